From an optimization exercise on the open Yosys and OpenROAD flow, aimed at small area; shortcuts taken in it are not production practice. Where RTL was checked, it was by simulation tests only, not by an equivalence proof against the original. Order is by start time. A run may have started before the one above it ended, and the first run may already hold edits. The series may have gaps, and a smaller design here may also do less where the tests do not look. The RTL of run 1 was laid out without a check of its function.

==> flow/design.v <==
module cs_sine_rom (
    input  wire [9:0] idx,
    output reg  [9:0] val
);
    always @(*) begin
        case (idx)
            10'd0: val = 10'd512;
            10'd1: val = 10'd515;
            10'd2: val = 10'd518;
            10'd3: val = 10'd521;
            10'd4: val = 10'd524;
            10'd5: val = 10'd527;
            10'd6: val = 10'd530;
            10'd7: val = 10'd533;
            10'd8: val = 10'd537;
            10'd9: val = 10'd540;
            10'd10: val = 10'd543;
            10'd11: val = 10'd546;
            10'd12: val = 10'd549;
            10'd13: val = 10'd552;
            10'd14: val = 10'd555;
            10'd15: val = 10'd558;
            10'd16: val = 10'd562;
            10'd17: val = 10'd565;
            10'd18: val = 10'd568;
            10'd19: val = 10'd571;
            10'd20: val = 10'd574;
            10'd21: val = 10'd577;
            10'd22: val = 10'd580;
            10'd23: val = 10'd583;
            10'd24: val = 10'd586;
            10'd25: val = 10'd590;
            10'd26: val = 10'd593;
            10'd27: val = 10'd596;
            10'd28: val = 10'd599;
            10'd29: val = 10'd602;
            10'd30: val = 10'd605;
            10'd31: val = 10'd608;
            10'd32: val = 10'd611;
            10'd33: val = 10'd614;
            10'd34: val = 10'd617;
            10'd35: val = 10'd620;
            10'd36: val = 10'd623;
            10'd37: val = 10'd627;
            10'd38: val = 10'd630;
            10'd39: val = 10'd633;
            10'd40: val = 10'd636;
            10'd41: val = 10'd639;
            10'd42: val = 10'd642;
            10'd43: val = 10'd645;
            10'd44: val = 10'd648;
            10'd45: val = 10'd651;
            10'd46: val = 10'd654;
            10'd47: val = 10'd657;
            10'd48: val = 10'd660;
            10'd49: val = 10'd663;
            10'd50: val = 10'd666;
            10'd51: val = 10'd669;
            10'd52: val = 10'd672;
            10'd53: val = 10'd675;
            10'd54: val = 10'd678;
            10'd55: val = 10'd681;
            10'd56: val = 10'd684;
            10'd57: val = 10'd687;
            10'd58: val = 10'd690;
            10'd59: val = 10'd692;
            10'd60: val = 10'd695;
            10'd61: val = 10'd698;
            10'd62: val = 10'd701;
            10'd63: val = 10'd704;
            10'd64: val = 10'd707;
            10'd65: val = 10'd710;
            10'd66: val = 10'd713;
            10'd67: val = 10'd716;
            10'd68: val = 10'd719;
            10'd69: val = 10'd721;
            10'd70: val = 10'd724;
            10'd71: val = 10'd727;
            10'd72: val = 10'd730;
            10'd73: val = 10'd733;
            10'd74: val = 10'd736;
            10'd75: val = 10'd738;
            10'd76: val = 10'd741;
            10'd77: val = 10'd744;
            10'd78: val = 10'd747;
            10'd79: val = 10'd750;
            10'd80: val = 10'd752;
            10'd81: val = 10'd755;
            10'd82: val = 10'd758;
            10'd83: val = 10'd761;
            10'd84: val = 10'd763;
            10'd85: val = 10'd766;
            10'd86: val = 10'd769;
            10'd87: val = 10'd772;
            10'd88: val = 10'd774;
            10'd89: val = 10'd777;
            10'd90: val = 10'd780;
            10'd91: val = 10'd782;
            10'd92: val = 10'd785;
            10'd93: val = 10'd788;
            10'd94: val = 10'd790;
            10'd95: val = 10'd793;
            10'd96: val = 10'd795;
            10'd97: val = 10'd798;
            10'd98: val = 10'd801;
            10'd99: val = 10'd803;
            10'd100: val = 10'd806;
            10'd101: val = 10'd808;
            10'd102: val = 10'd811;
            10'd103: val = 10'd813;
            10'd104: val = 10'd816;
            10'd105: val = 10'd818;
            10'd106: val = 10'd821;
            10'd107: val = 10'd823;
            10'd108: val = 10'd826;
            10'd109: val = 10'd828;
            10'd110: val = 10'd831;
            10'd111: val = 10'd833;
            10'd112: val = 10'd836;
            10'd113: val = 10'd838;
            10'd114: val = 10'd840;
            10'd115: val = 10'd843;
            10'd116: val = 10'd845;
            10'd117: val = 10'd848;
            10'd118: val = 10'd850;
            10'd119: val = 10'd852;
            10'd120: val = 10'd855;
            10'd121: val = 10'd857;
            10'd122: val = 10'd859;
            10'd123: val = 10'd862;
            10'd124: val = 10'd864;
            10'd125: val = 10'd866;
            10'd126: val = 10'd868;
            10'd127: val = 10'd871;
            10'd128: val = 10'd873;
            10'd129: val = 10'd875;
            10'd130: val = 10'd877;
            10'd131: val = 10'd879;
            10'd132: val = 10'd882;
            10'd133: val = 10'd884;
            10'd134: val = 10'd886;
            10'd135: val = 10'd888;
            10'd136: val = 10'd890;
            10'd137: val = 10'd892;
            10'd138: val = 10'd894;
            10'd139: val = 10'd896;
            10'd140: val = 10'd898;
            10'd141: val = 10'd900;
            10'd142: val = 10'd903;
            10'd143: val = 10'd905;
            10'd144: val = 10'd907;
            10'd145: val = 10'd908;
            10'd146: val = 10'd910;
            10'd147: val = 10'd912;
            10'd148: val = 10'd914;
            10'd149: val = 10'd916;
            10'd150: val = 10'd918;
            10'd151: val = 10'd920;
            10'd152: val = 10'd922;
            10'd153: val = 10'd924;
            10'd154: val = 10'd926;
            10'd155: val = 10'd927;
            10'd156: val = 10'd929;
            10'd157: val = 10'd931;
            10'd158: val = 10'd933;
            10'd159: val = 10'd935;
            10'd160: val = 10'd936;
            10'd161: val = 10'd938;
            10'd162: val = 10'd940;
            10'd163: val = 10'd942;
            10'd164: val = 10'd943;
            10'd165: val = 10'd945;
            10'd166: val = 10'd947;
            10'd167: val = 10'd948;
            10'd168: val = 10'd950;
            10'd169: val = 10'd951;
            10'd170: val = 10'd953;
            10'd171: val = 10'd955;
            10'd172: val = 10'd956;
            10'd173: val = 10'd958;
            10'd174: val = 10'd959;
            10'd175: val = 10'd961;
            10'd176: val = 10'd962;
            10'd177: val = 10'd964;
            10'd178: val = 10'd965;
            10'd179: val = 10'd967;
            10'd180: val = 10'd968;
            10'd181: val = 10'd969;
            10'd182: val = 10'd971;
            10'd183: val = 10'd972;
            10'd184: val = 10'd973;
            10'd185: val = 10'd975;
            10'd186: val = 10'd976;
            10'd187: val = 10'd977;
            10'd188: val = 10'd979;
            10'd189: val = 10'd980;
            10'd190: val = 10'd981;
            10'd191: val = 10'd982;
            10'd192: val = 10'd984;
            10'd193: val = 10'd985;
            10'd194: val = 10'd986;
            10'd195: val = 10'd987;
            10'd196: val = 10'd988;
            10'd197: val = 10'd989;
            10'd198: val = 10'd990;
            10'd199: val = 10'd992;
            10'd200: val = 10'd993;
            10'd201: val = 10'd994;
            10'd202: val = 10'd995;
            10'd203: val = 10'd996;
            10'd204: val = 10'd997;
            10'd205: val = 10'd998;
            10'd206: val = 10'd999;
            10'd207: val = 10'd1000;
            10'd208: val = 10'd1000;
            10'd209: val = 10'd1001;
            10'd210: val = 10'd1002;
            10'd211: val = 10'd1003;
            10'd212: val = 10'd1004;
            10'd213: val = 10'd1005;
            10'd214: val = 10'd1006;
            10'd215: val = 10'd1006;
            10'd216: val = 10'd1007;
            10'd217: val = 10'd1008;
            10'd218: val = 10'd1009;
            10'd219: val = 10'd1009;
            10'd220: val = 10'd1010;
            10'd221: val = 10'd1011;
            10'd222: val = 10'd1011;
            10'd223: val = 10'd1012;
            10'd224: val = 10'd1013;
            10'd225: val = 10'd1013;
            10'd226: val = 10'd1014;
            10'd227: val = 10'd1014;
            10'd228: val = 10'd1015;
            10'd229: val = 10'd1016;
            10'd230: val = 10'd1016;
            10'd231: val = 10'd1016;
            10'd232: val = 10'd1017;
            10'd233: val = 10'd1017;
            10'd234: val = 10'd1018;
            10'd235: val = 10'd1018;
            10'd236: val = 10'd1019;
            10'd237: val = 10'd1019;
            10'd238: val = 10'd1019;
            10'd239: val = 10'd1020;
            10'd240: val = 10'd1020;
            10'd241: val = 10'd1020;
            10'd242: val = 10'd1021;
            10'd243: val = 10'd1021;
            10'd244: val = 10'd1021;
            10'd245: val = 10'd1021;
            10'd246: val = 10'd1022;
            10'd247: val = 10'd1022;
            10'd248: val = 10'd1022;
            10'd249: val = 10'd1022;
            10'd250: val = 10'd1022;
            10'd251: val = 10'd1022;
            10'd252: val = 10'd1022;
            10'd253: val = 10'd1022;
            10'd254: val = 10'd1022;
            10'd255: val = 10'd1022;
            10'd256: val = 10'd1023;
            10'd257: val = 10'd1022;
            10'd258: val = 10'd1022;
            10'd259: val = 10'd1022;
            10'd260: val = 10'd1022;
            10'd261: val = 10'd1022;
            10'd262: val = 10'd1022;
            10'd263: val = 10'd1022;
            10'd264: val = 10'd1022;
            10'd265: val = 10'd1022;
            10'd266: val = 10'd1022;
            10'd267: val = 10'd1021;
            10'd268: val = 10'd1021;
            10'd269: val = 10'd1021;
            10'd270: val = 10'd1021;
            10'd271: val = 10'd1020;
            10'd272: val = 10'd1020;
            10'd273: val = 10'd1020;
            10'd274: val = 10'd1019;
            10'd275: val = 10'd1019;
            10'd276: val = 10'd1019;
            10'd277: val = 10'd1018;
            10'd278: val = 10'd1018;
            10'd279: val = 10'd1017;
            10'd280: val = 10'd1017;
            10'd281: val = 10'd1016;
            10'd282: val = 10'd1016;
            10'd283: val = 10'd1016;
            10'd284: val = 10'd1015;
            10'd285: val = 10'd1014;
            10'd286: val = 10'd1014;
            10'd287: val = 10'd1013;
            10'd288: val = 10'd1013;
            10'd289: val = 10'd1012;
            10'd290: val = 10'd1011;
            10'd291: val = 10'd1011;
            10'd292: val = 10'd1010;
            10'd293: val = 10'd1009;
            10'd294: val = 10'd1009;
            10'd295: val = 10'd1008;
            10'd296: val = 10'd1007;
            10'd297: val = 10'd1006;
            10'd298: val = 10'd1006;
            10'd299: val = 10'd1005;
            10'd300: val = 10'd1004;
            10'd301: val = 10'd1003;
            10'd302: val = 10'd1002;
            10'd303: val = 10'd1001;
            10'd304: val = 10'd1000;
            10'd305: val = 10'd1000;
            10'd306: val = 10'd999;
            10'd307: val = 10'd998;
            10'd308: val = 10'd997;
            10'd309: val = 10'd996;
            10'd310: val = 10'd995;
            10'd311: val = 10'd994;
            10'd312: val = 10'd993;
            10'd313: val = 10'd992;
            10'd314: val = 10'd990;
            10'd315: val = 10'd989;
            10'd316: val = 10'd988;
            10'd317: val = 10'd987;
            10'd318: val = 10'd986;
            10'd319: val = 10'd985;
            10'd320: val = 10'd984;
            10'd321: val = 10'd982;
            10'd322: val = 10'd981;
            10'd323: val = 10'd980;
            10'd324: val = 10'd979;
            10'd325: val = 10'd977;
            10'd326: val = 10'd976;
            10'd327: val = 10'd975;
            10'd328: val = 10'd973;
            10'd329: val = 10'd972;
            10'd330: val = 10'd971;
            10'd331: val = 10'd969;
            10'd332: val = 10'd968;
            10'd333: val = 10'd967;
            10'd334: val = 10'd965;
            10'd335: val = 10'd964;
            10'd336: val = 10'd962;
            10'd337: val = 10'd961;
            10'd338: val = 10'd959;
            10'd339: val = 10'd958;
            10'd340: val = 10'd956;
            10'd341: val = 10'd955;
            10'd342: val = 10'd953;
            10'd343: val = 10'd951;
            10'd344: val = 10'd950;
            10'd345: val = 10'd948;
            10'd346: val = 10'd947;
            10'd347: val = 10'd945;
            10'd348: val = 10'd943;
            10'd349: val = 10'd942;
            10'd350: val = 10'd940;
            10'd351: val = 10'd938;
            10'd352: val = 10'd936;
            10'd353: val = 10'd935;
            10'd354: val = 10'd933;
            10'd355: val = 10'd931;
            10'd356: val = 10'd929;
            10'd357: val = 10'd927;
            10'd358: val = 10'd926;
            10'd359: val = 10'd924;
            10'd360: val = 10'd922;
            10'd361: val = 10'd920;
            10'd362: val = 10'd918;
            10'd363: val = 10'd916;
            10'd364: val = 10'd914;
            10'd365: val = 10'd912;
            10'd366: val = 10'd910;
            10'd367: val = 10'd908;
            10'd368: val = 10'd907;
            10'd369: val = 10'd905;
            10'd370: val = 10'd903;
            10'd371: val = 10'd900;
            10'd372: val = 10'd898;
            10'd373: val = 10'd896;
            10'd374: val = 10'd894;
            10'd375: val = 10'd892;
            10'd376: val = 10'd890;
            10'd377: val = 10'd888;
            10'd378: val = 10'd886;
            10'd379: val = 10'd884;
            10'd380: val = 10'd882;
            10'd381: val = 10'd879;
            10'd382: val = 10'd877;
            10'd383: val = 10'd875;
            10'd384: val = 10'd873;
            10'd385: val = 10'd871;
            10'd386: val = 10'd868;
            10'd387: val = 10'd866;
            10'd388: val = 10'd864;
            10'd389: val = 10'd862;
            10'd390: val = 10'd859;
            10'd391: val = 10'd857;
            10'd392: val = 10'd855;
            10'd393: val = 10'd852;
            10'd394: val = 10'd850;
            10'd395: val = 10'd848;
            10'd396: val = 10'd845;
            10'd397: val = 10'd843;
            10'd398: val = 10'd840;
            10'd399: val = 10'd838;
            10'd400: val = 10'd836;
            10'd401: val = 10'd833;
            10'd402: val = 10'd831;
            10'd403: val = 10'd828;
            10'd404: val = 10'd826;
            10'd405: val = 10'd823;
            10'd406: val = 10'd821;
            10'd407: val = 10'd818;
            10'd408: val = 10'd816;
            10'd409: val = 10'd813;
            10'd410: val = 10'd811;
            10'd411: val = 10'd808;
            10'd412: val = 10'd806;
            10'd413: val = 10'd803;
            10'd414: val = 10'd801;
            10'd415: val = 10'd798;
            10'd416: val = 10'd795;
            10'd417: val = 10'd793;
            10'd418: val = 10'd790;
            10'd419: val = 10'd788;
            10'd420: val = 10'd785;
            10'd421: val = 10'd782;
            10'd422: val = 10'd780;
            10'd423: val = 10'd777;
            10'd424: val = 10'd774;
            10'd425: val = 10'd772;
            10'd426: val = 10'd769;
            10'd427: val = 10'd766;
            10'd428: val = 10'd763;
            10'd429: val = 10'd761;
            10'd430: val = 10'd758;
            10'd431: val = 10'd755;
            10'd432: val = 10'd752;
            10'd433: val = 10'd750;
            10'd434: val = 10'd747;
            10'd435: val = 10'd744;
            10'd436: val = 10'd741;
            10'd437: val = 10'd738;
            10'd438: val = 10'd736;
            10'd439: val = 10'd733;
            10'd440: val = 10'd730;
            10'd441: val = 10'd727;
            10'd442: val = 10'd724;
            10'd443: val = 10'd721;
            10'd444: val = 10'd719;
            10'd445: val = 10'd716;
            10'd446: val = 10'd713;
            10'd447: val = 10'd710;
            10'd448: val = 10'd707;
            10'd449: val = 10'd704;
            10'd450: val = 10'd701;
            10'd451: val = 10'd698;
            10'd452: val = 10'd695;
            10'd453: val = 10'd692;
            10'd454: val = 10'd690;
            10'd455: val = 10'd687;
            10'd456: val = 10'd684;
            10'd457: val = 10'd681;
            10'd458: val = 10'd678;
            10'd459: val = 10'd675;
            10'd460: val = 10'd672;
            10'd461: val = 10'd669;
            10'd462: val = 10'd666;
            10'd463: val = 10'd663;
            10'd464: val = 10'd660;
            10'd465: val = 10'd657;
            10'd466: val = 10'd654;
            10'd467: val = 10'd651;
            10'd468: val = 10'd648;
            10'd469: val = 10'd645;
            10'd470: val = 10'd642;
            10'd471: val = 10'd639;
            10'd472: val = 10'd636;
            10'd473: val = 10'd633;
            10'd474: val = 10'd630;
            10'd475: val = 10'd627;
            10'd476: val = 10'd623;
            10'd477: val = 10'd620;
            10'd478: val = 10'd617;
            10'd479: val = 10'd614;
            10'd480: val = 10'd611;
            10'd481: val = 10'd608;
            10'd482: val = 10'd605;
            10'd483: val = 10'd602;
            10'd484: val = 10'd599;
            10'd485: val = 10'd596;
            10'd486: val = 10'd593;
            10'd487: val = 10'd590;
            10'd488: val = 10'd586;
            10'd489: val = 10'd583;
            10'd490: val = 10'd580;
            10'd491: val = 10'd577;
            10'd492: val = 10'd574;
            10'd493: val = 10'd571;
            10'd494: val = 10'd568;
            10'd495: val = 10'd565;
            10'd496: val = 10'd562;
            10'd497: val = 10'd558;
            10'd498: val = 10'd555;
            10'd499: val = 10'd552;
            10'd500: val = 10'd549;
            10'd501: val = 10'd546;
            10'd502: val = 10'd543;
            10'd503: val = 10'd540;
            10'd504: val = 10'd537;
            10'd505: val = 10'd533;
            10'd506: val = 10'd530;
            10'd507: val = 10'd527;
            10'd508: val = 10'd524;
            10'd509: val = 10'd521;
            10'd510: val = 10'd518;
            10'd511: val = 10'd515;
            10'd512: val = 10'd512;
            10'd513: val = 10'd508;
            10'd514: val = 10'd505;
            10'd515: val = 10'd502;
            10'd516: val = 10'd499;
            10'd517: val = 10'd496;
            10'd518: val = 10'd493;
            10'd519: val = 10'd490;
            10'd520: val = 10'd486;
            10'd521: val = 10'd483;
            10'd522: val = 10'd480;
            10'd523: val = 10'd477;
            10'd524: val = 10'd474;
            10'd525: val = 10'd471;
            10'd526: val = 10'd468;
            10'd527: val = 10'd465;
            10'd528: val = 10'd461;
            10'd529: val = 10'd458;
            10'd530: val = 10'd455;
            10'd531: val = 10'd452;
            10'd532: val = 10'd449;
            10'd533: val = 10'd446;
            10'd534: val = 10'd443;
            10'd535: val = 10'd440;
            10'd536: val = 10'd437;
            10'd537: val = 10'd433;
            10'd538: val = 10'd430;
            10'd539: val = 10'd427;
            10'd540: val = 10'd424;
            10'd541: val = 10'd421;
            10'd542: val = 10'd418;
            10'd543: val = 10'd415;
            10'd544: val = 10'd412;
            10'd545: val = 10'd409;
            10'd546: val = 10'd406;
            10'd547: val = 10'd403;
            10'd548: val = 10'd400;
            10'd549: val = 10'd396;
            10'd550: val = 10'd393;
            10'd551: val = 10'd390;
            10'd552: val = 10'd387;
            10'd553: val = 10'd384;
            10'd554: val = 10'd381;
            10'd555: val = 10'd378;
            10'd556: val = 10'd375;
            10'd557: val = 10'd372;
            10'd558: val = 10'd369;
            10'd559: val = 10'd366;
            10'd560: val = 10'd363;
            10'd561: val = 10'd360;
            10'd562: val = 10'd357;
            10'd563: val = 10'd354;
            10'd564: val = 10'd351;
            10'd565: val = 10'd348;
            10'd566: val = 10'd345;
            10'd567: val = 10'd342;
            10'd568: val = 10'd339;
            10'd569: val = 10'd336;
            10'd570: val = 10'd333;
            10'd571: val = 10'd331;
            10'd572: val = 10'd328;
            10'd573: val = 10'd325;
            10'd574: val = 10'd322;
            10'd575: val = 10'd319;
            10'd576: val = 10'd316;
            10'd577: val = 10'd313;
            10'd578: val = 10'd310;
            10'd579: val = 10'd307;
            10'd580: val = 10'd304;
            10'd581: val = 10'd302;
            10'd582: val = 10'd299;
            10'd583: val = 10'd296;
            10'd584: val = 10'd293;
            10'd585: val = 10'd290;
            10'd586: val = 10'd287;
            10'd587: val = 10'd285;
            10'd588: val = 10'd282;
            10'd589: val = 10'd279;
            10'd590: val = 10'd276;
            10'd591: val = 10'd273;
            10'd592: val = 10'd271;
            10'd593: val = 10'd268;
            10'd594: val = 10'd265;
            10'd595: val = 10'd262;
            10'd596: val = 10'd260;
            10'd597: val = 10'd257;
            10'd598: val = 10'd254;
            10'd599: val = 10'd251;
            10'd600: val = 10'd249;
            10'd601: val = 10'd246;
            10'd602: val = 10'd243;
            10'd603: val = 10'd241;
            10'd604: val = 10'd238;
            10'd605: val = 10'd235;
            10'd606: val = 10'd233;
            10'd607: val = 10'd230;
            10'd608: val = 10'd228;
            10'd609: val = 10'd225;
            10'd610: val = 10'd222;
            10'd611: val = 10'd220;
            10'd612: val = 10'd217;
            10'd613: val = 10'd215;
            10'd614: val = 10'd212;
            10'd615: val = 10'd210;
            10'd616: val = 10'd207;
            10'd617: val = 10'd205;
            10'd618: val = 10'd202;
            10'd619: val = 10'd200;
            10'd620: val = 10'd197;
            10'd621: val = 10'd195;
            10'd622: val = 10'd192;
            10'd623: val = 10'd190;
            10'd624: val = 10'd187;
            10'd625: val = 10'd185;
            10'd626: val = 10'd183;
            10'd627: val = 10'd180;
            10'd628: val = 10'd178;
            10'd629: val = 10'd175;
            10'd630: val = 10'd173;
            10'd631: val = 10'd171;
            10'd632: val = 10'd168;
            10'd633: val = 10'd166;
            10'd634: val = 10'd164;
            10'd635: val = 10'd161;
            10'd636: val = 10'd159;
            10'd637: val = 10'd157;
            10'd638: val = 10'd155;
            10'd639: val = 10'd152;
            10'd640: val = 10'd150;
            10'd641: val = 10'd148;
            10'd642: val = 10'd146;
            10'd643: val = 10'd144;
            10'd644: val = 10'd141;
            10'd645: val = 10'd139;
            10'd646: val = 10'd137;
            10'd647: val = 10'd135;
            10'd648: val = 10'd133;
            10'd649: val = 10'd131;
            10'd650: val = 10'd129;
            10'd651: val = 10'd127;
            10'd652: val = 10'd125;
            10'd653: val = 10'd123;
            10'd654: val = 10'd120;
            10'd655: val = 10'd118;
            10'd656: val = 10'd116;
            10'd657: val = 10'd115;
            10'd658: val = 10'd113;
            10'd659: val = 10'd111;
            10'd660: val = 10'd109;
            10'd661: val = 10'd107;
            10'd662: val = 10'd105;
            10'd663: val = 10'd103;
            10'd664: val = 10'd101;
            10'd665: val = 10'd99;
            10'd666: val = 10'd97;
            10'd667: val = 10'd96;
            10'd668: val = 10'd94;
            10'd669: val = 10'd92;
            10'd670: val = 10'd90;
            10'd671: val = 10'd88;
            10'd672: val = 10'd87;
            10'd673: val = 10'd85;
            10'd674: val = 10'd83;
            10'd675: val = 10'd81;
            10'd676: val = 10'd80;
            10'd677: val = 10'd78;
            10'd678: val = 10'd76;
            10'd679: val = 10'd75;
            10'd680: val = 10'd73;
            10'd681: val = 10'd72;
            10'd682: val = 10'd70;
            10'd683: val = 10'd68;
            10'd684: val = 10'd67;
            10'd685: val = 10'd65;
            10'd686: val = 10'd64;
            10'd687: val = 10'd62;
            10'd688: val = 10'd61;
            10'd689: val = 10'd59;
            10'd690: val = 10'd58;
            10'd691: val = 10'd56;
            10'd692: val = 10'd55;
            10'd693: val = 10'd54;
            10'd694: val = 10'd52;
            10'd695: val = 10'd51;
            10'd696: val = 10'd50;
            10'd697: val = 10'd48;
            10'd698: val = 10'd47;
            10'd699: val = 10'd46;
            10'd700: val = 10'd44;
            10'd701: val = 10'd43;
            10'd702: val = 10'd42;
            10'd703: val = 10'd41;
            10'd704: val = 10'd39;
            10'd705: val = 10'd38;
            10'd706: val = 10'd37;
            10'd707: val = 10'd36;
            10'd708: val = 10'd35;
            10'd709: val = 10'd34;
            10'd710: val = 10'd33;
            10'd711: val = 10'd31;
            10'd712: val = 10'd30;
            10'd713: val = 10'd29;
            10'd714: val = 10'd28;
            10'd715: val = 10'd27;
            10'd716: val = 10'd26;
            10'd717: val = 10'd25;
            10'd718: val = 10'd24;
            10'd719: val = 10'd23;
            10'd720: val = 10'd23;
            10'd721: val = 10'd22;
            10'd722: val = 10'd21;
            10'd723: val = 10'd20;
            10'd724: val = 10'd19;
            10'd725: val = 10'd18;
            10'd726: val = 10'd17;
            10'd727: val = 10'd17;
            10'd728: val = 10'd16;
            10'd729: val = 10'd15;
            10'd730: val = 10'd14;
            10'd731: val = 10'd14;
            10'd732: val = 10'd13;
            10'd733: val = 10'd12;
            10'd734: val = 10'd12;
            10'd735: val = 10'd11;
            10'd736: val = 10'd10;
            10'd737: val = 10'd10;
            10'd738: val = 10'd9;
            10'd739: val = 10'd9;
            10'd740: val = 10'd8;
            10'd741: val = 10'd7;
            10'd742: val = 10'd7;
            10'd743: val = 10'd7;
            10'd744: val = 10'd6;
            10'd745: val = 10'd6;
            10'd746: val = 10'd5;
            10'd747: val = 10'd5;
            10'd748: val = 10'd4;
            10'd749: val = 10'd4;
            10'd750: val = 10'd4;
            10'd751: val = 10'd3;
            10'd752: val = 10'd3;
            10'd753: val = 10'd3;
            10'd754: val = 10'd2;
            10'd755: val = 10'd2;
            10'd756: val = 10'd2;
            10'd757: val = 10'd2;
            10'd758: val = 10'd1;
            10'd759: val = 10'd1;
            10'd760: val = 10'd1;
            10'd761: val = 10'd1;
            10'd762: val = 10'd1;
            10'd763: val = 10'd1;
            10'd764: val = 10'd1;
            10'd765: val = 10'd1;
            10'd766: val = 10'd1;
            10'd767: val = 10'd1;
            10'd768: val = 10'd1;
            10'd769: val = 10'd1;
            10'd770: val = 10'd1;
            10'd771: val = 10'd1;
            10'd772: val = 10'd1;
            10'd773: val = 10'd1;
            10'd774: val = 10'd1;
            10'd775: val = 10'd1;
            10'd776: val = 10'd1;
            10'd777: val = 10'd1;
            10'd778: val = 10'd1;
            10'd779: val = 10'd2;
            10'd780: val = 10'd2;
            10'd781: val = 10'd2;
            10'd782: val = 10'd2;
            10'd783: val = 10'd3;
            10'd784: val = 10'd3;
            10'd785: val = 10'd3;
            10'd786: val = 10'd4;
            10'd787: val = 10'd4;
            10'd788: val = 10'd4;
            10'd789: val = 10'd5;
            10'd790: val = 10'd5;
            10'd791: val = 10'd6;
            10'd792: val = 10'd6;
            10'd793: val = 10'd7;
            10'd794: val = 10'd7;
            10'd795: val = 10'd7;
            10'd796: val = 10'd8;
            10'd797: val = 10'd9;
            10'd798: val = 10'd9;
            10'd799: val = 10'd10;
            10'd800: val = 10'd10;
            10'd801: val = 10'd11;
            10'd802: val = 10'd12;
            10'd803: val = 10'd12;
            10'd804: val = 10'd13;
            10'd805: val = 10'd14;
            10'd806: val = 10'd14;
            10'd807: val = 10'd15;
            10'd808: val = 10'd16;
            10'd809: val = 10'd17;
            10'd810: val = 10'd17;
            10'd811: val = 10'd18;
            10'd812: val = 10'd19;
            10'd813: val = 10'd20;
            10'd814: val = 10'd21;
            10'd815: val = 10'd22;
            10'd816: val = 10'd23;
            10'd817: val = 10'd23;
            10'd818: val = 10'd24;
            10'd819: val = 10'd25;
            10'd820: val = 10'd26;
            10'd821: val = 10'd27;
            10'd822: val = 10'd28;
            10'd823: val = 10'd29;
            10'd824: val = 10'd30;
            10'd825: val = 10'd31;
            10'd826: val = 10'd33;
            10'd827: val = 10'd34;
            10'd828: val = 10'd35;
            10'd829: val = 10'd36;
            10'd830: val = 10'd37;
            10'd831: val = 10'd38;
            10'd832: val = 10'd39;
            10'd833: val = 10'd41;
            10'd834: val = 10'd42;
            10'd835: val = 10'd43;
            10'd836: val = 10'd44;
            10'd837: val = 10'd46;
            10'd838: val = 10'd47;
            10'd839: val = 10'd48;
            10'd840: val = 10'd50;
            10'd841: val = 10'd51;
            10'd842: val = 10'd52;
            10'd843: val = 10'd54;
            10'd844: val = 10'd55;
            10'd845: val = 10'd56;
            10'd846: val = 10'd58;
            10'd847: val = 10'd59;
            10'd848: val = 10'd61;
            10'd849: val = 10'd62;
            10'd850: val = 10'd64;
            10'd851: val = 10'd65;
            10'd852: val = 10'd67;
            10'd853: val = 10'd68;
            10'd854: val = 10'd70;
            10'd855: val = 10'd72;
            10'd856: val = 10'd73;
            10'd857: val = 10'd75;
            10'd858: val = 10'd76;
            10'd859: val = 10'd78;
            10'd860: val = 10'd80;
            10'd861: val = 10'd81;
            10'd862: val = 10'd83;
            10'd863: val = 10'd85;
            10'd864: val = 10'd87;
            10'd865: val = 10'd88;
            10'd866: val = 10'd90;
            10'd867: val = 10'd92;
            10'd868: val = 10'd94;
            10'd869: val = 10'd96;
            10'd870: val = 10'd97;
            10'd871: val = 10'd99;
            10'd872: val = 10'd101;
            10'd873: val = 10'd103;
            10'd874: val = 10'd105;
            10'd875: val = 10'd107;
            10'd876: val = 10'd109;
            10'd877: val = 10'd111;
            10'd878: val = 10'd113;
            10'd879: val = 10'd115;
            10'd880: val = 10'd116;
            10'd881: val = 10'd118;
            10'd882: val = 10'd120;
            10'd883: val = 10'd123;
            10'd884: val = 10'd125;
            10'd885: val = 10'd127;
            10'd886: val = 10'd129;
            10'd887: val = 10'd131;
            10'd888: val = 10'd133;
            10'd889: val = 10'd135;
            10'd890: val = 10'd137;
            10'd891: val = 10'd139;
            10'd892: val = 10'd141;
            10'd893: val = 10'd144;
            10'd894: val = 10'd146;
            10'd895: val = 10'd148;
            10'd896: val = 10'd150;
            10'd897: val = 10'd152;
            10'd898: val = 10'd155;
            10'd899: val = 10'd157;
            10'd900: val = 10'd159;
            10'd901: val = 10'd161;
            10'd902: val = 10'd164;
            10'd903: val = 10'd166;
            10'd904: val = 10'd168;
            10'd905: val = 10'd171;
            10'd906: val = 10'd173;
            10'd907: val = 10'd175;
            10'd908: val = 10'd178;
            10'd909: val = 10'd180;
            10'd910: val = 10'd183;
            10'd911: val = 10'd185;
            10'd912: val = 10'd187;
            10'd913: val = 10'd190;
            10'd914: val = 10'd192;
            10'd915: val = 10'd195;
            10'd916: val = 10'd197;
            10'd917: val = 10'd200;
            10'd918: val = 10'd202;
            10'd919: val = 10'd205;
            10'd920: val = 10'd207;
            10'd921: val = 10'd210;
            10'd922: val = 10'd212;
            10'd923: val = 10'd215;
            10'd924: val = 10'd217;
            10'd925: val = 10'd220;
            10'd926: val = 10'd222;
            10'd927: val = 10'd225;
            10'd928: val = 10'd228;
            10'd929: val = 10'd230;
            10'd930: val = 10'd233;
            10'd931: val = 10'd235;
            10'd932: val = 10'd238;
            10'd933: val = 10'd241;
            10'd934: val = 10'd243;
            10'd935: val = 10'd246;
            10'd936: val = 10'd249;
            10'd937: val = 10'd251;
            10'd938: val = 10'd254;
            10'd939: val = 10'd257;
            10'd940: val = 10'd260;
            10'd941: val = 10'd262;
            10'd942: val = 10'd265;
            10'd943: val = 10'd268;
            10'd944: val = 10'd271;
            10'd945: val = 10'd273;
            10'd946: val = 10'd276;
            10'd947: val = 10'd279;
            10'd948: val = 10'd282;
            10'd949: val = 10'd285;
            10'd950: val = 10'd287;
            10'd951: val = 10'd290;
            10'd952: val = 10'd293;
            10'd953: val = 10'd296;
            10'd954: val = 10'd299;
            10'd955: val = 10'd302;
            10'd956: val = 10'd304;
            10'd957: val = 10'd307;
            10'd958: val = 10'd310;
            10'd959: val = 10'd313;
            10'd960: val = 10'd316;
            10'd961: val = 10'd319;
            10'd962: val = 10'd322;
            10'd963: val = 10'd325;
            10'd964: val = 10'd328;
            10'd965: val = 10'd331;
            10'd966: val = 10'd333;
            10'd967: val = 10'd336;
            10'd968: val = 10'd339;
            10'd969: val = 10'd342;
            10'd970: val = 10'd345;
            10'd971: val = 10'd348;
            10'd972: val = 10'd351;
            10'd973: val = 10'd354;
            10'd974: val = 10'd357;
            10'd975: val = 10'd360;
            10'd976: val = 10'd363;
            10'd977: val = 10'd366;
            10'd978: val = 10'd369;
            10'd979: val = 10'd372;
            10'd980: val = 10'd375;
            10'd981: val = 10'd378;
            10'd982: val = 10'd381;
            10'd983: val = 10'd384;
            10'd984: val = 10'd387;
            10'd985: val = 10'd390;
            10'd986: val = 10'd393;
            10'd987: val = 10'd396;
            10'd988: val = 10'd400;
            10'd989: val = 10'd403;
            10'd990: val = 10'd406;
            10'd991: val = 10'd409;
            10'd992: val = 10'd412;
            10'd993: val = 10'd415;
            10'd994: val = 10'd418;
            10'd995: val = 10'd421;
            10'd996: val = 10'd424;
            10'd997: val = 10'd427;
            10'd998: val = 10'd430;
            10'd999: val = 10'd433;
            10'd1000: val = 10'd437;
            10'd1001: val = 10'd440;
            10'd1002: val = 10'd443;
            10'd1003: val = 10'd446;
            10'd1004: val = 10'd449;
            10'd1005: val = 10'd452;
            10'd1006: val = 10'd455;
            10'd1007: val = 10'd458;
            10'd1008: val = 10'd461;
            10'd1009: val = 10'd465;
            10'd1010: val = 10'd468;
            10'd1011: val = 10'd471;
            10'd1012: val = 10'd474;
            10'd1013: val = 10'd477;
            10'd1014: val = 10'd480;
            10'd1015: val = 10'd483;
            10'd1016: val = 10'd486;
            10'd1017: val = 10'd490;
            10'd1018: val = 10'd493;
            10'd1019: val = 10'd496;
            10'd1020: val = 10'd499;
            10'd1021: val = 10'd502;
            10'd1022: val = 10'd505;
            10'd1023: val = 10'd508;
            default: val = 10'd0;
        endcase
    end
endmodule
module cs_gain_rom (
    input  wire [7:0]  code,
    output reg  [16:0] gain
);
    always @(*) begin
        case (code)
            8'd0: gain = 17'd0;
            8'd1: gain = 17'd1;
            8'd2: gain = 17'd1;
            8'd3: gain = 17'd1;
            8'd4: gain = 17'd1;
            8'd5: gain = 17'd1;
            8'd6: gain = 17'd1;
            8'd7: gain = 17'd1;
            8'd8: gain = 17'd1;
            8'd9: gain = 17'd1;
            8'd10: gain = 17'd1;
            8'd11: gain = 17'd1;
            8'd12: gain = 17'd1;
            8'd13: gain = 17'd1;
            8'd14: gain = 17'd1;
            8'd15: gain = 17'd2;
            8'd16: gain = 17'd2;
            8'd17: gain = 17'd2;
            8'd18: gain = 17'd2;
            8'd19: gain = 17'd2;
            8'd20: gain = 17'd2;
            8'd21: gain = 17'd2;
            8'd22: gain = 17'd2;
            8'd23: gain = 17'd2;
            8'd24: gain = 17'd2;
            8'd25: gain = 17'd3;
            8'd26: gain = 17'd3;
            8'd27: gain = 17'd3;
            8'd28: gain = 17'd3;
            8'd29: gain = 17'd3;
            8'd30: gain = 17'd3;
            8'd31: gain = 17'd4;
            8'd32: gain = 17'd4;
            8'd33: gain = 17'd4;
            8'd34: gain = 17'd4;
            8'd35: gain = 17'd4;
            8'd36: gain = 17'd4;
            8'd37: gain = 17'd5;
            8'd38: gain = 17'd5;
            8'd39: gain = 17'd5;
            8'd40: gain = 17'd5;
            8'd41: gain = 17'd6;
            8'd42: gain = 17'd6;
            8'd43: gain = 17'd6;
            8'd44: gain = 17'd7;
            8'd45: gain = 17'd7;
            8'd46: gain = 17'd7;
            8'd47: gain = 17'd8;
            8'd48: gain = 17'd8;
            8'd49: gain = 17'd8;
            8'd50: gain = 17'd9;
            8'd51: gain = 17'd9;
            8'd52: gain = 17'd9;
            8'd53: gain = 17'd10;
            8'd54: gain = 17'd10;
            8'd55: gain = 17'd11;
            8'd56: gain = 17'd11;
            8'd57: gain = 17'd12;
            8'd58: gain = 17'd12;
            8'd59: gain = 17'd13;
            8'd60: gain = 17'd14;
            8'd61: gain = 17'd14;
            8'd62: gain = 17'd15;
            8'd63: gain = 17'd16;
            8'd64: gain = 17'd16;
            8'd65: gain = 17'd17;
            8'd66: gain = 17'd18;
            8'd67: gain = 17'd19;
            8'd68: gain = 17'd19;
            8'd69: gain = 17'd20;
            8'd70: gain = 17'd21;
            8'd71: gain = 17'd22;
            8'd72: gain = 17'd23;
            8'd73: gain = 17'd24;
            8'd74: gain = 17'd25;
            8'd75: gain = 17'd26;
            8'd76: gain = 17'd28;
            8'd77: gain = 17'd29;
            8'd78: gain = 17'd30;
            8'd79: gain = 17'd32;
            8'd80: gain = 17'd33;
            8'd81: gain = 17'd34;
            8'd82: gain = 17'd36;
            8'd83: gain = 17'd38;
            8'd84: gain = 17'd39;
            8'd85: gain = 17'd41;
            8'd86: gain = 17'd43;
            8'd87: gain = 17'd45;
            8'd88: gain = 17'd47;
            8'd89: gain = 17'd49;
            8'd90: gain = 17'd51;
            8'd91: gain = 17'd53;
            8'd92: gain = 17'd56;
            8'd93: gain = 17'd58;
            8'd94: gain = 17'd61;
            8'd95: gain = 17'd64;
            8'd96: gain = 17'd66;
            8'd97: gain = 17'd69;
            8'd98: gain = 17'd72;
            8'd99: gain = 17'd76;
            8'd100: gain = 17'd79;
            8'd101: gain = 17'd82;
            8'd102: gain = 17'd86;
            8'd103: gain = 17'd90;
            8'd104: gain = 17'd94;
            8'd105: gain = 17'd98;
            8'd106: gain = 17'd103;
            8'd107: gain = 17'd107;
            8'd108: gain = 17'd112;
            8'd109: gain = 17'd117;
            8'd110: gain = 17'd122;
            8'd111: gain = 17'd128;
            8'd112: gain = 17'd133;
            8'd113: gain = 17'd139;
            8'd114: gain = 17'd145;
            8'd115: gain = 17'd152;
            8'd116: gain = 17'd158;
            8'd117: gain = 17'd165;
            8'd118: gain = 17'd173;
            8'd119: gain = 17'd181;
            8'd120: gain = 17'd189;
            8'd121: gain = 17'd197;
            8'd122: gain = 17'd206;
            8'd123: gain = 17'd215;
            8'd124: gain = 17'd224;
            8'd125: gain = 17'd234;
            8'd126: gain = 17'd245;
            8'd127: gain = 17'd256;
            8'd128: gain = 17'd267;
            8'd129: gain = 17'd279;
            8'd130: gain = 17'd291;
            8'd131: gain = 17'd304;
            8'd132: gain = 17'd317;
            8'd133: gain = 17'd331;
            8'd134: gain = 17'd346;
            8'd135: gain = 17'd362;
            8'd136: gain = 17'd378;
            8'd137: gain = 17'd394;
            8'd138: gain = 17'd412;
            8'd139: gain = 17'd430;
            8'd140: gain = 17'd449;
            8'd141: gain = 17'd469;
            8'd142: gain = 17'd490;
            8'd143: gain = 17'd512;
            8'd144: gain = 17'd534;
            8'd145: gain = 17'd558;
            8'd146: gain = 17'd583;
            8'd147: gain = 17'd608;
            8'd148: gain = 17'd635;
            8'd149: gain = 17'd663;
            8'd150: gain = 17'd693;
            8'd151: gain = 17'd724;
            8'd152: gain = 17'd756;
            8'd153: gain = 17'd789;
            8'd154: gain = 17'd824;
            8'd155: gain = 17'd861;
            8'd156: gain = 17'd899;
            8'd157: gain = 17'd939;
            8'd158: gain = 17'd980;
            8'd159: gain = 17'd1024;
            8'd160: gain = 17'd1069;
            8'd161: gain = 17'd1116;
            8'd162: gain = 17'd1166;
            8'd163: gain = 17'd1217;
            8'd164: gain = 17'd1271;
            8'd165: gain = 17'd1327;
            8'd166: gain = 17'd1386;
            8'd167: gain = 17'd1448;
            8'd168: gain = 17'd1512;
            8'd169: gain = 17'd1579;
            8'd170: gain = 17'd1649;
            8'd171: gain = 17'd1722;
            8'd172: gain = 17'd1798;
            8'd173: gain = 17'd1878;
            8'd174: gain = 17'd1961;
            8'd175: gain = 17'd2048;
            8'd176: gain = 17'd2138;
            8'd177: gain = 17'd2233;
            8'd178: gain = 17'd2332;
            8'd179: gain = 17'd2435;
            8'd180: gain = 17'd2543;
            8'd181: gain = 17'd2655;
            8'd182: gain = 17'd2773;
            8'd183: gain = 17'd2896;
            8'd184: gain = 17'd3024;
            8'd185: gain = 17'd3158;
            8'd186: gain = 17'd3298;
            8'd187: gain = 17'd3444;
            8'd188: gain = 17'd3596;
            8'd189: gain = 17'd3756;
            8'd190: gain = 17'd3922;
            8'd191: gain = 17'd4096;
            8'd192: gain = 17'd4277;
            8'd193: gain = 17'd4466;
            8'd194: gain = 17'd4664;
            8'd195: gain = 17'd4870;
            8'd196: gain = 17'd5086;
            8'd197: gain = 17'd5311;
            8'd198: gain = 17'd5547;
            8'd199: gain = 17'd5792;
            8'd200: gain = 17'd6049;
            8'd201: gain = 17'd6316;
            8'd202: gain = 17'd6596;
            8'd203: gain = 17'd6888;
            8'd204: gain = 17'd7193;
            8'd205: gain = 17'd7512;
            8'd206: gain = 17'd7844;
            8'd207: gain = 17'd8192;
            8'd208: gain = 17'd8554;
            8'd209: gain = 17'd8933;
            8'd210: gain = 17'd9328;
            8'd211: gain = 17'd9741;
            8'd212: gain = 17'd10173;
            8'd213: gain = 17'd10623;
            8'd214: gain = 17'd11094;
            8'd215: gain = 17'd11585;
            8'd216: gain = 17'd12098;
            8'd217: gain = 17'd12633;
            8'd218: gain = 17'd13193;
            8'd219: gain = 17'd13777;
            8'd220: gain = 17'd14387;
            8'd221: gain = 17'd15024;
            8'd222: gain = 17'd15689;
            8'd223: gain = 17'd16384;
            8'd224: gain = 17'd17109;
            8'd225: gain = 17'd17866;
            8'd226: gain = 17'd18657;
            8'd227: gain = 17'd19483;
            8'd228: gain = 17'd20346;
            8'd229: gain = 17'd21247;
            8'd230: gain = 17'd22188;
            8'd231: gain = 17'd23170;
            8'd232: gain = 17'd24196;
            8'd233: gain = 17'd25267;
            8'd234: gain = 17'd26386;
            8'd235: gain = 17'd27554;
            8'd236: gain = 17'd28774;
            8'd237: gain = 17'd30048;
            8'd238: gain = 17'd31378;
            8'd239: gain = 17'd32768;
            8'd240: gain = 17'd34218;
            8'd241: gain = 17'd35733;
            8'd242: gain = 17'd37315;
            8'd243: gain = 17'd38967;
            8'd244: gain = 17'd40693;
            8'd245: gain = 17'd42494;
            8'd246: gain = 17'd44376;
            8'd247: gain = 17'd46340;
            8'd248: gain = 17'd48392;
            8'd249: gain = 17'd50535;
            8'd250: gain = 17'd52772;
            8'd251: gain = 17'd55108;
            8'd252: gain = 17'd57548;
            8'd253: gain = 17'd60096;
            8'd254: gain = 17'd62757;
            8'd255: gain = 17'd65536;
            default: gain = 17'd0;
        endcase
    end
endmodule
module cs_fifo #(
    parameter WIDTH = 40,
    parameter DEPTH = 16,
    parameter AW    = 4
) (
    input  wire             clk,
    input  wire             rst_n,
    input  wire             push,
    input  wire [WIDTH-1:0] din,
    input  wire             pop,
    output wire [WIDTH-1:0] dout,
    output wire             empty,
    output wire             full,
    output reg  [AW:0]      count
);
    reg [WIDTH-1:0] mem [0:DEPTH-1];
    reg [AW-1:0]    rd_ptr;
    reg [AW-1:0]    wr_ptr;
    assign empty = (count == 0);
    assign full  = (count == DEPTH);
    assign dout  = mem[rd_ptr];
    wire do_push = push && !full;
    wire do_pop  = pop && !empty;
    always @(posedge clk) begin
        if (do_push)
            mem[wr_ptr] <= din;
    end
    always @(posedge clk) begin
        if (!rst_n) begin
            rd_ptr <= 0;
            wr_ptr <= 0;
            count  <= 0;
        end else begin
            if (do_push)
                wr_ptr <= wr_ptr + 1'b1;
            if (do_pop)
                rd_ptr <= rd_ptr + 1'b1;
            case ({do_push, do_pop})
                2'b10:   count <= count + 1'b1;
                2'b01:   count <= count - 1'b1;
                default: count <= count;
            endcase
        end
    end
endmodule
module cs_volctl #(
    parameter [9:0] ZC_TOL = 10'd16
) (
    input  wire       clk,
    input  wire       rst_n,      
    input  wire       srst,       
    input  wire       wr_vol,     
    input  wire       wr_zcen,    
    input  wire [7:0] value,      
    input  wire       step,       
    input  wire [9:0] w_new,      
    output reg  [7:0] vol
);
    reg [7:0] pvol;
    reg       pvalid;
    reg       zcen;
    reg       armed;
    always @(posedge clk) begin
        if (!rst_n) begin
            vol    <= 8'd255;
            pvol   <= 8'd0;
            pvalid <= 1'b0;
            zcen   <= 1'b0;
            armed  <= 1'b0;
        end else if (srst) begin
            vol    <= pvalid ? pvol : 8'd255;
            pvol   <= 8'd0;
            pvalid <= 1'b0;
            zcen   <= 1'b0;
            armed  <= 1'b0;
        end else if (wr_vol) begin
            if (!zcen) begin
                vol <= value;
            end else begin
                pvol   <= value;
                pvalid <= 1'b1;
            end
        end else if (wr_zcen) begin
            if (!value[0] && pvalid) begin
                vol    <= pvol;
                pvalid <= 1'b0;
            end
            zcen <= value[0];
        end else if (step) begin
            if (w_new > ZC_TOL) begin
                armed <= 1'b1;
            end else if (armed) begin
                armed <= 1'b0;
                if (pvalid) begin
                    vol    <= pvol;
                    pvalid <= 1'b0;
                end
            end
        end
    end
endmodule
module cs_atten (
    input  wire [9:0] w,
    input  wire [7:0] vol,
    output wire [9:0] y
);
    wire [16:0] gain;
    wire [26:0] prod;
    cs_gain_rom u_gain (
        .code (vol),
        .gain (gain)
    );
    assign prod = w * gain;
    assign y    = prod[25:16];
endmodule
module cs_dds (
    input  wire        clk,
    input  wire        rst_n,
    input  wire        srst,
    input  wire        wr,         
    input  wire [3:0]  cmd,
    input  wire [31:0] value,
    input  wire        step,       
    input  wire        prst,       
    output reg  [9:0]  w,
    output wire [7:0]  vol
);
    localparam WAVE_NONE   = 3'd0;
    localparam WAVE_SINE   = 3'd1;
    localparam WAVE_TRI    = 3'd2;
    localparam WAVE_SQFULL = 3'd3;
    localparam WAVE_SQHALF = 3'd4;
    localparam WAVE_PWM    = 3'd5;
    reg [27:0] acc;
    reg [27:0] tacc;
    reg [27:0] freq;
    reg [2:0]  wave;
    reg [9:0]  pw;
    wire [27:0] acc_base  = prst ? 28'd0 : acc;
    wire [27:0] tacc_base = prst ? 28'd0 : tacc;
    wire [27:0] acc_next  = (wave == WAVE_PWM) ? acc_base : acc_base + freq;
    wire [27:0] tacc_next = (wave == WAVE_PWM) ? tacc_base + freq : tacc_base;
    wire [9:0] sine_val;
    cs_sine_rom u_sine (
        .idx (acc_next[27:18]),
        .val (sine_val)
    );
    reg [9:0] w_next;
    always @(*) begin
        case (wave)
            WAVE_SINE:   w_next = sine_val;
            WAVE_TRI:    w_next = acc_next[27] ? ~acc_next[26:17] : acc_next[26:17];
            WAVE_SQFULL: w_next = acc_next[27] ? 10'd0 : 10'd1023;
            WAVE_SQHALF: w_next = acc_next[27] ? 10'd0 : 10'd511;
            WAVE_PWM:    w_next = (tacc_next[27:18] < pw) ? 10'd1023 : 10'd0;
            default:     w_next = 10'd0;
        endcase
    end
    always @(posedge clk) begin
        if (!rst_n || srst) begin
            acc  <= 28'd0;
            tacc <= 28'd0;
            freq <= 28'd0;
            wave <= WAVE_NONE;
            pw   <= 10'd0;
            w    <= 10'd0;
        end else if (wr) begin
            case (cmd)
                4'd0: freq <= value[27:0];
                4'd1: if (value <= 32'd5) wave <= value[2:0];
                4'd2: pw <= value[9:0];
                default: ;
            endcase
        end else if (step) begin
            acc  <= acc_next;
            tacc <= tacc_next;
            w    <= w_next;
        end
    end
    cs_volctl u_vol (
        .clk     (clk),
        .rst_n   (rst_n),
        .srst    (srst),
        .wr_vol  (wr && cmd == 4'd3),
        .wr_zcen (wr && cmd == 4'd4),
        .value   (value[7:0]),
        .step    (step),
        .w_new   (w_next),
        .vol     (vol)
    );
endmodule
module cs_noise #(
    parameter [31:0] INT_INC = 32'h8000_0000
) (
    input  wire        clk,
    input  wire        rst_n,
    input  wire        srst,
    input  wire        wr,
    input  wire [3:0]  cmd,
    input  wire [31:0] value,
    input  wire        step,
    input  wire        prst,
    output reg  [9:0]  w,
    output wire [7:0]  vol
);
    reg [22:0] lfsr;
    reg [22:0] reload;
    reg [31:0] acc;
    reg [31:0] freq;
    reg        intclk;
    wire [31:0] inc       = intclk ? INT_INC : freq;
    wire [32:0] sum       = {1'b0, acc} + {1'b0, inc};
    wire [22:0] lfsr_base = prst ? reload : lfsr;
    wire        fb        = lfsr_base[22] ^ lfsr_base[17];
    wire [22:0] lfsr_next = sum[32] ? {lfsr_base[21:0], fb} : lfsr_base;
    wire [9:0]  w_next    = sum[32] ? (fb ? 10'd1023 : 10'd0) : w;
    wire [22:0] seed = (value[22:0] == 23'd0) ? 23'd1 : value[22:0];
    always @(posedge clk) begin
        if (!rst_n || srst) begin
            lfsr   <= 23'd1;
            reload <= 23'd1;
            acc    <= 32'd0;
            freq   <= 32'd0;
            intclk <= 1'b0;
            w      <= 10'd0;
        end else if (wr) begin
            case (cmd)
                4'd0: if (!intclk) freq <= value;
                4'd1: intclk <= value[0];
                4'd2: begin
                    reload <= seed;
                    lfsr   <= seed;
                end
                default: ;
            endcase
        end else if (step) begin
            acc  <= sum[31:0];
            lfsr <= lfsr_next;
            w    <= w_next;
        end
    end
    cs_volctl u_vol (
        .clk     (clk),
        .rst_n   (rst_n),
        .srst    (srst),
        .wr_vol  (wr && cmd == 4'd3),
        .wr_zcen (wr && cmd == 4'd4),
        .value   (value[7:0]),
        .step    (step),
        .w_new   (w_next),
        .vol     (vol)
    );
endmodule
module cs_prt (
    input  wire        clk,
    input  wire        rst_n,
    input  wire        srst,
    input  wire        wr,
    input  wire [3:0]  cmd,
    input  wire [31:0] value,
    input  wire        step,
    output wire [7:0]  pulse       
);
    reg [31:0] acc;
    reg [31:0] freq;
    reg [7:0]  mask;
    reg        en;
    wire [32:0] sum  = {1'b0, acc} + {1'b0, freq};
    wire        fire = en && sum[32];
    assign pulse = fire ? mask : 8'd0;
    always @(posedge clk) begin
        if (!rst_n || srst) begin
            acc  <= 32'd0;
            freq <= 32'd0;
            mask <= 8'd0;
            en   <= 1'b0;
        end else if (wr) begin
            case (cmd)
                4'd0: freq <= value;
                4'd1: mask <= value[7:0];
                4'd2: en <= value[0];
                default: ;
            endcase
        end else if (step && en) begin
            acc <= sum[31:0];
        end
    end
endmodule
module crapsynth (
    input  wire               clk,
    input  wire               rst_n,             
    input  wire               enq_valid,
    input  wire [7:0]         enq_addr,
    input  wire [31:0]        enq_value,
    input  wire               mute_we,
    input  wire [2:0]         mute_ch,
    input  wire               mute_val,
    input  wire               sreset,
    input  wire               sreset_preserve,
    input  wire               tick,
    input  wire [11:0]        dac_out0,
    input  wire [11:0]        dac_out1,
    output wire               busy,
    output wire               done,
    output wire [4:0]         q_count,
    output reg                q_ovf,
    output reg  signed [15:0] y0,
    output reg  signed [15:0] y1,
    output reg  signed [15:0] y2,
    output reg  signed [15:0] y3,
    output reg  signed [15:0] y4,
    output reg  signed [15:0] y5,
    output reg  signed [15:0] y6,
    output reg  signed [15:0] master,
    output wire               dac_wr,
    output wire               dac_wr_k,
    output wire [3:0]         dac_wr_cmd,
    output wire [31:0]        dac_wr_value,
    output wire [1:0]         dac_prst,
    output wire               dac_step,
    output reg                dac_reset,
    output reg                dac_reset_preserve
);
    localparam S_IDLE  = 2'd0;
    localparam S_DRAIN = 2'd1;
    localparam S_STEP  = 2'd2;
    localparam S_MIX   = 2'd3;
    reg [1:0] state;
    reg       done_r;
    reg [6:0] mute;
    wire idle = (state == S_IDLE);
    assign busy = !idle;
    assign done = done_r;
    wire srst = idle && sreset;
    wire [39:0] q_head;
    wire        q_empty;
    wire        q_full;
    wire        q_push = idle && enq_valid;
    wire        q_pop  = (state == S_DRAIN);
    cs_fifo #(.WIDTH(40), .DEPTH(16), .AW(4)) u_fifo (
        .clk   (clk),
        .rst_n (rst_n),
        .push  (q_push),
        .din   ({enq_addr, enq_value}),
        .pop   (q_pop),
        .dout  (q_head),
        .empty (q_empty),
        .full  (q_full),
        .count (q_count)
    );
    wire        drain   = (state == S_DRAIN) && !q_empty;
    wire [3:0]  cmd_ch  = q_head[39:36];
    wire [3:0]  cmd_typ = q_head[35:32];
    wire [31:0] cmd_val = q_head[31:0];
    wire [3:0] wr_dds;
    wire       wr_noise = drain && (cmd_ch == 4'd4);
    wire [3:0] wr_prt;
    genvar g;
    generate
        for (g = 0; g < 4; g = g + 1) begin : g_dec
            assign wr_dds[g] = drain && (cmd_ch == g);
            assign wr_prt[g] = drain && (cmd_ch == 8 + g);
        end
    endgenerate
    assign dac_wr       = drain && (cmd_ch == 4'd5 || cmd_ch == 4'd6);
    assign dac_wr_k     = (cmd_ch == 4'd6);
    assign dac_wr_cmd   = cmd_typ;
    assign dac_wr_value = cmd_val;
    wire       step = (state == S_STEP);
    wire [7:0] prt_pulse [0:3];
    wire [7:0] pulses = prt_pulse[0] | prt_pulse[1] | prt_pulse[2] | prt_pulse[3];
    generate
        for (g = 0; g < 4; g = g + 1) begin : g_prt
            cs_prt u_prt (
                .clk   (clk),
                .rst_n (rst_n),
                .srst  (srst),
                .wr    (wr_prt[g]),
                .cmd   (cmd_typ),
                .value (cmd_val),
                .step  (step),
                .pulse (prt_pulse[g])
            );
        end
    endgenerate
    assign dac_step = step;
    assign dac_prst = step ? pulses[6:5] : 2'b00;
    wire [9:0] dds_w   [0:3];
    wire [7:0] dds_vol [0:3];
    generate
        for (g = 0; g < 4; g = g + 1) begin : g_dds
            cs_dds u_dds (
                .clk   (clk),
                .rst_n (rst_n),
                .srst  (srst),
                .wr    (wr_dds[g]),
                .cmd   (cmd_typ),
                .value (cmd_val),
                .step  (step),
                .prst  (pulses[g]),
                .w     (dds_w[g]),
                .vol   (dds_vol[g])
            );
        end
    endgenerate
    wire [9:0] nz_w;
    wire [7:0] nz_vol;
    cs_noise u_noise (
        .clk   (clk),
        .rst_n (rst_n),
        .srst  (srst),
        .wr    (wr_noise),
        .cmd   (cmd_typ),
        .value (cmd_val),
        .step  (step),
        .prst  (pulses[4]),
        .w     (nz_w),
        .vol   (nz_vol)
    );
    wire [9:0] att [0:4];
    generate
        for (g = 0; g < 4; g = g + 1) begin : g_att
            cs_atten u_att (
                .w   (dds_w[g]),
                .vol (dds_vol[g]),
                .y   (att[g])
            );
        end
    endgenerate
    cs_atten u_att_nz (
        .w   (nz_w),
        .vol (nz_vol),
        .y   (att[4])
    );
    wire signed [12:0] dac_c0 = $signed({1'b0, dac_out0}) - 13'sd2047;
    wire signed [12:0] dac_c1 = $signed({1'b0, dac_out1}) - 13'sd2047;
    wire signed [15:0] dac_t0 = $signed({{3{dac_c0[12]}}, dac_c0}) >>> 2;
    wire signed [15:0] dac_t1 = $signed({{3{dac_c1[12]}}, dac_c1}) >>> 2;
    wire signed [15:0] y_next [0:6];
    generate
        for (g = 0; g < 5; g = g + 1) begin : g_ych
            assign y_next[g] = mute[g] ? 16'sd0 : $signed({6'd0, att[g]});
        end
    endgenerate
    assign y_next[5] = mute[5] ? 16'sd0 : dac_t0;
    assign y_next[6] = mute[6] ? 16'sd0 : dac_t1;
    wire signed [15:0] sum_next = y_next[0] + y_next[1] + y_next[2] + y_next[3]
                                + y_next[4] + y_next[5] + y_next[6];
    always @(posedge clk) begin
        if (!rst_n) begin
            state              <= S_IDLE;
            done_r             <= 1'b0;
            q_ovf              <= 1'b0;
            mute               <= 7'd0;
            dac_reset          <= 1'b0;
            dac_reset_preserve <= 1'b0;
            y0 <= 16'sd0; y1 <= 16'sd0; y2 <= 16'sd0; y3 <= 16'sd0;
            y4 <= 16'sd0; y5 <= 16'sd0; y6 <= 16'sd0;
            master <= 16'sd0;
        end else begin
            done_r    <= 1'b0;
            dac_reset <= 1'b0;
            case (state)
                S_IDLE: begin
                    if (sreset) begin
                        if (!sreset_preserve)
                            mute <= 7'd0;
                        dac_reset          <= 1'b1;
                        dac_reset_preserve <= sreset_preserve;
                        y0 <= 16'sd0; y1 <= 16'sd0; y2 <= 16'sd0; y3 <= 16'sd0;
                        y4 <= 16'sd0; y5 <= 16'sd0; y6 <= 16'sd0;
                        master <= 16'sd0;
                    end
                    if (mute_we && mute_ch != 3'd7)
                        mute[mute_ch] <= mute_val;
                    if (enq_valid && q_full)
                        q_ovf <= 1'b1;
                    if (tick)
                        state <= S_DRAIN;
                end
                S_DRAIN: state <= S_STEP;
                S_STEP:  state <= S_MIX;
                S_MIX: begin
                    y0 <= y_next[0];
                    y1 <= y_next[1];
                    y2 <= y_next[2];
                    y3 <= y_next[3];
                    y4 <= y_next[4];
                    y5 <= y_next[5];
                    y6 <= y_next[6];
                    master <= sum_next;
                    state  <= S_IDLE;
                    done_r <= 1'b1;
                end
                default: state <= S_IDLE;
            endcase
        end
    end
endmodule
==> flow/run.sh <==
#!/bin/bash
# synth_recipe.tcl (not shown) runs the flow's synth.tcl, then flattens the netlist and writes it again
# the make line also repeats each setting of config.mk as NAME=value (left out here)
make -C /OpenROAD-flow-scripts/flow DESIGN_CONFIG=/design/flow/config.mk WORK_HOME=/design/flow/orfs CLKGATE_MAP_FILE= SYNTH_SCRIPT=/design/flow/synth_recipe.tcl finish
==> flow/config.mk <==
export PLATFORM = sky130hd
export DESIGN_NAME = crapsynth
export DESIGN_NICKNAME = crapsynth
export VERILOG_FILES = /design/flow/design.v
export SDC_FILE = /design/flow/constraint.sdc
export NUM_CORES = 4
export LEC_CHECK = 0
export CAP_MARGIN = 20
export CORE_MARGIN = 2
export CORE_UTILIZATION = 40
export SLEW_MARGIN = 20
export SYNTH_MEMORY_MAX_BITS = 65536
==> flow/constraint.sdc <==
create_clock -name core_clock -period 20.0 [get_ports {clk}]
set_input_delay 4.0000 -clock core_clock [delete_from_list [all_inputs] [get_ports {clk}]]
set_output_delay 4.0000 -clock core_clock [all_outputs]
set_load 0.01 [all_outputs]
==> impl_metrics.toml, run 1 <==
[synthesis]
syn-instance-count = 17700
synthArstFlopShare = 0
synth_edf_count = 640
synth_warnings = 8
synthTopCellsByArea = "dfxtp_1 15%, edfxtp_1 13%, fa_1 8.6%, ha_1 6.8%, nand2_1 5.9%"
yosysTopAreaCell = "dfxtp_1"
netlist_area_um2 = 149000
synth_cell_type_count = 143
ys_ff_latch = 1775
synth_top_cell_area_share = 0.152
yosys_most_used_dff = "dfxtp_1"
avgSynthCellArea_um2 = 8.42
synth_seq_area_share = 0.281

[global_routing]
grt_pass1_wl_mm = 878
grt_pass1_vias = 135000
overflow = 0
grt_usage = 0.298
antenna_found_initial = 31
grt_max_degree = 211

[drt]
wl_per_cell_um = 26.2
drc = 0
drt-pass1-iter-count = 10
dr.first_iter.drc_count = 17900
dr_total_vias = 141000
routed_wl_mm = 587
vias_per_cell = 6.30
antenna_left = 0

[setup_path]
critPathLaunchType = "flip-flop"
cp-end-kind = "flip-flop"
crit_path_max_incr_delay_ps = 850
crit_required_ps = 20710
path_class = "reg2reg"
crit_fanout = 44
crit_slowest_cell = "a222oi_1"
cp.arrival_ps = 15580
path_common_cell = "a21oi_1"

[min_path]
hp-class = "reg2reg"

[clock_network]
cts-hold-fix-buffers = 0
insertion_delay_ps = 910
postCtsResizedCells = 0
cts_made_buffers = 199
cts_tree = "built"
cts_max_level = 4
cts_buffer_depth = 4
postCtsSetupBuffers = 0
cts_root_buf = "clkbuf_16"
path_clk_slew_ps = 60
cts_sinks = 1775

[timing]
period_needed_ps = 14870
worst_slew_margin_rel = 0.146
max_freq_mhz = 67.2
finalSetupTns_ps = 0
maxSlewViolCount = 0
finalSetupViolations = 0
finClkSkew_ps = 123
tightest_slew_ps = 1270
hold_violations = 0
rsz0062_at_grt = "no"
layout_setup_ws_ps = 5130
finalCritPeriodShare = 0.744

[die]
core_um2 = 372000
fp.dieW_um = 615
io_pins = 254
start_util = 0.402
die_h_um = 615
die-area_um2 = 378000
rows = 224

[layout]
final_cells = 22400
fill_cells = 36900
final_cell_mix = "2324 x nand2_1, 1506 x a21oi_1, 1319 x nor2_1"
final_common_cell = "nand2_1"
finalNetCount = 18800
syn2layout_area_growth_pct = 8.96
drive_gt1_frac = 0.0769

[placed_design]
gp_congestion = 1.07
io_buffers = 223
hpwl_mm = 393
place_inst = 22100
dp_slack_ps = 5290

[outcome]
status = "complete, no violations"

[flow_run]
cap_violations = 0
## registers in the layout (all words and copies together) (netlist names), 40 cells and up, named ones only
signal / cells
g_dds.u_dds.freq: 112
g_prt.u_prt.acc: 128
u_fifo.mem: 640
g_prt.u_prt.freq: 128
g_att.u_att.gain: 68
g_dds.u_dds.acc: 112
g_dds.u_dds.pw: 40
g_dds.u_dds.tacc: 112
g_dds.u_dds.w: 40
## per-stage QoR
step                      hold WS [ps]   util  instance area (µm²)
final                              448  0.438               163000
after global routing               464  0.437               163000
after CTS                          450  0.437               163000
after detailed placement           442  0.420               156000
after global placement             437  0.420               156000
after floorplan                    432      -               149000
## Yosys cell counts, drive strengths merged, types with 290 or more instances
master / number
dfxtp: 1135
nor2: 1363
nand3: 371
edfxtp: 640
fa: 643
buf: 498
a211oi: 323
xnor2: 348
inv: 902
nand2: 2334
mux2i: 313
o21ai: 850
clkbuf: 866
ha: 816
a21oi: 1522
and2: 624
nor3: 414
a22oi: 290
## routing by layer
layer,part of all wire,global-route usage,up-vias
li1,-,-,63100
met1,0.41,0.394,68500
met2,0.44,0.459,7515
met3,0.095,0.0672,2061
met4,0.057,0.144,32
met5,0.00065,0.00391,-
## critical path: cells and delay by family, from the launching register on
kind,cells,cell delay (ps)
XOR/XNOR,1,140
AND/OR/NAND/NOR,13,2390
flip-flops,1,310
adder cells (fa/ha/maj),5,1570
AO/OA/AOI/OAI,39,8870
multiplexers,1,350
buffers and inverters,4,1020
## final timing paths
kind	to	start	slack [ps]	cells past startpoint
worst min register to register	g_dds[1].u_dds.tacc[22]	g_dds[1].u_dds.tacc[22]	450	2
worst max-delay path	g_att[1].u_att.gain[5]	g_prt[0].u_prt.freq[0]	5130	63
worst max register to register	g_att[1].u_att.gain[5]	g_prt[0].u_prt.freq[0]	5130	63
worst min-delay path	g_dds[1].u_dds.tacc[22]	g_dds[1].u_dds.tacc[22]	450	2
## cell families after synthesis
family / synth area share
AOI/OAI and AO/OA: 0.232
xor gates and xnor gates: 0.0283
adders and majority gates: 0.155
buffers and inverters: 0.0627
DFF: 0.281
muxes: 0.0549
other: 0.0000251
and+or+nand+nor: 0.186
## area by class of cell
type                            instances  area [µm²]  area share
Clock inverter                         83         940     0.00577
Multi-Input combinational cell      13700       98900       0.608
Inverter                              911        3420      0.0210
Tap cell                             4972        6220      0.0382
Antenna cell                           13        32.5    0.000200
Sequential cell                      1775       42000       0.258
Clock buffer                          275        5600      0.0344
Timing Repair Buffer                  677        5680      0.0349
Power of run 1 is not shown: the default activity estimate is doubtful for this run.
==> run 2: changes to the inputs <==
==> flow/design.v (replaced) <==
module cs_sine_rom (
    input  wire [7:0] k,
    output reg  [8:0] f
);
    always @(*) begin
        case (k)
            8'd0: f = 9'd0;
            8'd1: f = 9'd3;
            8'd2: f = 9'd6;
            8'd3: f = 9'd9;
            8'd4: f = 9'd12;
            8'd5: f = 9'd15;
            8'd6: f = 9'd18;
            8'd7: f = 9'd21;
            8'd8: f = 9'd25;
            8'd9: f = 9'd28;
            8'd10: f = 9'd31;
            8'd11: f = 9'd34;
            8'd12: f = 9'd37;
            8'd13: f = 9'd40;
            8'd14: f = 9'd43;
            8'd15: f = 9'd46;
            8'd16: f = 9'd50;
            8'd17: f = 9'd53;
            8'd18: f = 9'd56;
            8'd19: f = 9'd59;
            8'd20: f = 9'd62;
            8'd21: f = 9'd65;
            8'd22: f = 9'd68;
            8'd23: f = 9'd71;
            8'd24: f = 9'd74;
            8'd25: f = 9'd78;
            8'd26: f = 9'd81;
            8'd27: f = 9'd84;
            8'd28: f = 9'd87;
            8'd29: f = 9'd90;
            8'd30: f = 9'd93;
            8'd31: f = 9'd96;
            8'd32: f = 9'd99;
            8'd33: f = 9'd102;
            8'd34: f = 9'd105;
            8'd35: f = 9'd108;
            8'd36: f = 9'd111;
            8'd37: f = 9'd115;
            8'd38: f = 9'd118;
            8'd39: f = 9'd121;
            8'd40: f = 9'd124;
            8'd41: f = 9'd127;
            8'd42: f = 9'd130;
            8'd43: f = 9'd133;
            8'd44: f = 9'd136;
            8'd45: f = 9'd139;
            8'd46: f = 9'd142;
            8'd47: f = 9'd145;
            8'd48: f = 9'd148;
            8'd49: f = 9'd151;
            8'd50: f = 9'd154;
            8'd51: f = 9'd157;
            8'd52: f = 9'd160;
            8'd53: f = 9'd163;
            8'd54: f = 9'd166;
            8'd55: f = 9'd169;
            8'd56: f = 9'd172;
            8'd57: f = 9'd175;
            8'd58: f = 9'd178;
            8'd59: f = 9'd180;
            8'd60: f = 9'd183;
            8'd61: f = 9'd186;
            8'd62: f = 9'd189;
            8'd63: f = 9'd192;
            8'd64: f = 9'd195;
            8'd65: f = 9'd198;
            8'd66: f = 9'd201;
            8'd67: f = 9'd204;
            8'd68: f = 9'd207;
            8'd69: f = 9'd209;
            8'd70: f = 9'd212;
            8'd71: f = 9'd215;
            8'd72: f = 9'd218;
            8'd73: f = 9'd221;
            8'd74: f = 9'd224;
            8'd75: f = 9'd226;
            8'd76: f = 9'd229;
            8'd77: f = 9'd232;
            8'd78: f = 9'd235;
            8'd79: f = 9'd238;
            8'd80: f = 9'd240;
            8'd81: f = 9'd243;
            8'd82: f = 9'd246;
            8'd83: f = 9'd249;
            8'd84: f = 9'd251;
            8'd85: f = 9'd254;
            8'd86: f = 9'd257;
            8'd87: f = 9'd260;
            8'd88: f = 9'd262;
            8'd89: f = 9'd265;
            8'd90: f = 9'd268;
            8'd91: f = 9'd270;
            8'd92: f = 9'd273;
            8'd93: f = 9'd276;
            8'd94: f = 9'd278;
            8'd95: f = 9'd281;
            8'd96: f = 9'd283;
            8'd97: f = 9'd286;
            8'd98: f = 9'd289;
            8'd99: f = 9'd291;
            8'd100: f = 9'd294;
            8'd101: f = 9'd296;
            8'd102: f = 9'd299;
            8'd103: f = 9'd301;
            8'd104: f = 9'd304;
            8'd105: f = 9'd306;
            8'd106: f = 9'd309;
            8'd107: f = 9'd311;
            8'd108: f = 9'd314;
            8'd109: f = 9'd316;
            8'd110: f = 9'd319;
            8'd111: f = 9'd321;
            8'd112: f = 9'd324;
            8'd113: f = 9'd326;
            8'd114: f = 9'd328;
            8'd115: f = 9'd331;
            8'd116: f = 9'd333;
            8'd117: f = 9'd336;
            8'd118: f = 9'd338;
            8'd119: f = 9'd340;
            8'd120: f = 9'd343;
            8'd121: f = 9'd345;
            8'd122: f = 9'd347;
            8'd123: f = 9'd350;
            8'd124: f = 9'd352;
            8'd125: f = 9'd354;
            8'd126: f = 9'd356;
            8'd127: f = 9'd359;
            8'd128: f = 9'd361;
            8'd129: f = 9'd363;
            8'd130: f = 9'd365;
            8'd131: f = 9'd367;
            8'd132: f = 9'd370;
            8'd133: f = 9'd372;
            8'd134: f = 9'd374;
            8'd135: f = 9'd376;
            8'd136: f = 9'd378;
            8'd137: f = 9'd380;
            8'd138: f = 9'd382;
            8'd139: f = 9'd384;
            8'd140: f = 9'd386;
            8'd141: f = 9'd388;
            8'd142: f = 9'd391;
            8'd143: f = 9'd393;
            8'd144: f = 9'd395;
            8'd145: f = 9'd396;
            8'd146: f = 9'd398;
            8'd147: f = 9'd400;
            8'd148: f = 9'd402;
            8'd149: f = 9'd404;
            8'd150: f = 9'd406;
            8'd151: f = 9'd408;
            8'd152: f = 9'd410;
            8'd153: f = 9'd412;
            8'd154: f = 9'd414;
            8'd155: f = 9'd415;
            8'd156: f = 9'd417;
            8'd157: f = 9'd419;
            8'd158: f = 9'd421;
            8'd159: f = 9'd423;
            8'd160: f = 9'd424;
            8'd161: f = 9'd426;
            8'd162: f = 9'd428;
            8'd163: f = 9'd430;
            8'd164: f = 9'd431;
            8'd165: f = 9'd433;
            8'd166: f = 9'd435;
            8'd167: f = 9'd436;
            8'd168: f = 9'd438;
            8'd169: f = 9'd439;
            8'd170: f = 9'd441;
            8'd171: f = 9'd443;
            8'd172: f = 9'd444;
            8'd173: f = 9'd446;
            8'd174: f = 9'd447;
            8'd175: f = 9'd449;
            8'd176: f = 9'd450;
            8'd177: f = 9'd452;
            8'd178: f = 9'd453;
            8'd179: f = 9'd455;
            8'd180: f = 9'd456;
            8'd181: f = 9'd457;
            8'd182: f = 9'd459;
            8'd183: f = 9'd460;
            8'd184: f = 9'd461;
            8'd185: f = 9'd463;
            8'd186: f = 9'd464;
            8'd187: f = 9'd465;
            8'd188: f = 9'd467;
            8'd189: f = 9'd468;
            8'd190: f = 9'd469;
            8'd191: f = 9'd470;
            8'd192: f = 9'd472;
            8'd193: f = 9'd473;
            8'd194: f = 9'd474;
            8'd195: f = 9'd475;
            8'd196: f = 9'd476;
            8'd197: f = 9'd477;
            8'd198: f = 9'd478;
            8'd199: f = 9'd480;
            8'd200: f = 9'd481;
            8'd201: f = 9'd482;
            8'd202: f = 9'd483;
            8'd203: f = 9'd484;
            8'd204: f = 9'd485;
            8'd205: f = 9'd486;
            8'd206: f = 9'd487;
            8'd207: f = 9'd488;
            8'd208: f = 9'd488;
            8'd209: f = 9'd489;
            8'd210: f = 9'd490;
            8'd211: f = 9'd491;
            8'd212: f = 9'd492;
            8'd213: f = 9'd493;
            8'd214: f = 9'd494;
            8'd215: f = 9'd494;
            8'd216: f = 9'd495;
            8'd217: f = 9'd496;
            8'd218: f = 9'd497;
            8'd219: f = 9'd497;
            8'd220: f = 9'd498;
            8'd221: f = 9'd499;
            8'd222: f = 9'd499;
            8'd223: f = 9'd500;
            8'd224: f = 9'd501;
            8'd225: f = 9'd501;
            8'd226: f = 9'd502;
            8'd227: f = 9'd502;
            8'd228: f = 9'd503;
            8'd229: f = 9'd504;
            8'd230: f = 9'd504;
            8'd231: f = 9'd504;
            8'd232: f = 9'd505;
            8'd233: f = 9'd505;
            8'd234: f = 9'd506;
            8'd235: f = 9'd506;
            8'd236: f = 9'd507;
            8'd237: f = 9'd507;
            8'd238: f = 9'd507;
            8'd239: f = 9'd508;
            8'd240: f = 9'd508;
            8'd241: f = 9'd508;
            8'd242: f = 9'd509;
            8'd243: f = 9'd509;
            8'd244: f = 9'd509;
            8'd245: f = 9'd509;
            8'd246: f = 9'd510;
            8'd247: f = 9'd510;
            8'd248: f = 9'd510;
            8'd249: f = 9'd510;
            8'd250: f = 9'd510;
            8'd251: f = 9'd510;
            8'd252: f = 9'd510;
            8'd253: f = 9'd510;
            8'd254: f = 9'd510;
            8'd255: f = 9'd510;
            default: f = 9'd0;
        endcase
    end
endmodule
module cs_gain_rom (
    input  wire [7:0]  code,
    output wire [16:0] gain
);
    wire [7:0] d = ~code;
    reg  [16:0] gf;
    always @(*) begin
        case (d[3:0])
            4'd0: gf = 17'd65536;
            4'd1: gf = 17'd62757;
            4'd2: gf = 17'd60096;
            4'd3: gf = 17'd57548;
            4'd4: gf = 17'd55108;
            4'd5: gf = 17'd52772;
            4'd6: gf = 17'd50535;
            4'd7: gf = 17'd48392;
            4'd8: gf = 17'd46340;
            4'd9: gf = 17'd44376;
            4'd10: gf = 17'd42494;
            4'd11: gf = 17'd40693;
            4'd12: gf = 17'd38967;
            4'd13: gf = 17'd37315;
            4'd14: gf = 17'd35733;
            4'd15: gf = 17'd34218;
            default: gf = 17'd0;
        endcase
    end
    assign gain = (code == 8'd0) ? 17'd0 : (gf >> d[7:4]);
endmodule
module cs_ring #(
    parameter W = 4,
    parameter N = 7
) (
    input  wire         clk,
    input  wire [W-1:0] din,
    output wire [W-1:0] tap
);
    reg [W*N-1:0] r;
    always @(posedge clk)
        r <= {r[W*(N-1)-1:0], din};
    assign tap = r[W*N-1 -: W];
endmodule
module cs_volctl (
    input  wire       clk,
    input  wire       rst_n,      
    input  wire       srst,       
    input  wire       wr_vol,     
    input  wire       wr_zcen,    
    input  wire [7:0] value,      
    input  wire       zc,         
    input  wire       big,        
    output reg  [7:0] vol,
    output reg  [7:0] pvol,
    output reg        pvalid,
    output reg        armed
);
    reg zcen;
    always @(posedge clk) begin
        if (!rst_n) begin
            vol    <= 8'd255;
            pvol   <= 8'd0;
            pvalid <= 1'b0;
            zcen   <= 1'b0;
            armed  <= 1'b0;
        end else if (srst) begin
            vol    <= pvalid ? pvol : 8'd255;
            pvol   <= 8'd0;
            pvalid <= 1'b0;
            zcen   <= 1'b0;
            armed  <= 1'b0;
        end else if (wr_vol) begin
            if (!zcen) begin
                vol <= value;
            end else begin
                pvol   <= value;
                pvalid <= 1'b1;
            end
        end else if (wr_zcen) begin
            if (!value[0] && pvalid) begin
                vol    <= pvol;
                pvalid <= 1'b0;
            end
            zcen <= value[0];
        end else if (zc) begin
            if (big) begin
                armed <= 1'b1;
            end else if (armed) begin
                armed <= 1'b0;
                if (pvalid) begin
                    vol    <= pvol;
                    pvalid <= 1'b0;
                end
            end
        end
    end
endmodule
module cs_atten (
    input  wire [10:0] p,         
    input  wire [2:0]  wave,
    input  wire [9:0]  pw,
    input  wire        noise,     
    input  wire        nw,        
    input  wire [7:0]  vol,
    input  wire [7:0]  pvol,
    input  wire        pvalid,
    input  wire        armed,
    output wire        big,       
    output wire [9:0]  y
);
    wire       half = p[10];
    wire       top  = p[9];
    wire [7:0] low  = p[8:1];
    wire [7:0] k8   = top ? (8'd0 - low) : low;
    wire [8:0] fq;
    cs_sine_rom u_sine (.k(k8), .f(fq));
    wire       lowz = (low == 8'd0);
    wire [8:0] fv   = (top && lowz) ? 9'd511 : fq;
    wire [9:0] sine = half ? (10'd511 - {1'b0, fv} + {9'd0, lowz}) : (10'd512 + {1'b0, fv});
    reg [9:0] w;
    always @(*) begin
        if (noise)
            w = nw ? 10'd1023 : 10'd0;
        else case (wave)
            3'd1:    w = sine;
            3'd2:    w = p[10] ? ~p[9:0] : p[9:0];
            3'd3:    w = p[10] ? 10'd0 : 10'd1023;
            3'd4:    w = p[10] ? 10'd0 : 10'd511;
            3'd5:    w = (p[10:1] < pw) ? 10'd1023 : 10'd0;
            default: w = 10'd0;
        endcase
    end
    assign big = (w > 10'd16);
    wire [7:0] veff = (!big && armed && pvalid) ? pvol : vol;
    wire [16:0] gain;
    cs_gain_rom u_gain (.code(veff), .gain(gain));
    wire [26:0] prod = w * gain;
    assign y = prod[25:16];
endmodule
module cs_dds (
    input  wire        clk,
    input  wire        rst,
    input  wire        clr,
    input  wire        p1,
    input  wire        p2,
    input  wire [2:0]  ph,
    input  wire        wr,
    input  wire [3:0]  cmd,
    input  wire [31:0] value,
    input  wire        wfreq,
    input  wire [3:0]  vdig,
    input  wire        prst_set,   
    input  wire        prst_in,
    output reg  [2:0]  wave,
    output reg  [9:0]  pw,
    output reg  [11:0] cap
);
    reg        pr;
    reg        c;
    wire [3:0] a, ta, f;
    wire       pwm = (wave == 3'd5);
    wire [3:0] fn  = (p1 && wfreq) ? vdig : f;
    wire [3:0] ab  = pr ? 4'd0 : a;
    wire [3:0] tb  = pr ? 4'd0 : ta;
    wire [3:0] x   = pwm ? tb : ab;
    wire [4:0] s   = x + f + ((ph == 3'd0) ? 1'b0 : c);
    wire [3:0] ain  = clr ? 4'd0 : p2 ? (pwm ? ab : s[3:0]) : a;
    wire [3:0] tain = clr ? 4'd0 : p2 ? (pwm ? s[3:0] : tb) : ta;
    wire [3:0] fin  = clr ? 4'd0 : fn;
    cs_ring #(.W(4), .N(7)) u_acc  (.clk(clk), .din(ain),  .tap(a));
    cs_ring #(.W(4), .N(7)) u_tacc (.clk(clk), .din(tain), .tap(ta));
    cs_ring #(.W(4), .N(7)) u_freq (.clk(clk), .din(fin),  .tap(f));
    always @(posedge clk) begin
        c <= s[4];
        if (prst_set) pr <= prst_in;
        if (p2 && ph[2] && (ph != 3'd7)) cap <= {s[3:0], cap[11:4]};
        if (rst) begin
            wave <= 3'd0;
            pw   <= 10'd0;
        end else if (wr) begin
            if (cmd == 4'd1 && value <= 32'd5) wave <= value[2:0];
            if (cmd == 4'd2) pw <= value[9:0];
        end
    end
endmodule
module cs_noise (
    input  wire        clk,
    input  wire        rst,
    input  wire        clr,
    input  wire        p1,
    input  wire [2:0]  ph,
    input  wire        wr,
    input  wire [3:0]  cmd,
    input  wire [31:0] value,
    input  wire        wfreq,      
    input  wire [4:0]  vdig,
    input  wire        prst,       
    output reg         nw
);
    reg [22:0] lfsr;
    reg [22:0] reload;
    reg        intclk;
    reg        c;
    wire [4:0] a, f;
    wire       last = (ph == 3'd6);
    wire [4:0] fn   = (p1 && wfreq && !intclk) ? vdig : f;
    wire [4:0] inc  = intclk ? (last ? 5'b00010 : 5'd0) : fn;
    wire [5:0] sm   = a + inc + ((ph == 3'd0) ? 1'b0 : c);
    wire [4:0] smk  = last ? {3'b000, sm[1:0]} : sm[4:0];
    wire [4:0] ain  = clr ? 5'd0 : p1 ? smk : a;
    wire [4:0] fin  = clr ? 5'd0 : fn;
    wire       carry = sm[2];
    cs_ring #(.W(5), .N(7)) u_acc  (.clk(clk), .din(ain), .tap(a));
    cs_ring #(.W(5), .N(7)) u_freq (.clk(clk), .din(fin), .tap(f));
    wire [22:0] lb   = prst ? reload : lfsr;
    wire        fb   = lb[22] ^ lb[17];
    wire [22:0] seed = (value[22:0] == 23'd0) ? 23'd1 : value[22:0];
    always @(posedge clk) begin
        c <= sm[5];
        if (rst) begin
            lfsr   <= 23'd1;
            reload <= 23'd1;
            intclk <= 1'b0;
            nw     <= 1'b0;
        end else if (wr) begin
            if (cmd == 4'd1) intclk <= value[0];
            if (cmd == 4'd2) begin
                reload <= seed;
                lfsr   <= seed;
            end
        end else if (p1 && last) begin
            lfsr <= carry ? {lb[21:0], fb} : lb;
            if (carry) nw <= fb;
        end
    end
endmodule
module cs_prt (
    input  wire        clk,
    input  wire        rst,        
    input  wire        clr,        
    input  wire        p1,         
    input  wire [2:0]  ph,         
    input  wire        wr,         
    input  wire [3:0]  cmd,
    input  wire [31:0] value,
    input  wire        wfreq,      
    input  wire [4:0]  vdig,       
    output wire [7:0]  pulse       
);
    reg [7:0] mask;
    reg       en;
    reg       c;
    wire [4:0] a, f;
    wire [4:0] fn  = (p1 && wfreq) ? vdig : f;
    wire [5:0] sm  = a + fn + ((ph == 3'd0) ? 1'b0 : c);
    wire       last = (ph == 3'd6);
    wire [4:0] smk = last ? {3'b000, sm[1:0]} : sm[4:0];
    wire [4:0] ain = clr ? 5'd0 : (p1 && en) ? smk : a;
    wire [4:0] fin = clr ? 5'd0 : fn;
    cs_ring #(.W(5), .N(7)) u_acc  (.clk(clk), .din(ain), .tap(a));
    cs_ring #(.W(5), .N(7)) u_freq (.clk(clk), .din(fin), .tap(f));
    assign pulse = (en && sm[2]) ? mask : 8'd0;
    always @(posedge clk) begin
        c <= sm[5];
        if (rst) begin
            mask <= 8'd0;
            en   <= 1'b0;
        end else if (wr) begin
            if (cmd == 4'd1) mask <= value[7:0];
            if (cmd == 4'd2) en   <= value[0];
        end
    end
endmodule
module crapsynth (
    input  wire               clk,
    input  wire               rst_n,             
    input  wire               enq_valid,
    input  wire [7:0]         enq_addr,
    input  wire [31:0]        enq_value,
    input  wire               mute_we,
    input  wire [2:0]         mute_ch,
    input  wire               mute_val,
    input  wire               sreset,
    input  wire               sreset_preserve,
    input  wire               tick,
    input  wire [11:0]        dac_out0,
    input  wire [11:0]        dac_out1,
    output wire               busy,
    output wire               done,
    output wire [4:0]         q_count,
    output reg                q_ovf,
    output wire signed [15:0] y0,
    output wire signed [15:0] y1,
    output wire signed [15:0] y2,
    output wire signed [15:0] y3,
    output wire signed [15:0] y4,
    output wire signed [15:0] y5,
    output wire signed [15:0] y6,
    output reg  signed [15:0] master,
    output wire               dac_wr,
    output wire               dac_wr_k,
    output wire [3:0]         dac_wr_cmd,
    output wire [31:0]        dac_wr_value,
    output wire [1:0]         dac_prst,
    output wire               dac_step,
    output reg                dac_reset,
    output reg                dac_reset_preserve
);
    localparam ST_IDLE  = 4'd0;
    localparam ST_ENQW  = 4'd1;
    localparam ST_HEAD  = 4'd2;
    localparam ST_APPLY = 4'd3;
    localparam ST_ALIGN = 4'd4;
    localparam ST_P1    = 4'd5;
    localparam ST_P2    = 4'd6;
    localparam ST_MIX   = 4'd7;
    localparam ST_SRW   = 4'd8;
    localparam ST_SRC   = 4'd9;
    reg [3:0] state;
    reg [2:0] ph;
    reg       clr;
    reg       done_r;
    reg [6:0] mute;
    wire idle = (state == ST_IDLE);
    wire last = (ph == 3'd6);
    assign busy = !idle;
    assign done = done_r;
    wire srst = rst_n && idle && sreset;
    wire rst  = !rst_n || srst;
    reg  [39:0] S;
    reg         cv;
    reg  [4:0]  cnt;
    reg  [3:0]  hp;
    wire [39:0] r15;
    wire [3:0]  tailpos  = hp - cnt[3:0];
    wire        fifo_wr  = (state == ST_ENQW) && (tailpos == 4'd15);
    wire        fifo_pop = (state == ST_HEAD) && (cnt != 5'd0) && (hp == 4'd15);
    cs_ring #(.W(40), .N(16)) u_fifo (
        .clk (clk),
        .din (fifo_wr ? S : r15),
        .tap (r15)
    );
    assign q_count = cnt;
    wire [3:0]  cmd_ch  = S[39:36];
    wire [3:0]  cmd_typ = S[35:32];
    wire [31:0] cmd_val = S[31:0];
    wire        ap      = (state == ST_APPLY) && cv;
    wire        p1      = (state == ST_P1);
    wire        p2      = (state == ST_P2);
    wire        isfreq  = cv && (cmd_typ == 4'd0);
    wire [34:0] vpad = {3'b000, cmd_val};
    wire [4:0]  vd5  = vpad[ph*5 +: 5];
    wire [3:0]  vd4  = cmd_val[ph*4 +: 4];
    assign dac_wr       = ap && (cmd_ch == 4'd5 || cmd_ch == 4'd6);
    assign dac_wr_k     = (cmd_ch == 4'd6);
    assign dac_wr_cmd   = cmd_typ;
    assign dac_wr_value = cmd_val;
    wire [7:0] prt_pulse [0:3];
    wire [7:0] pulses = prt_pulse[0] | prt_pulse[1] | prt_pulse[2] | prt_pulse[3];
    wire       p1end  = p1 && last;
    genvar g;
    generate
        for (g = 0; g < 4; g = g + 1) begin : g_prt
            cs_prt u_prt (
                .clk   (clk),
                .rst   (rst),
                .clr   (clr),
                .p1    (p1),
                .ph    (ph),
                .wr    (ap && cmd_ch == 8 + g),
                .cmd   (cmd_typ),
                .value (cmd_val),
                .wfreq (isfreq && cmd_ch == 8 + g),
                .vdig  (vd5),
                .pulse (prt_pulse[g])
            );
        end
    endgenerate
    assign dac_step = p1end;
    assign dac_prst = p1end ? pulses[6:5] : 2'b00;
    wire [2:0]  wave [0:3];
    wire [9:0]  pw   [0:3];
    wire [11:0] cap  [0:3];
    generate
        for (g = 0; g < 4; g = g + 1) begin : g_dds
            cs_dds u_dds (
                .clk      (clk),
                .rst      (rst),
                .clr      (clr),
                .p1       (p1),
                .p2       (p2),
                .ph       (ph),
                .wr       (ap && cmd_ch == g),
                .cmd      (cmd_typ),
                .value    (cmd_val),
                .wfreq    (isfreq && cmd_ch == g),
                .vdig     (vd4),
                .prst_set (p1end),
                .prst_in  (pulses[g]),
                .wave     (wave[g]),
                .pw       (pw[g]),
                .cap      (cap[g])
            );
        end
    endgenerate
    wire nw;
    cs_noise u_noise (
        .clk   (clk),
        .rst   (rst),
        .clr   (clr),
        .p1    (p1),
        .ph    (ph),
        .wr    (ap && cmd_ch == 4'd4),
        .cmd   (cmd_typ),
        .value (cmd_val),
        .wfreq (isfreq && cmd_ch == 4'd4),
        .vdig  (vd5),
        .prst  (pulses[4]),
        .nw    (nw)
    );
    wire       mix = (state == ST_MIX);
    wire [7:0] vol    [0:4];
    wire [7:0] pvol   [0:4];
    wire       pvalid [0:4];
    wire       armed  [0:4];
    wire       big;
    generate
        for (g = 0; g < 5; g = g + 1) begin : g_vol
            cs_volctl u_vol (
                .clk     (clk),
                .rst_n   (rst_n),
                .srst    (srst),
                .wr_vol  (ap && cmd_ch == g && cmd_typ == 4'd3),
                .wr_zcen (ap && cmd_ch == g && cmd_typ == 4'd4),
                .value   (cmd_val[7:0]),
                .zc      (mix && ph == g),
                .big     (big),
                .vol     (vol[g]),
                .pvol    (pvol[g]),
                .pvalid  (pvalid[g]),
                .armed   (armed[g])
            );
        end
    endgenerate
    wire [1:0] sel  = ph[1:0];
    wire [2:0] vsel = ph[2] ? 3'd4 : {1'b0, ph[1:0]};
    wire [9:0] ych;
    cs_atten u_mix (
        .p      (cap[sel][11:1]),
        .wave   (wave[sel]),
        .pw     (pw[sel]),
        .noise  (ph[2]),
        .nw     (nw),
        .vol    (vol[vsel]),
        .pvol   (pvol[vsel]),
        .pvalid (pvalid[vsel]),
        .armed  (armed[vsel]),
        .big    (big),
        .y      (ych)
    );
    wire [11:0]        dac_sel = ph[0] ? dac_out0 : dac_out1;    
    wire signed [12:0] dac_c   = $signed({1'b0, dac_sel}) - 13'sd2047;
    wire signed [10:0] dac_t   = dac_c[12:2];
    wire signed [15:0] ynew = mute[ph] ? 16'sd0
                            : (ph == 3'd5 || ph == 3'd6) ? {{5{dac_t[10]}}, dac_t}
                            : {6'd0, ych};
    reg [9:0]  yr [0:4];
    reg [10:0] y5r, y6r;
    assign y0 = {6'd0, yr[0]};
    assign y1 = {6'd0, yr[1]};
    assign y2 = {6'd0, yr[2]};
    assign y3 = {6'd0, yr[3]};
    assign y4 = {6'd0, yr[4]};
    assign y5 = {{5{y5r[10]}}, y5r};
    assign y6 = {{5{y6r[10]}}, y6r};
    integer i;
    always @(posedge clk) begin
        if (rst) begin
            for (i = 0; i < 5; i = i + 1) yr[i] <= 10'd0;
            y5r    <= 11'd0;
            y6r    <= 11'd0;
            master <= 16'sd0;
        end else if (mix) begin
            for (i = 0; i < 5; i = i + 1)
                if (ph == i) yr[i] <= ynew[9:0];
            if (ph == 3'd5) y5r <= ynew[10:0];
            if (ph == 3'd6) y6r <= ynew[10:0];
            master <= ((ph == 3'd0) ? 16'sd0 : master) + ynew;
        end
    end
    always @(posedge clk) begin
        if (!rst_n) begin
            state              <= ST_IDLE;
            ph                 <= 3'd0;
            clr                <= 1'b1;
            cnt                <= 5'd0;
            hp                 <= 4'd0;
            cv                 <= 1'b0;
            done_r             <= 1'b0;
            q_ovf              <= 1'b0;
            mute               <= 7'd0;
            dac_reset          <= 1'b0;
            dac_reset_preserve <= 1'b0;
        end else begin
            ph        <= last ? 3'd0 : ph + 3'd1;
            done_r    <= 1'b0;
            dac_reset <= 1'b0;
            if (clr && last) clr <= 1'b0;
            hp <= hp + {3'd0, !fifo_pop};
            if (fifo_wr)  cnt <= cnt + 5'd1;
            if (fifo_pop) cnt <= cnt - 5'd1;
            case (state)
                ST_IDLE: begin
                    if (enq_valid) begin
                        if (cnt[4]) q_ovf <= 1'b1;
                        else begin
                            S     <= {enq_addr, enq_value};
                            state <= ST_ENQW;
                        end
                    end
                    if (mute_we && mute_ch != 3'd7)
                        mute[mute_ch] <= mute_val;
                    if (tick)
                        state <= ST_HEAD;
                    if (sreset) begin
                        if (!sreset_preserve)
                            mute <= 7'd0;
                        dac_reset          <= 1'b1;
                        dac_reset_preserve <= sreset_preserve;
                        state              <= ST_SRW;
                    end
                end
                ST_ENQW: if (fifo_wr) state <= ST_IDLE;
                ST_HEAD: begin
                    if (cnt == 5'd0) begin
                        cv    <= 1'b0;
                        state <= ST_APPLY;
                    end else if (hp == 4'd15) begin
                        cv    <= 1'b1;
                        S     <= r15;
                        state <= ST_APPLY;
                    end
                end
                ST_APPLY: state <= last ? ST_P1 : ST_ALIGN;
                ST_ALIGN: if (last) state <= ST_P1;
                ST_P1:    if (last) state <= ST_P2;
                ST_P2:    if (last) state <= ST_MIX;
                ST_MIX: if (last) begin
                    state  <= ST_IDLE;
                    done_r <= 1'b1;
                end
                ST_SRW: if (last) begin
                    clr   <= 1'b1;
                    state <= ST_SRC;
                end
                ST_SRC: if (last) state <= ST_IDLE;
                default: state <= ST_IDLE;
            endcase
        end
    end
endmodule
==> impl_metrics.toml, run 2 <==
[outcome]
status = "complete, no violations"

[die]
die_h_um = 402
core_um2 = 158000
start_util = 0.402
die-area_um2 = 162000
fp.dieW_um = 402
rows = 146
io_pins = 254

[layout]
multi_input_area_um2 = 24600
finalNetCount = 6571
largest_reg_flops = 640
largest_registers = "u_fifo.r x640, g_prt.u_prt.u_acc.r x140, g_prt.u_prt.u_freq.r x140"
drive_gt1_frac = 0.0910
final_common_cell = "dfxtp_1"
regArea_um2 = 36300
syn2layout_area_growth_pct = 15.9
fill_cells = 14600
final_cell_mix = "1676 x dfxtp_1, 715 x nand2_1, 534 x nor2_1"
top_register = "u_fifo.r"

[min_path]
worstHoldPathCells = 0
min_from = "g_prt[0].u_prt.u_freq.r[17]"
hp-class = "reg2reg"
hold_end = "g_prt[0].u_prt.u_freq.r[22]"

[global_routing]
grt_pass1_vias = 43000
grt_usage = 0.213
overflow = 0
antenna_found_initial = 2
grt_pass1_wl_mm = 266
grt_max_degree = 97

[setup_path]
r2r-end = "master[15]"
r2r_slack_ps = 1360
ff2ff_path_depth = 69
crit_path_max_incr_delay_ps = 750
crit_slowest_cell = "a2111oi_2"
r2r-start = "ph[0]"
critPathLaunchType = "flip-flop"
crit_fanout = 36
crit_required_ps = 20590
cp.arrival_ps = 19230
path_class = "reg2reg"
cp-end-kind = "flip-flop"

[drt]
vias_per_cell = 5.26
dr_total_vias = 44300
antenna_left = 0
drt-pass1-iter-count = 6
wl_per_cell_um = 20.9
dr.first_iter.drc_count = 3417
drc = 0
routed_wl_mm = 176

[synthesis]
synth_warnings = 13
yosys-top-cells-count = "1679 x dfxtp_1, 717 x nand2_1, 534 x nor2_1"
ys_ff_latch = 1767
syn-instance-count = 6047
synthArstFlopShare = 0
yosys_most_used_dff = "dfxtp_1"
synth_seq_area_share = 0.572
yosysMostFrequentCell = "dfxtp_1"
avgSynthCellArea_um2 = 10.5
synth_edf_count = 88
synthTopCellsByArea = "dfxtp_1 53%, fa_1 4.3%, nand2_1 4.2%, edfxtp_1 4.2%, mux2i_1 3.6%"
synth_cell_type_count = 117
netlist_area_um2 = 63400
yosysTopAreaCell = "dfxtp_1"
synth_top_cell_area_share = 0.530

[clock_network]
cts_buffer_depth = 3
cts_max_level = 4
cts_made_buffers = 167
insertion_delay_ps = 830
path_clk_slew_ps = 60
postCtsSetupBuffers = 0
cts_sinks = 1767
cts-hold-fix-buffers = 0
cts_tree = "built"
cts_root_buf = "clkbuf_16"

[timing]
hold_violations = 0
finClkSkew_ps = 93.5
finalSetupTns_ps = 0
rsz0062_at_grt = "no"
maxSlewViolCount = 0
tightest_slew_ps = 1120
period_needed_ps = 18640
finalSetupViolations = 0
worst_slew_margin_rel = 0.252
max_freq_mhz = 53.6
finalCritPeriodShare = 0.932

[placed_design]
io_buffers = 223
gp_congestion = 0.963
hpwl_mm = 125

[flow_run]
cap_violations = 0
[run 2: cell count changes in the layout (fill, tap and decap cells not counted), moves of 545 or more]
cell      change
a21oi_1    -1174
and2_1      -578
dfxtp_1     +545
edfxtp_1    -552
ha_1        -662
inv_1       -654
nand2_1    -1609
nor2_1      -785
o21ai_0     -569
[run 2: worst max-delay path: cells and delay by family, from the launching register on]
| family | cells | cell delay [ps] |
|---|---|---|
| xor+xnor | 2 | 850 |
| fa+ha+maj | 11 | 4300 |
| flops | 1 | 340 |
| compound gates | 35 | 7360 |
| simple gates | 9 | 2600 |
| buf+inv | 8 | 1820 |
| mux | 4 | 1180 |
[run 2: routing by layer]
metal | vias up | share of wire | global-route usage
met5 | - | 0 | 0
met4 | 0 | 0.033 | 0.0772
met3 | 307 | 0.065 | 0.0434
met2 | 1489 | 0.44 | 0.329
met1 | 21600 | 0.46 | 0.296
li1 | 20900 | - | -
[run 2: worst max path at each step]
stage | from | endpoint | slack, ps | cells past startpoint
after global placement | ph[0] | master[15] | 1510 | 69
final | ph[0] | master[15] | 1360 | 69
after floorplan | ph[1] | master[15] | 2150 | 88
after global routing | ph[0] | master[15] | 80 | 72
after CTS | ph[0] | master[15] | 1510 | 69
after detailed placement | ph[0] | master[15] | 1600 | 74
[run 2: through the flow]
| step | setup slack (ps) | std cells | util | hold slack [ps] | area, µm² |
|---|---|---|---|---|---|
| final | 1360 | 8424 | 0.466 | 281 | 73500 |
| after global routing | 80.1 | 8422 | 0.466 | 276 | 73500 |
| after CTS | 1510 | 8422 | 0.466 | 270 | 73500 |
| after detailed placement | 1600 | 8109 | 0.428 | 312 | 67600 |
| after global placement | 1510 | 8109 | 0.428 | 310 | 67600 |
| after floorplan | 2150 | 6076 | - | 310 | 63500 |
[run 2: what timing repair did]
item / 4_1_cts / 5_1_grt
endpoints found under the hold margin: 0 / 0
setup endpoints to repair: 0 / 1
gates resized for setup: 0 / 3
[run 2: final cells by class]
cell class	instances	share of cell area
sequential	1767	0.493
inverter	241	0.0123
clock buffer	241	0.0668
multi-input combinational	3670	0.334
clock inverter	72	0.0135
antenna	2	0.0000681
timing repair buffer	359	0.0445
tap	2072	0.0353
[run 2: logic make-up (layout without fill, tap and decap cells)]
| logic type | count (synthesis) | after routing | synth area share |
|---|---|---|---|
| compound gates | 1208 | 1208 | 0.126 |
| xor+xnor | 91 | 91 | 0.0130 |
| fa+ha+maj | 290 | 290 | 0.0734 |
| buf+inv | 639 | 913 | 0.0443 |
| flops | 1767 | 1767 | 0.572 |
| mux | 302 | 302 | 0.0506 |
| other cells | 1 | 32 | 0.0000591 |
| simple gates | 1749 | 1749 | 0.121 |
Power of run 2 is not shown: the default activity estimate is doubtful for this run.
==> run 3: changes to the inputs <==
--- a/flow/design.v
+++ b/flow/design.v
@@ -371,7 +371,8 @@
     input  wire        pvalid,
     input  wire        armed,
     output wire        big,       
-    output wire [9:0]  y
+    output reg  [9:0]  w,
+    output wire [16:0] gain
 );
     wire       half = p[10];
     wire       top  = p[9];
@@ -382,7 +383,6 @@
     wire       lowz = (low == 8'd0);
     wire [8:0] fv   = (top && lowz) ? 9'd511 : fq;
     wire [9:0] sine = half ? (10'd511 - {1'b0, fv} + {9'd0, lowz}) : (10'd512 + {1'b0, fv});
-    reg [9:0] w;
     always @(*) begin
         if (noise)
             w = nw ? 10'd1023 : 10'd0;
@@ -397,10 +397,7 @@
     end
     assign big = (w > 10'd16);
     wire [7:0] veff = (!big && armed && pvalid) ? pvol : vol;
-    wire [16:0] gain;
     cs_gain_rom u_gain (.code(veff), .gain(gain));
-    wire [26:0] prod = w * gain;
-    assign y = prod[25:16];
 endmodule
 module cs_dds (
     input  wire        clk,
@@ -698,7 +695,7 @@
                 .wr_vol  (ap && cmd_ch == g && cmd_typ == 4'd3),
                 .wr_zcen (ap && cmd_ch == g && cmd_typ == 4'd4),
                 .value   (cmd_val[7:0]),
-                .zc      (mix && ph == g),
+                .zc      (mix && ch == g),
                 .big     (big),
                 .vol     (vol[g]),
                 .pvol    (pvol[g]),
@@ -707,27 +704,40 @@
             );
         end
     endgenerate
-    wire [1:0] sel  = ph[1:0];
-    wire [2:0] vsel = ph[2] ? 3'd4 : {1'b0, ph[1:0]};
-    wire [9:0] ych;
+    reg  [4:0] mc;
+    reg  [9:0] T;
+    wire [2:0] ch   = mc[4:2];
+    wire [1:0] dg   = mc[1:0];
+    wire [1:0] sel  = mc[3:2];
+    wire [2:0] vsel = mc[4] ? 3'd4 : {1'b0, mc[3:2]};
+    wire [9:0]  w;
+    wire [16:0] gain;
     cs_atten u_mix (
         .p      (cap[sel][11:1]),
         .wave   (wave[sel]),
         .pw     (pw[sel]),
-        .noise  (ph[2]),
+        .noise  (mc[4]),
         .nw     (nw),
         .vol    (vol[vsel]),
         .pvol   (pvol[vsel]),
         .pvalid (pvalid[vsel]),
         .armed  (armed[vsel]),
         .big    (big),
-        .y      (ych)
+        .w      (w),
+        .gain   (gain)
     );
-    wire [11:0]        dac_sel = ph[0] ? dac_out0 : dac_out1;    
+    wire [3:0]  gd    = gain[dg*4 +: 4];
+    wire [13:0] psum  = {4'd0, (dg == 2'd0) ? 10'd0 : T} + w * gd;
+    wire [9:0]  Tn    = psum[13:4];
+    wire [9:0]  ych   = gain[16] ? w : Tn;
+    wire        isdac   = (mc[4:1] == 4'b1010);                        
+    wire [11:0]        dac_sel = mc[0] ? dac_out1 : dac_out0;
     wire signed [12:0] dac_c   = $signed({1'b0, dac_sel}) - 13'sd2047;
     wire signed [10:0] dac_t   = dac_c[12:2];
-    wire signed [15:0] ynew = mute[ph] ? 16'sd0
-                            : (ph == 3'd5 || ph == 3'd6) ? {{5{dac_t[10]}}, dac_t}
+    wire [2:0]         mch     = isdac ? {2'b11, mc[0]} - 3'd1 : ch;   
+    wire               yv      = mix && (isdac || dg == 2'd3);         
+    wire signed [15:0] ynew = mute[mch] ? 16'sd0
+                            : isdac ? {{5{dac_t[10]}}, dac_t}
                             : {6'd0, ych};
     reg [9:0]  yr [0:4];
     reg [10:0] y5r, y6r;
@@ -745,15 +755,19 @@
             y5r    <= 11'd0;
             y6r    <= 11'd0;
             master <= 16'sd0;
-        end else if (mix) begin
+        end else if (yv) begin
             for (i = 0; i < 5; i = i + 1)
-                if (ph == i) yr[i] <= ynew[9:0];
-            if (ph == 3'd5) y5r <= ynew[10:0];
-            if (ph == 3'd6) y6r <= ynew[10:0];
-            master <= ((ph == 3'd0) ? 16'sd0 : master) + ynew;
+                if (mch == i) yr[i] <= ynew[9:0];
+            if (mch == 3'd5) y5r <= ynew[10:0];
+            if (mch == 3'd6) y6r <= ynew[10:0];
+            master <= ((mc == 5'd3) ? 16'sd0 : master) + ynew;
         end
     end
     always @(posedge clk) begin
+        T  <= Tn;
+        mc <= mix ? mc + 5'd1 : 5'd0;
+    end
+    always @(posedge clk) begin
         if (!rst_n) begin
             state              <= ST_IDLE;
             ph                 <= 3'd0;
@@ -810,7 +824,7 @@
                 ST_ALIGN: if (last) state <= ST_P1;
                 ST_P1:    if (last) state <= ST_P2;
                 ST_P2:    if (last) state <= ST_MIX;
-                ST_MIX: if (last) begin
+                ST_MIX: if (mc == 5'd21) begin
                     state  <= ST_IDLE;
                     done_r <= 1'b1;
                 end
==> impl_metrics.toml, run 3 <==
[synthesis]
synth_comb_area_leader = "compound AO/OA/AOI/OAI gates"
yosys_most_used_dff = "dfxtp_1"
synth_fa_ha_area_frac = 0.0396
netlist_area_um2 = 59300
yosysTopAreaCell = "dfxtp_1"
avgSynthCellArea_um2 = 11.1
muxShareOfSynthArea = 0.0673
synth_seq_area_share = 0.616
synth_edf_count = 88
synthTopCellsByArea = "dfxtp_1 57%, edfxtp_1 4.5%, nand2_1 3.7%, a21oi_1 2.8%, mux2i_1 2.8%"
synth_warnings = 13
syn-instance-count = 5356
synth_simple_gate_area_share = 0.112
yosysMostFrequentCell = "dfxtp_1"
ys_ff_latch = 1782
yosys-top-cells-count = "1694 x dfxtp_1, 592 x nand2_1, 412 x nor2_1"
synth-compound-area-share = 0.115
synth_xor_area_frac = 0.0147
synth_top_cell_area_share = 0.571
synth_cell_type_count = 108
synthArstFlopShare = 0

[layout]
final_cell_mix = "1691 x dfxtp_1, 591 x nand2_1, 410 x nor2_1"
largest_reg_flops = 640
syn2layout_area_growth_pct = 16.1
top_register = "u_fifo.r"
final_common_cell = "dfxtp_1"
finalNetCount = 5745
drive_gt1_frac = 0.0992
largest_registers = "u_fifo.r x640, g_prt.u_prt.u_acc.r x140, g_prt.u_prt.u_freq.r x140"

[clock_network]
cts_sinks = 1782
path_clk_slew_ps = 60
cts_buffer_depth = 3
cts-hold-fix-buffers = 0
cts_root_buf = "clkbuf_16"
cts_tree = "built"
insertion_delay_ps = 810
cts_made_buffers = 165
postCtsSetupBuffers = 0
cts_max_level = 4
postCtsResizedCells = 0

[setup_path]
critPathLaunchType = "flip-flop"
crit_required_ps = 20630
cp-end-kind = "flip-flop"
path_class = "reg2reg"
crit_fanout = 27
cp.arrival_ps = 18670
crit_slowest_cell = "clkinv_1"
crit_path_max_incr_delay_ps = 670
path_common_cell = "a21oi_1"

[die]
rows = 141
die-area_um2 = 151000
start_util = 0.402
io_pins = 254
fp.dieW_um = 389
core_um2 = 147000
die_h_um = 389

[timing]
finalSetupViolations = 0
worst_slew_margin_rel = 0.233
tightest_slew_ps = 1140
hold_violations = 0
rsz0062_at_grt = "no"
maxSlewViolCount = 0
max_freq_mhz = 55.4
finalCritPeriodShare = 0.902
finalSetupTns_ps = 0
finClkSkew_ps = 67.4
period_needed_ps = 18040

[global_routing]
grt_pass1_vias = 37800
grt_max_degree = 92
grt_pass1_wl_mm = 226
overflow = 0
grt_usage = 0.191
antenna_found_initial = 2

[flow_run]
cap_violations = 0

[drt]
vias_per_cell = 5.17
dr_total_vias = 39200
drt-pass1-iter-count = 6
wl_per_cell_um = 19.4
antenna_left = 0
dr.first_iter.drc_count = 2983
drc = 0
routed_wl_mm = 147

[placed_design]
hpwl_mm = 100
gp_congestion = 0.893
io_buffers = 223

[min_path]
hp-class = "reg2reg"

[outcome]
status = "complete, no violations"
[run 3: routing by layer]
layer  global-route usage  part of all wire  up-vias  routed length, µm
li1                     -                 -    18800                  -
met1                0.263              0.46    19000              68000
met2                0.303              0.45     1181              66500
met3               0.0297             0.053      259               7740
met4               0.0677             0.030        0               4410
met5                    0                 0        -                  0
[run 3: logic make-up (layout without fill, tap and decap cells)]
logic type	Yosys count	in the layout
DFF	1782	1782
other	1	32
adders and majority gates	161	161
xor gates and xnor gates	96	96
and+or+nand+nor	1478	1478
AOI/OAI and AO/OA	1062	1062
buffers and inverters	458	717
muxes	318	318
[run 3: per-stage QoR]
stage	worst slack, ps	instances	util	instance area (µm²)	hold slack [ps]
after global routing	528	7574	0.467	68900	295
after global placement	2240	7272	0.428	63100	310
final	1960	7576	0.467	68900	290
after CTS	2050	7574	0.467	68900	286
after floorplan	5100	5385	-	59500	310
after detailed placement	2130	7272	0.428	63100	312
[run 3: layout make-up]
class | count | area (µm²)
Fill cell | 13500 | 78600
Sequential cell | 1782 | 36600
Multi-Input combinational cell | 3145 | 20900
Clock buffer | 232 | 4780
Timing Repair Buffer | 285 | 2690
Tap cell | 1930 | 2410
Clock inverter | 70 | 1030
Inverter | 130 | 490
Antenna cell | 2 | 5.00
[run 3: final timing paths]
kind / endpoint / from / slack (ps) / cells past startpoint
min reg2reg: u_fifo.r[397] / u_fifo.r[357] / 290 / 0
min: u_fifo.r[397] / u_fifo.r[357] / 290 / 0
max: master[15] / mc[2] / 1960 / 66
max reg2reg: master[15] / mc[2] / 1960 / 66
[run 3: worst max-delay path, delay by kind of cell (launching register included)]
| family | cells | cell delay [ps] |
|---|---|---|
| multiplexers | 2 | 1130 |
| AO/OA/AOI/OAI | 34 | 6820 |
| AND/OR/NAND/NOR | 14 | 3620 |
| buffers and inverters | 6 | 1660 |
| adder cells (fa/ha/maj) | 9 | 3920 |
| XOR/XNOR | 1 | 150 |
| flip-flops | 1 | 540 |
Power of run 3 is not shown: the default activity estimate is doubtful for this run.
==> run 4: changes to the inputs <==
--- a/flow/design.v
+++ b/flow/design.v
@@ -299,12 +299,14 @@
 ) (
     input  wire         clk,
     input  wire [W-1:0] din,
-    output wire [W-1:0] tap
+    output wire [W-1:0] tap,
+    output wire [W*N-1:0] stages    
 );
     reg [W*N-1:0] r;
     always @(posedge clk)
         r <= {r[W*(N-1)-1:0], din};
-    assign tap = r[W*N-1 -: W];
+    assign tap    = r[W*N-1 -: W];
+    assign stages = r;
 endmodule
 module cs_volctl (
     input  wire       clk,
@@ -366,6 +368,7 @@
     input  wire [9:0]  pw,
     input  wire        noise,     
     input  wire        nw,        
+    input  wire [9:0]  wuse,      
     input  wire [7:0]  vol,
     input  wire [7:0]  pvol,
     input  wire        pvalid,
@@ -395,7 +398,7 @@
             default: w = 10'd0;
         endcase
     end
-    assign big = (w > 10'd16);
+    assign big = (wuse > 10'd16);
     wire [7:0] veff = (!big && armed && pvalid) ? pvol : vol;
     cs_gain_rom u_gain (.code(veff), .gain(gain));
 endmodule
@@ -404,43 +407,49 @@
     input  wire        rst,
     input  wire        clr,
     input  wire        p1,
-    input  wire        p2,
-    input  wire [2:0]  ph,
+    input  wire        act,        
+    input  wire        first,      
+    input  wire        lastd,      
     input  wire        wr,
     input  wire [3:0]  cmd,
     input  wire [31:0] value,
+    input  wire        wave_ok,    
     input  wire        wfreq,
     input  wire [3:0]  vdig,
     input  wire        prst_set,   
     input  wire        prst_in,
     output reg  [2:0]  wave,
     output reg  [9:0]  pw,
-    output reg  [11:0] cap
+    output wire [10:0] p           
 );
     reg        pr;
     reg        c;
-    wire [3:0] a, ta, f;
-    wire       pwm = (wave == 3'd5);
-    wire [3:0] fn  = (p1 && wfreq) ? vdig : f;
-    wire [3:0] ab  = pr ? 4'd0 : a;
-    wire [3:0] tb  = pr ? 4'd0 : ta;
-    wire [3:0] x   = pwm ? tb : ab;
-    wire [4:0] s   = x + f + ((ph == 3'd0) ? 1'b0 : c);
-    wire [3:0] ain  = clr ? 4'd0 : p2 ? (pwm ? ab : s[3:0]) : a;
-    wire [3:0] tain = clr ? 4'd0 : p2 ? (pwm ? s[3:0] : tb) : ta;
+    reg        aisT;
+    wire [3:0] a, b, f;
+    wire [27:0] ast;
+    wire       pwm  = (wave == 3'd5);
+    wire       swap = (pwm != aisT);
+    wire [3:0] fn   = (p1 && wfreq) ? vdig : f;
+    wire [3:0] ab   = pr ? 4'd0 : a;
+    wire [3:0] bb   = pr ? 4'd0 : b;
+    wire [3:0] x    = swap ? bb : ab;
+    wire [4:0] s    = x + f + (first ? 1'b0 : c);
+    wire [3:0] ain  = clr ? 4'd0 : act ? s[3:0] : a;
+    wire [3:0] bin  = clr ? 4'd0 : act ? (swap ? ab : bb) : b;
     wire [3:0] fin  = clr ? 4'd0 : fn;
-    cs_ring #(.W(4), .N(7)) u_acc  (.clk(clk), .din(ain),  .tap(a));
-    cs_ring #(.W(4), .N(7)) u_tacc (.clk(clk), .din(tain), .tap(ta));
-    cs_ring #(.W(4), .N(7)) u_freq (.clk(clk), .din(fin),  .tap(f));
+    cs_ring #(.W(4), .N(7)) u_a (.clk(clk), .din(ain), .tap(a), .stages(ast));
+    cs_ring #(.W(4), .N(7)) u_b (.clk(clk), .din(bin), .tap(b), .stages());
+    cs_ring #(.W(4), .N(7)) u_f (.clk(clk), .din(fin), .tap(f), .stages());
+    assign p = {ast[3:0], ast[7:4], ast[11:9]};
     always @(posedge clk) begin
         c <= s[4];
         if (prst_set) pr <= prst_in;
-        if (p2 && ph[2] && (ph != 3'd7)) cap <= {s[3:0], cap[11:4]};
+        if (act && lastd) aisT <= pwm;
         if (rst) begin
             wave <= 3'd0;
             pw   <= 10'd0;
         end else if (wr) begin
-            if (cmd == 4'd1 && value <= 32'd5) wave <= value[2:0];
+            if (cmd == 4'd1 && wave_ok) wave <= value[2:0];
             if (cmd == 4'd2) pw <= value[9:0];
         end
     end
@@ -574,7 +583,6 @@
     localparam ST_APPLY = 4'd3;
     localparam ST_ALIGN = 4'd4;
     localparam ST_P1    = 4'd5;
-    localparam ST_P2    = 4'd6;
     localparam ST_MIX   = 4'd7;
     localparam ST_SRW   = 4'd8;
     localparam ST_SRC   = 4'd9;
@@ -608,11 +616,15 @@
     wire [31:0] cmd_val = S[31:0];
     wire        ap      = (state == ST_APPLY) && cv;
     wire        p1      = (state == ST_P1);
-    wire        p2      = (state == ST_P2);
     wire        isfreq  = cv && (cmd_typ == 4'd0);
     wire [34:0] vpad = {3'b000, cmd_val};
     wire [4:0]  vd5  = vpad[ph*5 +: 5];
-    wire [3:0]  vd4  = cmd_val[ph*4 +: 4];
+    wire [2:0]  doff = (cmd_ch[1:0] == 2'd0) ? 3'd0 : (cmd_ch[1:0] == 2'd1) ? 3'd3
+                     : (cmd_ch[1:0] == 2'd2) ? 3'd6 : 3'd2;           
+    wire [3:0]  dsum = {1'b0, ph} + {1'b0, doff};
+    wire [2:0]  didx = (dsum >= 4'd7) ? dsum[2:0] - 3'd7 : dsum[2:0];
+    wire [3:0]  vd4  = cmd_val[didx*4 +: 4];
+    wire        wave_ok = (cmd_val <= 32'd5);
     assign dac_wr       = ap && (cmd_ch == 4'd5 || cmd_ch == 4'd6);
     assign dac_wr_k     = (cmd_ch == 4'd6);
     assign dac_wr_cmd   = cmd_typ;
@@ -642,7 +654,9 @@
     assign dac_prst = p1end ? pulses[6:5] : 2'b00;
     wire [2:0]  wave [0:3];
     wire [9:0]  pw   [0:3];
-    wire [11:0] cap  [0:3];
+    wire [10:0] pph  [0:3];
+    wire       mix = (state == ST_MIX);
+    reg  [4:0] mc;
     generate
         for (g = 0; g < 4; g = g + 1) begin : g_dds
             cs_dds u_dds (
@@ -650,18 +664,20 @@
                 .rst      (rst),
                 .clr      (clr),
                 .p1       (p1),
-                .p2       (p2),
-                .ph       (ph),
+                .act      (mix && ((mc - (4 * g + 25)) & 5'd31) <= 5'd6),
+                .first    (mc == ((4 * g + 25) & 31)),
+                .lastd    (mc == ((4 * g + 31) & 31)),
                 .wr       (ap && cmd_ch == g),
                 .cmd      (cmd_typ),
                 .value    (cmd_val),
+                .wave_ok  (wave_ok),
                 .wfreq    (isfreq && cmd_ch == g),
                 .vdig     (vd4),
                 .prst_set (p1end),
                 .prst_in  (pulses[g]),
                 .wave     (wave[g]),
                 .pw       (pw[g]),
-                .cap      (cap[g])
+                .p        (pph[g])
             );
         end
     endgenerate
@@ -680,7 +696,6 @@
         .prst  (pulses[4]),
         .nw    (nw)
     );
-    wire       mix = (state == ST_MIX);
     wire [7:0] vol    [0:4];
     wire [7:0] pvol   [0:4];
     wire       pvalid [0:4];
@@ -695,7 +710,7 @@
                 .wr_vol  (ap && cmd_ch == g && cmd_typ == 4'd3),
                 .wr_zcen (ap && cmd_ch == g && cmd_typ == 4'd4),
                 .value   (cmd_val[7:0]),
-                .zc      (mix && ch == g),
+                .zc      (mixon && ch == g),
                 .big     (big),
                 .vol     (vol[g]),
                 .pvol    (pvol[g]),
@@ -704,38 +719,42 @@
             );
         end
     endgenerate
-    reg  [4:0] mc;
+    wire [4:0] mx   = mc;
+    wire       mixon = mix && (mc <= 5'd21);
     reg  [9:0] T;
-    wire [2:0] ch   = mc[4:2];
-    wire [1:0] dg   = mc[1:0];
-    wire [1:0] sel  = mc[3:2];
-    wire [2:0] vsel = mc[4] ? 3'd4 : {1'b0, mc[3:2]};
-    wire [9:0]  w;
+    reg  [9:0] wr;
+    wire [2:0] ch   = mx[4:2];
+    wire [1:0] dg   = mx[1:0];
+    wire [1:0] sel  = mx[3:2];
+    wire [2:0] vsel = mx[4] ? 3'd4 : {1'b0, mx[3:2]};
+    wire [9:0]  wc;
+    wire [9:0]  w   = (dg == 2'd0) ? wc : wr;
     wire [16:0] gain;
     cs_atten u_mix (
-        .p      (cap[sel][11:1]),
+        .p      (pph[sel]),
         .wave   (wave[sel]),
         .pw     (pw[sel]),
-        .noise  (mc[4]),
+        .noise  (mx[4]),
+        .wuse   (w),
         .nw     (nw),
         .vol    (vol[vsel]),
         .pvol   (pvol[vsel]),
         .pvalid (pvalid[vsel]),
         .armed  (armed[vsel]),
         .big    (big),
-        .w      (w),
+        .w      (wc),
         .gain   (gain)
     );
     wire [3:0]  gd    = gain[dg*4 +: 4];
     wire [13:0] psum  = {4'd0, (dg == 2'd0) ? 10'd0 : T} + w * gd;
     wire [9:0]  Tn    = psum[13:4];
     wire [9:0]  ych   = gain[16] ? w : Tn;
-    wire        isdac   = (mc[4:1] == 4'b1010);                        
-    wire [11:0]        dac_sel = mc[0] ? dac_out1 : dac_out0;
+    wire        isdac   = (mx[4:1] == 4'b1010);                        
+    wire [11:0]        dac_sel = mx[0] ? dac_out1 : dac_out0;
     wire signed [12:0] dac_c   = $signed({1'b0, dac_sel}) - 13'sd2047;
     wire signed [10:0] dac_t   = dac_c[12:2];
-    wire [2:0]         mch     = isdac ? {2'b11, mc[0]} - 3'd1 : ch;   
-    wire               yv      = mix && (isdac || dg == 2'd3);         
+    wire [2:0]         mch     = isdac ? {2'b11, mx[0]} - 3'd1 : ch;   
+    wire               yv      = mixon && (isdac || dg == 2'd3);       
     wire signed [15:0] ynew = mute[mch] ? 16'sd0
                             : isdac ? {{5{dac_t[10]}}, dac_t}
                             : {6'd0, ych};
@@ -760,12 +779,13 @@
                 if (mch == i) yr[i] <= ynew[9:0];
             if (mch == 3'd5) y5r <= ynew[10:0];
             if (mch == 3'd6) y6r <= ynew[10:0];
-            master <= ((mc == 5'd3) ? 16'sd0 : master) + ynew;
+            master <= ((mx == 5'd3) ? 16'sd0 : master) + ynew;
         end
     end
     always @(posedge clk) begin
         T  <= Tn;
-        mc <= mix ? mc + 5'd1 : 5'd0;
+        mc <= mix ? mc + 5'd1 : 5'd25;
+        if (dg == 2'd0) wr <= wc;
     end
     always @(posedge clk) begin
         if (!rst_n) begin
@@ -822,8 +842,7 @@
                 end
                 ST_APPLY: state <= last ? ST_P1 : ST_ALIGN;
                 ST_ALIGN: if (last) state <= ST_P1;
-                ST_P1:    if (last) state <= ST_P2;
-                ST_P2:    if (last) state <= ST_MIX;
+                ST_P1:    if (last) state <= ST_MIX;
                 ST_MIX: if (mc == 5'd21) begin
                     state  <= ST_IDLE;
                     done_r <= 1'b1;
--- a/flow/config.mk
+++ b/flow/config.mk
@@ -5,8 +5,11 @@
 export SDC_FILE = /design/flow/constraint.sdc
 export NUM_CORES = 4
 export LEC_CHECK = 0
+export ABC_AREA = 1
 export CAP_MARGIN = 20
 export CORE_MARGIN = 2
 export CORE_UTILIZATION = 40
+export CTS_CLUSTER_DIAMETER = 80
+export CTS_CLUSTER_SIZE = 22
 export SLEW_MARGIN = 20
 export SYNTH_MEMORY_MAX_BITS = 65536
==> impl_metrics.toml, run 4 <==
[clock_network]
cts_max_level = 3
cts_made_buffers = 95
path_clk_slew_ps = 90
insertion_delay_ps = 750
postCtsResizedCells = 0
postCtsSetupBuffers = 0
cts-hold-fix-buffers = 0
cts_sinks = 1752
cts_root_buf = "clkbuf_16"
cts_tree = "built"
cts_buffer_depth = 3

[timing]
hold_violations = 0
period_needed_ps = 14320
finClkSkew_ps = 60.8
rsz0062_at_grt = "no"
finalSetupTns_ps = 0
maxSlewViolCount = 0
tightest_slew_ps = 1150
finalCritPeriodShare = 0.716
worst_slew_margin_rel = 0.231
finalSetupViolations = 0
max_freq_mhz = 69.9

[synthesis]
avgSynthCellArea_um2 = 9.52
yosys_most_used_dff = "dfxtp_1"
synth_seq_area_share = 0.610
yosysTopAreaCell = "dfxtp_1"
netlist_area_um2 = 58300
yosys-top-cells-count = "1704 x dfxtp_1, 1071 x nand2_1, 492 x inv_1, 492 x o21ai_0, 432 x nor2_1"
synthArstFlopShare = 0
synthTopCellsByArea = "dfxtp_1 59%, nand2_1 6.9%, o21ai_0 4.2%, a21oi_1 3.6%, inv_1 3.2%"
synth_cell_type_count = 71
syn-instance-count = 6121
synth_edf_count = 48
yosysMostFrequentCell = "dfxtp_1"
synth_top_cell_area_share = 0.585
synth_warnings = 13
ys_ff_latch = 1752

[drt]
antenna_left = 0
wl_per_cell_um = 17.7
dr_total_vias = 40500
drt-pass1-iter-count = 6
vias_per_cell = 4.94
routed_wl_mm = 145
dr.first_iter.drc_count = 3231
drc = 0

[setup_path]
path_class = "reg2reg"
r2r_slack_ps = 5680
crit_path_max_incr_delay_ps = 1000
crit_slowest_cell = "dfxtp_1"
cp-end-kind = "flip-flop"
cp.arrival_ps = 14920
crit_fanout = 24
startpoint = "mc[2]"
ff2ff_path_depth = 83
cp_top_family = "simple AND/OR/NAND/NOR gates"
crit_required_ps = 20600
path_common_cell = "nand2_1"
critical_path_buf_inv_count = 12
critPathLaunchType = "flip-flop"
r2r-start = "mc[2]"
r2r-end = "master[15]"

[placed_design]
gp_congestion = 0.922
io_buffers = 223
hpwl_mm = 102

[global_routing]
antenna_found_initial = 3
overflow = 0
grt_usage = 0.192
grt_max_degree = 98
grt_pass1_vias = 38000
grt_pass1_wl_mm = 223

[layout]
finalNetCount = 6468
fill_cells = 13700
top_register = "u_fifo.r"
final_common_cell = "dfxtp_1"
final_cell_mix = "1703 x dfxtp_1, 1070 x nand2_1, 490 x inv_1"
syn2layout_area_growth_pct = 11.4
drive_gt1_frac = 0.0619
largest_registers = "u_fifo.r x640, g_prt.u_prt.u_acc.r x140, g_prt.u_prt.u_freq.r x140"
largest_reg_flops = 640
utilization = 0.447

[die]
io_pins = 254
core_um2 = 145000
start_util = 0.401
die-area_um2 = 149000
rows = 140
fp.dieW_um = 386
die_h_um = 386

[min_path]
hold_end = "u_fifo.r[402]"
hp-class = "reg2reg"
min_from = "u_fifo.r[362]"
worstHoldPathCells = 0

[outcome]
status = "complete, no violations"

[flow_run]
cap_violations = 0
-- run 4: cell types whose count changed after synthesis, moves of 80 or more --
cell | before | now
nand3_1 | 115 | 332
o21ai_0 | 189 | 492
mux2i_1 | 167 | 31
nand2_1 | 592 | 1071
a22oi_1 | 84 | 4
mux2_2 | 95 | 8
inv_1 | 125 | 492
a21oi_1 | 337 | 417
-- run 4: stage by stage --
step	setup WS, ps	area [µm²]	std cells	hold WS [ps]
floorplan	8780	58400	6150	310
global placement	6040	61900	8046	310
detailed placement	5810	61900	8046	312
CTS	5740	64900	8190	301
global route	4110	64900	8190	303
finish	5680	64900	8191	288
-- run 4: logic make-up after synthesis --
| logic type | Yosys count | share of synthesized area |
|---|---|---|
| mux | 39 | 0.00687 |
| simple gates | 2030 | 0.149 |
| xor+xnor | 44 | 0.00687 |
| other cells | 1 | 0.0000643 |
| compound gates | 1248 | 0.123 |
| fa+ha+maj | 167 | 0.0418 |
| flops | 1752 | 0.610 |
| buf+inv | 840 | 0.0626 |
-- run 4: per-layer routing --
layer,GRT usage,vias up,routed length (µm)
met5,0,-,0
met4,0.0612,0,3960
met2,0.293,1065,63400
li1,-,20100,-
met1,0.276,19100,69000
met3,0.0306,224,8520
-- run 4: worst max path at each step --
stage | to | slack [ps] | depth (start not counted)
final | master[15] | 5680 | 83
after global routing | master[15] | 4110 | 85
after CTS | master[15] | 5740 | 83
after detailed placement | master[15] | 5810 | 83
after global placement | master[15] | 6040 | 86
after floorplan | master[15] | 8780 | 88
-- run 4: area by class of cell --
type / instances / area, µm² / area share
sequential: 1752 / 35600 / 0.548
multi-input combinational: 3558 / 19300 / 0.297
timing repair buffer: 281 / 2660 / 0.0410
clock buffer: 120 / 2520 / 0.0389
tap: 1917 / 2400 / 0.0369
inverter: 538 / 2030 / 0.0313
clock inverter: 24 / 435 / 0.00671
antenna: 1 / 2.50 / 0.0000385
Power of run 4 is not shown: the default activity estimate is doubtful for this run.
==> run 5: changes to the inputs <==
--- a/flow/design.v
+++ b/flow/design.v
@@ -464,7 +464,7 @@
     input  wire [3:0]  cmd,
     input  wire [31:0] value,
     input  wire        wfreq,      
-    input  wire [4:0]  vdig,
+    input  wire [3:0]  vdig,
     input  wire        prst,       
     output reg         nw
 );
@@ -472,22 +472,21 @@
     reg [22:0] reload;
     reg        intclk;
     reg        c;
-    wire [4:0] a, f;
-    wire       last = (ph == 3'd6);
-    wire [4:0] fn   = (p1 && wfreq && !intclk) ? vdig : f;
-    wire [4:0] inc  = intclk ? (last ? 5'b00010 : 5'd0) : fn;
-    wire [5:0] sm   = a + inc + ((ph == 3'd0) ? 1'b0 : c);
-    wire [4:0] smk  = last ? {3'b000, sm[1:0]} : sm[4:0];
-    wire [4:0] ain  = clr ? 5'd0 : p1 ? smk : a;
-    wire [4:0] fin  = clr ? 5'd0 : fn;
-    wire       carry = sm[2];
-    cs_ring #(.W(5), .N(7)) u_acc  (.clk(clk), .din(ain), .tap(a));
-    cs_ring #(.W(5), .N(7)) u_freq (.clk(clk), .din(fin), .tap(f));
+    wire [3:0] a, f;
+    wire       last = (ph == 3'd7);
+    wire [3:0] fn   = (p1 && wfreq && !intclk) ? vdig : f;
+    wire [3:0] inc  = intclk ? (last ? 4'b1000 : 4'd0) : fn;
+    wire [4:0] sm   = a + inc + ((ph == 3'd0) ? 1'b0 : c);
+    wire [3:0] ain  = clr ? 4'd0 : p1 ? sm[3:0] : a;
+    wire [3:0] fin  = clr ? 4'd0 : fn;
+    wire       carry = sm[4];
+    cs_ring #(.W(4), .N(8)) u_acc  (.clk(clk), .din(ain), .tap(a), .stages());
+    cs_ring #(.W(4), .N(8)) u_freq (.clk(clk), .din(fin), .tap(f), .stages());
     wire [22:0] lb   = prst ? reload : lfsr;
     wire        fb   = lb[22] ^ lb[17];
     wire [22:0] seed = (value[22:0] == 23'd0) ? 23'd1 : value[22:0];
     always @(posedge clk) begin
-        c <= sm[5];
+        c <= sm[4];
         if (rst) begin
             lfsr   <= 23'd1;
             reload <= 23'd1;
@@ -515,24 +514,22 @@
     input  wire [3:0]  cmd,
     input  wire [31:0] value,
     input  wire        wfreq,      
-    input  wire [4:0]  vdig,       
+    input  wire [3:0]  vdig,       
     output wire [7:0]  pulse       
 );
     reg [7:0] mask;
     reg       en;
     reg       c;
-    wire [4:0] a, f;
-    wire [4:0] fn  = (p1 && wfreq) ? vdig : f;
-    wire [5:0] sm  = a + fn + ((ph == 3'd0) ? 1'b0 : c);
-    wire       last = (ph == 3'd6);
-    wire [4:0] smk = last ? {3'b000, sm[1:0]} : sm[4:0];
-    wire [4:0] ain = clr ? 5'd0 : (p1 && en) ? smk : a;
-    wire [4:0] fin = clr ? 5'd0 : fn;
-    cs_ring #(.W(5), .N(7)) u_acc  (.clk(clk), .din(ain), .tap(a));
-    cs_ring #(.W(5), .N(7)) u_freq (.clk(clk), .din(fin), .tap(f));
-    assign pulse = (en && sm[2]) ? mask : 8'd0;
+    wire [3:0] a, f;
+    wire [3:0] fn  = (p1 && wfreq) ? vdig : f;
+    wire [4:0] sm  = a + fn + ((ph == 3'd0) ? 1'b0 : c);
+    wire [3:0] ain = clr ? 4'd0 : (p1 && en) ? sm[3:0] : a;
+    wire [3:0] fin = clr ? 4'd0 : fn;
+    cs_ring #(.W(4), .N(8)) u_acc  (.clk(clk), .din(ain), .tap(a), .stages());
+    cs_ring #(.W(4), .N(8)) u_freq (.clk(clk), .din(fin), .tap(f), .stages());
+    assign pulse = (en && sm[4]) ? mask : 8'd0;
     always @(posedge clk) begin
-        c <= sm[5];
+        c <= sm[4];
         if (rst) begin
             mask <= 8'd0;
             en   <= 1'b0;
@@ -577,34 +574,42 @@
     output reg                dac_reset,
     output reg                dac_reset_preserve
 );
-    localparam ST_IDLE  = 4'd0;
-    localparam ST_ENQW  = 4'd1;
-    localparam ST_HEAD  = 4'd2;
-    localparam ST_APPLY = 4'd3;
-    localparam ST_ALIGN = 4'd4;
-    localparam ST_P1    = 4'd5;
-    localparam ST_MIX   = 4'd7;
-    localparam ST_SRW   = 4'd8;
-    localparam ST_SRC   = 4'd9;
+    localparam ST_IDLE   = 4'd0;
+    localparam ST_ENQW   = 4'd1;
+    localparam ST_FETCH  = 4'd2;
+    localparam ST_APPLY  = 4'd3;
+    localparam ST_ALIGN  = 4'd4;
+    localparam ST_P1     = 4'd5;
+    localparam ST_ALIGN2 = 4'd6;
+    localparam ST_MIX    = 4'd7;
+    localparam ST_SRW    = 4'd8;
+    localparam ST_SRC    = 4'd9;
     reg [3:0] state;
-    reg [2:0] ph;
+    reg [2:0] ph;        
+    reg [2:0] dph;       
     reg       clr;
     reg       done_r;
     reg [6:0] mute;
     wire idle = (state == ST_IDLE);
-    wire last = (ph == 3'd6);
+    wire last  = (ph == 3'd7);
+    wire dlast = (dph == 3'd6);
     assign busy = !idle;
     assign done = done_r;
     wire srst = rst_n && idle && sreset;
     wire rst  = !rst_n || srst;
     reg  [39:0] S;
+    reg         sv;          
+    reg         tk;          
     reg         cv;
     reg  [4:0]  cnt;
     reg  [3:0]  hp;
     wire [39:0] r15;
     wire [3:0]  tailpos  = hp - cnt[3:0];
     wire        fifo_wr  = (state == ST_ENQW) && (tailpos == 4'd15);
-    wire        fifo_pop = (state == ST_HEAD) && (cnt != 5'd0) && (hp == 4'd15);
+    wire        fifo_pop = idle && tick && (cnt != 5'd0);
+    wire        s_busy   = (state == ST_ENQW) || (state == ST_APPLY) || (state == ST_ALIGN)
+                        || (state == ST_P1);
+    wire        fetch    = !s_busy && !sv && (cnt != 5'd0) && (hp == 4'd15);
     cs_ring #(.W(40), .N(16)) u_fifo (
         .clk (clk),
         .din (fifo_wr ? S : r15),
@@ -617,11 +622,10 @@
     wire        ap      = (state == ST_APPLY) && cv;
     wire        p1      = (state == ST_P1);
     wire        isfreq  = cv && (cmd_typ == 4'd0);
-    wire [34:0] vpad = {3'b000, cmd_val};
-    wire [4:0]  vd5  = vpad[ph*5 +: 5];
+    wire [3:0]  vd8  = cmd_val[ph*4 +: 4];
     wire [2:0]  doff = (cmd_ch[1:0] == 2'd0) ? 3'd0 : (cmd_ch[1:0] == 2'd1) ? 3'd3
                      : (cmd_ch[1:0] == 2'd2) ? 3'd6 : 3'd2;           
-    wire [3:0]  dsum = {1'b0, ph} + {1'b0, doff};
+    wire [3:0]  dsum = {1'b0, dph} + {1'b0, doff};
     wire [2:0]  didx = (dsum >= 4'd7) ? dsum[2:0] - 3'd7 : dsum[2:0];
     wire [3:0]  vd4  = cmd_val[didx*4 +: 4];
     wire        wave_ok = (cmd_val <= 32'd5);
@@ -645,7 +649,7 @@
                 .cmd   (cmd_typ),
                 .value (cmd_val),
                 .wfreq (isfreq && cmd_ch == 8 + g),
-                .vdig  (vd5),
+                .vdig  (vd8),
                 .pulse (prt_pulse[g])
             );
         end
@@ -692,7 +696,7 @@
         .cmd   (cmd_typ),
         .value (cmd_val),
         .wfreq (isfreq && cmd_ch == 4'd4),
-        .vdig  (vd5),
+        .vdig  (vd8),
         .prst  (pulses[4]),
         .nw    (nw)
     );
@@ -791,9 +795,12 @@
         if (!rst_n) begin
             state              <= ST_IDLE;
             ph                 <= 3'd0;
+            dph                <= 3'd0;
             clr                <= 1'b1;
             cnt                <= 5'd0;
             hp                 <= 4'd0;
+            sv                 <= 1'b0;
+            tk                 <= 1'b0;
             cv                 <= 1'b0;
             done_r             <= 1'b0;
             q_ovf              <= 1'b0;
@@ -801,26 +808,36 @@
             dac_reset          <= 1'b0;
             dac_reset_preserve <= 1'b0;
         end else begin
-            ph        <= last ? 3'd0 : ph + 3'd1;
+            ph        <= ph + 3'd1;
+            dph       <= dlast ? 3'd0 : dph + 3'd1;
             done_r    <= 1'b0;
             dac_reset <= 1'b0;
             if (clr && last) clr <= 1'b0;
             hp <= hp + {3'd0, !fifo_pop};
             if (fifo_wr)  cnt <= cnt + 5'd1;
             if (fifo_pop) cnt <= cnt - 5'd1;
+            if (fetch) begin
+                S  <= r15;
+                sv <= 1'b1;
+            end
             case (state)
                 ST_IDLE: begin
                     if (enq_valid) begin
                         if (cnt[4]) q_ovf <= 1'b1;
                         else begin
                             S     <= {enq_addr, enq_value};
+                            sv    <= 1'b0;
                             state <= ST_ENQW;
                         end
                     end
                     if (mute_we && mute_ch != 3'd7)
                         mute[mute_ch] <= mute_val;
-                    if (tick)
-                        state <= ST_HEAD;
+                    if (tick) begin
+                        cv    <= (cnt != 5'd0);
+                        sv    <= 1'b0;
+                        tk    <= 1'b1;
+                        state <= ST_APPLY;
+                    end
                     if (sreset) begin
                         if (!sreset_preserve)
                             mute <= 7'd0;
@@ -829,24 +846,17 @@
                         state              <= ST_SRW;
                     end
                 end
-                ST_ENQW: if (fifo_wr) state <= ST_IDLE;
-                ST_HEAD: begin
-                    if (cnt == 5'd0) begin
-                        cv    <= 1'b0;
-                        state <= ST_APPLY;
-                    end else if (hp == 4'd15) begin
-                        cv    <= 1'b1;
-                        S     <= r15;
-                        state <= ST_APPLY;
-                    end
+                ST_ENQW:  if (fifo_wr) state <= ST_FETCH;
+                ST_FETCH: if (sv || fetch || cnt == 5'd0) begin
+                    state  <= ST_IDLE;
+                    done_r <= tk;
+                    tk     <= 1'b0;
                 end
                 ST_APPLY: state <= last ? ST_P1 : ST_ALIGN;
                 ST_ALIGN: if (last) state <= ST_P1;
-                ST_P1:    if (last) state <= ST_MIX;
-                ST_MIX: if (mc == 5'd21) begin
-                    state  <= ST_IDLE;
-                    done_r <= 1'b1;
-                end
+                ST_P1:    if (last) state <= dlast ? ST_MIX : ST_ALIGN2;
+                ST_ALIGN2: if (dlast) state <= ST_MIX;
+                ST_MIX: if (mc == 5'd21) state <= ST_FETCH;
                 ST_SRW: if (last) begin
                     clr   <= 1'b1;
                     state <= ST_SRC;
--- a/flow/config.mk
+++ b/flow/config.mk
@@ -8,8 +8,8 @@
 export ABC_AREA = 1
 export CAP_MARGIN = 20
 export CORE_MARGIN = 2
-export CORE_UTILIZATION = 40
-export CTS_CLUSTER_DIAMETER = 80
-export CTS_CLUSTER_SIZE = 22
+export CORE_UTILIZATION = 65
+export CTS_CLUSTER_DIAMETER = 100
+export CTS_CLUSTER_SIZE = 25
 export SLEW_MARGIN = 20
 export SYNTH_MEMORY_MAX_BITS = 65536
==> impl_metrics.toml, run 5 <==
[synthesis]
synth_simple_gate_area_share = 0.143
synth_comb_area_leader = "simple AND/OR/NAND/NOR gates"
avgSynthCellArea_um2 = 9.48
yosys-top-cells-count = "1679 x dfxtp_1, 1028 x nand2_1, 554 x o21ai_0"
netlist_area_um2 = 57600
syn-instance-count = 6081
synth_seq_area_share = 0.608
yosysMostFrequentCell = "dfxtp_1"
synth_cell_type_count = 72
synth_edf_count = 48
muxShareOfSynthArea = 0.00552
synthArstFlopShare = 0
synth_xor_area_frac = 0.00860
yosysTopAreaCell = "dfxtp_1"
synth-compound-area-share = 0.130
synth_top_cell_area_share = 0.583
yosys_most_used_dff = "dfxtp_1"
ys_ff_latch = 1727
synth_warnings = 13
synthTopCellsByArea = "dfxtp_1 58%, nand2_1 6.7%, o21ai_0 4.8%, a21oi_1 4.2%, inv_1 3.2%"
synth_fa_ha_area_frac = 0.0416

[placed_design]
dpl_cell_area_um2 = 60300
place_inst = 7235
gp_congestion = 0.929
io_buffers = 223
hpwl_mm = 98.3

[min_path]
hp-class = "reg2reg"
min_from = "u_fifo.r[362]"
hold_end = "u_fifo.r[402]"
worstHoldPathCells = 0

[clock_network]
cts_max_level = 3
cts_made_buffers = 80
cts_root_buf = "clkbuf_16"
postCtsSetupBuffers = 0
cts-hold-fix-buffers = 0
cts_buffer_depth = 3
cts_tree = "built"
cts_sinks = 1727
insertion_delay_ps = 690
postCtsResizedCells = 0
path_clk_slew_ps = 110

[die]
io_pins = 254
core_um2 = 88100
die_h_um = 302
die-area_um2 = 91000
rows = 109
start_util = 0.654
fp.dieW_um = 302

[timing]
hold_violations = 0
period_needed_ps = 14110
finalSetupViolations = 0
finalCritPeriodShare = 0.705
tightest_slew_ps = 1190
hold_slack_ps = 316
max_freq_mhz = 70.9
finClkSkew_ps = 42.6
worst_slew_margin_rel = 0.208
rsz0062_at_grt = "no"
maxSlewViolCount = 0
finalSetupTns_ps = 0

[layout]
syn2layout_area_growth_pct = 8.59
finalInstanceArea_um2 = 62600
final_common_cell = "dfxtp_1"
top_register = "u_fifo.r"
fill_cells = 6538
largest_registers = "u_fifo.r x640, g_prt.u_prt.u_acc.r x128, g_prt.u_prt.u_freq.r x128"
largest_reg_flops = 640
final_cell_mix = "1678 x dfxtp_1, 1026 x nand2_1, 552 x o21ai_0"
drive_gt1_frac = 0.0514
finalNetCount = 6392
antennaDiodeCount = 0
final_cells = 7346

[setup_path]
ff2ff_path_depth = 76
path_common_cell = "nand2_1"
r2r-start = "mc[3]"
r2r_slack_ps = 5890
r2r-end = "master[14]"
cp-end-kind = "flip-flop"
critPathLaunchType = "flip-flop"
crit_required_ps = 20570
crit_fanout = 48
crit_path_max_incr_delay_ps = 910
cp.arrival_ps = 14680
path_class = "reg2reg"
crit_slowest_cell = "dfxtp_1"

[global_routing]
antenna_found_initial = 2
grt_usage = 0.312
grt_max_degree = 122
overflow = 0
grt_pass1_vias = 39400
grt_pass1_wl_mm = 223

[outcome]
status = "complete, no violations"

[drt]
wl_per_cell_um = 19.7
antenna_left = 0
dr_total_vias = 41200
dr.first_iter.drc_count = 3706
drc = 0
drt-pass1-iter-count = 8
routed_wl_mm = 144
vias_per_cell = 5.62

[flow_run]
cap_violations = 0
[run 5: changes by cell type in the layout (fill, tap and decap cells not counted), moves of 8 or more]
cell,change
a21oi_1,+67
o21ai_0,+65
nor2_1,-54
nand2_1,-44
dfxtp_1,-25
nand3_1,-25
a21oi_2,-21
clkbuf_16,-13
nand3_2,-11
nand4_1,+11
a211oi_1,-8
[run 5: critical path, delay by kind of cell, from the launching register on]
kind	cells	cell delay, ps
flip-flops	1	910
AO/OA/AOI/OAI	15	2680
XOR/XNOR	2	310
adder cells (fa/ha/maj)	9	3260
buffers and inverters	11	1890
AND/OR/NAND/NOR	39	4880
[run 5: how the worst max path moves through the flow]
stage,from,to,slack (ps),depth (start not counted)
6_report,mc[3],master[14],5890,76
5_1_grt,mc[3],master[15],4530,77
4_1_cts,mc[3],master[14],6100,75
3_5_place_dp,mc[3],master[15],6220,78
3_3_place_gp,mc[3],master[15],6460,78
2_1_floorplan,mc[2],master[15],8870,80
[run 5: metal layers]
layer	share of wire	vias up	global-route usage
met3	0.058	303	0.0399
li1	-	20000	-
met4	0.036	2	0.109
met2	0.47	1438	0.511
met5	0.000069	-	0
met1	0.44	19500	0.429
[run 5: cell families (layout without fill, tap and decap cells)]
group | Yosys count | in the layout
adders and majority gates | 164 | 164
buffers and inverters | 850 | 921
other | 1 | 30
and+or+nand+nor | 1916 | 1916
AOI/OAI and AO/OA | 1338 | 1338
muxes | 31 | 31
xor gates and xnor gates | 54 | 54
DFF | 1727 | 1727
[run 5: layout make-up]
class,count,area (µm²),share of cell area
clock inverters,8,133,0.00212
multi-input cells,3533,19100,0.306
inverters,537,2020,0.0324
flip-flops and latches,1727,35100,0.560
repair buffers,274,2610,0.0418
well taps,1165,1460,0.0233
clock buffers,102,2150,0.0343
[run 5: per-stage QoR]
step                setup slack [ps]  utilization
floorplan                       8870            -
global placement                6460        0.684
detailed placement              6220        0.684
CTS                             6100        0.710
global route                    4530        0.710
finish                          5890        0.710
Power of run 5 is not shown: the default activity estimate is doubtful for this run.
==> run 6: changes to the inputs <==
--- a/flow/design.v
+++ b/flow/design.v
@@ -597,27 +597,39 @@
     assign done = done_r;
     wire srst = rst_n && idle && sreset;
     wire rst  = !rst_n || srst;
-    reg  [39:0] S;
+    reg  [37:0] S;
     reg         sv;          
     reg         tk;          
     reg         cv;
     reg  [4:0]  cnt;
     reg  [3:0]  hp;
-    wire [39:0] r15;
+    wire [37:0] r15;
     wire [3:0]  tailpos  = hp - cnt[3:0];
     wire        fifo_wr  = (state == ST_ENQW) && (tailpos == 4'd15);
     wire        fifo_pop = idle && tick && (cnt != 5'd0);
     wire        s_busy   = (state == ST_ENQW) || (state == ST_APPLY) || (state == ST_ALIGN)
                         || (state == ST_P1);
     wire        fetch    = !s_busy && !sv && (cnt != 5'd0) && (hp == 4'd15);
-    cs_ring #(.W(40), .N(16)) u_fifo (
+    cs_ring #(.W(38), .N(16)) u_fifo (
         .clk (clk),
         .din (fifo_wr ? S : r15),
         .tap (r15)
     );
     assign q_count = cnt;
-    wire [3:0]  cmd_ch  = S[39:36];
-    wire [3:0]  cmd_typ = S[35:32];
+    wire [3:0]  ea_ch   = enq_addr[7:4];
+    wire [3:0]  ea_ty   = enq_addr[3:0];
+    wire        e_dac   = (ea_ch == 4'd5) || (ea_ch == 4'd6);
+    wire        e_long  = (ea_ty == 4'd0) && ((ea_ch == 4'd4) || (ea_ch[3:2] == 2'b10));
+    wire        e_badw  = (ea_ch[3:2] == 2'b00) && (ea_ty == 4'd1) && (enq_value > 32'd5);
+    wire [37:0] enc     = e_dac  ? {1'b1, ea_ch[1], ea_ty, enq_value}
+                        : e_long ? {3'b010, ea_ch == 4'd4, ea_ch[1:0], enq_value}
+                        : {2'b00, ea_ch, e_badw ? 4'd15 : ea_ty, enq_value[27:0]};
+    wire        is_dac  = S[37];
+    wire        is_long = !S[37] && S[36];
+    wire [3:0]  cmd_ch  = is_dac  ? {2'b01, S[36], !S[36]}
+                        : is_long ? (S[34] ? 4'd4 : {2'b10, S[33:32]})
+                        : S[35:32];
+    wire [3:0]  cmd_typ = is_long ? 4'd0 : S[31:28];
     wire [31:0] cmd_val = S[31:0];
     wire        ap      = (state == ST_APPLY) && cv;
     wire        p1      = (state == ST_P1);
@@ -628,11 +640,11 @@
     wire [3:0]  dsum = {1'b0, dph} + {1'b0, doff};
     wire [2:0]  didx = (dsum >= 4'd7) ? dsum[2:0] - 3'd7 : dsum[2:0];
     wire [3:0]  vd4  = cmd_val[didx*4 +: 4];
-    wire        wave_ok = (cmd_val <= 32'd5);
-    assign dac_wr       = ap && (cmd_ch == 4'd5 || cmd_ch == 4'd6);
-    assign dac_wr_k     = (cmd_ch == 4'd6);
-    assign dac_wr_cmd   = cmd_typ;
-    assign dac_wr_value = cmd_val;
+    wire        wave_ok = 1'b1;          
+    assign dac_wr       = ap && is_dac;
+    assign dac_wr_k     = S[36];
+    assign dac_wr_cmd   = S[35:32];
+    assign dac_wr_value = S[31:0];
     wire [7:0] prt_pulse [0:3];
     wire [7:0] pulses = prt_pulse[0] | prt_pulse[1] | prt_pulse[2] | prt_pulse[3];
     wire       p1end  = p1 && last;
@@ -825,7 +837,7 @@
                     if (enq_valid) begin
                         if (cnt[4]) q_ovf <= 1'b1;
                         else begin
-                            S     <= {enq_addr, enq_value};
+                            S     <= enc;
                             sv    <= 1'b0;
                             state <= ST_ENQW;
                         end
==> flow/flow/run.sh (new file) <==
#!/bin/bash
export BUFFER_PORTS_ARGS="-buffer_cell sky130_fd_sc_hd__buf_1"
cp standard.sh standard_sh.log
bash standard.sh > standard.log 2>&1
==> flow/standard.sh (new file) <==
#!/bin/bash
# synth_recipe.tcl (not shown) runs the flow's synth.tcl, then flattens the netlist and writes it again
# the make line also repeats each setting of config.mk as NAME=value (left out here)
make -C /OpenROAD-flow-scripts/flow DESIGN_CONFIG=/design/flow/config.mk WORK_HOME=/design/flow/orfs CLKGATE_MAP_FILE= SYNTH_SCRIPT=/design/flow/synth_recipe.tcl "${@:-finish}"
removed: flow/run.sh
==> impl_metrics.toml, run 6 <==
[outcome]
status = "complete, no violations"

[clock_network]
cts_sinks = 1693
cts-hold-fix-buffers = 0
cts_buffer_depth = 3
cts_tree = "built"
cts_root_buf = "clkbuf_16"
cts_made_buffers = 78
insertion_delay_ps = 690
cts_max_level = 3
postCtsSetupBuffers = 0
postCtsResizedCells = 0
path_clk_slew_ps = 100

[setup_path]
path_common_cell = "nand2_1"
path_class = "reg2reg"
crit_required_ps = 20570
r2r_slack_ps = 6150
crit_path_max_incr_delay_ps = 900
crit_slowest_cell = "dfxtp_1"
crit_fanout = 25
cp.arrival_ps = 14420
critPathLaunchType = "flip-flop"
cp-end-kind = "flip-flop"

[drt]
dr.first_iter.drc_count = 3918
drc = 0
drt-pass1-iter-count = 9
wl_per_cell_um = 19.3
antenna_left = 0
vias_per_cell = 5.62
routed_wl_mm = 143
dr_total_vias = 41600

[timing]
max_freq_mhz = 72.2
hold_violations = 0
maxSlewViolCount = 0
tightest_slew_ps = 1170
worst_slew_margin_rel = 0.218
period_needed_ps = 13850
finalSetupViolations = 0
finalSetupTns_ps = 0
finClkSkew_ps = 41.7
rsz0062_at_grt = "no"
finalCritPeriodShare = 0.692

[synthesis]
yosys-top-cells-count = "1647 x dfxtp_1, 1031 x nand2_1, 590 x o21ai_0"
synth_top_cell_area_share = 0.576
synth_warnings = 13
synth_xor_area_frac = 0.00776
synthArstFlopShare = 0
muxShareOfSynthArea = 0.00319
syn-instance-count = 6128
synth_cell_type_count = 69
avgSynthCellArea_um2 = 9.34
yosysMostFrequentCell = "dfxtp_1"
synth_seq_area_share = 0.600
synth-compound-area-share = 0.136
ys_ff_latch = 1693
synth_simple_gate_area_share = 0.146
netlist_area_um2 = 57200
synthTopCellsByArea = "dfxtp_1 58%, nand2_1 6.8%, o21ai_0 5.2%, a21oi_1 4.4%, inv_1 3.7%"
synth_fa_ha_area_frac = 0.0419
synth_edf_count = 46
synth_comb_area_leader = "simple AND/OR/NAND/NOR gates"
yosysTopAreaCell = "dfxtp_1"
yosys_most_used_dff = "dfxtp_1"

[layout]
largest_registers = "u_fifo.r x608, g_prt.u_prt.u_acc.r x128, g_prt.u_prt.u_freq.r x128"
finalNetCount = 6459
largest_reg_flops = 608
final_common_cell = "dfxtp_1"
syn2layout_area_growth_pct = 6.18
regArea_um2 = 34400
final_cell_mix = "1647 x dfxtp_1, 1029 x nand2_1, 587 x o21ai_0"
drive_gt1_frac = 0.0496
fill_cells = 6667
antennaDiodeCount = 0
multi_input_area_um2 = 19400
top_register = "u_fifo.r"

[die]
io_pins = 254
start_util = 0.658
rows = 108
fp.dieW_um = 301
core_um2 = 87000
die-area_um2 = 90400
die_h_um = 301

[global_routing]
grt_usage = 0.309
grt_pass1_wl_mm = 220
use_met3 = 0.0390
antenna_found_initial = 2
grt_util_met2 = 0.490
grt_busiest_layer = "met2"
overflow = 0
grtUsageMet1 = 0.435
grt_max_degree = 119
grt_pass1_vias = 39200

[flow_run]
cap_violations = 0

[placed_design]
gp_congestion = 0.915
hpwl_mm = 96.7
io_buffers = 223

[min_path]
hp-class = "reg2reg"
[run 6: cell types whose count changed after synthesis, sizes merged, moves of 32 or more]
cell	delta
a21oi	+33
dfxtp	-32
o21ai	+37
nand3	+34
buf	-33
inv	+57
[run 6: layout make-up]
cell class / instances / share of cell area
clock buffers: 93 / 0.0334
clock inverters: 11 / 0.00280
inverters: 592 / 0.0367
multi-input cells: 3590 / 0.319
flip-flops and latches: 1693 / 0.565
well taps: 1155 / 0.0238
repair buffers: 265 / 0.0190
[run 6: worst max-delay path: cells and delay by family, from the launching register on]
family / cells / cell delay (ps)
XOR/XNOR: 1 / 150
adder cells (fa/ha/maj): 9 / 3420
flip-flops: 1 / 900
buffers and inverters: 7 / 1020
AND/OR/NAND/NOR: 39 / 4720
AO/OA/AOI/OAI: 17 / 3490
[run 6: cell families (layout without fill, tap and decap cells)]
group	Yosys count	in the layout
AOI/OAI and AO/OA	1397	1397
xor gates and xnor gates	49	49
adders and majority gates	164	164
buffers and inverters	874	961
DFF	1693	1693
muxes	18	18
other	1	30
and+or+nand+nor	1932	1932
[run 6: final timing paths]
check / end / depth (start not counted) / startpoint
max: master[15] / 73 / mc[2]
min: g_dds[1].u_dds.u_a.r[27] / 0 / g_dds[1].u_dds.u_a.r[23]
max reg2reg: master[15] / 73 / mc[2]
min reg2reg: g_dds[1].u_dds.u_a.r[27] / 0 / g_dds[1].u_dds.u_a.r[23]
[run 6: per-stage QoR]
step / util / instances / hold slack, ps / setup WS [ps] / instance area [µm²]
floorplan: - / 6157 / 310 / 9120 / 57300
global placement: 0.673 / 7295 / 309 / 6740 / 58500
detailed placement: 0.673 / 7295 / 312 / 6360 / 58500
CTS: 0.698 / 7399 / 307 / 6260 / 60700
global route: 0.698 / 7399 / 320 / 4790 / 60800
finish: 0.698 / 7399 / 308 / 6150 / 60800
[run 6: per-layer routing]
layer / vias to the layer above / part of all wire
met3: 303 / 0.064
met4: 0 / 0.038
met5: - / 0
met1: 19600 / 0.44
li1: 20100 / -
met2: 1557 / 0.45
Power of run 6 is not shown: the default activity estimate is doubtful for this run.
==> run 7: changes to the inputs <==
--- a/flow/design.v
+++ b/flow/design.v
@@ -323,43 +323,17 @@
     output reg        armed
 );
     reg zcen;
+    wire rst    = !rst_n || srst;
+    wire apply  = pvalid && ((rst_n && srst) || (wr_zcen && !value[0]) || (zc && !big && armed));
+    wire set255 = !rst_n || (srst && !pvalid);
+    wire ldv    = wr_vol && !zcen;
+    wire ldp    = wr_vol && zcen;
     always @(posedge clk) begin
-        if (!rst_n) begin
-            vol    <= 8'd255;
-            pvol   <= 8'd0;
-            pvalid <= 1'b0;
-            zcen   <= 1'b0;
-            armed  <= 1'b0;
-        end else if (srst) begin
-            vol    <= pvalid ? pvol : 8'd255;
-            pvol   <= 8'd0;
-            pvalid <= 1'b0;
-            zcen   <= 1'b0;
-            armed  <= 1'b0;
-        end else if (wr_vol) begin
-            if (!zcen) begin
-                vol <= value;
-            end else begin
-                pvol   <= value;
-                pvalid <= 1'b1;
-            end
-        end else if (wr_zcen) begin
-            if (!value[0] && pvalid) begin
-                vol    <= pvol;
-                pvalid <= 1'b0;
-            end
-            zcen <= value[0];
-        end else if (zc) begin
-            if (big) begin
-                armed <= 1'b1;
-            end else if (armed) begin
-                armed <= 1'b0;
-                if (pvalid) begin
-                    vol    <= pvol;
-                    pvalid <= 1'b0;
-                end
-            end
-        end
+        vol    <= set255 ? 8'd255 : apply ? pvol : ldv ? value : vol;
+        pvol   <= rst ? 8'd0 : ldp ? value : pvol;
+        pvalid <= !rst && !apply && (ldp || pvalid);
+        zcen   <= !rst && (wr_zcen ? value[0] : zcen);
+        armed  <= !rst && (zc ? big : armed);
     end
 endmodule
 module cs_atten (
@@ -405,53 +379,71 @@
 module cs_dds (
     input  wire        clk,
     input  wire        rst,
-    input  wire        clr,
+    input  wire        clr,        
     input  wire        p1,
     input  wire        act,        
+    input  wire [1:0]  cch,        
     input  wire        first,      
     input  wire        lastd,      
-    input  wire        wr,
+    input  wire        wr,         
+    input  wire [1:0]  wch,        
     input  wire [3:0]  cmd,
     input  wire [31:0] value,
-    input  wire        wave_ok,    
-    input  wire        wfreq,
-    input  wire [3:0]  vdig,
+    input  wire        wfreq,      
+    input  wire [3:0]  vdig,       
     input  wire        prst_set,   
-    input  wire        prst_in,
-    output reg  [2:0]  wave,
-    output reg  [9:0]  pw,
+    input  wire [3:0]  prst_in,
+    output wire [11:0] wave_all,   
+    output wire [39:0] pw_all,     
     output wire [10:0] p           
 );
-    reg        pr;
+    reg  [2:0] wave [0:3];
+    reg  [9:0] pw   [0:3];
+    reg  [3:0] pr;
+    reg  [3:0] aisT;
+    reg  [3:0] zr;
     reg        c;
-    reg        aisT;
-    wire [3:0] a, b, f;
-    wire [27:0] ast;
-    wire       pwm  = (wave == 3'd5);
-    wire       swap = (pwm != aisT);
-    wire [3:0] fn   = (p1 && wfreq) ? vdig : f;
-    wire [3:0] ab   = pr ? 4'd0 : a;
-    wire [3:0] bb   = pr ? 4'd0 : b;
+    wire [3:0] a, b;
+    wire [3:0] f [0:3];
+    wire [111:0] ast;
+    genvar g;
+    generate
+        for (g = 0; g < 4; g = g + 1) begin : g_ch
+            wire [3:0] fn  = (p1 && wfreq && wch == g) ? vdig : f[g];
+            cs_ring #(.W(4), .N(7)) u_f (.clk(clk), .din(clr ? 4'd0 : fn), .tap(f[g]), .stages());
+            assign wave_all[3*g +: 3]  = wave[g];
+            assign pw_all[10*g +: 10]  = pw[g];
+            always @(posedge clk) begin
+                if (rst) begin
+                    wave[g] <= 3'd0;
+                    pw[g]   <= 10'd0;
+                end else if (wr && wch == g) begin
+                    if (cmd == 4'd1) wave[g] <= value[2:0];
+                    if (cmd == 4'd2) pw[g]   <= value[9:0];
+                end
+            end
+        end
+    endgenerate
+    wire       pwm  = (wave[cch] == 3'd5);
+    wire       swap = (pwm != aisT[cch]);
+    wire       zero = pr[cch] || zr[cch];
+    wire [3:0] ab   = zero ? 4'd0 : a;
+    wire [3:0] bb   = zero ? 4'd0 : b;
     wire [3:0] x    = swap ? bb : ab;
-    wire [4:0] s    = x + f + (first ? 1'b0 : c);
-    wire [3:0] ain  = clr ? 4'd0 : act ? s[3:0] : a;
-    wire [3:0] bin  = clr ? 4'd0 : act ? (swap ? ab : bb) : b;
-    wire [3:0] fin  = clr ? 4'd0 : fn;
-    cs_ring #(.W(4), .N(7)) u_a (.clk(clk), .din(ain), .tap(a), .stages(ast));
-    cs_ring #(.W(4), .N(7)) u_b (.clk(clk), .din(bin), .tap(b), .stages());
-    cs_ring #(.W(4), .N(7)) u_f (.clk(clk), .din(fin), .tap(f), .stages());
+    wire [4:0] s    = x + f[cch] + (first ? 1'b0 : c);
+    wire [3:0] ain  = act ? s[3:0] : a;
+    wire [3:0] bin  = act ? (swap ? ab : bb) : b;
+    cs_ring #(.W(4), .N(28)) u_a (.clk(clk), .din(ain), .tap(a), .stages(ast));
+    cs_ring #(.W(4), .N(28)) u_b (.clk(clk), .din(bin), .tap(b), .stages());
     assign p = {ast[3:0], ast[7:4], ast[11:9]};
     always @(posedge clk) begin
         c <= s[4];
         if (prst_set) pr <= prst_in;
-        if (act && lastd) aisT <= pwm;
-        if (rst) begin
-            wave <= 3'd0;
-            pw   <= 10'd0;
-        end else if (wr) begin
-            if (cmd == 4'd1 && wave_ok) wave <= value[2:0];
-            if (cmd == 4'd2) pw <= value[9:0];
-        end
+        if (rst)
+            zr <= 4'b1111;
+        else if (act && lastd)
+            zr[cch] <= 1'b0;
+        if (act && lastd) aisT[cch] <= pwm;
     end
 endmodule
 module cs_noise (
@@ -482,25 +474,25 @@
     wire       carry = sm[4];
     cs_ring #(.W(4), .N(8)) u_acc  (.clk(clk), .din(ain), .tap(a), .stages());
     cs_ring #(.W(4), .N(8)) u_freq (.clk(clk), .din(fin), .tap(f), .stages());
-    wire [22:0] lb   = prst ? reload : lfsr;
-    wire        fb   = lb[22] ^ lb[17];
-    wire [22:0] seed = (value[22:0] == 23'd0) ? 23'd1 : value[22:0];
+    reg         ldr;
+    wire        upd   = p1 && last;
+    wire [22:0] lb    = (ldr || (upd && prst)) ? reload : lfsr;
+    wire        fb    = lb[22] ^ lb[17];
+    wire        shift = upd && carry;
+    wire [22:0] seed  = (value[22:0] == 23'd0) ? 23'd1 : value[22:0];
+    wire        wseed = wr && (cmd == 4'd2);
     always @(posedge clk) begin
-        c <= sm[4];
+        c    <= sm[4];
+        ldr  <= rst || wseed;
+        lfsr <= shift ? {lb[21:0], fb} : lb;
         if (rst) begin
-            lfsr   <= 23'd1;
             reload <= 23'd1;
             intclk <= 1'b0;
             nw     <= 1'b0;
-        end else if (wr) begin
-            if (cmd == 4'd1) intclk <= value[0];
-            if (cmd == 4'd2) begin
-                reload <= seed;
-                lfsr   <= seed;
-            end
-        end else if (p1 && last) begin
-            lfsr <= carry ? {lb[21:0], fb} : lb;
-            if (carry) nw <= fb;
+        end else begin
+            if (wseed) reload <= seed;
+            if (wr && cmd == 4'd1) intclk <= value[0];
+            if (shift) nw <= fb;
         end
     end
 endmodule
@@ -635,12 +627,7 @@
     wire        p1      = (state == ST_P1);
     wire        isfreq  = cv && (cmd_typ == 4'd0);
     wire [3:0]  vd8  = cmd_val[ph*4 +: 4];
-    wire [2:0]  doff = (cmd_ch[1:0] == 2'd0) ? 3'd0 : (cmd_ch[1:0] == 2'd1) ? 3'd3
-                     : (cmd_ch[1:0] == 2'd2) ? 3'd6 : 3'd2;           
-    wire [3:0]  dsum = {1'b0, dph} + {1'b0, doff};
-    wire [2:0]  didx = (dsum >= 4'd7) ? dsum[2:0] - 3'd7 : dsum[2:0];
-    wire [3:0]  vd4  = cmd_val[didx*4 +: 4];
-    wire        wave_ok = 1'b1;          
+    wire [3:0]  vd4  = cmd_val[dph*4 +: 4];
     assign dac_wr       = ap && is_dac;
     assign dac_wr_k     = S[36];
     assign dac_wr_cmd   = S[35:32];
@@ -668,35 +655,33 @@
     endgenerate
     assign dac_step = p1end;
     assign dac_prst = p1end ? pulses[6:5] : 2'b00;
-    wire [2:0]  wave [0:3];
-    wire [9:0]  pw   [0:3];
-    wire [10:0] pph  [0:3];
     wire       mix = (state == ST_MIX);
     reg  [4:0] mc;
-    generate
-        for (g = 0; g < 4; g = g + 1) begin : g_dds
-            cs_dds u_dds (
-                .clk      (clk),
-                .rst      (rst),
-                .clr      (clr),
-                .p1       (p1),
-                .act      (mix && ((mc - (4 * g + 25)) & 5'd31) <= 5'd6),
-                .first    (mc == ((4 * g + 25) & 31)),
-                .lastd    (mc == ((4 * g + 31) & 31)),
-                .wr       (ap && cmd_ch == g),
-                .cmd      (cmd_typ),
-                .value    (cmd_val),
-                .wave_ok  (wave_ok),
-                .wfreq    (isfreq && cmd_ch == g),
-                .vdig     (vd4),
-                .prst_set (p1end),
-                .prst_in  (pulses[g]),
-                .wave     (wave[g]),
-                .pw       (pw[g]),
-                .p        (pph[g])
-            );
-        end
-    endgenerate
+    reg  [1:0] cch;          
+    wire [11:0] wave_all;
+    wire [39:0] pw_all;
+    wire [10:0] pph;
+    cs_dds u_dds (
+        .clk      (clk),
+        .rst      (rst),
+        .clr      (clr),
+        .p1       (p1),
+        .act      (mix && mc <= 5'd27),
+        .cch      (cch),
+        .first    (dph == 3'd0),
+        .lastd    (dlast),
+        .wr       (ap && cmd_ch[3:2] == 2'b00),
+        .wch      (cmd_ch[1:0]),
+        .cmd      (cmd_typ),
+        .value    (cmd_val),
+        .wfreq    (isfreq && cmd_ch[3:2] == 2'b00),
+        .vdig     (vd4),
+        .prst_set (p1end),
+        .prst_in  (pulses[3:0]),
+        .wave_all (wave_all),
+        .pw_all   (pw_all),
+        .p        (pph)
+    );
     wire nw;
     cs_noise u_noise (
         .clk   (clk),
@@ -726,7 +711,7 @@
                 .wr_vol  (ap && cmd_ch == g && cmd_typ == 4'd3),
                 .wr_zcen (ap && cmd_ch == g && cmd_typ == 4'd4),
                 .value   (cmd_val[7:0]),
-                .zc      (mixon && ch == g),
+                .zc      (slot && vsel == g),
                 .big     (big),
                 .vol     (vol[g]),
                 .pvol    (pvol[g]),
@@ -735,22 +720,21 @@
             );
         end
     endgenerate
-    wire [4:0] mx   = mc;
-    wire       mixon = mix && (mc <= 5'd21);
     reg  [9:0] T;
     reg  [9:0] wr;
-    wire [2:0] ch   = mx[4:2];
-    wire [1:0] dg   = mx[1:0];
-    wire [1:0] sel  = mx[3:2];
-    wire [2:0] vsel = mx[4] ? 3'd4 : {1'b0, mx[3:2]};
+    wire       isnoise = (mc <= 5'd3);
+    wire       slot    = mix && (isnoise || (mc >= 5'd7 && dph <= 3'd3));
+    wire [1:0] dg      = dph[1:0];
+    wire [1:0] mixch   = cch - 2'd1;
+    wire [2:0] vsel    = isnoise ? 3'd4 : {1'b0, mixch};
     wire [9:0]  wc;
     wire [9:0]  w   = (dg == 2'd0) ? wc : wr;
     wire [16:0] gain;
     cs_atten u_mix (
-        .p      (pph[sel]),
-        .wave   (wave[sel]),
-        .pw     (pw[sel]),
-        .noise  (mx[4]),
+        .p      (pph),
+        .wave   (wave_all[3*mixch +: 3]),
+        .pw     (pw_all[10*mixch +: 10]),
+        .noise  (isnoise),
         .wuse   (w),
         .nw     (nw),
         .vol    (vol[vsel]),
@@ -765,22 +749,23 @@
     wire [13:0] psum  = {4'd0, (dg == 2'd0) ? 10'd0 : T} + w * gd;
     wire [9:0]  Tn    = psum[13:4];
     wire [9:0]  ych   = gain[16] ? w : Tn;
-    wire        isdac   = (mx[4:1] == 4'b1010);                        
-    wire [11:0]        dac_sel = mx[0] ? dac_out1 : dac_out0;
+    wire        isdac   = mix && (mc[4:1] == 4'b0010);                 
+    wire [11:0]        dac_sel = mc[0] ? dac_out1 : dac_out0;
     wire signed [12:0] dac_c   = $signed({1'b0, dac_sel}) - 13'sd2047;
     wire signed [10:0] dac_t   = dac_c[12:2];
-    wire [2:0]         mch     = isdac ? {2'b11, mx[0]} - 3'd1 : ch;   
-    wire               yv      = mixon && (isdac || dg == 2'd3);       
+    wire [2:0]         mch     = isdac ? {2'b10, mc[0]} + 3'd1 : vsel;  
+    wire               yv      = isdac || (slot && dg == 2'd3);         
     wire signed [15:0] ynew = mute[mch] ? 16'sd0
                             : isdac ? {{5{dac_t[10]}}, dac_t}
                             : {6'd0, ych};
     reg [9:0]  yr [0:4];
     reg [10:0] y5r, y6r;
-    assign y0 = {6'd0, yr[0]};
-    assign y1 = {6'd0, yr[1]};
-    assign y2 = {6'd0, yr[2]};
-    assign y3 = {6'd0, yr[3]};
-    assign y4 = {6'd0, yr[4]};
+    wire [5:0] yhi = {6{busy}};
+    assign y0 = {yhi, yr[0]};
+    assign y1 = {yhi, yr[1]};
+    assign y2 = {yhi, yr[2]};
+    assign y3 = {yhi, yr[3]};
+    assign y4 = {yhi, yr[4]};
     assign y5 = {{5{y5r[10]}}, y5r};
     assign y6 = {{5{y6r[10]}}, y6r};
     integer i;
@@ -795,12 +780,12 @@
                 if (mch == i) yr[i] <= ynew[9:0];
             if (mch == 3'd5) y5r <= ynew[10:0];
             if (mch == 3'd6) y6r <= ynew[10:0];
-            master <= ((mx == 5'd3) ? 16'sd0 : master) + ynew;
+            master <= ((mc == 5'd3) ? 16'sd0 : master) + ynew;
         end
     end
     always @(posedge clk) begin
         T  <= Tn;
-        mc <= mix ? mc + 5'd1 : 5'd25;
+        mc <= mix ? mc + 5'd1 : 5'd0;
         if (dg == 2'd0) wr <= wc;
     end
     always @(posedge clk) begin
@@ -808,6 +793,7 @@
             state              <= ST_IDLE;
             ph                 <= 3'd0;
             dph                <= 3'd0;
+            cch                <= 2'd0;
             clr                <= 1'b1;
             cnt                <= 5'd0;
             hp                 <= 4'd0;
@@ -822,6 +808,7 @@
         end else begin
             ph        <= ph + 3'd1;
             dph       <= dlast ? 3'd0 : dph + 3'd1;
+            if (dlast) cch <= cch + 2'd1;
             done_r    <= 1'b0;
             dac_reset <= 1'b0;
             if (clr && last) clr <= 1'b0;
@@ -868,7 +855,7 @@
                 ST_ALIGN: if (last) state <= ST_P1;
                 ST_P1:    if (last) state <= dlast ? ST_MIX : ST_ALIGN2;
                 ST_ALIGN2: if (dlast) state <= ST_MIX;
-                ST_MIX: if (mc == 5'd21) state <= ST_FETCH;
+                ST_MIX: if (mc == 5'd31) state <= ST_FETCH;
                 ST_SRW: if (last) begin
                     clr   <= 1'b1;
                     state <= ST_SRC;
==> flow/run.sh (new file) <==
#!/bin/bash
# synth_recipe.tcl (not shown) runs the flow's synth.tcl, then flattens the netlist and writes it again
# the make line also repeats each setting of config.mk as NAME=value (left out here)
make -C /OpenROAD-flow-scripts/flow DESIGN_CONFIG=/design/flow/config.mk WORK_HOME=/design/flow/orfs CLKGATE_MAP_FILE= SYNTH_SCRIPT=/design/flow/synth_recipe.tcl finish
removed: flow/flow/run.sh
removed: flow/standard.sh
==> impl_metrics.toml, run 7 <==
[outcome]
status = "complete, no violations"

[layout]
fill_cells = 5861
multi_input_area_um2 = 16600
top_register = "u_fifo.r"
syn2layout_area_growth_pct = 10.0
final_common_cell = "dfxtp_1"
final_cell_mix = "1651 x dfxtp_1, 966 x nand2_1, 531 x o21ai_0"
final_cells = 6786
regArea_um2 = 34400
drive_gt1_frac = 0.0459
finalNetCount = 5916
largest_reg_flops = 608
largest_registers = "u_fifo.r x608, g_prt.u_prt.u_acc.r x128, g_prt.u_prt.u_freq.r x128"

[global_routing]
grt_pass1_vias = 37100
grt_max_degree = 115
overflow = 0
antenna_found_initial = 4
grt_usage = 0.306
grt_pass1_wl_mm = 206

[synthesis]
synth_warnings = 18
netlist_area_um2 = 54100
synth-compound-area-share = 0.127
avgSynthCellArea_um2 = 9.77
synth_comb_area_leader = "simple AND/OR/NAND/NOR gates"
synthTopCellsByArea = "dfxtp_1 61%, nand2_1 6.7%, o21ai_0 4.9%, a21oi_1 3.9%, inv_1 3.5%"
yosysTopAreaCell = "dfxtp_1"
yosysMostFrequentCell = "dfxtp_1"
synth_cell_type_count = 64
synth_simple_gate_area_share = 0.129
yosys-top-cells-count = "1651 x dfxtp_1, 967 x nand2_1, 531 x o21ai_0"
yosys_most_used_dff = "dfxtp_1"
synth_edf_count = 46
synthArstFlopShare = 0
syn-instance-count = 5537
synth_top_cell_area_share = 0.611
synth_xor_area_frac = 0.00703
muxShareOfSynthArea = 0.00250
synth_seq_area_share = 0.637
synth_fa_ha_area_frac = 0.0406
ys_ff_latch = 1697

[die]
fp.dieW_um = 292
start_util = 0.657
rows = 105
io_pins = 254
die-area_um2 = 85500
die_h_um = 292
core_um2 = 82200

[setup_path]
crit_required_ps = 20590
cp.arrival_ps = 14190
critical_path_buf_inv_count = 14
crit_fanout = 37
path_common_cell = "nand2_1"
crit_slowest_cell = "ha_1"
path_class = "reg2reg"
cp_top_family = "simple AND/OR/NAND/NOR gates"
critPathLaunchType = "flip-flop"
crit_path_max_incr_delay_ps = 730
cp-end-kind = "flip-flop"

[clock_network]
cts_tree = "built"
path_clk_slew_ps = 100
cts_sinks = 1697
cts_max_level = 3
cts_buffer_depth = 3
postCtsResizedCells = 0
cts_root_buf = "clkbuf_16"
insertion_delay_ps = 700
cts-hold-fix-buffers = 0
cts_made_buffers = 79
postCtsSetupBuffers = 0

[timing]
finalSetupTns_ps = 0
layout_setup_ws_ps = 6410
hold_slack_ps = 318
finalSetupViolations = 0
period_needed_ps = 13590
max_freq_mhz = 73.6
maxSlewViolCount = 0
hold_violations = 0
rsz0062_at_grt = "no"
worst_slew_margin_rel = 0.279
tightest_slew_ps = 1080
finalCritPeriodShare = 0.680
finClkSkew_ps = 45.2

[drt]
wl_per_cell_um = 19.5
dr_total_vias = 38100
vias_per_cell = 5.61
dr.first_iter.drc_count = 3653
routed_wl_mm = 133
antenna_left = 0
drc = 0
drt-pass1-iter-count = 8

[min_path]
hp-class = "reg2reg"

[placed_design]
io_buffers = 253
hpwl_mm = 88.9
place_inst = 6678
gp_congestion = 0.933
dp_slack_ps = 6770

[flow_run]
cap_violations = 0
[run 7: area by class of cell]
cell class | count | area share
diodes | 3 | 0.000126
inverters | 522 | 0.0331
repair buffers | 297 | 0.0480
clock inverters | 11 | 0.00364
flip-flops and latches | 1697 | 0.579
clock buffers | 94 | 0.0345
multi-input cells | 3092 | 0.279
well taps | 1070 | 0.0225
[run 7: routing by layer]
layer / global-route usage / share of wire
met1: 0.418 / 0.43
met2: 0.503 / 0.47
met4: 0.107 / 0.035
met3: 0.0389 / 0.062
met5: 0 / 0.000098
[run 7: final timing paths]
check                  start               to  slack, ps  cells after the start
min          u_dds.u_a.r[36]  u_dds.u_a.r[40]        320                      0
max                   cch[0]       master[15]       6410                     78
max reg2reg           cch[0]       master[15]       6410                     78
min reg2reg  u_dds.u_a.r[36]  u_dds.u_a.r[40]        320                      0
[run 7: cell families after synthesis]
group	Yosys count
multiplexers	13
adder cells (fa/ha/maj)	152
AND/OR/NAND/NOR	1659
buffers and inverters	748
flip-flops	1697
AO/OA/AOI/OAI	1228
XOR/XNOR	40
[run 7: through the flow]
| step | instance area, µm² | util |
|---|---|---|
| 2_1_floorplan | 54100 | - |
| 5_1_grt | 59500 | 0.723 |
| 6_report | 59500 | 0.723 |
| 4_1_cts | 59500 | 0.723 |
| 3_3_place_gp | 57200 | 0.696 |
| 3_5_place_dp | 57200 | 0.696 |
Power of run 7 is not shown: the default activity estimate is doubtful for this run.
==> run 8: changes to the inputs <==
--- a/flow/design.v
+++ b/flow/design.v
@@ -327,10 +327,11 @@
     wire apply  = pvalid && ((rst_n && srst) || (wr_zcen && !value[0]) || (zc && !big && armed));
     wire set255 = !rst_n || (srst && !pvalid);
     wire ldv    = wr_vol && !zcen;
-    wire ldp    = wr_vol && zcen;
+    wire ldp    = wr_vol && zcen && !rst;
+    wire hold   = !set255 && !apply && !ldv;
     always @(posedge clk) begin
-        vol    <= set255 ? 8'd255 : apply ? pvol : ldv ? value : vol;
-        pvol   <= rst ? 8'd0 : ldp ? value : pvol;
+        vol    <= {8{set255}} | ({8{apply}} & pvol) | ({8{ldv}} & value) | ({8{hold}} & vol);
+        pvol   <= ({8{ldp}} & value) | ({8{!rst && !ldp}} & pvol);
         pvalid <= !rst && !apply && (ldp || pvalid);
         zcen   <= !rst && (wr_zcen ? value[0] : zcen);
         armed  <= !rst && (zc ? big : armed);
==> flow/flow/run.sh (new file) <==
#!/bin/bash
export BUFFER_PORTS_ARGS="-buffer_cell sky130_fd_sc_hd__buf_1"
export CTS_ARGS="-sink_clustering_enable -repair_clock_nets -sink_clustering_size 25 -sink_clustering_max_diameter 100 -dont_use_dummy_load"
cp standard.sh standard_sh.log
bash standard.sh > standard.log 2>&1
==> flow/standard.sh (new file) <==
#!/bin/bash
# synth_recipe.tcl (not shown) runs the flow's synth.tcl, then flattens the netlist and writes it again
# the make line also repeats each setting of config.mk as NAME=value (left out here)
make -C /OpenROAD-flow-scripts/flow DESIGN_CONFIG=/design/flow/config.mk WORK_HOME=/design/flow/orfs CLKGATE_MAP_FILE= SYNTH_SCRIPT=/design/flow/synth_recipe.tcl "${@:-finish}"
removed: flow/run.sh
==> impl_metrics.toml, run 8 <==
[outcome]
status = "complete, no violations"

[drt]
drt-pass1-iter-count = 6
dr.first_iter.drc_count = 3315
antenna_left = 0
routed_wl_mm = 130
wl_per_cell_um = 19.3
dr_total_vias = 37400
vias_per_cell = 5.56
drc = 0

[clock_network]
cts-hold-fix-buffers = 0
cts_sinks = 1697
cts_buffer_depth = 3
postCtsResizedCells = 0
cts_root_buf = "clkbuf_16"
cts_tree = "built"
cts_made_buffers = 79
path_clk_slew_ps = 100
postCtsSetupBuffers = 0
insertion_delay_ps = 660
cts_max_level = 3

[timing]
tightest_slew_ps = 1140
max_freq_mhz = 77.9
finClkSkew_ps = 57.7
period_needed_ps = 12840
hold_slack_ps = 300
maxSlewViolCount = 0
layout_setup_ws_ps = 7160
finalSetupTns_ps = 0
finalSetupViolations = 0
worst_slew_margin_rel = 0.239
rsz0062_at_grt = "no"
finalCritPeriodShare = 0.642
hold_violations = 0

[global_routing]
use_met3 = 0.0400
grtUsageMet1 = 0.407
grt_max_degree = 108
overflow = 0
grt_usage = 0.295
grt_util_met2 = 0.473
grt_busiest_layer = "met2"
antenna_found_initial = 3
grt_pass1_vias = 35700
grt_pass1_wl_mm = 200

[synthesis]
yosysTopAreaCell = "dfxtp_1"
netlist_area_um2 = 54700
yosys-top-cells-count = "1651 x dfxtp_1, 821 x nand2_1, 534 x inv_1"
avgSynthCellArea_um2 = 9.93
synth_edf_count = 46
synth_warnings = 18
yosys_most_used_dff = "dfxtp_1"
synth_top_cell_area_share = 0.605
synthArstFlopShare = 0
synth_cell_type_count = 75
yosysMostFrequentCell = "dfxtp_1"
synthTopCellsByArea = "dfxtp_1 60%, nand2_1 5.6%, o21ai_0 4.5%, inv_1 3.7%, a21oi_1 3.2%"
ys_ff_latch = 1697
syn-instance-count = 5504
synth_seq_area_share = 0.630

[die]
fp.dieW_um = 294
core_um2 = 83400
die_h_um = 294
rows = 106
die-area_um2 = 86500
start_util = 0.655
io_pins = 254

[layout]
largest_reg_flops = 608
syn2layout_area_growth_pct = 6.00
drive_gt1_frac = 0.0631
largest_registers = "u_fifo.r x608, g_prt.u_prt.u_acc.r x128, g_prt.u_prt.u_freq.r x128"
top_register = "u_fifo.r"
finalNetCount = 5874
final_cells = 6727
fill_cells = 6207
final_common_cell = "dfxtp_1"
final_cell_mix = "1651 x dfxtp_1, 820 x nand2_1, 533 x inv_1"

[setup_path]
crit_fanout = 50
crit_required_ps = 20500
cp-end-kind = "flip-flop"
cp.arrival_ps = 13340
critPathLaunchType = "flip-flop"
crit_slowest_cell = "dfxtp_1"
path_common_cell = "nand2_1"
path_class = "reg2reg"
crit_path_max_incr_delay_ps = 580

[placed_design]
dp_slack_ps = 7320
hpwl_mm = 89.5
place_inst = 6647
gp_congestion = 0.951
io_buffers = 253

[min_path]
hp-class = "reg2reg"

[flow_run]
cap_violations = 0
run 8: cell count changes in the layout (fill, tap and decap cells not counted), moves of 34 or more:
cell / delta
o22ai_1: +52
o21ai_0: -39
buf_1: +252
inv_1: +34
clkdlybuf4s50_1: -252
a21oi_1: -67
nand2_1: -146
run 8: final timing paths:
check	startpoint	end	slack, ps	depth (start not counted)
worst max-delay path	u_dds.u_a.r[10]	master[14]	7160	73
worst min-delay path	u_fifo.r[137]	u_fifo.r[175]	300	0
worst max register to register	u_dds.u_a.r[10]	master[14]	7160	73
worst min register to register	u_fifo.r[137]	u_fifo.r[175]	300	0
run 8: logic make-up after synthesis:
logic type | after synthesis | share of synthesized area
muxes | 15 | 0.00279
DFF | 1697 | 0.630
buffers and inverters | 797 | 0.0637
xor gates and xnor gates | 40 | 0.00668
AOI/OAI and AO/OA | 1212 | 0.129
adders and majority gates | 151 | 0.0399
and+or+nand+nor | 1592 | 0.129
run 8: critical path: cells and delay by family, from the launching register on:
kind	cells	cell delay (ps)
AOI/OAI and AO/OA	14	2180
xor gates and xnor gates	2	350
adders and majority gates	9	3120
buffers and inverters	8	1500
DFF	1	580
and+or+nand+nor	40	4910
run 8: area by class of cell:
class | instances | area, µm² | share of cell area
Sequential cell | 1697 | 34400 | 0.594
Tap cell | 1080 | 1350 | 0.0233
Multi-Input combinational cell | 3010 | 16800 | 0.290
Inverter | 572 | 2150 | 0.0372
Timing Repair Buffer | 288 | 1210 | 0.0209
Antenna cell | 1 | 2.50 | 0.0000432
Clock buffer | 79 | 1980 | 0.0341
run 8: through the flow:
stage | util | instance area (µm²)
after global placement | 0.671 | 56000
after floorplan | - | 54700
after global routing | 0.695 | 58000
final | 0.695 | 58000
after CTS | 0.695 | 57900
after detailed placement | 0.671 | 56000
run 8: metal layers:
layer,up-vias,share of wire
met3,259,0.065
met2,1290,0.46
li1,18300,-
met5,-,0.000092
met1,17500,0.44
met4,2,0.037
Power of run 8 is not shown: the default activity estimate is doubtful for this run.
==> run 9: changes to the inputs <==
--- a/flow/design.v
+++ b/flow/design.v
@@ -381,7 +381,7 @@
     input  wire        clk,
     input  wire        rst,
     input  wire        clr,        
-    input  wire        p1,
+    input  wire        fw,         
     input  wire        act,        
     input  wire [1:0]  cch,        
     input  wire        first,      
@@ -406,11 +406,13 @@
     reg        c;
     wire [3:0] a, b;
     wire [3:0] f [0:3];
+    wire [3:0] fnew [0:3];
     wire [111:0] ast;
     genvar g;
     generate
         for (g = 0; g < 4; g = g + 1) begin : g_ch
-            wire [3:0] fn  = (p1 && wfreq && wch == g) ? vdig : f[g];
+            wire [3:0] fn  = (fw && wfreq && wch == g) ? vdig : f[g];
+            assign fnew[g] = fn;
             cs_ring #(.W(4), .N(7)) u_f (.clk(clk), .din(clr ? 4'd0 : fn), .tap(f[g]), .stages());
             assign wave_all[3*g +: 3]  = wave[g];
             assign pw_all[10*g +: 10]  = pw[g];
@@ -431,7 +433,7 @@
     wire [3:0] ab   = zero ? 4'd0 : a;
     wire [3:0] bb   = zero ? 4'd0 : b;
     wire [3:0] x    = swap ? bb : ab;
-    wire [4:0] s    = x + f[cch] + (first ? 1'b0 : c);
+    wire [4:0] s    = x + fnew[cch] + (first ? 1'b0 : c);
     wire [3:0] ain  = act ? s[3:0] : a;
     wire [3:0] bin  = act ? (swap ? ab : bb) : b;
     cs_ring #(.W(4), .N(28)) u_a (.clk(clk), .din(ain), .tap(a), .stages(ast));
@@ -557,7 +559,7 @@
     output wire signed [15:0] y4,
     output wire signed [15:0] y5,
     output wire signed [15:0] y6,
-    output reg  signed [15:0] master,
+    output wire signed [15:0] master,
     output wire               dac_wr,
     output wire               dac_wr_k,
     output wire [3:0]         dac_wr_cmd,
@@ -600,8 +602,9 @@
     wire [3:0]  tailpos  = hp - cnt[3:0];
     wire        fifo_wr  = (state == ST_ENQW) && (tailpos == 4'd15);
     wire        fifo_pop = idle && tick && (cnt != 5'd0);
+    wire        s_rot    = (state == ST_P1) || (state == ST_MIX && mc <= 5'd6);
     wire        s_busy   = (state == ST_ENQW) || (state == ST_APPLY) || (state == ST_ALIGN)
-                        || (state == ST_P1);
+                        || (state == ST_ALIGN2) || s_rot;
     wire        fetch    = !s_busy && !sv && (cnt != 5'd0) && (hp == 4'd15);
     cs_ring #(.W(38), .N(16)) u_fifo (
         .clk (clk),
@@ -627,8 +630,7 @@
     wire        ap      = (state == ST_APPLY) && cv;
     wire        p1      = (state == ST_P1);
     wire        isfreq  = cv && (cmd_typ == 4'd0);
-    wire [3:0]  vd8  = cmd_val[ph*4 +: 4];
-    wire [3:0]  vd4  = cmd_val[dph*4 +: 4];
+    wire [3:0]  vd8  = S[3:0];          
     assign dac_wr       = ap && is_dac;
     assign dac_wr_k     = S[36];
     assign dac_wr_cmd   = S[35:32];
@@ -648,7 +650,7 @@
                 .wr    (ap && cmd_ch == 8 + g),
                 .cmd   (cmd_typ),
                 .value (cmd_val),
-                .wfreq (isfreq && cmd_ch == 8 + g),
+                .wfreq (cv && is_long && !S[34] && S[33:32] == g),
                 .vdig  (vd8),
                 .pulse (prt_pulse[g])
             );
@@ -666,7 +668,7 @@
         .clk      (clk),
         .rst      (rst),
         .clr      (clr),
-        .p1       (p1),
+        .fw       (mix && mc <= 5'd6),
         .act      (mix && mc <= 5'd27),
         .cch      (cch),
         .first    (dph == 3'd0),
@@ -676,7 +678,7 @@
         .cmd      (cmd_typ),
         .value    (cmd_val),
         .wfreq    (isfreq && cmd_ch[3:2] == 2'b00),
-        .vdig     (vd4),
+        .vdig     (vd8),
         .prst_set (p1end),
         .prst_in  (pulses[3:0]),
         .wave_all (wave_all),
@@ -693,7 +695,7 @@
         .wr    (ap && cmd_ch == 4'd4),
         .cmd   (cmd_typ),
         .value (cmd_val),
-        .wfreq (isfreq && cmd_ch == 4'd4),
+        .wfreq (cv && is_long && S[34]),
         .vdig  (vd8),
         .prst  (pulses[4]),
         .nw    (nw)
@@ -752,8 +754,8 @@
     wire [9:0]  ych   = gain[16] ? w : Tn;
     wire        isdac   = mix && (mc[4:1] == 4'b0010);                 
     wire [11:0]        dac_sel = mc[0] ? dac_out1 : dac_out0;
-    wire signed [12:0] dac_c   = $signed({1'b0, dac_sel}) - 13'sd2047;
-    wire signed [10:0] dac_t   = dac_c[12:2];
+    wire [12:0]        dac_q   = {1'b0, dac_sel} + 13'd1;    
+    wire signed [10:0] dac_t   = {dac_q[12:11] - 2'd1, dac_q[10:2]};
     wire [2:0]         mch     = isdac ? {2'b10, mc[0]} + 3'd1 : vsel;  
     wire               yv      = isdac || (slot && dg == 2'd3);         
     wire signed [15:0] ynew = mute[mch] ? 16'sd0
@@ -761,7 +763,7 @@
                             : {6'd0, ych};
     reg [9:0]  yr [0:4];
     reg [10:0] y5r, y6r;
-    wire [5:0] yhi = {6{busy}};
+    wire [5:0] yhi = 6'd0;
     assign y0 = {yhi, yr[0]};
     assign y1 = {yhi, yr[1]};
     assign y2 = {yhi, yr[2]};
@@ -769,19 +771,21 @@
     assign y4 = {yhi, yr[4]};
     assign y5 = {{5{y5r[10]}}, y5r};
     assign y6 = {{5{y6r[10]}}, y6r};
+    reg signed [13:0] msum;
+    assign master = {{2{msum[13]}}, msum};
     integer i;
     always @(posedge clk) begin
         if (rst) begin
             for (i = 0; i < 5; i = i + 1) yr[i] <= 10'd0;
             y5r    <= 11'd0;
             y6r    <= 11'd0;
-            master <= 16'sd0;
+            msum   <= 14'sd0;
         end else if (yv) begin
             for (i = 0; i < 5; i = i + 1)
                 if (mch == i) yr[i] <= ynew[9:0];
             if (mch == 3'd5) y5r <= ynew[10:0];
             if (mch == 3'd6) y6r <= ynew[10:0];
-            master <= ((mc == 5'd3) ? 16'sd0 : master) + ynew;
+            msum   <= ((mc == 5'd3) ? 14'sd0 : msum) + ynew[13:0];
         end
     end
     always @(posedge clk) begin
@@ -820,6 +824,8 @@
                 S  <= r15;
                 sv <= 1'b1;
             end
+            if (p1)    S[31:0] <= {S[3:0], S[31:4]};
+            if (mix && mc <= 5'd6) S[27:0] <= {S[3:0], S[27:4]};
             case (state)
                 ST_IDLE: begin
                     if (enq_valid) begin
==> impl_metrics.toml, run 9 <==
[clock_network]
postCtsSetupBuffers = 0
path_clk_slew_ps = 100
insertion_delay_ps = 680
cts_root_buf = "clkbuf_16"
cts_made_buffers = 78
cts-hold-fix-buffers = 0
cts_tree = "built"
cts_sinks = 1695
cts_max_level = 3
cts_buffer_depth = 3
postCtsResizedCells = 0

[layout]
regArea_um2 = 34400
top_register = "u_fifo.r"
largest_reg_flops = 608
drive_gt1_frac = 0.0581
syn2layout_area_growth_pct = 6.34
final_cell_mix = "1649 x dfxtp_1, 837 x nand2_1, 536 x inv_1"
finalInstanceArea_um2 = 57900
final_common_cell = "dfxtp_1"
multi_input_area_um2 = 16900
finalNetCount = 5900
fill_cells = 6349
antennaDiodeCount = 0
largest_registers = "u_fifo.r x608, g_prt.u_prt.u_acc.r x128, g_prt.u_prt.u_freq.r x128"

[timing]
hold_violations = 0
layout_setup_ws_ps = 7320
finalSetupTns_ps = 0
max_freq_mhz = 78.9
maxSlewViolCount = 0
finClkSkew_ps = 83.1
rsz0062_at_grt = "no"
tightest_slew_ps = 1140
period_needed_ps = 12680
finalCritPeriodShare = 0.634
hold_slack_ps = 277
worst_slew_margin_rel = 0.231
finalSetupViolations = 0

[drt]
routed_wl_mm = 132
drc = 0
drt-pass1-iter-count = 8
dr_total_vias = 37700
vias_per_cell = 5.59
dr.first_iter.drc_count = 3723
antenna_left = 0
wl_per_cell_um = 19.6

[synthesis]
synth_seq_area_share = 0.632
synth_xor_area_frac = 0.00593
synth-compound-area-share = 0.123
netlist_area_um2 = 54500
synth_fa_ha_area_frac = 0.0394
synthArstFlopShare = 0
synth_top_cell_area_share = 0.606
syn-instance-count = 5518
synth_cell_type_count = 79
synth_comb_area_leader = "simple AND/OR/NAND/NOR gates"
yosys-top-cells-count = "1649 x dfxtp_1, 839 x nand2_1, 537 x inv_1"
ys_ff_latch = 1695
yosysMostFrequentCell = "dfxtp_1"
synthTopCellsByArea = "dfxtp_1 61%, nand2_1 5.8%, o21ai_0 4.1%, inv_1 3.7%, a21oi_1 3.2%"
synth_warnings = 18
yosysTopAreaCell = "dfxtp_1"
synth_edf_count = 46
synth_simple_gate_area_share = 0.134
yosys_most_used_dff = "dfxtp_1"
avgSynthCellArea_um2 = 9.87
muxShareOfSynthArea = 0.00333

[die]
rows = 106
fp.dieW_um = 293
start_util = 0.654
die_h_um = 293
io_pins = 254
core_um2 = 83300
die-area_um2 = 86100

[setup_path]
path_class = "reg2reg"
cp.arrival_ps = 13220
critPathCapture = "msum[13]"
crit_slowest_cell = "ha_1"
r2r_slack_ps = 7320
crit_required_ps = 20540
r2r-start = "cch[0]"
crit_fanout = 18
path_common_cell = "nand2_1"
cp-end-kind = "flip-flop"
crit_path_max_incr_delay_ps = 660
r2r-end = "msum[13]"
critPathLaunchType = "flip-flop"
ff2ff_path_depth = 64
startpoint = "cch[0]"

[flow_run]
cap_violations = 0

[global_routing]
grt_busiest_layer = "met2"
grt_util_met2 = 0.462
grtUsageMet1 = 0.432
use_met3 = 0.0470
grt_usage = 0.301
antenna_found_initial = 4
grt_pass1_vias = 35600
grt_pass1_wl_mm = 203
grt_max_degree = 106
overflow = 0

[placed_design]
hpwl_mm = 91.7
gp_congestion = 0.988
dp_slack_ps = 7580
io_buffers = 223
dpl_cell_area_um2 = 56000

[outcome]
status = "complete, no violations"

[min_path]
hp-class = "reg2reg"
-- run 9: final cells by class --
type | count | area share
multi-input cells | 3054 | 0.291
clock buffers | 78 | 0.0337
inverters | 578 | 0.0375
repair buffers | 270 | 0.0206
flip-flops and latches | 1695 | 0.594
well taps | 1080 | 0.0233
-- run 9: critical path, delay by kind of cell, from the launching register on --
family / cells / cell delay [ps]
compound gates: 22 / 4030
xor+xnor: 1 / 70
fa+ha+maj: 8 / 3550
buf+inv: 8 / 1460
flops: 1 / 320
simple gates: 25 / 3140
-- run 9: worst min-delay path by stage --
stage,startpoint,endpoint,slack [ps],cells past startpoint
after floorplan,g_prt[0].u_prt.u_acc.r[6],g_prt[0].u_prt.u_acc.r[10],310,0
after global placement,u_fifo.r[36],u_fifo.r[74],310,0
after detailed placement,u_dds.u_b.r[25],u_dds.u_b.r[29],310,0
after CTS,g_prt[1].u_prt.u_freq.r[23],g_prt[1].u_prt.u_freq.r[27],270,0
after global routing,u_fifo.r[548],u_fifo.r[586],280,0
final,g_prt[1].u_prt.u_freq.r[23],g_prt[1].u_prt.u_freq.r[27],280,0
-- run 9: kinds of logic (layout without fill, tap and decap cells) --
logic type,Yosys count,after routing
AO/OA/AOI/OAI,1165,1165
XOR/XNOR,36,36
adder cells (fa/ha/maj),148,148
buffers and inverters,798,926
flip-flops,1695,1695
multiplexers,18,18
other,1,30
AND/OR/NAND/NOR,1657,1657
-- run 9: per-layer routing --
| metal | wire, µm | share of wire | up-vias |
|---|---|---|---|
| li1 | - | - | 18200 |
| met1 | 59600 | 0.45 | 17700 |
| met2 | 58000 | 0.44 | 1475 |
| met3 | 9870 | 0.075 | 310 |
| met4 | 4900 | 0.037 | 6 |
| met5 | 39 | 0.00029 | - |
-- run 9: stage by stage --
stage / instances / utilization
after floorplan: 5547 / -
after CTS: 6755 / 0.695
final: 6755 / 0.695
after global routing: 6755 / 0.695
after global placement: 6677 / 0.672
after detailed placement: 6677 / 0.672
Power of run 9 is not shown: the default activity estimate is doubtful for this run.
==> run 10: changes to the inputs <==
--- a/flow/design.v
+++ b/flow/design.v
@@ -602,7 +602,7 @@
     wire [3:0]  tailpos  = hp - cnt[3:0];
     wire        fifo_wr  = (state == ST_ENQW) && (tailpos == 4'd15);
     wire        fifo_pop = idle && tick && (cnt != 5'd0);
-    wire        s_rot    = (state == ST_P1) || (state == ST_MIX && mc <= 5'd6);
+    wire        s_rot    = (state == ST_P1) || (state == ST_MIX && mc <= 6'd6);
     wire        s_busy   = (state == ST_ENQW) || (state == ST_APPLY) || (state == ST_ALIGN)
                         || (state == ST_ALIGN2) || s_rot;
     wire        fetch    = !s_busy && !sv && (cnt != 5'd0) && (hp == 4'd15);
@@ -659,7 +659,7 @@
     assign dac_step = p1end;
     assign dac_prst = p1end ? pulses[6:5] : 2'b00;
     wire       mix = (state == ST_MIX);
-    reg  [4:0] mc;
+    reg  [5:0] mc;
     reg  [1:0] cch;          
     wire [11:0] wave_all;
     wire [39:0] pw_all;
@@ -668,8 +668,8 @@
         .clk      (clk),
         .rst      (rst),
         .clr      (clr),
-        .fw       (mix && mc <= 5'd6),
-        .act      (mix && mc <= 5'd27),
+        .fw       (mix && mc <= 6'd6),
+        .act      (mix && mc <= 6'd27),
         .cch      (cch),
         .first    (dph == 3'd0),
         .lastd    (dlast),
@@ -725,13 +725,13 @@
     endgenerate
     reg  [9:0] T;
     reg  [9:0] wr;
-    wire       isnoise = (mc <= 5'd3);
-    wire       slot    = mix && (isnoise || (mc >= 5'd7 && dph <= 3'd3));
-    wire [1:0] dg      = dph[1:0];
+    wire       isnoise = (mc <= 6'd5);
+    wire       slot    = mix && (isnoise || (mc >= 6'd7 && dph <= 3'd5));
+    wire [2:0] dg      = dph;
     wire [1:0] mixch   = cch - 2'd1;
     wire [2:0] vsel    = isnoise ? 3'd4 : {1'b0, mixch};
     wire [9:0]  wc;
-    wire [9:0]  w   = (dg == 2'd0) ? wc : wr;
+    wire [9:0]  w   = (dg == 3'd0) ? wc : wr;
     wire [16:0] gain;
     cs_atten u_mix (
         .p      (pph),
@@ -748,16 +748,17 @@
         .w      (wc),
         .gain   (gain)
     );
-    wire [3:0]  gd    = gain[dg*4 +: 4];
-    wire [13:0] psum  = {4'd0, (dg == 2'd0) ? 10'd0 : T} + w * gd;
-    wire [9:0]  Tn    = psum[13:4];
-    wire [9:0]  ych   = gain[16] ? w : Tn;
-    wire        isdac   = mix && (mc[4:1] == 4'b0010);                 
-    wire [11:0]        dac_sel = mc[0] ? dac_out1 : dac_out0;
+    wire [17:0] gx    = {1'b0, gain};
+    wire [2:0]  gd    = gx[dg*3 +: 3];
+    wire [12:0] psum  = {3'd0, (dg == 3'd0) ? 10'd0 : T} + w * gd;
+    wire [9:0]  Tn    = (dg == 3'd5) ? psum[10:1] : psum[12:3];
+    wire [9:0]  ych   = Tn;
+    wire        isdac   = mix && (mc == 6'd6 || mc == 6'd13);          
+    wire [11:0]        dac_sel = mc[3] ? dac_out1 : dac_out0;
     wire [12:0]        dac_q   = {1'b0, dac_sel} + 13'd1;    
     wire signed [10:0] dac_t   = {dac_q[12:11] - 2'd1, dac_q[10:2]};
-    wire [2:0]         mch     = isdac ? {2'b10, mc[0]} + 3'd1 : vsel;  
-    wire               yv      = isdac || (slot && dg == 2'd3);         
+    wire [2:0]         mch     = isdac ? {2'b10, mc[3]} + 3'd1 : vsel;  
+    wire               yv      = isdac || (slot && dg == 3'd5);         
     wire signed [15:0] ynew = mute[mch] ? 16'sd0
                             : isdac ? {{5{dac_t[10]}}, dac_t}
                             : {6'd0, ych};
@@ -785,13 +786,13 @@
                 if (mch == i) yr[i] <= ynew[9:0];
             if (mch == 3'd5) y5r <= ynew[10:0];
             if (mch == 3'd6) y6r <= ynew[10:0];
-            msum   <= ((mc == 5'd3) ? 14'sd0 : msum) + ynew[13:0];
+            msum   <= ((mc == 6'd5) ? 14'sd0 : msum) + ynew[13:0];
         end
     end
     always @(posedge clk) begin
         T  <= Tn;
-        mc <= mix ? mc + 5'd1 : 5'd0;
-        if (dg == 2'd0) wr <= wc;
+        mc <= mix ? mc + 6'd1 : 6'd0;
+        if (dg == 3'd0) wr <= wc;
     end
     always @(posedge clk) begin
         if (!rst_n) begin
@@ -825,7 +826,7 @@
                 sv <= 1'b1;
             end
             if (p1)    S[31:0] <= {S[3:0], S[31:4]};
-            if (mix && mc <= 5'd6) S[27:0] <= {S[3:0], S[27:4]};
+            if (mix && mc <= 6'd6) S[27:0] <= {S[3:0], S[27:4]};
             case (state)
                 ST_IDLE: begin
                     if (enq_valid) begin
@@ -862,7 +863,7 @@
                 ST_ALIGN: if (last) state <= ST_P1;
                 ST_P1:    if (last) state <= dlast ? ST_MIX : ST_ALIGN2;
                 ST_ALIGN2: if (dlast) state <= ST_MIX;
-                ST_MIX: if (mc == 5'd31) state <= ST_FETCH;
+                ST_MIX: if (mc == 6'd33) state <= ST_FETCH;
                 ST_SRW: if (last) begin
                     clr   <= 1'b1;
                     state <= ST_SRC;
==> flow/flow/run.sh (replaced) <==
#!/bin/bash
export BUFFER_PORTS_ARGS="-buffer_cell sky130_fd_sc_hd__buf_1"
export CTS_ARGS="-sink_clustering_enable -repair_clock_nets -sink_clustering_size 9 -sink_clustering_max_diameter 50 -dont_use_dummy_load -buf_list sky130_fd_sc_hd__clkbuf_4"
cp standard.sh standard_sh.log
bash standard.sh > standard.log 2>&1
==> impl_metrics.toml, run 10 <==
[outcome]
status = "complete, no violations"

[min_path]
worstHoldPathCells = 0
hp-class = "reg2reg"
hold_end = "u_fifo.r[540]"
min_from = "u_fifo.r[502]"

[layout]
largest_registers = "u_fifo.r x608, g_prt.u_prt.u_acc.r x128, g_prt.u_prt.u_freq.r x128"
top_register = "u_fifo.r"
finalInstanceArea_um2 = 56900
drive_gt1_frac = 0.0598
finalNetCount = 6014
largest_reg_flops = 608
final_common_cell = "dfxtp_1"
syn2layout_area_growth_pct = 6.09
final_cell_mix = "1650 x dfxtp_1, 857 x nand2_1, 547 x inv_1"

[timing]
maxSlewViolCount = 0
finalCritPeriodShare = 0.656
finalSetupViolations = 0
finClkSkew_ps = 136
hold_violations = 0
rsz0062_at_grt = "no"
period_needed_ps = 13120
worst_slew_margin_rel = 0.227
max_freq_mhz = 76.2
layout_setup_ws_ps = 6880
tightest_slew_ps = 1160
finalSetupTns_ps = 0

[drt]
wl_met1_mm = 58.3
routed_wl_mm = 129
dr_wl_met2_mm = 55.6
drt-pass1-iter-count = 8
antenna_left = 0
wl_per_cell_um = 18.7
dr_total_vias = 38400
drc = 0
vias_per_cell = 5.58
top_layer = "met5"
dr.first_iter.drc_count = 4005
wl_met3_mm = 10.4

[synthesis]
synthArstFlopShare = 0
yosys_most_used_dff = "dfxtp_1"
synthTopCellsByArea = "dfxtp_1 62%, nand2_1 6.0%, o21ai_0 4.4%, inv_1 3.8%, a21oi_1 3.4%"
yosysMostFrequentCell = "dfxtp_1"
synth_cell_type_count = 66
synth_warnings = 18
synth_seq_area_share = 0.642
syn-instance-count = 5509
synth_top_cell_area_share = 0.616
ys_ff_latch = 1696
netlist_area_um2 = 53600
yosysTopAreaCell = "dfxtp_1"
synth_edf_count = 46
avgSynthCellArea_um2 = 9.73
yosys-top-cells-count = "1650 x dfxtp_1, 858 x nand2_1, 548 x inv_1"

[setup_path]
r2r_slack_ps = 6880
critPathLaunchType = "flip-flop"
r2r-start = "cch[0]"
path_class = "reg2reg"
crit_fanout = 24
cp-end-kind = "flip-flop"
cp.arrival_ps = 14020
path_common_cell = "nand2_1"
ff2ff_path_depth = 63
crit_required_ps = 20900
crit_path_max_incr_delay_ps = 1070
r2r-end = "msum[12]"
crit_slowest_cell = "dfxtp_1"

[global_routing]
grt_pass1_vias = 35800
grt_pass1_wl_mm = 199
grt_max_degree = 101
grt_usage = 0.300
antenna_found_initial = 12
overflow = 0

[clock_network]
path_clk_slew_ps = 110
cts_made_buffers = 212
cts_buffer_depth = 3
cts_tree = "built"
insertion_delay_ps = 1160
postCtsResizedCells = 0
cts_root_buf = "clkbuf_4"
cts-hold-fix-buffers = 0
cts_max_level = 4
cts_sinks = 1696
postCtsSetupBuffers = 0

[die]
rows = 105
io_pins = 254
core_um2 = 81800
start_util = 0.655
fp.dieW_um = 291
die_h_um = 291
die-area_um2 = 84800

[placed_design]
gp_congestion = 0.958
dpl_cell_area_um2 = 55300
io_buffers = 223
dp_slack_ps = 7240
hpwl_mm = 89.1

[flow_run]
cap_violations = 0
run 10: kinds of logic (layout without fill, tap and decap cells):
group,after synthesis,in the layout,synth area share
DFF,1696,1696,0.642
and+or+nand+nor,1688,1688,0.132
AOI/OAI and AO/OA,1134,1134,0.120
buffers and inverters,797,1058,0.0600
adders and majority gates,138,138,0.0367
xor gates and xnor gates,44,44,0.00719
muxes,11,11,0.00205
other,1,41,0.0000699
run 10: worst max-delay path by stage:
| stage | startpoint | slack, ps | end |
|---|---|---|---|
| after floorplan | u_dds.u_a.r[10] | 9860 | msum[12] |
| after global placement | cch[0] | 7340 | msum[12] |
| after detailed placement | cch[0] | 7240 | msum[12] |
| after CTS | cch[0] | 7060 | msum[12] |
| after global routing | cch[0] | 5610 | msum[12] |
| final | cch[0] | 6880 | msum[12] |
run 10: critical path, delay by kind of cell, from the launching register on:
| kind | cells | cell delay (ps) |
|---|---|---|
| compound gates | 15 | 2960 |
| fa+ha+maj | 7 | 3120 |
| xor+xnor | 2 | 310 |
| flops | 1 | 1070 |
| simple gates | 29 | 3880 |
| buf+inv | 10 | 1530 |
run 10: through the flow:
| stage | hold slack [ps] | instances | util |
|---|---|---|---|
| 2_1_floorplan | 310 | 5538 | - |
| 3_3_place_gp | 310 | 6657 | 0.675 |
| 3_5_place_dp | 312 | 6657 | 0.675 |
| 4_1_cts | 247 | 6869 | 0.695 |
| 5_1_grt | 237 | 6876 | 0.695 |
| 6_report | 236 | 6880 | 0.695 |
run 10: layer usage:
metal / up-vias / global-route usage
met4: 4 / 0.119
met5: - / 0
li1: 18600 / -
met2: 1688 / 0.446
met1: 17800 / 0.435
met3: 288 / 0.0531
run 10: final cells by class:
type                    instances  area, µm²
repair buffers                271       1200
well taps                    1070       1340
fillers                      6353      25000
clock buffers                 212       1590
flip-flops and latches       1696      34400
diodes                         11       27.5
multi-input cells            3045      16200
inverters                     575       2160
Power of run 10 is not shown: the default activity estimate is doubtful for this run.
==> run 11: changes to the inputs <==
==> flow/flow/run.sh (replaced) <==
#!/bin/bash
set -e
export BUFFER_PORTS_ARGS="-buffer_cell sky130_fd_sc_hd__buf_1"
export CTS_ARGS="-sink_clustering_enable -repair_clock_nets -sink_clustering_size 9 -sink_clustering_max_diameter 50 -dont_use_dummy_load -buf_list sky130_fd_sc_hd__clkbuf_4"
cp standard.sh standard_sh.log
bash standard.sh floorplan > standard_floorplan.log 2>&1
openroad -no_init -exit flow/downsize.tcl > downsize.log 2>&1
bash standard.sh > standard.log 2>&1
==> flow/flow/downsize.tcl (new file) <==
set P $::env(FLOW_HOME)/platforms/sky130hd
read_lef $P/lef/sky130_fd_sc_hd.tlef
read_lef $P/lef/sky130_fd_sc_hd_merged.lef
read_liberty $P/lib/sky130_fd_sc_hd__tt_025C_1v80.lib
set odb orfs/results/sky130hd/crapsynth/base/2_floorplan.odb
read_db $odb
report_design_area
set db [ord::get_db]
set block [ord::get_db_block]
set n 0
foreach inst [$block getInsts] {
  set m [$inst getMaster]
  set name [$m getName]
  if {![regexp {^(sky130_fd_sc_hd__)([a-z0-9]+)_([248])$} $name -> pre base sz]} { continue }
  if {[regexp {^(df|edf|sdf|dl|clk|buf|conb|tap|fill|decap|diode|lpflow|probe)} $base]} { continue }
  set new [$db findMaster "${pre}${base}_1"]
  if {$new eq "NULL"} { continue }
  set ok 1
  foreach mt [$m getMTerms] { if {[$new findMTerm [$mt getName]] eq "NULL"} { set ok 0 } }
  if {!$ok} { continue }
  $inst swapMaster $new
  incr n
}
puts "downsized $n instances"
report_design_area
write_db $odb
==> impl_metrics.toml, run 11 <==
[global_routing]
grt_pass1_vias = 36000
use_met3 = 0.0625
grt_util_met2 = 0.460
grt_max_degree = 105
grtUsageMet1 = 0.431
grt_usage = 0.306
antenna_found_initial = 6
overflow = 0
grt_pass1_wl_mm = 202
grt_busiest_layer = "met2"

[timing]
hold_violations = 0
finClkSkew_ps = 90.2
tightest_slew_ps = 1110
finalSetupTns_ps = 0
period_needed_ps = 14060
finalCritPeriodShare = 0.703
finalSetupViolations = 0
layout_setup_ws_ps = 5940
rsz0062_at_grt = "no"
max_freq_mhz = 71.1
maxSlewViolCount = 0
worst_slew_margin_rel = 0.259

[placed_design]
place_inst = 6656
gp_congestion = 0.919
io_buffers = 223
hpwl_mm = 91.4
dp_slack_ps = 6330

[synthesis]
synth_edf_count = 46
synth_cell_type_count = 66
avgSynthCellArea_um2 = 9.73
yosys-top-cells-count = "1650 x dfxtp_1, 858 x nand2_1, 548 x inv_1"
yosysMostFrequentCell = "dfxtp_1"
yosys_most_used_dff = "dfxtp_1"
synthTopCellsByArea = "dfxtp_1 62%, nand2_1 6.0%, o21ai_0 4.4%, inv_1 3.8%, a21oi_1 3.4%"
ys_ff_latch = 1696
synth_top_cell_area_share = 0.616
syn-instance-count = 5509
synth_warnings = 18
synth_seq_area_share = 0.642
yosysTopAreaCell = "dfxtp_1"
netlist_area_um2 = 53600
synthArstFlopShare = 0

[setup_path]
ff2ff_path_depth = 64
crit_slowest_cell = "dfxtp_1"
path_class = "reg2reg"
cp-end-kind = "flip-flop"
crit_required_ps = 20960
r2r_slack_ps = 5940
r2r-start = "cch[0]"
path_common_cell = "nand2_1"
r2r-end = "msum[12]"
crit_fanout = 23
critPathLaunchType = "flip-flop"
cp.arrival_ps = 15020
crit_path_max_incr_delay_ps = 1010

[outcome]
status = "complete, no violations"

[layout]
syn2layout_area_growth_pct = 5.84
largest_registers = "u_fifo.r x608, g_prt.u_prt.u_acc.r x128, g_prt.u_prt.u_freq.r x128"
final_cell_mix = "1650 x dfxtp_1, 871 x nand2_1, 566 x inv_1"
fill_cells = 6336
top_register = "u_fifo.r"
finalNetCount = 6013
final_cells = 6876
utilization = 0.693
final_common_cell = "dfxtp_1"
drive_gt1_frac = 0.0473
largest_reg_flops = 608

[die]
io_pins = 254
start_util = 0.655
core_um2 = 81800
fp.dieW_um = 291
die_h_um = 291
rows = 105
die-area_um2 = 84800

[clock_network]
cts_sinks = 1696
cts_made_buffers = 211
cts_max_level = 4
path_clk_slew_ps = 100
cts-hold-fix-buffers = 0
postCtsResizedCells = 0
cts_root_buf = "clkbuf_4"
cts_buffer_depth = 3
cts_tree = "built"
insertion_delay_ps = 1130
postCtsSetupBuffers = 0

[drt]
dr_total_vias = 38200
wl_per_cell_um = 19.0
antenna_left = 0
dr.first_iter.drc_count = 3528
drt-pass1-iter-count = 7
drc = 0
routed_wl_mm = 131
vias_per_cell = 5.56

[flow_run]
cap_violations = 0

[min_path]
hold_end = "u_fifo.r[137]"
worstHoldPathCells = 0
hp-class = "reg2reg"
min_from = "u_fifo.r[99]"
run 11: cell counts after synthesis:
No cell type changed its count.
run 11: worst max path at each step:
stage                         start  depth (start not counted)       end  slack [ps]
floorplan           u_dds.u_a.r[10]                         73  msum[12]        9860
global placement             cch[0]                         64  msum[12]        6430
detailed placement           cch[0]                         64  msum[12]        6330
CTS                          cch[0]                         64  msum[12]        6280
global route                 cch[0]                         64  msum[12]        4610
finish                       cch[0]                         64  msum[12]        5940
run 11: critical path: cells and delay by family (launching register included):
family	cells	cell delay (ps)
AO/OA/AOI/OAI	14	2520
XOR/XNOR	2	300
adder cells (fa/ha/maj)	6	2920
buffers and inverters	10	2030
flip-flops	1	1010
AND/OR/NAND/NOR	32	5030
run 11: cell families (layout without fill, tap and decap cells):
logic type	count (synthesis)	in the layout	synth area share
adder cells (fa/ha/maj)	138	138	0.0367
other	1	38	0.0000699
AO/OA/AOI/OAI	1134	1134	0.120
buffers and inverters	797	1057	0.0600
flip-flops	1696	1696	0.642
XOR/XNOR	44	44	0.00719
multiplexers	11	11	0.00205
AND/OR/NAND/NOR	1688	1688	0.132
run 11: layout make-up:
cell class                 count  area, µm²  share of cell area
antenna                        8       20.0            0.000353
multi-input combinational   3045      16000               0.282
sequential                  1696      34400               0.606
inverter                     575       2160              0.0381
clock buffer                 211       1580              0.0279
timing repair buffer         271       1220              0.0215
tap                         1070       1340              0.0236
run 11: through the flow:
stage	hold WS [ps]	area [µm²]
after floorplan	310	53700
after CTS	276	56700
final	274	56700
after detailed placement	312	55100
after global routing	279	56700
after global placement	310	55100
run 11: routing by layer:
metal  share of wire  vias to the layer above
met4           0.038                        2
li1                -                    18600
met5        0.000099                        -
met3           0.074                      313
met2            0.44                     1488
met1            0.45                    17800
Power of run 11 is not shown: the default activity estimate is doubtful for this run.
==> run 12: changes to the inputs <==
--- a/flow/design.v
+++ b/flow/design.v
@@ -1,272 +1,281 @@
 module cs_sine_rom (
     input  wire [7:0] k,
-    output reg  [8:0] f
+    output wire [8:0] f
 );
+    reg [8:0] a;
+    reg [2:0] d;
     always @(*) begin
-        case (k)
-            8'd0: f = 9'd0;
-            8'd1: f = 9'd3;
-            8'd2: f = 9'd6;
-            8'd3: f = 9'd9;
-            8'd4: f = 9'd12;
-            8'd5: f = 9'd15;
-            8'd6: f = 9'd18;
-            8'd7: f = 9'd21;
-            8'd8: f = 9'd25;
-            8'd9: f = 9'd28;
-            8'd10: f = 9'd31;
-            8'd11: f = 9'd34;
-            8'd12: f = 9'd37;
-            8'd13: f = 9'd40;
-            8'd14: f = 9'd43;
-            8'd15: f = 9'd46;
-            8'd16: f = 9'd50;
-            8'd17: f = 9'd53;
-            8'd18: f = 9'd56;
-            8'd19: f = 9'd59;
-            8'd20: f = 9'd62;
-            8'd21: f = 9'd65;
-            8'd22: f = 9'd68;
-            8'd23: f = 9'd71;
-            8'd24: f = 9'd74;
-            8'd25: f = 9'd78;
-            8'd26: f = 9'd81;
-            8'd27: f = 9'd84;
-            8'd28: f = 9'd87;
-            8'd29: f = 9'd90;
-            8'd30: f = 9'd93;
-            8'd31: f = 9'd96;
-            8'd32: f = 9'd99;
-            8'd33: f = 9'd102;
-            8'd34: f = 9'd105;
-            8'd35: f = 9'd108;
-            8'd36: f = 9'd111;
-            8'd37: f = 9'd115;
-            8'd38: f = 9'd118;
-            8'd39: f = 9'd121;
-            8'd40: f = 9'd124;
-            8'd41: f = 9'd127;
-            8'd42: f = 9'd130;
-            8'd43: f = 9'd133;
-            8'd44: f = 9'd136;
-            8'd45: f = 9'd139;
-            8'd46: f = 9'd142;
-            8'd47: f = 9'd145;
-            8'd48: f = 9'd148;
-            8'd49: f = 9'd151;
-            8'd50: f = 9'd154;
-            8'd51: f = 9'd157;
-            8'd52: f = 9'd160;
-            8'd53: f = 9'd163;
-            8'd54: f = 9'd166;
-            8'd55: f = 9'd169;
-            8'd56: f = 9'd172;
-            8'd57: f = 9'd175;
-            8'd58: f = 9'd178;
-            8'd59: f = 9'd180;
-            8'd60: f = 9'd183;
-            8'd61: f = 9'd186;
-            8'd62: f = 9'd189;
-            8'd63: f = 9'd192;
-            8'd64: f = 9'd195;
-            8'd65: f = 9'd198;
-            8'd66: f = 9'd201;
-            8'd67: f = 9'd204;
-            8'd68: f = 9'd207;
-            8'd69: f = 9'd209;
-            8'd70: f = 9'd212;
-            8'd71: f = 9'd215;
-            8'd72: f = 9'd218;
-            8'd73: f = 9'd221;
-            8'd74: f = 9'd224;
-            8'd75: f = 9'd226;
-            8'd76: f = 9'd229;
-            8'd77: f = 9'd232;
-            8'd78: f = 9'd235;
-            8'd79: f = 9'd238;
-            8'd80: f = 9'd240;
-            8'd81: f = 9'd243;
-            8'd82: f = 9'd246;
-            8'd83: f = 9'd249;
-            8'd84: f = 9'd251;
-            8'd85: f = 9'd254;
-            8'd86: f = 9'd257;
-            8'd87: f = 9'd260;
-            8'd88: f = 9'd262;
-            8'd89: f = 9'd265;
-            8'd90: f = 9'd268;
-            8'd91: f = 9'd270;
-            8'd92: f = 9'd273;
-            8'd93: f = 9'd276;
-            8'd94: f = 9'd278;
-            8'd95: f = 9'd281;
-            8'd96: f = 9'd283;
-            8'd97: f = 9'd286;
-            8'd98: f = 9'd289;
-            8'd99: f = 9'd291;
-            8'd100: f = 9'd294;
-            8'd101: f = 9'd296;
-            8'd102: f = 9'd299;
-            8'd103: f = 9'd301;
-            8'd104: f = 9'd304;
-            8'd105: f = 9'd306;
-            8'd106: f = 9'd309;
-            8'd107: f = 9'd311;
-            8'd108: f = 9'd314;
-            8'd109: f = 9'd316;
-            8'd110: f = 9'd319;
-            8'd111: f = 9'd321;
-            8'd112: f = 9'd324;
-            8'd113: f = 9'd326;
-            8'd114: f = 9'd328;
-            8'd115: f = 9'd331;
-            8'd116: f = 9'd333;
-            8'd117: f = 9'd336;
-            8'd118: f = 9'd338;
-            8'd119: f = 9'd340;
-            8'd120: f = 9'd343;
-            8'd121: f = 9'd345;
-            8'd122: f = 9'd347;
-            8'd123: f = 9'd350;
-            8'd124: f = 9'd352;
-            8'd125: f = 9'd354;
-            8'd126: f = 9'd356;
-            8'd127: f = 9'd359;
-            8'd128: f = 9'd361;
-            8'd129: f = 9'd363;
-            8'd130: f = 9'd365;
-            8'd131: f = 9'd367;
-            8'd132: f = 9'd370;
-            8'd133: f = 9'd372;
-            8'd134: f = 9'd374;
-            8'd135: f = 9'd376;
-            8'd136: f = 9'd378;
-            8'd137: f = 9'd380;
-            8'd138: f = 9'd382;
-            8'd139: f = 9'd384;
-            8'd140: f = 9'd386;
-            8'd141: f = 9'd388;
-            8'd142: f = 9'd391;
-            8'd143: f = 9'd393;
-            8'd144: f = 9'd395;
-            8'd145: f = 9'd396;
-            8'd146: f = 9'd398;
-            8'd147: f = 9'd400;
-            8'd148: f = 9'd402;
-            8'd149: f = 9'd404;
-            8'd150: f = 9'd406;
-            8'd151: f = 9'd408;
-            8'd152: f = 9'd410;
-            8'd153: f = 9'd412;
-            8'd154: f = 9'd414;
-            8'd155: f = 9'd415;
-            8'd156: f = 9'd417;
-            8'd157: f = 9'd419;
-            8'd158: f = 9'd421;
-            8'd159: f = 9'd423;
-            8'd160: f = 9'd424;
-            8'd161: f = 9'd426;
-            8'd162: f = 9'd428;
-            8'd163: f = 9'd430;
-            8'd164: f = 9'd431;
-            8'd165: f = 9'd433;
-            8'd166: f = 9'd435;
-            8'd167: f = 9'd436;
-            8'd168: f = 9'd438;
-            8'd169: f = 9'd439;
-            8'd170: f = 9'd441;
-            8'd171: f = 9'd443;
-            8'd172: f = 9'd444;
-            8'd173: f = 9'd446;
-            8'd174: f = 9'd447;
-            8'd175: f = 9'd449;
-            8'd176: f = 9'd450;
-            8'd177: f = 9'd452;
-            8'd178: f = 9'd453;
-            8'd179: f = 9'd455;
-            8'd180: f = 9'd456;
-            8'd181: f = 9'd457;
-            8'd182: f = 9'd459;
-            8'd183: f = 9'd460;
-            8'd184: f = 9'd461;
-            8'd185: f = 9'd463;
-            8'd186: f = 9'd464;
-            8'd187: f = 9'd465;
-            8'd188: f = 9'd467;
-            8'd189: f = 9'd468;
-            8'd190: f = 9'd469;
-            8'd191: f = 9'd470;
-            8'd192: f = 9'd472;
-            8'd193: f = 9'd473;
-            8'd194: f = 9'd474;
-            8'd195: f = 9'd475;
-            8'd196: f = 9'd476;
-            8'd197: f = 9'd477;
-            8'd198: f = 9'd478;
-            8'd199: f = 9'd480;
-            8'd200: f = 9'd481;
-            8'd201: f = 9'd482;
-            8'd202: f = 9'd483;
-            8'd203: f = 9'd484;
-            8'd204: f = 9'd485;
-            8'd205: f = 9'd486;
-            8'd206: f = 9'd487;
-            8'd207: f = 9'd488;
-            8'd208: f = 9'd488;
-            8'd209: f = 9'd489;
-            8'd210: f = 9'd490;
-            8'd211: f = 9'd491;
-            8'd212: f = 9'd492;
-            8'd213: f = 9'd493;
-            8'd214: f = 9'd494;
-            8'd215: f = 9'd494;
-            8'd216: f = 9'd495;
-            8'd217: f = 9'd496;
-            8'd218: f = 9'd497;
-            8'd219: f = 9'd497;
-            8'd220: f = 9'd498;
-            8'd221: f = 9'd499;
-            8'd222: f = 9'd499;
-            8'd223: f = 9'd500;
-            8'd224: f = 9'd501;
-            8'd225: f = 9'd501;
-            8'd226: f = 9'd502;
-            8'd227: f = 9'd502;
-            8'd228: f = 9'd503;
-            8'd229: f = 9'd504;
-            8'd230: f = 9'd504;
-            8'd231: f = 9'd504;
-            8'd232: f = 9'd505;
-            8'd233: f = 9'd505;
-            8'd234: f = 9'd506;
-            8'd235: f = 9'd506;
-            8'd236: f = 9'd507;
-            8'd237: f = 9'd507;
-            8'd238: f = 9'd507;
-            8'd239: f = 9'd508;
-            8'd240: f = 9'd508;
-            8'd241: f = 9'd508;
-            8'd242: f = 9'd509;
-            8'd243: f = 9'd509;
-            8'd244: f = 9'd509;
-            8'd245: f = 9'd509;
-            8'd246: f = 9'd510;
-            8'd247: f = 9'd510;
-            8'd248: f = 9'd510;
-            8'd249: f = 9'd510;
-            8'd250: f = 9'd510;
-            8'd251: f = 9'd510;
-            8'd252: f = 9'd510;
-            8'd253: f = 9'd510;
-            8'd254: f = 9'd510;
-            8'd255: f = 9'd510;
-            default: f = 9'd0;
+        case (k[7:1])
+            7'd0: a = 9'd0;
+            7'd1: a = 9'd6;
+            7'd2: a = 9'd12;
+            7'd3: a = 9'd18;
+            7'd4: a = 9'd25;
+            7'd5: a = 9'd31;
+            7'd6: a = 9'd37;
+            7'd7: a = 9'd43;
+            7'd8: a = 9'd50;
+            7'd9: a = 9'd56;
+            7'd10: a = 9'd62;
+            7'd11: a = 9'd68;
+            7'd12: a = 9'd74;
+            7'd13: a = 9'd81;
+            7'd14: a = 9'd87;
+            7'd15: a = 9'd93;
+            7'd16: a = 9'd99;
+            7'd17: a = 9'd105;
+            7'd18: a = 9'd111;
+            7'd19: a = 9'd118;
+            7'd20: a = 9'd124;
+            7'd21: a = 9'd130;
+            7'd22: a = 9'd136;
+            7'd23: a = 9'd142;
+            7'd24: a = 9'd148;
+            7'd25: a = 9'd154;
+            7'd26: a = 9'd160;
+            7'd27: a = 9'd166;
+            7'd28: a = 9'd172;
+            7'd29: a = 9'd178;
+            7'd30: a = 9'd183;
+            7'd31: a = 9'd189;
+            7'd32: a = 9'd195;
+            7'd33: a = 9'd201;
+            7'd34: a = 9'd207;
+            7'd35: a = 9'd212;
+            7'd36: a = 9'd218;
+            7'd37: a = 9'd224;
+            7'd38: a = 9'd229;
+            7'd39: a = 9'd235;
+            7'd40: a = 9'd240;
+            7'd41: a = 9'd246;
+            7'd42: a = 9'd251;
+            7'd43: a = 9'd257;
+            7'd44: a = 9'd262;
+            7'd45: a = 9'd268;
+            7'd46: a = 9'd273;
+            7'd47: a = 9'd278;
+            7'd48: a = 9'd283;
+            7'd49: a = 9'd289;
+            7'd50: a = 9'd294;
+            7'd51: a = 9'd299;
+            7'd52: a = 9'd304;
+            7'd53: a = 9'd309;
+            7'd54: a = 9'd314;
+            7'd55: a = 9'd319;
+            7'd56: a = 9'd324;
+            7'd57: a = 9'd328;
+            7'd58: a = 9'd333;
+            7'd59: a = 9'd338;
+            7'd60: a = 9'd343;
+            7'd61: a = 9'd347;
+            7'd62: a = 9'd352;
+            7'd63: a = 9'd356;
+            7'd64: a = 9'd361;
+            7'd65: a = 9'd365;
+            7'd66: a = 9'd370;
+            7'd67: a = 9'd374;
+            7'd68: a = 9'd378;
+            7'd69: a = 9'd382;
+            7'd70: a = 9'd386;
+            7'd71: a = 9'd391;
+            7'd72: a = 9'd395;
+            7'd73: a = 9'd398;
+            7'd74: a = 9'd402;
+            7'd75: a = 9'd406;
+            7'd76: a = 9'd410;
+            7'd77: a = 9'd414;
+            7'd78: a = 9'd417;
+            7'd79: a = 9'd421;
+            7'd80: a = 9'd424;
+            7'd81: a = 9'd428;
+            7'd82: a = 9'd431;
+            7'd83: a = 9'd435;
+            7'd84: a = 9'd438;
+            7'd85: a = 9'd441;
+            7'd86: a = 9'd444;
+            7'd87: a = 9'd447;
+            7'd88: a = 9'd450;
+            7'd89: a = 9'd453;
+            7'd90: a = 9'd456;
+            7'd91: a = 9'd459;
+            7'd92: a = 9'd461;
+            7'd93: a = 9'd464;
+            7'd94: a = 9'd467;
+            7'd95: a = 9'd469;
+            7'd96: a = 9'd472;
+            7'd97: a = 9'd474;
+            7'd98: a = 9'd476;
+            7'd99: a = 9'd478;
+            7'd100: a = 9'd481;
+            7'd101: a = 9'd483;
+            7'd102: a = 9'd485;
+            7'd103: a = 9'd487;
+            7'd104: a = 9'd488;
+            7'd105: a = 9'd490;
+            7'd106: a = 9'd492;
+            7'd107: a = 9'd494;
+            7'd108: a = 9'd495;
+            7'd109: a = 9'd497;
+            7'd110: a = 9'd498;
+            7'd111: a = 9'd499;
+            7'd112: a = 9'd501;
+            7'd113: a = 9'd502;
+            7'd114: a = 9'd503;
+            7'd115: a = 9'd504;
+            7'd116: a = 9'd505;
+            7'd117: a = 9'd506;
+            7'd118: a = 9'd507;
+            7'd119: a = 9'd507;
+            7'd120: a = 9'd508;
+            7'd121: a = 9'd509;
+            7'd122: a = 9'd509;
+            7'd123: a = 9'd510;
+            7'd124: a = 9'd510;
+            7'd125: a = 9'd510;
+            7'd126: a = 9'd510;
+            7'd127: a = 9'd510;
+            default: a = 9'd0;
         endcase
     end
+    always @(*) begin
+        case (k[7:1])
+            7'd0: d = 3'd3;
+            7'd1: d = 3'd3;
+            7'd2: d = 3'd3;
+            7'd3: d = 3'd3;
+            7'd4: d = 3'd3;
+            7'd5: d = 3'd3;
+            7'd6: d = 3'd3;
+            7'd7: d = 3'd3;
+            7'd8: d = 3'd3;
+            7'd9: d = 3'd3;
+            7'd10: d = 3'd3;
+            7'd11: d = 3'd3;
+            7'd12: d = 3'd4;
+            7'd13: d = 3'd3;
+            7'd14: d = 3'd3;
+            7'd15: d = 3'd3;
+            7'd16: d = 3'd3;
+            7'd17: d = 3'd3;
+            7'd18: d = 3'd4;
+            7'd19: d = 3'd3;
+            7'd20: d = 3'd3;
+            7'd21: d = 3'd3;
+            7'd22: d = 3'd3;
+            7'd23: d = 3'd3;
+            7'd24: d = 3'd3;
+            7'd25: d = 3'd3;
+            7'd26: d = 3'd3;
+            7'd27: d = 3'd3;
+            7'd28: d = 3'd3;
+            7'd29: d = 3'd2;
+            7'd30: d = 3'd3;
+            7'd31: d = 3'd3;
+            7'd32: d = 3'd3;
+            7'd33: d = 3'd3;
+            7'd34: d = 3'd2;
+            7'd35: d = 3'd3;
+            7'd36: d = 3'd3;
+            7'd37: d = 3'd2;
+            7'd38: d = 3'd3;
+            7'd39: d = 3'd3;
+            7'd40: d = 3'd3;
+            7'd41: d = 3'd3;
+            7'd42: d = 3'd3;
+            7'd43: d = 3'd3;
+            7'd44: d = 3'd3;
+            7'd45: d = 3'd2;
+            7'd46: d = 3'd3;
+            7'd47: d = 3'd3;
+            7'd48: d = 3'd3;
+            7'd49: d = 3'd2;
+            7'd50: d = 3'd2;
+            7'd51: d = 3'd2;
+            7'd52: d = 3'd2;
+            7'd53: d = 3'd2;
+            7'd54: d = 3'd2;
+            7'd55: d = 3'd2;
+            7'd56: d = 3'd2;
+            7'd57: d = 3'd3;
+            7'd58: d = 3'd3;
+            7'd59: d = 3'd2;
+            7'd60: d = 3'd2;
+            7'd61: d = 3'd3;
+            7'd62: d = 3'd2;
+            7'd63: d = 3'd3;
+            7'd64: d = 3'd2;
+            7'd65: d = 3'd2;
+            7'd66: d = 3'd2;
+            7'd67: d = 3'd2;
+            7'd68: d = 3'd2;
+            7'd69: d = 3'd2;
+            7'd70: d = 3'd2;
+            7'd71: d = 3'd2;
+            7'd72: d = 3'd1;
+            7'd73: d = 3'd2;
+            7'd74: d = 3'd2;
+            7'd75: d = 3'd2;
+            7'd76: d = 3'd2;
+            7'd77: d = 3'd1;
+            7'd78: d = 3'd2;
+            7'd79: d = 3'd2;
+            7'd80: d = 3'd2;
+            7'd81: d = 3'd2;
+            7'd82: d = 3'd2;
+            7'd83: d = 3'd1;
+            7'd84: d = 3'd1;
+            7'd85: d = 3'd2;
+            7'd86: d = 3'd2;
+            7'd87: d = 3'd2;
+            7'd88: d = 3'd2;
+            7'd89: d = 3'd2;
+            7'd90: d = 3'd1;
+            7'd91: d = 3'd1;
+            7'd92: d = 3'd2;
+            7'd93: d = 3'd1;
+            7'd94: d = 3'd1;
+            7'd95: d = 3'd1;
+            7'd96: d = 3'd1;
+            7'd97: d = 3'd1;
+            7'd98: d = 3'd1;
+            7'd99: d = 3'd2;
+            7'd100: d = 3'd1;
+            7'd101: d = 3'd1;
+            7'd102: d = 3'd1;
+            7'd103: d = 3'd1;
+            7'd104: d = 3'd1;
+            7'd105: d = 3'd1;
+            7'd106: d = 3'd1;
+            7'd107: d = 3'd0;
+            7'd108: d = 3'd1;
+            7'd109: d = 3'd0;
+            7'd110: d = 3'd1;
+            7'd111: d = 3'd1;
+            7'd112: d = 3'd0;
+            7'd113: d = 3'd0;
+            7'd114: d = 3'd1;
+            7'd115: d = 3'd0;
+            7'd116: d = 3'd0;
+            7'd117: d = 3'd0;
+            7'd118: d = 3'd0;
+            7'd119: d = 3'd1;
+            7'd120: d = 3'd0;
+            7'd121: d = 3'd0;
+            7'd122: d = 3'd0;
+            7'd123: d = 3'd0;
+            7'd124: d = 3'd0;
+            7'd125: d = 3'd0;
+            7'd126: d = 3'd0;
+            7'd127: d = 3'd0;
+            default: d = 3'd0;
+        endcase
+    end
+    assign f = a + (k[0] ? {6'd0, d} : 9'd0);
 endmodule
 module cs_gain_rom (
-    input  wire [7:0]  code,
-    output wire [16:0] gain
+    input  wire [7:0] code,
+    input  wire [2:0] j,
+    output wire [2:0] gd
 );
     wire [7:0] d = ~code;
     reg  [16:0] gf;
@@ -291,7 +300,9 @@
             default: gf = 17'd0;
         endcase
     end
-    assign gain = (code == 8'd0) ? 17'd0 : (gf >> d[7:4]);
+    wire [5:0]  sh = {2'b00, d[7:4]} + {j, 1'b0} + {3'b000, j};
+    wire [47:0] gx = {31'd0, gf} >> sh;
+    assign gd = (code == 8'd0) ? 3'd0 : gx[2:0];
 endmodule
 module cs_ring #(
     parameter W = 4,
@@ -344,13 +355,14 @@
     input  wire        noise,     
     input  wire        nw,        
     input  wire [9:0]  wuse,      
+    input  wire [2:0]  dg,        
     input  wire [7:0]  vol,
     input  wire [7:0]  pvol,
     input  wire        pvalid,
     input  wire        armed,
     output wire        big,       
     output reg  [9:0]  w,
-    output wire [16:0] gain
+    output wire [2:0]  gd         
 );
     wire       half = p[10];
     wire       top  = p[9];
@@ -375,7 +387,7 @@
     end
     assign big = (wuse > 10'd16);
     wire [7:0] veff = (!big && armed && pvalid) ? pvol : vol;
-    cs_gain_rom u_gain (.code(veff), .gain(gain));
+    cs_gain_rom u_gain (.code(veff), .j(dg), .gd(gd));
 endmodule
 module cs_dds (
     input  wire        clk,
@@ -595,8 +607,9 @@
     reg  [37:0] S;
     reg         sv;          
     reg         tk;          
-    reg         cv;
+    reg         cv;          
     reg  [4:0]  cnt;
+    reg  [5:0]  mc;          
     reg  [3:0]  hp;
     wire [37:0] r15;
     wire [3:0]  tailpos  = hp - cnt[3:0];
@@ -659,7 +672,6 @@
     assign dac_step = p1end;
     assign dac_prst = p1end ? pulses[6:5] : 2'b00;
     wire       mix = (state == ST_MIX);
-    reg  [5:0] mc;
     reg  [1:0] cch;          
     wire [11:0] wave_all;
     wire [39:0] pw_all;
@@ -732,13 +744,14 @@
     wire [2:0] vsel    = isnoise ? 3'd4 : {1'b0, mixch};
     wire [9:0]  wc;
     wire [9:0]  w   = (dg == 3'd0) ? wc : wr;
-    wire [16:0] gain;
+    wire [2:0]  gd;
     cs_atten u_mix (
         .p      (pph),
         .wave   (wave_all[3*mixch +: 3]),
         .pw     (pw_all[10*mixch +: 10]),
         .noise  (isnoise),
         .wuse   (w),
+        .dg     (dg),
         .nw     (nw),
         .vol    (vol[vsel]),
         .pvol   (pvol[vsel]),
@@ -746,10 +759,8 @@
         .armed  (armed[vsel]),
         .big    (big),
         .w      (wc),
-        .gain   (gain)
+        .gd     (gd)
     );
-    wire [17:0] gx    = {1'b0, gain};
-    wire [2:0]  gd    = gx[dg*3 +: 3];
     wire [12:0] psum  = {3'd0, (dg == 3'd0) ? 10'd0 : T} + w * gd;
     wire [9:0]  Tn    = (dg == 3'd5) ? psum[10:1] : psum[12:3];
     wire [9:0]  ych   = Tn;
==> impl_metrics.toml, run 12 <==
[outcome]
status = "complete, no violations"

[global_routing]
grt_usage = 0.297
antenna_found_initial = 6
grt_pass1_vias = 35500
grt_pass1_wl_mm = 195
grt_max_degree = 110
overflow = 0

[drt]
routed_wl_mm = 127
drc = 0
wl_per_cell_um = 19.0
dr.first_iter.drc_count = 3167
antenna_left = 0
dr_total_vias = 36900
vias_per_cell = 5.52
drt-pass1-iter-count = 10

[timing]
hold_violations = 0
finalSetupViolations = 0
max_freq_mhz = 70.5
maxSlewViolCount = 0
finalSetupTns_ps = 0
finClkSkew_ps = 153
tightest_slew_ps = 1110
period_needed_ps = 14180
rsz0062_at_grt = "no"
worst_slew_margin_rel = 0.259
finalCritPeriodShare = 0.709

[synthesis]
yosys_most_used_dff = "dfxtp_1"
syn-instance-count = 5327
avgSynthCellArea_um2 = 9.97
synth_cell_type_count = 66
ys_ff_latch = 1696
yosysMostFrequentCell = "dfxtp_1"
synth_edf_count = 46
synthTopCellsByArea = "dfxtp_1 62%, nand2_1 5.0%, o21ai_0 4.6%, inv_1 3.9%, a21oi_1 3.7%"
yosys-top-cells-count = "1650 x dfxtp_1, 708 x nand2_1, 549 x inv_1"
synth_top_cell_area_share = 0.622
synth_warnings = 18
netlist_area_um2 = 53100
yosysTopAreaCell = "dfxtp_1"
synth_seq_area_share = 0.648
synthArstFlopShare = 0

[setup_path]
crit_required_ps = 20990
cp_top_family = "simple AND/OR/NAND/NOR gates"
cp-end-kind = "flip-flop"
cp.arrival_ps = 15170
path_class = "reg2reg"
crit_fanout = 24
critical_path_buf_inv_count = 13
crit_path_max_incr_delay_ps = 970
path_common_cell = "nand2_1"
critPathLaunchType = "flip-flop"
crit_slowest_cell = "dfxtp_1"

[die]
start_util = 0.658
die_h_um = 290
die-area_um2 = 84000
rows = 104
fp.dieW_um = 290
core_um2 = 80700
io_pins = 254

[flow_run]
cap_violations = 0

[clock_network]
cts_tree = "built"
path_clk_slew_ps = 100
postCtsSetupBuffers = 0
postCtsResizedCells = 0
cts-hold-fix-buffers = 0
cts_sinks = 1696
cts_made_buffers = 209
cts_buffer_depth = 3
insertion_delay_ps = 1130
cts_root_buf = "clkbuf_4"
cts_max_level = 4

[layout]
largest_reg_flops = 608
final_cell_mix = "1650 x dfxtp_1, 736 x nand2_1, 565 x inv_1"
fill_cells = 6270
finalNetCount = 5841
top_register = "u_fifo.r"
final_common_cell = "dfxtp_1"
drive_gt1_frac = 0.0474
syn2layout_area_growth_pct = 5.63
largest_registers = "u_fifo.r x608, g_prt.u_prt.u_acc.r x128, g_prt.u_prt.u_freq.r x128"

[placed_design]
gp_congestion = 0.979
hpwl_mm = 88.7
io_buffers = 223

[min_path]
hp-class = "reg2reg"
[run 12: cell types whose count changed after synthesis, moves of 14 or more]
cell	before	now
nand2_1	858	708
o2111ai_1	23	9
nand2_2	12	26
o21ai_0	473	491
nor2_1	394	360
nand3_1	292	220
a21oi_1	361	393
nand4_1	54	40
[run 12: cell type report]
| type | instances | area [µm²] | area share |
|---|---|---|---|
| diodes | 9 | 22.5 | 0.000401 |
| clock buffers | 209 | 1570 | 0.0280 |
| inverters | 579 | 2180 | 0.0388 |
| multi-input cells | 2867 | 15400 | 0.275 |
| flip-flops and latches | 1696 | 34400 | 0.613 |
| well taps | 1060 | 1330 | 0.0236 |
| repair buffers | 266 | 1160 | 0.0207 |
[run 12: worst paths after layout]
check / end / start / cells past startpoint / slack, ps
setup / recovery: msum[13] / cch[0] / 69 / 5820
hold / removal: u_fifo.r[316] / u_fifo.r[278] / 0 / 240
setup reg to reg: msum[13] / cch[0] / 69 / 5820
hold reg to reg: u_fifo.r[316] / u_fifo.r[278] / 0 / 240
[run 12: cells by family (layout without fill, tap and decap cells)]
logic type,Yosys count,after routing,share of synthesized area
and+or+nand+nor,1447,1447,0.116
muxes,16,16,0.00304
AOI/OAI and AO/OA,1172,1172,0.124
adders and majority gates,147,147,0.0397
xor gates and xnor gates,55,55,0.00907
buffers and inverters,793,1054,0.0609
DFF,1696,1696,0.648
other,1,39,0.0000706
[run 12: stage by stage]
step,utilization,worst slack (ps),std cells,hold WS [ps],area (µm²)
after floorplan,-,8640,5356,310,53200
after global placement,0.676,6200,6468,310,54500
after detailed placement,0.676,6050,6468,312,54500
after CTS,0.695,6020,6677,220,56100
after global routing,0.695,4460,6684,227,56100
final,0.696,5820,6686,235,56100
[run 12: per-layer routing]
| metal | part of all wire | up-vias | global-route usage |
|---|---|---|---|
| li1 | - | 18000 | - |
| met1 | 0.43 | 17300 | 0.394 |
| met2 | 0.46 | 1375 | 0.476 |
| met3 | 0.070 | 313 | 0.0586 |
| met4 | 0.040 | 2 | 0.131 |
| met5 | 0.000055 | - | 0 |
Power of run 12 is not shown: the default activity estimate is doubtful for this run.
==> run 13: changes to the inputs <==
--- a/flow/design.v
+++ b/flow/design.v
@@ -371,8 +371,8 @@
     wire [8:0] fq;
     cs_sine_rom u_sine (.k(k8), .f(fq));
     wire       lowz = (low == 8'd0);
-    wire [8:0] fv   = (top && lowz) ? 9'd511 : fq;
-    wire [9:0] sine = half ? (10'd511 - {1'b0, fv} + {9'd0, lowz}) : (10'd512 + {1'b0, fv});
+    wire [9:0] sine = lowz ? (top ? (half ? 10'd1 : 10'd1023) : 10'd512)
+                    : half ? {1'b0, ~fq} : {1'b1, fq};
     always @(*) begin
         if (noise)
             w = nw ? 10'd1023 : 10'd0;
==> impl_metrics.toml, run 13 <==
[min_path]
worstHoldPathCells = 0
min_from = "u_fifo.r[391]"
hold_end = "u_fifo.r[429]"
hp-class = "reg2reg"

[timing]
max_freq_mhz = 73.7
hold_violations = 0
finClkSkew_ps = 115
maxSlewViolCount = 0
finalCritPeriodShare = 0.679
rsz0062_at_grt = "no"
finalSetupViolations = 0
tightest_slew_ps = 1100
period_needed_ps = 13570
worst_slew_margin_rel = 0.266
finalSetupTns_ps = 0
layout_setup_ws_ps = 6430

[clock_network]
path_clk_slew_ps = 110
cts_tree = "built"
postCtsSetupBuffers = 0
cts_sinks = 1696
cts_max_level = 4
cts_root_buf = "clkbuf_4"
cts_made_buffers = 211
postCtsResizedCells = 0
cts_buffer_depth = 3
cts-hold-fix-buffers = 0
insertion_delay_ps = 1110

[setup_path]
critical_path_buf_inv_count = 14
r2r-start = "u_dds.u_a.r[10]"
cp-end-kind = "flip-flop"
path_class = "reg2reg"
crit_path_max_incr_delay_ps = 710
crit_required_ps = 21000
r2r-end = "msum[13]"
cp.arrival_ps = 14580
crit_slowest_cell = "inv_1"
cp_top_family = "simple AND/OR/NAND/NOR gates"
critPathLaunchType = "flip-flop"
ff2ff_path_depth = 74
crit_fanout = 35
r2r_slack_ps = 6430
path_common_cell = "nand2_1"

[layout]
syn2layout_area_growth_pct = 5.64
finalInstanceArea_um2 = 55800
largest_registers = "u_fifo.r x608, g_prt.u_prt.u_acc.r x128, g_prt.u_prt.u_freq.r x128"
top_register = "u_fifo.r"
drive_gt1_frac = 0.0467
final_cell_mix = "1650 x dfxtp_1, 703 x nand2_1, 579 x inv_1"
final_common_cell = "dfxtp_1"
largest_reg_flops = 608
finalNetCount = 5774

[synthesis]
yosysMostFrequentCell = "dfxtp_1"
synth_cell_type_count = 64
synth_seq_area_share = 0.652
ys_ff_latch = 1696
synth_warnings = 18
syn-instance-count = 5258
yosys_most_used_dff = "dfxtp_1"
synthArstFlopShare = 0
synth_top_cell_area_share = 0.625
avgSynthCellArea_um2 = 10.0
synth_edf_count = 46
yosysTopAreaCell = "dfxtp_1"
netlist_area_um2 = 52800
synthTopCellsByArea = "dfxtp_1 63%, nand2_1 4.9%, o21ai_0 4.5%, inv_1 4.0%, a21oi_1 3.9%"
yosys-top-cells-count = "1650 x dfxtp_1, 685 x nand2_1, 565 x inv_1"

[die]
io_pins = 254
core_um2 = 80400
start_util = 0.657
rows = 104
fp.dieW_um = 289
die-area_um2 = 83500
die_h_um = 289

[outcome]
status = "complete, no violations"

[drt]
antenna_left = 0
dr.first_iter.drc_count = 3375
dr_total_vias = 36700
drc = 0
wl_per_cell_um = 19.1
routed_wl_mm = 126
drt-pass1-iter-count = 6
vias_per_cell = 5.56

[global_routing]
grt_max_degree = 102
antenna_found_initial = 5
overflow = 0
grt_usage = 0.297
grt_pass1_wl_mm = 192
grt_pass1_vias = 34500

[placed_design]
hpwl_mm = 87.1
dpl_cell_area_um2 = 54200
io_buffers = 223
dp_slack_ps = 6690
gp_congestion = 0.948

[flow_run]
cap_violations = 0
run 13: worst max path at each step:
stage	from	endpoint	depth (start not counted)
after floorplan	u_dds.u_a.r[10]	msum[13]	70
after global placement	u_dds.u_a.r[10]	msum[13]	72
after detailed placement	u_dds.u_a.r[10]	msum[13]	74
after CTS	u_dds.u_a.r[10]	msum[13]	74
after global routing	u_dds.u_a.r[10]	msum[13]	74
final	u_dds.u_a.r[10]	msum[13]	74
run 13: per-layer routing:
layer	wire length, µm	GRT usage
met2	55700	0.449
met1	57600	0.430
met4	4270	0.111
met5	19	0
met3	8830	0.0524
run 13: final cells by class:
| class | count | area [µm²] |
|---|---|---|
| diodes | 5 | 12.5 |
| inverters | 590 | 2220 |
| repair buffers | 258 | 1100 |
| multi-input cells | 2793 | 15100 |
| clock buffers | 211 | 1580 |
| well taps | 1060 | 1330 |
| fillers | 6225 | 24600 |
| flip-flops and latches | 1696 | 34400 |
run 13: cell families (layout without fill, tap and decap cells):
family / after synthesis / count (layout) / synth area share
DFF: 1696 / 1696 / 0.652
other: 1 / 35 / 0.0000710
and+or+nand+nor: 1362 / 1362 / 0.110
AOI/OAI and AO/OA: 1197 / 1197 / 0.128
xor gates and xnor gates: 45 / 45 / 0.00746
adders and majority gates: 149 / 149 / 0.0404
muxes: 10 / 10 / 0.00190
buffers and inverters: 798 / 1059 / 0.0612
run 13: metrics by stage:
stage	util	instances	hold WS, ps
4_1_cts	0.693	6608	224
3_5_place_dp	0.674	6397	312
5_1_grt	0.694	6613	229
2_1_floorplan	-	5287	310
6_report	0.694	6613	231
3_3_place_gp	0.674	6397	310
Power of run 13 is not shown: the default activity estimate is doubtful for this run.
==> run 14: changes to the inputs <==
==> flow/flow/run.sh (replaced) <==
#!/bin/bash
set -e
export BUFFER_PORTS_ARGS="-buffer_cell sky130_fd_sc_hd__buf_1"
export CTS_ARGS="-sink_clustering_enable -repair_clock_nets -sink_clustering_size 10 -sink_clustering_max_diameter 50 -dont_use_dummy_load -buf_list sky130_fd_sc_hd__clkbuf_4"
cp standard.sh standard_sh.log
bash standard.sh floorplan > standard_floorplan.log 2>&1
openroad -no_init -exit flow/downsize.tcl > downsize.log 2>&1
bash standard.sh > standard.log 2>&1
==> impl_metrics.toml, run 14 <==
[synthesis]
synth_cell_type_count = 64
yosys-top-cells-count = "1650 x dfxtp_1, 685 x nand2_1, 565 x inv_1"
synth_top_cell_area_share = 0.625
synthTopCellsByArea = "dfxtp_1 63%, nand2_1 4.9%, o21ai_0 4.5%, inv_1 4.0%, a21oi_1 3.9%"
syn-instance-count = 5258
yosys_most_used_dff = "dfxtp_1"
avgSynthCellArea_um2 = 10.0
synth_warnings = 18
yosysMostFrequentCell = "dfxtp_1"
synth_seq_area_share = 0.652
synth_edf_count = 46
yosysTopAreaCell = "dfxtp_1"
synthArstFlopShare = 0
ys_ff_latch = 1696
netlist_area_um2 = 52800

[min_path]
hp-class = "reg2reg"
worstHoldPathCells = 0
min_from = "u_dds.u_a.r[104]"
hold_end = "u_dds.u_a.r[108]"

[setup_path]
r2r_slack_ps = 6450
crit_fanout = 35
r2r-start = "u_dds.u_a.r[10]"
crit_required_ps = 20960
crit_path_max_incr_delay_ps = 700
path_class = "reg2reg"
ff2ff_path_depth = 74
r2r-end = "msum[13]"
cp_top_family = "simple AND/OR/NAND/NOR gates"
crit_slowest_cell = "inv_1"
cp-end-kind = "flip-flop"
path_common_cell = "nand2_1"
critical_path_buf_inv_count = 14
critPathLaunchType = "flip-flop"
startpoint = "u_dds.u_a.r[10]"
cp.arrival_ps = 14510

[timing]
max_freq_mhz = 73.8
rsz0062_at_grt = "no"
layout_setup_ws_ps = 6450
hold_violations = 0
maxSlewViolCount = 0
finalSetupTns_ps = 0
finalSetupViolations = 0
worst_slew_margin_rel = 0.269
finalCritPeriodShare = 0.678
finClkSkew_ps = 102
tightest_slew_ps = 1090
period_needed_ps = 13550

[layout]
finalNetCount = 5756
top_register = "u_fifo.r"
largest_registers = "u_fifo.r x608, g_prt.u_prt.u_acc.r x128, g_prt.u_prt.u_freq.r x128"
final_cell_mix = "1650 x dfxtp_1, 703 x nand2_1, 579 x inv_1"
final_common_cell = "dfxtp_1"
syn2layout_area_growth_pct = 5.38
largest_reg_flops = 608
drive_gt1_frac = 0.0436

[global_routing]
grt_max_degree = 102
grt_pass1_vias = 34300
grt_pass1_wl_mm = 190
grt_usage = 0.295
overflow = 0
antenna_found_initial = 4

[drt]
dr.first_iter.drc_count = 3271
wl_per_cell_um = 19.0
antenna_left = 0
routed_wl_mm = 125
drt-pass1-iter-count = 7
vias_per_cell = 5.55
drc = 0
dr_total_vias = 36600

[outcome]
status = "complete, no violations"

[die]
core_um2 = 80400
rows = 104
fp.dieW_um = 289
io_pins = 254
start_util = 0.657
die_h_um = 289
die-area_um2 = 83500

[placed_design]
dp_slack_ps = 6690
io_buffers = 223
gp_congestion = 0.948
hpwl_mm = 87.1

[clock_network]
postCtsResizedCells = 0
path_clk_slew_ps = 110
cts_root_buf = "clkbuf_4"
cts_tree = "built"
cts_sinks = 1696
cts_made_buffers = 193
cts_buffer_depth = 3
insertion_delay_ps = 1080
cts_max_level = 4
cts-hold-fix-buffers = 0
postCtsSetupBuffers = 0

[flow_run]
cap_violations = 0
## run 14: cell count changes in the layout (fill, tap and decap cells not counted), sizes merged
cell	change
clkbuf	-18
diode	-1
## run 14: worst max path at each step
stage	slack, ps	to	cells past startpoint
finish	6450	msum[13]	74
global placement	6860	msum[13]	72
detailed placement	6690	msum[13]	74
global route	5080	msum[13]	74
CTS	6670	msum[13]	74
floorplan	9100	msum[13]	70
## run 14: final cells by class
cell class                      instances  area (µm²)
Antenna cell                            4        10.0
Clock buffer                          193        1450
Fill cell                            6258       24800
Inverter                              590        2220
Multi-Input combinational cell       2793       15100
Sequential cell                      1696       34400
Tap cell                             1060        1330
Timing Repair Buffer                  258        1100
## run 14: routing by layer
layer	global-route usage	up-vias	wire length, µm
met5	0	-	18
met4	0.121	2	4150
met3	0.0527	243	8740
met2	0.441	1332	54800
met1	0.427	17300	57200
li1	-	17800	-
## run 14: worst reg2reg max path, delay by kind of cell, from the launching register on
kind,cells,cell delay (ps)
simple gates,30,4050
compound gates,19,3350
buf+inv,14,1880
flops,1,430
xor+xnor,2,340
fa+ha+maj,9,3400
## run 14: per-stage QoR
stage                util  area (µm²)  std cells  hold WS, ps
floorplan               -       52900       5287          310
global placement    0.674       54200       6397          310
detailed placement  0.674       54200       6397          312
CTS                 0.692       55600       6590          238
global route        0.692       55700       6594          238
finish              0.692       55700       6594          245
## run 14: logic make-up (layout without fill, tap and decap cells)
| group | Yosys count | after routing | share of synthesized area |
|---|---|---|---|
| buf+inv | 798 | 1041 | 0.0612 |
| simple gates | 1362 | 1362 | 0.110 |
| fa+ha+maj | 149 | 149 | 0.0404 |
| xor+xnor | 45 | 45 | 0.00746 |
| other cells | 1 | 34 | 0.0000710 |
| compound gates | 1197 | 1197 | 0.128 |
| flops | 1696 | 1696 | 0.652 |
| mux | 10 | 10 | 0.00190 |
Power of run 14 is not shown: the default activity estimate is doubtful for this run.

[afterwards: timing with drivers on the ports]
How much do the figures lean on ideal ports? The routed layouts below were timed once more, with nothing changed but the port constraints. Step 1 (the two cells are an assumption about what drives the block):
set clk [get_ports {clk}]
set_driving_cell -lib_cell sky130_fd_sc_hd__clkbuf_16 $clk
set_driving_cell -lib_cell sky130_fd_sc_hd__buf_2 [delete_from_list [all_inputs] $clk]
Step 2 adds t to the input delays and takes it off the output delays; t is the mean of the earliest and latest rising clock arrival at the registers after step 1. Input paths then give back, and output paths get back, about the clock's delay inside the block. Three values: no drivers, after step 1, after step 2; two values: the first two.
run | t (ns) | setup WS [ns] | latest minus earliest clock arrival (ns)
run 1 | 0.950 | 5.126 / 5.126 / 5.126 | 0.126 / 0.126
run 2 | 0.869 | 1.360 / 1.360 / 1.360 | 0.106 / 0.106
run 3 | 0.861 | 1.963 / 1.963 / 1.963 | 0.071 / 0.071
run 4 | 0.798 | 5.684 / 5.684 / 5.684 | 0.061 / 0.061
run 5 | 0.740 | 5.894 / 5.894 / 5.894 | 0.044 / 0.044
run 6 | 0.741 | 6.152 / 6.152 / 6.152 | 0.042 / 0.042
run 7 | 0.746 | 6.405 / 6.405 / 6.405 | 0.045 / 0.045
run 8 | 0.700 | 7.161 / 7.161 / 7.161 | 0.058 / 0.058
run 9 | 0.703 | 7.321 / 7.321 / 7.321 | 0.096 / 0.096
run 10 | 1.151 | 6.881 / 6.881 / 6.881 | 0.156 / 0.156
run 11 | 1.159 | 5.945 / 5.945 / 5.945 | 0.099 / 0.099
run 12 | 1.127 | 5.820 / 5.820 / 5.820 | 0.167 / 0.167
run 13 | 1.123 | 6.425 / 6.425 / 6.425 | 0.135 / 0.135
run 14 | 1.091 | 6.449 / 6.449 / 6.449 | 0.110 / 0.110
After both steps every run listed still meets setup and hold.
